This design comes from an exercise in tuning for small area, a short achievable clock period and few clock cycles per item on the open sky130 flow, not from production work. Where RTL was checked, it was by simulation tests only, not by an equivalence proof against the original. Order is by start time. A run may have started before the one above it ended, and the first run may already hold edits. Some runs may be left out. An edit can pass the tests and still lose a function that they never use. The RTL of runs 3 to 6 and 11 was laid out without a check of its function.

### flow/constraint.sdc
create_clock -name core_clock -period 10.0 [get_ports {clk}]
set_input_delay 2.0000 -clock core_clock [delete_from_list [all_inputs] [get_ports {clk}]]
set_output_delay 2.0000 -clock core_clock [all_outputs]
set_load 0.01 [all_outputs]
### flow/design.v
module xb64_engine (
    input  wire        clk,
    input  wire        rst,
    input  wire        cmd_valid,
    output wire        cmd_ready,
    input  wire [2:0]  cmd_op,
    input  wire [4:0]  cmd_klen,
    input  wire [7:0]  cmd_tlen,
    input  wire        in_valid,
    output wire        in_ready,
    input  wire [7:0]  in_data,
    output wire        out_valid,
    input  wire        out_ready,
    output wire [7:0]  out_data,
    output wire        done,
    output wire [2:0]  err_code,
    output wire [15:0] err_info
);
    localparam OP_XENC = 3'd0, OP_XDEC = 3'd1, OP_BENC = 3'd2, OP_BDEC = 3'd3,
               OP_XSTR = 3'd4;
    localparam ERR_NONE = 3'd0, ERR_INVENC = 3'd2, ERR_EMPTYKEY = 3'd3,
               ERR_BADCMD = 3'd5;
    localparam S_IDLE = 3'd0, S_KEY = 3'd1, S_TXT = 3'd2, S_OUT = 3'd3,
               S_DONE = 3'd4;
    localparam [7:0] PAD = 8'h3d;    
    function is_b64(input [7:0] b);
        is_b64 = (b >= 8'h41 && b <= 8'h5a) || (b >= 8'h61 && b <= 8'h7a) ||
                 (b >= 8'h30 && b <= 8'h39) || b == 8'h2b || b == 8'h2f;
    endfunction
    function [5:0] b64_idx(input [7:0] b);
        if (b >= 8'h41 && b <= 8'h5a)      b64_idx = b[5:0] - 6'd1;         
        else if (b >= 8'h61 && b <= 8'h7a) b64_idx = b[5:0] - 6'd7;         
        else if (b >= 8'h30 && b <= 8'h39) b64_idx = b[5:0] + 6'd4;         
        else if (b == 8'h2b)               b64_idx = 6'd62;
        else                               b64_idx = 6'd63;
    endfunction
    function [7:0] b64_sym(input [5:0] v);
        if (v < 6'd26)      b64_sym = 8'h41 + {2'b00, v};
        else if (v < 6'd52) b64_sym = 8'h47 + {2'b00, v};
        else if (v < 6'd62) b64_sym = {2'b00, v} - 8'h04;
        else if (v == 6'd62) b64_sym = 8'h2b;
        else                 b64_sym = 8'h2f;
    endfunction
    reg [2:0]  state;
    reg [2:0]  op;
    reg [4:0]  klen;
    reg [7:0]  tlen;
    reg [4:0]  kcnt;         
    reg [4:0]  kidx;         
    reg [7:0]  tcnt;         
    reg [7:0]  kbuf [0:30];
    reg [23:0] grp;          
    reg [1:0]  gcnt;         
    reg [2:0]  onum;         
    reg [2:0]  oidx;         
    reg [1:0]  npad;         
    reg        run_v;        
    reg [7:0]  run_start;    
    reg        bad_v;        
    reg [7:0]  bad_idx;
    reg [7:0]  bad_byte;
    reg [2:0]  err_r;
    reg [15:0] info_r;
    wire uses_key = (op == OP_XENC) || (op == OP_XDEC) || (op == OP_XSTR);
    wire is_dec   = (op == OP_XDEC) || (op == OP_BDEC);
    wire is_enc   = (op == OP_XENC) || (op == OP_BENC);
    wire [7:0] kbyte = (op == OP_XENC || op == OP_XSTR || op == OP_XDEC) ? kbuf[kidx] : 8'h00;
    wire [4:0] kidx_next = (kidx == klen - 5'd1) ? 5'd0 : kidx + 5'd1;
    reg [7:0] obyte;
    always @(*) begin
        obyte = 8'h00;
        if (is_enc) begin
            case (oidx)
            3'd0: obyte = b64_sym(grp[23:18]);
            3'd1: obyte = b64_sym(grp[17:12]);
            3'd2: obyte = (npad == 2'd2) ? PAD : b64_sym(grp[11:6]);
            default: obyte = (npad != 2'd0) ? PAD : b64_sym(grp[5:0]);
            endcase
        end else if (is_dec) begin
            obyte = grp[23:16] ^ kbyte;
        end else begin
            obyte = grp[7:0];
        end
    end
    assign cmd_ready = (state == S_IDLE);
    assign in_ready  = (state == S_KEY && uses_key && kcnt != klen) ||
                       (state == S_TXT && tcnt != tlen);
    assign out_valid = (state == S_OUT);
    assign out_data  = obyte;
    assign done      = (state == S_DONE);
    assign err_code  = err_r;
    assign err_info  = info_r;
    wire in_fire  = in_valid && in_ready;
    wire out_fire = out_valid && out_ready;
    wire [7:0] xbyte = in_data ^ kbyte;      
    always @(posedge clk) begin
        if (rst) begin
            state  <= S_IDLE;
            err_r  <= ERR_NONE;
            info_r <= 16'd0;
        end else begin
            case (state)
            S_IDLE: begin
                if (cmd_valid) begin
                    op     <= cmd_op;
                    klen   <= cmd_klen;
                    tlen   <= cmd_tlen;
                    kcnt   <= 5'd0;
                    kidx   <= 5'd0;
                    tcnt   <= 8'd0;
                    gcnt   <= 2'd0;
                    grp    <= 24'd0;
                    npad   <= 2'd0;
                    run_v  <= 1'b0;
                    bad_v  <= 1'b0;
                    err_r  <= ERR_NONE;
                    info_r <= 16'd0;
                    state  <= S_KEY;
                    if (cmd_op > OP_XSTR) begin
                        err_r  <= ERR_BADCMD;
                        info_r <= {13'd0, cmd_op};
                        state  <= S_DONE;
                    end else if ((cmd_op == OP_XENC || cmd_op == OP_XDEC || cmd_op == OP_XSTR) &&
                                 cmd_klen == 5'd0) begin
                        err_r  <= ERR_EMPTYKEY;
                        info_r <= 16'd3;
                    end else if ((cmd_op == OP_XDEC || cmd_op == OP_BDEC) && cmd_tlen[1:0] != 2'd0) begin
                        err_r  <= ERR_INVENC;
                        info_r <= {cmd_tlen, 8'h00};
                    end
                end
            end
            S_KEY: begin
                if (!uses_key || kcnt == klen) begin
                    state <= S_TXT;
                end else if (in_fire) begin
                    kbuf[kcnt] <= in_data;
                    kcnt       <= kcnt + 5'd1;
                end
            end
            S_TXT: begin
                if (tcnt == tlen) begin
                    if (err_r != ERR_NONE) begin
                        state <= S_DONE;
                    end else if (is_enc && gcnt != 2'd0) begin
                        onum  <= 3'd4;
                        oidx  <= 3'd0;
                        npad  <= (gcnt == 2'd1) ? 2'd2 : 2'd1;
                        gcnt  <= 2'd0;
                        state <= S_OUT;
                    end else if (is_dec && run_v && (tlen - run_start) > 8'd2) begin
                        err_r  <= ERR_INVENC;
                        info_r <= {run_start, PAD};
                        state  <= S_DONE;
                    end else if (is_dec && bad_v) begin
                        err_r  <= ERR_INVENC;
                        info_r <= {bad_idx, bad_byte};
                        state  <= S_DONE;
                    end else if (is_dec && run_v) begin
                        grp   <= (gcnt == 2'd2) ? {grp[11:0], 12'd0} : {grp[17:0], 6'd0};
                        onum  <= (gcnt == 2'd2) ? 3'd1 : 3'd2;
                        oidx  <= 3'd0;
                        run_v <= 1'b0;
                        state <= S_OUT;
                    end else begin
                        state <= S_DONE;
                    end
                end else if (in_fire) begin
                    tcnt <= tcnt + 8'd1;
                    if (err_r == ERR_NONE) begin
                        if (is_enc) begin
                            kidx <= kidx_next;
                            case (gcnt)
                            2'd0: grp[23:16] <= xbyte;
                            2'd1: grp[15:8]  <= xbyte;
                            default: grp[7:0] <= xbyte;
                            endcase
                            if (gcnt == 2'd2) begin
                                gcnt  <= 2'd0;
                                onum  <= 3'd4;
                                oidx  <= 3'd0;
                                npad  <= 2'd0;
                                state <= S_OUT;
                            end else begin
                                if (gcnt == 2'd0) grp[15:0] <= 16'd0;
                                if (gcnt == 2'd1) grp[7:0]  <= 8'd0;
                                gcnt <= gcnt + 2'd1;
                            end
                        end else if (is_dec) begin
                            if (in_data == PAD) begin
                                if (!run_v) begin
                                    run_v     <= 1'b1;
                                    run_start <= tcnt;
                                end
                            end else begin
                                if (run_v) begin
                                    run_v <= 1'b0;
                                    if (!bad_v) begin
                                        bad_v    <= 1'b1;
                                        bad_idx  <= run_start;
                                        bad_byte <= PAD;
                                    end
                                end else if (!is_b64(in_data)) begin
                                    if (!bad_v) begin
                                        bad_v    <= 1'b1;
                                        bad_idx  <= tcnt;
                                        bad_byte <= in_data;
                                    end
                                end else if (!bad_v) begin
                                    grp  <= {grp[17:0], b64_idx(in_data)};
                                    gcnt <= gcnt + 2'd1;
                                    if (gcnt == 2'd3) begin
                                        onum  <= 3'd3;
                                        oidx  <= 3'd0;
                                        state <= S_OUT;
                                    end
                                end
                            end
                        end else begin
                            kidx      <= kidx_next;
                            grp[7:0]  <= xbyte;
                            onum      <= 3'd1;
                            oidx      <= 3'd0;
                            state     <= S_OUT;
                        end
                    end
                end
            end
            S_OUT: begin
                if (out_fire) begin
                    if (is_dec) kidx <= kidx_next;
                    if (is_dec) grp <= {grp[15:0], 8'd0};
                    oidx <= oidx + 3'd1;
                    if (oidx == onum - 3'd1)
                        state <= S_TXT;
                end
            end
            S_DONE: state <= S_IDLE;
            default: state <= S_IDLE;
            endcase
        end
    end
endmodule
### flow/run.sh
#!/bin/bash
# synth_recipe.tcl (not shown) runs the flow's synth.tcl, then flattens the netlist and writes it again
# the make line also repeats each setting of config.mk as NAME=value (left out here)
make -C /OpenROAD-flow-scripts/flow DESIGN_CONFIG=/design/flow/config.mk WORK_HOME=/design/flow/orfs CLKGATE_MAP_FILE= SYNTH_SCRIPT=/design/flow/synth_recipe.tcl finish
### flow/config.mk
export PLATFORM = sky130hd
export DESIGN_NAME = xb64_engine
export DESIGN_NICKNAME = xb64_engine
export VERILOG_FILES = /design/flow/design.v
export SDC_FILE = /design/flow/constraint.sdc
export NUM_CORES = 4
export LEC_CHECK = 0
export CAP_MARGIN = 20
export CORE_MARGIN = 2
export CORE_UTILIZATION = 40
export SLEW_MARGIN = 20
==> reports/qor.txt, run 1 <==
Worst Clk Skew: 0.0191 ns
Top delay family on crit path: buffers and inverters
Period Utilization, post-route: 66.6%
status: finished clean
clock-pin slew on the worst setup and hold paths: 0.06 ns
starting density of the core: 40.3%
Post-CTS Setup Bufs: 0
average cell area after synthesis: 12.8 µm²
vias per cell: 5.87
Setup Slack @ Placement: 3.85 ns
WL/cell: 22.3 µm
Post-synth EDFFs: 342
critical path type: reg2out
Max Freq: 0.150 GHz
cell area after synthesis: 18700 µm²
YS warnings: 1
DR DRC count: 0
critical path capture point type: output pin
ys async rst share: 0%
clock tree from TritonCTS: done
GRT Util Overall: 19.8%
final setup TNS: 0 ns
CTS root buffer: clkbuf_16
area growth from synthesis to layout: 12.7%
pin count of the biggest net entering global routing: 48
Post-Syn Nets: 1539
Slowest-stage cell, CP: dfxtp_4
die width: 220 µm
1st-iter DRT viols: 1423
Seq cells post-synth: 369
post-route cell area: 21000 µm²
Crit path buffers/inverters: 2
Critical Path AT: 4.66 ns
worst-margin pin slew: 1.10 ns
clock sink count: 369
Most used DFF post-synth: edfxtp_1
die height: 220 µm
initial antenna violation count: 0
post-route minimum period: 6.66 ns
slew margin rel.: 26.7%
share of cells above drive strength 1: 12.4%
DR vias: 12600
RSZ-0062 raised after global routing: false
Nets: 1582
most frequent cells in the layout: edfxtp_1 (342), nor2_1 (115), nand2_1 (94), a21oi_1 (76), o21ai_0 (69)
crit path max fanout: 33
Hold Path Class: reg2reg
diode count: 0
sequential share of the synthesized area: 57.9%
post_cts resized: 0
Max Slew Vio Count: 0
hpwl dp: 32200 µm
Crit path top cell by count: mux4_2
Slowest Stage Delay on Critical Path: 0.78 ns
Cells after Synth: 1460
port bufs: 59
Netlist cell types: 78
placed cell area: 19800 µm²
Max Cap Viol: 0
H-tree depth: 2
FP Rows: 79
CTS Hold Buffers Added: 0
CP Cell Sequence: buf_4, mux4_2, mux4_2, a22oi_1, xor2_1, a311oi_1, clkdlybuf4s50_1
post-route setup slack: 3.34 ns
router iterations before antenna repair: 5
Routed Antenna Nets: 0
Congestion Overflow GR: 0
Final Setup Violations: 0
most common cell after layout, fill and taps aside: edfxtp_1
global-route wire length before repair: 73300 µm
die area: 48400 µm²
final WL: 47800 µm
data required time at the worst endpoint: 8.00 ns
clock buffer depth: 3
Startpoint Class: flop
vias in the first global route: 12300
clk latency of the worst-skew pair: 0.54 ns
Top Ports: 60
total CTS buffers: 40
routability cong.: 0.930
final hold violations: 0
area of the core: 46300 µm²
## tightest hold or removal path, cell delays in order (launching register included)
cell     delay, ns
dfxtp_1       0.31
o21ai_0       0.06
a21oi_1       0.06
## cell usage after synthesis, types with 19 or more instances
| library cell | instances | area (µm²) |
|---|---|---|
| ha_1 | 49 | 613 |
| xor2_1 | 28 | 245 |
| nor3_1 | 26 | 130 |
| mux4_2 | 62 | 1400 |
| inv_1 | 55 | 206 |
| a31oi_1 | 21 | 131 |
| clkbuf_1 | 59 | 221 |
| o22ai_1 | 22 | 138 |
| nand2_1 | 94 | 353 |
| mux2_2 | 19 | 214 |
| mux2i_1 | 26 | 260 |
| o21ai_0 | 69 | 345 |
| dfxtp_1 | 27 | 541 |
| nand3_1 | 32 | 160 |
| nor2_1 | 116 | 435 |
| a21oi_1 | 76 | 380 |
| xnor2_1 | 37 | 324 |
| edfxtp_1 | 342 | 10300 |
## final timing paths
check        startpoint          end  slack (ns)  depth (start not counted)
max                flop  out_data[6]        3.34                          7
max reg2reg     tlen[0]      oidx[2]        5.91                         11
min           info_r[7]    info_r[7]        0.48                          2
min reg2reg   info_r[7]    info_r[7]        0.48                          2
## metrics by stage
step	std cells	util [%]	hold slack, ns
CTS	2140	45.4	0.480
detailed placement	2067	42.9	0.470
global route	2141	45.5	0.518
floorplan	1460	-	0.476
finish	2141	45.5	0.477
global placement	2066	42.8	0.460
## cell type report
class,count,area (µm²)
Multi-Input combinational cell,952,7300
Fill cell,4151,25200
Sequential cell,369,10800
Clock inverter,24,125
Clock buffer,49,1070
Tap cell,607,759
Inverter,59,221
Timing Repair Buffer,81,746
## flip-flops by register name, summed over array words and instances, names as in the netlist, named ones only
signal     flops
info_r        16
bad_idx        8
gcnt           2
bad_v          1
kbuf         248
grp           24
tlen           8
err_r          3
bad_byte       8
run_v          1
state          3
klen           5
npad           2
kcnt           5
op             3
oidx           3
kidx           5
onum           3
run_start      8
tcnt           8
## routing by layer
| metal | vias up | GRT usage (%) | share of wire [%] |
|---|---|---|---|
| li1 | 5757 | - | - |
| met4 | 0 | 5.59 | 2.5 |
| met2 | 454 | 32.7 | 48 |
| met5 | - | 0 | 0 |
| met1 | 6276 | 27.3 | 43 |
| met3 | 80 | 2.75 | 6.3 |
## logic make-up after synthesis
group	after synthesis	share of synthesized area [%]
DFF	369	57.9
adders and majority gates	50	3.39
muxes	107	10.0
buffers and inverters	139	3.06
xor gates and xnor gates	65	3.05
and+or+nand+nor	384	9.89
AOI/OAI and AO/OA	346	12.7
Testbench counts, summed over its fixed seeds: cycles 47,306, bytes 23,804.
Power of run 1 is not shown: the default activity estimate is doubtful for this run.
==> run 2: changes to the inputs <==
==> flow/design.v (replaced) <==
module xb64_engine (
    input  wire        clk,
    input  wire        rst,
    input  wire        cmd_valid,
    output wire        cmd_ready,
    input  wire [2:0]  cmd_op,
    input  wire [4:0]  cmd_klen,
    input  wire [7:0]  cmd_tlen,
    input  wire        in_valid,
    output wire        in_ready,
    input  wire [7:0]  in_data,
    output wire        out_valid,
    input  wire        out_ready,
    output wire [7:0]  out_data,
    output wire        done,
    output wire [2:0]  err_code,
    output wire [15:0] err_info
);
    localparam [7:0] PAD = 8'h3d;    
    localparam [1:0] P_IDLE = 2'd0, P_KEY = 2'd1, P_TXT = 2'd2;
    function is_b64(input [7:0] b);
        is_b64 = (b >= 8'h41 && b <= 8'h5a) || (b >= 8'h61 && b <= 8'h7a) ||
                 (b >= 8'h30 && b <= 8'h39) || b == 8'h2b || b == 8'h2f;
    endfunction
    function [5:0] b64_idx(input [7:0] b);
        if (b >= 8'h41 && b <= 8'h5a)      b64_idx = b[5:0] - 6'd1;         
        else if (b >= 8'h61 && b <= 8'h7a) b64_idx = b[5:0] - 6'd7;         
        else if (b >= 8'h30 && b <= 8'h39) b64_idx = b[5:0] + 6'd4;         
        else if (b == 8'h2b)               b64_idx = 6'd62;
        else                               b64_idx = 6'd63;
    endfunction
    function [7:0] b64_sym(input [5:0] v);
        if (v < 6'd26)      b64_sym = 8'h41 + {2'b00, v};
        else if (v < 6'd52) b64_sym = 8'h47 + {2'b00, v};
        else if (v < 6'd62) b64_sym = {2'b00, v} - 8'h04;
        else if (v == 6'd62) b64_sym = 8'h2b;
        else                 b64_sym = 8'h2f;
    endfunction
    reg [1:0]   ph;
    reg [2:0]   op;
    reg [4:0]   klen;
    reg [7:0]   tlen;
    reg [7:0]   tcnt;        
    reg         sil;         
    reg [247:0] ring;        
    reg [7:0]   kreg;        
    reg [4:0]   q;           
    reg [4:0]   c;           
    reg [7:0]   a;           
    reg         av;
    reg [7:0]   o, s;        
    reg         ov, sv;
    reg [1:0]   gp;          
    reg [5:0]   lo;          
    reg         padm;        
    reg [23:0]  g;           
    reg         em;          
    reg [1:0]   e;           
    reg [1:0]   elast;       
    reg         dead;        
    reg         prevpad;     
    reg [1:0]   pcnt;        
    reg [7:0]   r;           
    reg [2:0]   code_r;
    reg [15:0]  info_r;
    reg         dpend;       
    reg         done_r;
    wire is_xk  = (op == 3'd0) || (op == 3'd1) || (op == 3'd4);
    wire is_enc = (op == 3'd0) || (op == 3'd2);
    wire is_dec = (op == 3'd1) || (op == 3'd3);
    wire is_bad = (op > 3'd4);
    wire [7:0] tcnt1 = tcnt + 8'd1;
    wire tdone = (tcnt == tlen);
    wire tlast = (tcnt1 == tlen);
    wire fg    = (tcnt[7:2] + 6'd1 == tlen[7:2]);    
    wire [7:0] kx = is_xk ? kreg : 8'h00;
    wire [7:0] kring = ring[{q, 3'b000} +: 8];
    wire klast = (c == klen - 5'd1);
    wire [4:0] q_dec = (q == 5'd0) ? 5'd30 : q - 5'd1;
    wire [5:0] q_sub = {1'b0, q} - {1'b0, klen};
    wire [4:0] q_wrap = q_sub[5] ? q_sub[4:0] + 5'd31 : q_sub[4:0];
    wire run = (ph == P_TXT) && !dpend && !sv;
    wire       d_pad  = (a == PAD);
    wire       d_sym  = is_b64(a);
    wire [5:0] d_idx  = d_sym ? b64_idx(a) : 6'd0;
    wire       d_late = fg && tcnt[1];                  
    wire       d_end  = fg && (tcnt[1:0] == 2'd3);           
    wire       bad_prev = d_end && prevpad && !d_pad;             
    wire       bad_here = (!d_sym && !d_pad) || (d_pad && !d_late);
    wire       bad_now  = bad_prev || bad_here;
    wire [7:0] x = a ^ kx;
    reg  [5:0] esym;
    always @(*) begin
        case (gp)
        2'd0: esym = x[7:2];
        2'd1: esym = tdone ? {lo[1:0], 4'd0} : {lo[1:0], x[7:4]};
        2'd2: esym = tdone ? {lo[3:0], 2'd0} : {lo[3:0], x[7:6]};
        default: esym = lo;
        endcase
    end
    reg [7:0] gsel;
    always @(*) begin
        case (e)
        2'd0: gsel = g[23:16];
        2'd1: gsel = g[21:14];
        default: gsel = g[19:12];
        endcase
    end
    reg        cons;         
    reg        pv;           
    reg [7:0]  y;
    reg        kadv;         
    reg        fin;          
    reg        intake;       
    reg        emit;         
    reg        etail;        
    always @(*) begin
        cons = 1'b0; pv = 1'b0; y = 8'h00; kadv = 1'b0; fin = 1'b0;
        intake = 1'b0; emit = 1'b0; etail = 1'b0;
        if (run) begin
            if (sil) begin
                cons = av && !tdone;
                fin  = tdone;
            end else if (is_enc) begin
                if (gp == 2'd3 && !padm) begin
                    pv = 1'b1;
                    y  = b64_sym(lo);
                end else if (!tdone) begin
                    cons = av;
                    pv   = av;
                    kadv = av;
                    y    = b64_sym(esym);
                end else if (gp == 2'd0 && !padm) begin
                    fin = 1'b1;
                end else begin
                    pv    = 1'b1;
                    etail = 1'b1;
                    y     = padm ? PAD : b64_sym(esym);
                end
            end else if (is_dec) begin
                if (em) begin
                    if (tdone || av) begin
                        emit   = 1'b1;
                        intake = !tdone;
                        pv     = 1'b1;
                        kadv   = 1'b1;
                        y      = gsel ^ kx;
                    end
                end else begin
                    intake = av && !tdone;
                    fin    = tdone;
                end
                cons = intake;
            end else begin
                cons = av && !tdone;
                pv   = cons;
                kadv = cons;
                y    = a ^ kx;
                fin  = tdone;
            end
        end
    end
    wire cons_key = (ph == P_KEY) && av && (c == 5'd0 || q == 5'd0);
    assign in_ready = (ph == P_KEY) ? (!av || (cons_key && (!klast || tlen != 8'd0))) :
                      (ph == P_TXT) ? ((!av && !tdone) || (av && cons && !tlast && !tdone)) :
                      1'b0;
    wire in_fire  = in_valid && in_ready;
    wire cmd_fire = cmd_valid && (ph == P_IDLE);
    wire dgo      = dpend && !sv && (!ov || out_ready);
    assign cmd_ready = (ph == P_IDLE);
    assign out_valid = ov;
    assign out_data  = o;
    assign done      = done_r;
    assign err_code  = code_r;
    assign err_info  = info_r;
    always @(posedge clk)
        ring <= {cons_key ? a : ring[7:0], ring[247:8]};
    always @(posedge clk) begin
        if (rst) begin
            ph     <= P_IDLE;
            av     <= 1'b0;
            ov     <= 1'b0;
            sv     <= 1'b0;
            dpend  <= 1'b0;
            done_r <= 1'b0;
            em     <= 1'b0;
        end else begin
            if (in_fire) begin
                a  <= in_data;
                av <= 1'b1;
            end else if (cons || cons_key) begin
                av <= 1'b0;
            end
            if (sv) begin
                if (out_ready) begin
                    o  <= s;
                    sv <= 1'b0;
                end
            end else if (pv) begin
                if (!ov || out_ready) begin
                    o  <= y;
                    ov <= 1'b1;
                end else begin
                    s  <= y;
                    sv <= 1'b1;
                end
            end else if (out_ready) begin
                ov <= 1'b0;
            end
            done_r <= dgo;
            if (dgo) dpend <= 1'b0;
            if (cons_key) begin
                if (c == 5'd0) kreg <= a;
                if (klast) begin
                    c  <= (klen == 5'd1) ? 5'd0 : 5'd1;
                    q  <= (klen == 5'd1) ? 5'd30 : 5'd0 - klen;
                    ph <= P_TXT;
                end else begin
                    c <= c + 5'd1;
                    q <= 5'd0;
                end
            end else if (kadv) begin
                kreg <= kring;
                if (klast) begin
                    c <= 5'd0;
                    q <= q_wrap;
                end else begin
                    c <= c + 5'd1;
                end
            end else begin
                q <= q_dec;
            end
            if (cmd_fire) begin
                op      <= cmd_op;
                klen    <= cmd_klen;
                tlen    <= (cmd_op > 3'd4) ? 8'd0 : cmd_tlen;
                tcnt    <= 8'd0;
                c       <= 5'd0;
                gp      <= 2'd0;
                padm    <= 1'b0;
                em      <= 1'b0;
                dead    <= 1'b0;
                prevpad <= 1'b0;
                pcnt    <= 2'd0;
                sil     <= (cmd_op > 3'd4) ||
                           ((cmd_op == 3'd0 || cmd_op == 3'd1 || cmd_op == 3'd4) && cmd_klen == 5'd0) ||
                           ((cmd_op == 3'd1 || cmd_op == 3'd3) && cmd_tlen[1:0] != 2'd0);
                if ((cmd_op == 3'd0 || cmd_op == 3'd1 || cmd_op == 3'd4) && cmd_klen != 5'd0)
                    ph <= P_KEY;
                else
                    ph <= P_TXT;
            end
            if (cons) tcnt <= tcnt1;
            if (is_enc && run && !sil) begin
                if (gp == 2'd3 && !padm) begin
                    gp <= 2'd0;
                end else if (!tdone) begin
                    if (av) begin
                        lo <= x[5:0];
                        gp <= gp + 2'd1;
                    end
                end else if (etail) begin
                    padm <= 1'b1;
                    gp   <= gp + 2'd1;
                    if (padm && gp == 2'd3) padm <= 1'b0;
                end
            end
            if (emit) begin
                g <= {g[17:0], intake ? d_idx : 6'd0};
                e <= e + 2'd1;
                if (e == elast) em <= 1'b0;
            end else if (intake) begin
                g <= {g[17:0], d_idx};
            end
            if (intake) begin
                prevpad <= d_pad;
                pcnt    <= !d_pad ? 2'd0 : (pcnt == 2'd3) ? 2'd3 : pcnt + 2'd1;
                if (d_pad && !prevpad) r <= tcnt;
                if (!dead && bad_now) begin
                    dead   <= 1'b1;
                    code_r <= 3'd2;
                    info_r <= bad_prev ? {tcnt - 8'd1, PAD} : {tcnt, a};
                end
                if (tcnt[1:0] == 2'd3 && !dead && !bad_now) begin
                    em    <= 1'b1;
                    e     <= 2'd0;
                    elast <= !d_end ? 2'd2 : !d_pad ? 2'd2 : prevpad ? 2'd0 : 2'd1;
                end
            end
            if (fin) begin
                ph    <= P_IDLE;
                dpend <= 1'b1;
                if (is_bad) begin
                    code_r <= 3'd5;
                    info_r <= {13'd0, op};
                end else if (is_xk && klen == 5'd0) begin
                    code_r <= 3'd3;
                    info_r <= 16'd3;
                end else if (is_dec && tlen[1:0] != 2'd0) begin
                    code_r <= 3'd2;
                    info_r <= {tlen, 8'h00};
                end else if (is_dec && pcnt == 2'd3) begin
                    code_r <= 3'd2;
                    info_r <= {r, PAD};
                end else if (!(is_dec && dead)) begin
                    code_r <= 3'd0;
                    info_r <= 16'd0;
                end
            end
        end
    end
endmodule
==> run 2 against run 1 <==
Compared with the run above:
- still clean
- final area fell by 8.7%
- fmax up 23%
- setup slack improved by 1.3 ns
==> reports/qor.txt, run 2 <==
ys async rst share: 0%
Netlist cell types: 91
Max Freq: 0.185 GHz
end of the worst register-to-register path: o[3]
DR DRC count: 0
Max Cap Viol: 0
cell area after synthesis: 16900 µm²
Most used DFF post-synth: dfxtp_1
RSZ-0062 raised after global routing: false
Period Utilization, post-route: 54.0%
clock-pin slew on the worst setup and hold paths: 0.06 ns
Worst R2R Setup Slack: 5.43 ns
FP Rows: 75
clock tree from TritonCTS: done
clock buffer depth: 3
CTS Hold Buffers Added: 0
DR vias: 11200
CTS root buffer: clkbuf_16
Post-Syn Nets: 1505
area of the core: 41800 µm²
vias in the first global route: 11300
Routed Antenna Nets: 0
share of cells above drive strength 1: 12.5%
Seq cells post-synth: 391
post-route minimum period: 5.40 ns
clock sink count: 391
final hold violations: 0
WL/cell: 19.1 µm
Worst Clk Skew: 0.0166 ns
hold-critical path depth: 0
Congestion Overflow GR: 0
starting density of the core: 40.4%
top cells by area in the synthesized netlist: dfxtp_1 (30%), edfxtp_1 (24%), mux4_2 (9.6%), ha_1 (3.1%), nand2_1 (2.7%)
Top Registers: ring: 248 flops, g: 24 flops, info_r: 16 flops
diode count: 0
most frequent cells in the layout: dfxtp_1 (256), edfxtp_1 (135), nand2_1 (122), nor2_1 (88), a21oi_1 (81)
data required time at the worst endpoint: 8.00 ns
H-tree depth: 2
Post-CTS Setup Bufs: 0
average cell area after synthesis: 11.8 µm²
Nets: 1541
area growth from synthesis to layout: 13.8%
pin count of the biggest net entering global routing: 70
Post-Layout Cell Count: 2038
YS warnings: 1
die height: 209 µm
post_cts resized: 0
Post-synth EDFFs: 135
critical path type: reg2out
sequential share of the synthesized area: 54.4%
most common cell in the netlist: dfxtp_1
global-route wire length before repair: 62500 µm
critical path capture point type: output pin
synth cell count leaders: dfxtp_1 (256), edfxtp_1 (135), nand2_1 (122)
hpwl dp: 26700 µm
r2r worst-path depth: 11
total CTS buffers: 39
Startpoint Class: flop
vias per cell: 5.52
GRT Util Overall: 17.9%
Cells after Synth: 1433
Final Setup Violations: 0
final WL: 38900 µm
1st-iter DRT viols: 849
most common cell after layout, fill and taps aside: dfxtp_1
crit path max fanout: 69
Inst Count DP: 1966
Max Slew Vio Count: 0
Critical Path AT: 3.40 ns
Largest register FFs: 248
Top Ports: 60
worst reg2reg startpoint: op[2]
Worst Hold Path EP: ring[190]
most flop-heavy register: ring
die width: 209 µm
worst-margin pin slew: 1.04 ns
port bufs: 59
Hold Path Class: reg2reg
Worst Hold Launch: ring[198]
status: finished clean
initial antenna violation count: 0
Synth top area share: 30.4%
slew margin rel.: 30.4%
router iterations before antenna repair: 7
clk latency of the worst-skew pair: 0.55 ns
final setup TNS: 0 ns
die area: 43800 µm²
Synth area leader: dfxtp_1
routability cong.: 0.879
==> run 2: worst max-delay path, cell delays in order (launching register included) <==
cell,delay [ns]
edfxtp_1,0.32
buf_4,0.74
inv_1,0.11
ha_1,0.23
nand2b_1,0.13
nor3_1,0.09
nor2_1,0.26
a221oi_1,0.17
a41o_1,0.31
clkdlybuf4s50_1,0.50
==> run 2: layer usage <==
| metal | share of wire (%) | up-vias | GRT usage [%] |
|---|---|---|---|
| li1 | - | 5372 | - |
| met1 | 46 | 5514 | 24.6 |
| met2 | 45 | 281 | 28.4 |
| met3 | 5.8 | 75 | 3.55 |
| met4 | 3.0 | 0 | 6.03 |
| met5 | 0 | - | 0 |
==> run 2: cells by family after synthesis <==
kind of cell,count (synthesis),share of synthesized area (%)
muxes,98,11.2
DFF,391,54.4
AOI/OAI and AO/OA,316,12.6
adders and majority gates,43,3.23
and+or+nand+nor,395,11.8
buffers and inverters,124,3.13
xor gates and xnor gates,66,3.64
==> run 2: final cells by class <==
type | instances | area (µm²)
clock inverters | 14 | 160
fillers | 3769 | 22600
well taps | 539 | 674
inverters | 46 | 173
multi-input cells | 918 | 7170
repair buffers | 73 | 703
clock buffers | 57 | 1130
flip-flops and latches | 391 | 9180
==> run 2: stage by stage <==
step                      hold WS (ns)  util, %  setup slack [ns]  instance area [µm²]
after detailed placement         0.331     42.8              4.99                17900
after global routing             0.351     46.0              4.30                19200
after CTS                        0.345     45.9              4.39                19200
final                            0.344     46.0              4.60                19200
after global placement           0.328     42.8              5.01                17900
after floorplan                  0.326        -              6.00                16900
==> run 2: how the worst max path moves through the flow <==
stage,cells past startpoint,to,start
global route,9,in_ready,q[1]
CTS,8,in_ready,q[0]
floorplan,9,in_ready,q[1]
detailed placement,8,in_ready,q[0]
global placement,8,in_ready,q[0]
finish,9,in_ready,q[1]
Testbench counts for the RTL of run 2, summed over its fixed seeds: cycles 28,186, bytes 23,804.
Power of run 2 is not shown: the default activity estimate is doubtful for this run.
==> run 3: changes to the inputs <==
==> flow/design.v (replaced) <==
module xb64_engine (
    input  wire        clk,
    input  wire        rst,
    input  wire        cmd_valid,
    output wire        cmd_ready,
    input  wire [2:0]  cmd_op,
    input  wire [4:0]  cmd_klen,
    input  wire [7:0]  cmd_tlen,
    input  wire        in_valid,
    output wire        in_ready,
    input  wire [7:0]  in_data,
    output wire        out_valid,
    input  wire        out_ready,
    output wire [7:0]  out_data,
    output wire        done,
    output wire [2:0]  err_code,
    output wire [15:0] err_info
);
    localparam [7:0] PAD = 8'h3d;    
    function [7:0] b64_sym(input [5:0] v);
        case (v)
        6'd0: b64_sym = 8'h41;
        6'd1: b64_sym = 8'h42;
        6'd2: b64_sym = 8'h43;
        6'd3: b64_sym = 8'h44;
        6'd4: b64_sym = 8'h45;
        6'd5: b64_sym = 8'h46;
        6'd6: b64_sym = 8'h47;
        6'd7: b64_sym = 8'h48;
        6'd8: b64_sym = 8'h49;
        6'd9: b64_sym = 8'h4a;
        6'd10: b64_sym = 8'h4b;
        6'd11: b64_sym = 8'h4c;
        6'd12: b64_sym = 8'h4d;
        6'd13: b64_sym = 8'h4e;
        6'd14: b64_sym = 8'h4f;
        6'd15: b64_sym = 8'h50;
        6'd16: b64_sym = 8'h51;
        6'd17: b64_sym = 8'h52;
        6'd18: b64_sym = 8'h53;
        6'd19: b64_sym = 8'h54;
        6'd20: b64_sym = 8'h55;
        6'd21: b64_sym = 8'h56;
        6'd22: b64_sym = 8'h57;
        6'd23: b64_sym = 8'h58;
        6'd24: b64_sym = 8'h59;
        6'd25: b64_sym = 8'h5a;
        6'd26: b64_sym = 8'h61;
        6'd27: b64_sym = 8'h62;
        6'd28: b64_sym = 8'h63;
        6'd29: b64_sym = 8'h64;
        6'd30: b64_sym = 8'h65;
        6'd31: b64_sym = 8'h66;
        6'd32: b64_sym = 8'h67;
        6'd33: b64_sym = 8'h68;
        6'd34: b64_sym = 8'h69;
        6'd35: b64_sym = 8'h6a;
        6'd36: b64_sym = 8'h6b;
        6'd37: b64_sym = 8'h6c;
        6'd38: b64_sym = 8'h6d;
        6'd39: b64_sym = 8'h6e;
        6'd40: b64_sym = 8'h6f;
        6'd41: b64_sym = 8'h70;
        6'd42: b64_sym = 8'h71;
        6'd43: b64_sym = 8'h72;
        6'd44: b64_sym = 8'h73;
        6'd45: b64_sym = 8'h74;
        6'd46: b64_sym = 8'h75;
        6'd47: b64_sym = 8'h76;
        6'd48: b64_sym = 8'h77;
        6'd49: b64_sym = 8'h78;
        6'd50: b64_sym = 8'h79;
        6'd51: b64_sym = 8'h7a;
        6'd52: b64_sym = 8'h30;
        6'd53: b64_sym = 8'h31;
        6'd54: b64_sym = 8'h32;
        6'd55: b64_sym = 8'h33;
        6'd56: b64_sym = 8'h34;
        6'd57: b64_sym = 8'h35;
        6'd58: b64_sym = 8'h36;
        6'd59: b64_sym = 8'h37;
        6'd60: b64_sym = 8'h38;
        6'd61: b64_sym = 8'h39;
        6'd62: b64_sym = 8'h2b;
        6'd63: b64_sym = 8'h2f;
        default: b64_sym = 8'h2f;
        endcase
    endfunction
    function [6:0] b64_dec(input [7:0] b);
        case (b)
        8'h41: b64_dec = {1'b1, 6'd0};
        8'h42: b64_dec = {1'b1, 6'd1};
        8'h43: b64_dec = {1'b1, 6'd2};
        8'h44: b64_dec = {1'b1, 6'd3};
        8'h45: b64_dec = {1'b1, 6'd4};
        8'h46: b64_dec = {1'b1, 6'd5};
        8'h47: b64_dec = {1'b1, 6'd6};
        8'h48: b64_dec = {1'b1, 6'd7};
        8'h49: b64_dec = {1'b1, 6'd8};
        8'h4a: b64_dec = {1'b1, 6'd9};
        8'h4b: b64_dec = {1'b1, 6'd10};
        8'h4c: b64_dec = {1'b1, 6'd11};
        8'h4d: b64_dec = {1'b1, 6'd12};
        8'h4e: b64_dec = {1'b1, 6'd13};
        8'h4f: b64_dec = {1'b1, 6'd14};
        8'h50: b64_dec = {1'b1, 6'd15};
        8'h51: b64_dec = {1'b1, 6'd16};
        8'h52: b64_dec = {1'b1, 6'd17};
        8'h53: b64_dec = {1'b1, 6'd18};
        8'h54: b64_dec = {1'b1, 6'd19};
        8'h55: b64_dec = {1'b1, 6'd20};
        8'h56: b64_dec = {1'b1, 6'd21};
        8'h57: b64_dec = {1'b1, 6'd22};
        8'h58: b64_dec = {1'b1, 6'd23};
        8'h59: b64_dec = {1'b1, 6'd24};
        8'h5a: b64_dec = {1'b1, 6'd25};
        8'h61: b64_dec = {1'b1, 6'd26};
        8'h62: b64_dec = {1'b1, 6'd27};
        8'h63: b64_dec = {1'b1, 6'd28};
        8'h64: b64_dec = {1'b1, 6'd29};
        8'h65: b64_dec = {1'b1, 6'd30};
        8'h66: b64_dec = {1'b1, 6'd31};
        8'h67: b64_dec = {1'b1, 6'd32};
        8'h68: b64_dec = {1'b1, 6'd33};
        8'h69: b64_dec = {1'b1, 6'd34};
        8'h6a: b64_dec = {1'b1, 6'd35};
        8'h6b: b64_dec = {1'b1, 6'd36};
        8'h6c: b64_dec = {1'b1, 6'd37};
        8'h6d: b64_dec = {1'b1, 6'd38};
        8'h6e: b64_dec = {1'b1, 6'd39};
        8'h6f: b64_dec = {1'b1, 6'd40};
        8'h70: b64_dec = {1'b1, 6'd41};
        8'h71: b64_dec = {1'b1, 6'd42};
        8'h72: b64_dec = {1'b1, 6'd43};
        8'h73: b64_dec = {1'b1, 6'd44};
        8'h74: b64_dec = {1'b1, 6'd45};
        8'h75: b64_dec = {1'b1, 6'd46};
        8'h76: b64_dec = {1'b1, 6'd47};
        8'h77: b64_dec = {1'b1, 6'd48};
        8'h78: b64_dec = {1'b1, 6'd49};
        8'h79: b64_dec = {1'b1, 6'd50};
        8'h7a: b64_dec = {1'b1, 6'd51};
        8'h30: b64_dec = {1'b1, 6'd52};
        8'h31: b64_dec = {1'b1, 6'd53};
        8'h32: b64_dec = {1'b1, 6'd54};
        8'h33: b64_dec = {1'b1, 6'd55};
        8'h34: b64_dec = {1'b1, 6'd56};
        8'h35: b64_dec = {1'b1, 6'd57};
        8'h36: b64_dec = {1'b1, 6'd58};
        8'h37: b64_dec = {1'b1, 6'd59};
        8'h38: b64_dec = {1'b1, 6'd60};
        8'h39: b64_dec = {1'b1, 6'd61};
        8'h2b: b64_dec = {1'b1, 6'd62};
        8'h2f: b64_dec = {1'b1, 6'd63};
        default: b64_dec = 7'd0;
        endcase
    endfunction
    reg         idle, pkey, ptxt;    
    reg [2:0]   op;
    reg         m_key;       
    reg         m_enc;       
    reg         m_dec;       
    reg         m_sil;       
    reg         f_ekey;      
    reg         f_elen;      
    reg [7:0]   rem;         
    reg         tdone;       
    reg         tlast;       
    reg [7:0]   tcnt;        
    reg [247:0] ring;        
    reg [7:0]   kreg;        
    reg [4:0]   q;           
    reg         qz;          
    reg [4:0]   c;           
    reg [4:0]   km1;         
    reg         kfirst;      
    reg [7:0]   a;           
    reg         av;
    reg         ir;          
    reg [7:0]   o, s;        
    reg         ov, sv;
    reg [1:0]   gp;          
    reg         padm;        
    reg [23:0]  g;           
    reg         em;          
    reg [1:0]   e;           
    reg [1:0]   elast;       
    reg         dead;        
    reg         prevpad;     
    reg [1:0]   pcnt;        
    reg [7:0]   r;           
    reg [2:0]   code_r;
    reg [15:0]  info_r;
    reg         dpend;       
    reg         done_r;
    assign cmd_ready = idle;
    assign in_ready  = ir;
    assign out_valid = ov;
    assign out_data  = o;
    assign done      = done_r;
    assign err_code  = code_r;
    assign err_info  = info_r;
    wire cmd_fire = cmd_valid && idle;
    wire c_bad  = cmd_op[2] && (cmd_op[1] || cmd_op[0]);
    wire c_xk   = (cmd_op == 3'd0) || (cmd_op == 3'd1) || (cmd_op == 3'd4);
    wire c_ekey = c_xk && (cmd_klen == 5'd0);
    wire c_elen = (cmd_op == 3'd1 || cmd_op == 3'd3) && (cmd_tlen[1:0] != 2'd0);
    wire c_sil  = c_bad || c_ekey || c_elen;
    wire c_key  = c_xk && !c_ekey;
    wire [7:0] kring = ring[{q, 3'b000} +: 8];
    wire klast = (c == 5'd0);
    wire [4:0] q_dec = (q == 5'd0) ? 5'd30 : q - 5'd1;
    wire [5:0] q_sub = {1'b0, q} - {1'b0, km1} - 6'd1;
    wire [4:0] q_wrap = q_sub[5] ? q_sub[4:0] + 5'd31 : q_sub[4:0];
    wire cons_key = pkey && av && (kfirst || qz);
    wire run   = ptxt && !dpend && !sv;
    wire ehold = (gp == 2'd3) && !padm;      
    wire [6:0] dcl    = b64_dec(a);
    wire       d_pad  = (a == PAD);
    wire       d_sym  = dcl[6];
    wire [5:0] d_idx  = dcl[5:0];
    wire       fg     = (rem[7:3] == 5'd0) && (!rem[2] || rem[1:0] == 2'd0);
    wire       d_late = fg && tcnt[1];                
    wire       bad_prev = tlast && prevpad && !d_pad;  
    wire       bad_here = (!d_sym && !d_pad) || (d_pad && !d_late);
    wire       bad_now  = bad_prev || bad_here;
    wire [7:0] x = a ^ kreg;
    reg  [5:0] esym;
    always @(*) begin
        case (gp)
        2'd0: esym = x[7:2];
        2'd1: esym = tdone ? {g[1:0], 4'd0} : {g[1:0], x[7:4]};
        2'd2: esym = tdone ? {g[3:0], 2'd0} : {g[3:0], x[7:6]};
        default: esym = g[5:0];
        endcase
    end
    wire [7:0] ency = (tdone && padm) ? PAD : b64_sym(esym);
    reg [7:0] gsel;
    always @(*) begin
        case (e)
        2'd0: gsel = g[23:16];
        2'd1: gsel = g[21:14];
        default: gsel = g[19:12];
        endcase
    end
    wire [7:0] y = m_enc ? ency : ((m_dec ? gsel : a) ^ kreg);
    wire avt = av && !tdone;                  
    wire s_sil = run && m_sil;
    wire s_enc = run && m_enc;
    wire s_dec = run && m_dec;
    wire s_xs  = run && !m_sil && !m_enc && !m_dec;
    wire e_cons = s_enc && !ehold && avt;
    wire e_tail = s_enc && tdone && !(gp == 2'd0 && !padm);
    wire e_fin  = s_enc && tdone && gp == 2'd0 && !padm;
    wire emit   = s_dec && em && (tdone || av);
    wire intake = s_dec && avt && (em || 1'b1);
    wire d_fin  = s_dec && !em && tdone;
    wire cons = (s_sil && avt) || (s_xs && avt) || e_cons || intake;
    wire pv   = (s_xs && avt) || (s_enc && ehold) || e_cons || e_tail || emit;
    wire kadv = m_key && ((s_xs && avt) || e_cons || emit);
    wire fin  = ((s_sil || s_xs) && tdone) || e_fin || d_fin;
    wire in_fire = in_valid && ir;
    wire ofree   = !ov || out_ready;
    wire dgo     = dpend && !sv && ofree;
    wire av_n     = in_fire || (av && !cons && !cons_key);
    wire sv_n     = sv ? !out_ready : (pv && !ofree);
    wire dpend_n  = fin || (dpend && !dgo);
    wire pkey_n   = cmd_fire ? c_key : (pkey && !(cons_key && klast));
    wire ptxt_n   = cmd_fire ? !c_key : ((ptxt && !fin) || (cons_key && klast));
    wire kfirst_n = cmd_fire || (kfirst && !cons_key);
    wire qz_n     = cons_key ? !klast : (q == 5'd1);
    wire klast_n  = cmd_fire ? (cmd_klen == 5'd1) : cons_key ? (c == 5'd1) : klast;
    wire tdone_n  = cmd_fire ? (c_bad || cmd_tlen == 8'd0) :
                    cons ? tlast : tdone;
    wire tlast_n  = cmd_fire ? (!c_bad && cmd_tlen == 8'd1) :
                    cons ? (rem == 8'd2) : tlast;
    reg [1:0] gp_n;
    reg       padm_n;
    always @(*) begin
        gp_n = gp; padm_n = padm;
        if (cmd_fire) begin
            gp_n = 2'd0; padm_n = 1'b0;
        end else if (s_enc && ehold) begin
            gp_n = 2'd0;
        end else if (e_cons) begin
            gp_n = gp + 2'd1;
        end else if (e_tail) begin
            gp_n = gp + 2'd1;
            padm_n = !(padm && gp == 2'd3);
        end
    end
    wire ehold_n = (gp_n == 2'd3) && !padm_n;
    wire ir_n = (pkey_n && (!av_n || ((kfirst_n || qz_n) && (!klast_n || !tdone_n)))) ||
                (ptxt_n && !tdone_n &&
                 (!av_n || (!dpend_n && !sv_n && !ehold_n && !tlast_n)));
    always @(posedge clk)
        ring <= {cons_key ? a : ring[7:0], ring[247:8]};
    always @(posedge clk) begin
        if (rst) begin
            idle   <= 1'b1;
            pkey   <= 1'b0;
            ptxt   <= 1'b0;
            av     <= 1'b0;
            ir     <= 1'b0;
            ov     <= 1'b0;
            sv     <= 1'b0;
            dpend  <= 1'b0;
            done_r <= 1'b0;
            em     <= 1'b0;
            gp     <= 2'd0;
            padm   <= 1'b0;
        end else begin
            idle   <= !pkey_n && !ptxt_n;
            pkey   <= pkey_n;
            ptxt   <= ptxt_n;
            av     <= av_n;
            ir     <= ir_n;
            sv     <= sv_n;
            dpend  <= dpend_n;
            done_r <= dgo;
            kfirst <= kfirst_n;
            qz     <= qz_n;
            tdone  <= tdone_n;
            tlast  <= tlast_n;
            gp     <= gp_n;
            padm   <= padm_n;
            if (in_fire) a <= in_data;
            if (sv) begin
                if (out_ready) o <= s;
            end else if (pv) begin
                if (ofree) o <= y;
                else       s <= y;
            end
            if (pv && ofree) ov <= 1'b1;
            else if (!sv && out_ready) ov <= 1'b0;
            if (cons_key) begin
                if (kfirst) kreg <= a;
                if (klast) begin
                    c <= (km1 == 5'd0) ? 5'd0 : km1 - 5'd1;
                    q <= (km1 == 5'd0) ? 5'd30 : ~km1;
                end else begin
                    c <= c - 5'd1;
                    q <= 5'd0;
                end
            end else if (kadv) begin
                kreg <= kring;
                if (klast) begin
                    c <= km1;
                    q <= q_wrap;
                end else begin
                    c <= c - 5'd1;
                end
            end else begin
                q <= q_dec;
            end
            if (cons) begin
                tcnt <= tcnt + 8'd1;
                rem  <= rem - 8'd1;
            end
            if (cmd_fire) begin
                op      <= cmd_op;
                m_key   <= c_key;
                m_enc   <= !c_sil && (cmd_op == 3'd0 || cmd_op == 3'd2);
                m_dec   <= !c_sil && (cmd_op == 3'd1 || cmd_op == 3'd3);
                m_sil   <= c_sil;
                f_ekey  <= c_ekey;
                f_elen  <= c_elen;
                km1     <= cmd_klen - 5'd1;
                c       <= cmd_klen - 5'd1;
                kreg    <= 8'h00;
                rem     <= c_bad ? 8'd0 : cmd_tlen;
                tcnt    <= 8'd0;
                em      <= 1'b0;
                dead    <= 1'b0;
                prevpad <= 1'b0;
                pcnt    <= 2'd0;
            end
            if (e_cons) g[5:0] <= x[5:0];
            if (emit) begin
                g <= {g[17:0], intake ? d_idx : 6'd0};
                e <= e + 2'd1;
                if (e == elast) em <= 1'b0;
            end else if (intake) begin
                g <= {g[17:0], d_idx};
            end
            if (intake) begin
                prevpad <= d_pad;
                pcnt    <= !d_pad ? 2'd0 : (pcnt == 2'd3) ? 2'd3 : pcnt + 2'd1;
                if (d_pad && !prevpad) r <= tcnt;
                if (!dead && bad_now) begin
                    dead   <= 1'b1;
                    code_r <= 3'd2;
                    info_r <= bad_prev ? {tcnt[7:2], 2'b10, PAD} : {tcnt, a};
                end
                if (tcnt[1:0] == 2'd3 && !dead && !bad_now) begin
                    em    <= 1'b1;
                    e     <= 2'd0;
                    elast <= !(tlast && d_pad) ? 2'd2 : prevpad ? 2'd0 : 2'd1;
                end
            end
            if (fin) begin
                if (op[2] && op[1:0] != 2'd0) begin
                    code_r <= 3'd5;
                    info_r <= {13'd0, op};
                end else if (f_ekey) begin
                    code_r <= 3'd3;
                    info_r <= 16'd3;
                end else if (f_elen) begin
                    code_r <= 3'd2;
                    info_r <= {tcnt, 8'h00};
                end else if (m_dec && pcnt == 2'd3) begin
                    code_r <= 3'd2;
                    info_r <= {r, PAD};
                end else if (!(m_dec && dead)) begin
                    code_r <= 3'd0;
                    info_r <= 16'd0;
                end
            end
        end
    end
endmodule
==> run 3 against run 2 <==
Compared with the run above:
- via count fell by 8.1%
- hold slack got worse by 0.0083 ns
- register-to-register slack improved by 1.2 ns
- highest routed layer unchanged
- area after synthesis fell by 3.9%
- final area fell by 2.3%
==> reports/qor.txt, run 3 <==
Top delay family on crit path: buffers and inverters
diode count: 0
critical path capture point type: flop
Critical Path AT: 5.19 ns
Cells after Synth: 1314
Congestion Overflow GR: 0
Max Cap Viol: 0
most flop-heavy register: ring
average cell area after synthesis: 12.3 µm²
Most used DFF post-synth: dfxtp_1
GRT Util Overall: 16.9%
DR DRC count: 0
critical path type: in2reg
slew margin rel.: 31.0%
final WL: 34700 µm
Seq cells post-synth: 403
cell area after synthesis: 16200 µm²
share of cells above drive strength 1: 13.7%
clock buffer depth: 3
DR vias: 10300
Worst Hold Launch: ring[15]
CP Cell Sequence: clkdlybuf4s50_1, buf_4, nand3b_1, inv_1, nand2_1, nand2_1, inv_1, ha_1, ha_1, o21ai_0, o21ai_0, a31oi_1, o22ai_1
vias in the first global route: 10300
Top Registers: ring: 248 flops, g: 24 flops, info_r: 16 flops
final setup TNS: 0 ns
most frequent cells in the layout: dfxtp_1 (268), edfxtp_1 (135), nand2_1 (102), nor2_1 (86), mux4_2 (64)
die height: 205 µm
global-route wire length before repair: 56000 µm
Top Ports: 60
most common cell in the netlist: dfxtp_1
1st-iter DRT viols: 685
Netlist cell types: 86
total CTS buffers: 43
Post-synth EDFFs: 135
YS warnings: 1
area of the core: 39900 µm²
pin count of the biggest net entering global routing: 60
Synth top area share: 33.1%
Max Slew Vio Count: 0
area growth from synthesis to layout: 15.6%
Routed Antenna Nets: 0
worst reg2reg startpoint: a[6]
router iterations before antenna repair: 6
post_cts resized: 0
Worst Clk Skew: 0.0232 ns
hpwl dp: 23300 µm
Largest register FFs: 248
Post-Syn Nets: 1379
Worst Hold Path EP: ring[7]
crit path max fanout: 22
Slowest Stage Delay on Critical Path: 0.56 ns
synth cell count leaders: dfxtp_1 (268), edfxtp_1 (135), nand2_1 (102)
Max Freq: 0.211 GHz
final hold violations: 0
Final Setup Violations: 0
clk latency of the worst-skew pair: 0.58 ns
most common cell after layout, fill and taps aside: dfxtp_1
WL/cell: 18.0 µm
ys async rst share: 0%
hold-critical path depth: 0
clock tree from TritonCTS: done
vias per cell: 5.37
Startpoint Class: input port
H-tree depth: 2
Crit path buffers/inverters: 4
top cells by area in the synthesized netlist: dfxtp_1 (33%), edfxtp_1 (25%), mux4_2 (8.9%), ha_1 (2.7%), nand2_1 (2.4%)
Hold Path Class: reg2reg
post-route minimum period: 4.75 ns
sequential share of the synthesized area: 58.1%
initial antenna violation count: 0
RSZ-0062 raised after global routing: false
CTS root buffer: clkbuf_16
r2r worst-path depth: 10
Synth area leader: dfxtp_1
Nets: 1431
die area: 42200 µm²
Period Utilization, post-route: 47.5%
clock-pin slew on the worst setup and hold paths: 0.06 ns
die width: 205 µm
port bufs: 59
status: finished clean
routability cong.: 0.843
CTS Hold Buffers Added: 0
data required time at the worst endpoint: 10.44 ns
starting density of the core: 40.6%
Post-CTS Setup Bufs: 0
Slowest-stage cell, CP: nand3b_1
end of the worst register-to-register path: o[3]
Worst R2R Setup Slack: 6.65 ns
worst-margin pin slew: 1.03 ns
clock sink count: 403
FP Rows: 73
==> run 3: cells by family (layout without fill, tap and decap cells) <==
group                    after synthesis  after routing  synth area share, %
flip-flops                           403            403                 58.1
AND/OR/NAND/NOR                      318            318                 9.40
AO/OA/AOI/OAI                        279            279                 11.4
multiplexers                         121            121                 12.6
buffers and inverters                114            201                 3.23
XOR/XNOR                              43             43                 2.42
adder cells (fa/ha/maj)               36             36                 2.82
==> run 3: worst max-delay path by stage <==
stage               start  endpoint  slack (ns)  cells after the start
floorplan             rst      flop        6.05                     12
global placement      rst      flop        4.62                     13
detailed placement    rst      flop        4.63                     13
CTS                   rst      flop        5.24                     13
global route          rst      flop        4.98                     13
finish                rst      flop        5.25                     13
==> run 3: stage by stage <==
step           util (%)  instances  setup WS, ns  hold slack [ns]  cell area [µm²]
3_5_place_dp       43.2       1845          4.63            0.331            17200
5_1_grt            47.0       1926          4.98            0.330            18700
2_1_floorplan         -       1314          6.05            0.326            16200
3_3_place_gp       43.2       1845          4.62            0.327            17200
4_1_cts            46.9       1925          5.24            0.335            18700
6_report           47.0       1926          5.25            0.336            18700
==> run 3: final cells by class <==
cell class,instances,area (µm²)
clock buffers,58,1230
clock inverters,22,265
multi-input cells,797,6280
fillers,3606,21200
well taps,525,657
inverters,45,176
flip-flops and latches,403,9420
repair buffers,76,726
==> run 3: per-layer routing <==
| layer | vias to the layer above | GRT usage, % | share of wire (%) |
|---|---|---|---|
| li1 | 4995 | - | - |
| met1 | 5049 | 23.2 | 46 |
| met2 | 236 | 26.6 | 46 |
| met3 | 53 | 3.29 | 4.7 |
| met4 | 0 | 6.37 | 2.9 |
| met5 | - | 0 | 0 |
Power of run 3 is not shown: the default activity estimate is doubtful for this run.
==> run 4: changes to the inputs <==
--- a/flow/config.mk
+++ b/flow/config.mk
@@ -5,7 +5,9 @@
 export SDC_FILE = /design/flow/constraint.sdc
 export NUM_CORES = 4
 export LEC_CHECK = 0
+export ABC_CLOCK_PERIOD_IN_PS = 3000
 export CAP_MARGIN = 20
 export CORE_MARGIN = 2
 export CORE_UTILIZATION = 40
+export SETUP_SLACK_MARGIN = 5
 export SLEW_MARGIN = 20
==> run 4 against run 3 <==
Compared with the run above:
- still clean on timing, DRC and antenna
- clock skew about the same
- register-to-register slack barely moved
- final area unchanged
- non-clock buffer count did not move
- via count about the same
- sequential share of layout area is the same
- critical path depth did not move
- core utilization unchanged
- global-route usage unchanged
- largest cell class unchanged
==> reports/qor.txt, run 4 <==
status: finished clean
DR vias: 10300
port bufs: 59
Worst Clk Skew: 0.0230 ns
Post-Syn Nets: 1379
pin count of the biggest net entering global routing: 60
routability cong.: 0.843
Filler Cells Inserted: 3606
Period Utilization, post-route: 46.5%
data required time at the worst endpoint: 10.44 ns
adder-cell share of the synthesized area: 2.82%
Synth top area share: 33.1%
crit path launch: rst
worst reg2reg startpoint: a[6]
initial antenna violation count: 0
Startpoint Class: input port
mux share of post-synthesis cell area: 12.6%
complex-gate fraction of the synthesized area: 11.4%
Synth area leader: dfxtp_1
final hold violations: 0
Worst R2R Setup Slack: 6.64 ns
top cells by area in the synthesized netlist: dfxtp_1 (33%), edfxtp_1 (25%), mux4_2 (8.9%), ha_1 (2.7%), nand2_1 (2.4%)
Top Ports: 60
1st-iter DRT viols: 685
most common cell in the netlist: dfxtp_1
cell area after synthesis: 16200 µm²
Worst Hold Slack: 0.336 ns
Post-CTS Setup Bufs: 0
synth cell count leaders: dfxtp_1 (268), edfxtp_1 (135), nand2_1 (102)
Critical Path AT: 5.09 ns
H-tree depth: 2
post-synthesis xor/xnor area fraction: 2.42%
RSZ-0062 raised after global routing: false
slew margin rel.: 31.0%
DR DRC count: 0
area of the core: 39900 µm²
Post-synth EDFFs: 135
share of cells above drive strength 1: 13.8%
YS warnings: 1
FP Rows: 73
clk latency of the worst-skew pair: 0.58 ns
area growth from synthesis to layout: 15.6%
post-synthesis simple-gate area fraction: 9.40%
vias per cell: 5.37
most flop-heavy register: ring
Most used DFF post-synth: dfxtp_1
sequential share of the synthesized area: 58.1%
total CTS buffers: 43
die height: 205 µm
post-route setup slack: 5.35 ns
Nets: 1431
die width: 205 µm
Post-Layout Cell Count: 1926
Seq cells post-synth: 403
GRT Util Overall: 16.9%
diode count: 0
clock tree from TritonCTS: done
CTS root buffer: clkbuf_16
Hold Path Class: reg2reg
WL/cell: 18.0 µm
starting density of the core: 40.6%
CTS Hold Buffers Added: 0
Routed Antenna Nets: 0
Max Cap Viol: 0
critical path type: in2reg
crit path max fanout: 22
critical path capture point type: flop
Max Slew Vio Count: 0
average cell area after synthesis: 12.3 µm²
most frequent cells in the layout: dfxtp_1 (268), edfxtp_1 (135), nand2_1 (102), nor2_1 (86), mux4_2 (64)
Netlist cell types: 86
ys async rst share: 0%
hpwl dp: 23300 µm
final WL: 34700 µm
worst-margin pin slew: 1.03 ns
most common cell after layout, fill and taps aside: dfxtp_1
vias in the first global route: 10300
Cells after Synth: 1314
final setup TNS: 0 ns
die area: 42200 µm²
Largest register FFs: 248
Worst Hold Launch: ring[15]
Congestion Overflow GR: 0
clock-pin slew on the worst setup and hold paths: 0.06 ns
Top Registers: ring: 248 flops, g: 24 flops, info_r: 16 flops
Max Freq: 0.215 GHz
router iterations before antenna repair: 5
Inst Count DP: 1845
post-route minimum period: 4.65 ns
clock buffer depth: 3
Final Setup Violations: 0
global-route wire length before repair: 56000 µm
clock sink count: 403
largest family of logic cells by synthesized area: multiplexers
Setup Slack @ Placement: 4.63 ns
[run 4: cell counts after synthesis]
No cell type changed its count.
[run 4: final timing paths]
| path | to | cells past startpoint |
|---|---|---|
| worst max-delay path | flop | 13 |
| worst min-delay path | ring[7] | 0 |
| worst max register to register | o[3] | 10 |
| worst min register to register | ring[7] | 0 |
[run 4: metal layers]
metal	track usage (%)	routed length [µm]	up-vias
met5	0	0	-
li1	-	-	4997
met1	23.2	16200	5069
met4	6.37	1020	0
met2	26.6	16000	220
met3	3.29	1510	53
[run 4: kinds of logic (layout without fill, tap and decap cells)]
group	after synthesis	in the layout
xor+xnor	43	43
flops	403	403
compound gates	279	279
mux	121	121
simple gates	318	318
fa+ha+maj	36	36
buf+inv	114	201
[run 4: area by class of cell]
type	instances	area, µm²	share of cell area, %
Clock buffer	58	1230	6.55
Clock inverter	22	265	1.41
Inverter	45	176	0.941
Multi-Input combinational cell	797	6280	33.5
Sequential cell	403	9420	50.2
Tap cell	525	657	3.50
Timing Repair Buffer	76	726	3.87
[run 4: stage by stage]
step                      area, µm²  utilization, %
after global placement        17200            43.2
after CTS                     18700            46.9
after global routing          18700            47.0
after floorplan               16200               -
final                         18700            47.0
after detailed placement      17200            43.2
[run 4: worst max-delay path, stage by stage]
cell and delay [ns]:
clkdlybuf4s50_1 0.40, buf_4 0.22, nand3b_1 0.58, inv_2 0.39, nand2_1 0.08, nand2_1 0.16, inv_1 0.09, ha_1 0.26
ha_1 0.31, o21ai_0 0.17, o21ai_0 0.11, a31oi_1 0.21, o22ai_1 0.10
[run 4: repair_timing]
action                                  CTS  global route
endpoints found under the setup margin    0             3
hold endpoints to repair                  0             0
resized for setup                         0             1
Power of run 4 is not shown: the default activity estimate is doubtful for this run.
==> run 5: changes to the inputs <==
--- a/flow/design.v
+++ b/flow/design.v
@@ -318,103 +318,105 @@
             sv     <= sv_n;
             dpend  <= dpend_n;
             done_r <= dgo;
-            kfirst <= kfirst_n;
-            qz     <= qz_n;
-            tdone  <= tdone_n;
-            tlast  <= tlast_n;
             gp     <= gp_n;
             padm   <= padm_n;
-            if (in_fire) a <= in_data;
-            if (sv) begin
-                if (out_ready) o <= s;
-            end else if (pv) begin
-                if (ofree) o <= y;
-                else       s <= y;
-            end
             if (pv && ofree) ov <= 1'b1;
             else if (!sv && out_ready) ov <= 1'b0;
-            if (cons_key) begin
-                if (kfirst) kreg <= a;
-                if (klast) begin
-                    c <= (km1 == 5'd0) ? 5'd0 : km1 - 5'd1;
-                    q <= (km1 == 5'd0) ? 5'd30 : ~km1;
-                end else begin
-                    c <= c - 5'd1;
-                    q <= 5'd0;
-                end
-            end else if (kadv) begin
-                kreg <= kring;
-                if (klast) begin
-                    c <= km1;
-                    q <= q_wrap;
-                end else begin
-                    c <= c - 5'd1;
-                end
+            if (cmd_fire) em <= 1'b0;
+            else if (emit && e == elast) em <= 1'b0;
+            else if (intake && tcnt[1:0] == 2'd3 && !dead && !bad_now) em <= 1'b1;
+        end
+    end
+    always @(posedge clk) begin
+        kfirst <= kfirst_n;
+        qz     <= qz_n;
+        tdone  <= tdone_n;
+        tlast  <= tlast_n;
+        if (in_fire) a <= in_data;
+        if (sv) begin
+            if (out_ready) o <= s;
+        end else if (pv) begin
+            if (ofree) o <= y;
+            else       s <= y;
+        end
+        if (cons_key) begin
+            if (kfirst) kreg <= a;
+            if (klast) begin
+                c <= (km1 == 5'd0) ? 5'd0 : km1 - 5'd1;
+                q <= (km1 == 5'd0) ? 5'd30 : ~km1;
             end else begin
-                q <= q_dec;
-            end
-            if (cons) begin
-                tcnt <= tcnt + 8'd1;
-                rem  <= rem - 8'd1;
-            end
-            if (cmd_fire) begin
-                op      <= cmd_op;
-                m_key   <= c_key;
-                m_enc   <= !c_sil && (cmd_op == 3'd0 || cmd_op == 3'd2);
-                m_dec   <= !c_sil && (cmd_op == 3'd1 || cmd_op == 3'd3);
-                m_sil   <= c_sil;
-                f_ekey  <= c_ekey;
-                f_elen  <= c_elen;
-                km1     <= cmd_klen - 5'd1;
-                c       <= cmd_klen - 5'd1;
-                kreg    <= 8'h00;
-                rem     <= c_bad ? 8'd0 : cmd_tlen;
-                tcnt    <= 8'd0;
-                em      <= 1'b0;
-                dead    <= 1'b0;
-                prevpad <= 1'b0;
-                pcnt    <= 2'd0;
+                c <= c - 5'd1;
+                q <= 5'd0;
             end
-            if (e_cons) g[5:0] <= x[5:0];
-            if (emit) begin
-                g <= {g[17:0], intake ? d_idx : 6'd0};
-                e <= e + 2'd1;
-                if (e == elast) em <= 1'b0;
-            end else if (intake) begin
-                g <= {g[17:0], d_idx};
+        end else if (kadv) begin
+            kreg <= kring;
+            if (klast) begin
+                c <= km1;
+                q <= q_wrap;
+            end else begin
+                c <= c - 5'd1;
             end
-            if (intake) begin
-                prevpad <= d_pad;
-                pcnt    <= !d_pad ? 2'd0 : (pcnt == 2'd3) ? 2'd3 : pcnt + 2'd1;
-                if (d_pad && !prevpad) r <= tcnt;
-                if (!dead && bad_now) begin
-                    dead   <= 1'b1;
-                    code_r <= 3'd2;
-                    info_r <= bad_prev ? {tcnt[7:2], 2'b10, PAD} : {tcnt, a};
-                end
-                if (tcnt[1:0] == 2'd3 && !dead && !bad_now) begin
-                    em    <= 1'b1;
-                    e     <= 2'd0;
-                    elast <= !(tlast && d_pad) ? 2'd2 : prevpad ? 2'd0 : 2'd1;
-                end
+        end else begin
+            q <= q_dec;
+        end
+        if (cons) begin
+            tcnt <= tcnt + 8'd1;
+            rem  <= rem - 8'd1;
+        end
+        if (cmd_fire) begin
+            op      <= cmd_op;
+            m_key   <= c_key;
+            m_enc   <= !c_sil && (cmd_op == 3'd0 || cmd_op == 3'd2);
+            m_dec   <= !c_sil && (cmd_op == 3'd1 || cmd_op == 3'd3);
+            m_sil   <= c_sil;
+            f_ekey  <= c_ekey;
+            f_elen  <= c_elen;
+            km1     <= cmd_klen - 5'd1;
+            c       <= cmd_klen - 5'd1;
+            kreg    <= 8'h00;
+            rem     <= c_bad ? 8'd0 : cmd_tlen;
+            tcnt    <= 8'd0;
+            dead    <= 1'b0;
+            prevpad <= 1'b0;
+            pcnt    <= 2'd0;
+        end
+        if (e_cons) g[5:0] <= x[5:0];
+        if (emit) begin
+            g <= {g[17:0], intake ? d_idx : 6'd0};
+            e <= e + 2'd1;
+        end else if (intake) begin
+            g <= {g[17:0], d_idx};
+        end
+        if (intake) begin
+            prevpad <= d_pad;
+            pcnt    <= !d_pad ? 2'd0 : (pcnt == 2'd3) ? 2'd3 : pcnt + 2'd1;
+            if (d_pad && !prevpad) r <= tcnt;
+            if (!dead && bad_now) begin
+                dead   <= 1'b1;
+                code_r <= 3'd2;
+                info_r <= bad_prev ? {tcnt[7:2], 2'b10, PAD} : {tcnt, a};
+            end
+            if (tcnt[1:0] == 2'd3 && !dead && !bad_now) begin
+                e     <= 2'd0;
+                elast <= !(tlast && d_pad) ? 2'd2 : prevpad ? 2'd0 : 2'd1;
             end
-            if (fin) begin
-                if (op[2] && op[1:0] != 2'd0) begin
-                    code_r <= 3'd5;
-                    info_r <= {13'd0, op};
-                end else if (f_ekey) begin
-                    code_r <= 3'd3;
-                    info_r <= 16'd3;
-                end else if (f_elen) begin
-                    code_r <= 3'd2;
-                    info_r <= {tcnt, 8'h00};
-                end else if (m_dec && pcnt == 2'd3) begin
-                    code_r <= 3'd2;
-                    info_r <= {r, PAD};
-                end else if (!(m_dec && dead)) begin
-                    code_r <= 3'd0;
-                    info_r <= 16'd0;
-                end
+        end
+        if (fin) begin
+            if (op[2] && op[1:0] != 2'd0) begin
+                code_r <= 3'd5;
+                info_r <= {13'd0, op};
+            end else if (f_ekey) begin
+                code_r <= 3'd3;
+                info_r <= 16'd3;
+            end else if (f_elen) begin
+                code_r <= 3'd2;
+                info_r <= {tcnt, 8'h00};
+            end else if (m_dec && pcnt == 2'd3) begin
+                code_r <= 3'd2;
+                info_r <= {r, PAD};
+            end else if (!(m_dec && dead)) begin
+                code_r <= 3'd0;
+                info_r <= 16'd0;
             end
         end
     end
--- a/flow/config.mk
+++ b/flow/config.mk
@@ -5,9 +5,7 @@
 export SDC_FILE = /design/flow/constraint.sdc
 export NUM_CORES = 4
 export LEC_CHECK = 0
-export ABC_CLOCK_PERIOD_IN_PS = 3000
 export CAP_MARGIN = 20
 export CORE_MARGIN = 2
 export CORE_UTILIZATION = 40
-export SETUP_SLACK_MARGIN = 5
 export SLEW_MARGIN = 20
==> run 5 against run 4 <==
Compared with the run above:
- flip-flop and latch count unchanged
- area after synthesis decreased by 1.0%
- non-clock buffer count increased by 4
- first-iteration DRC count decreased by 9.6%
- critical path type unchanged
==> reports/qor.txt, run 5 <==
status: finished clean
Startpoint Class: input port
routed length on met3: 1830 µm
diode count: 0
average cell area after synthesis: 11.6 µm²
final setup TNS: 0 ns
Final Setup Violations: 0
starting density of the core: 40.5%
sequential share of the synthesized area: 56.1%
Routed Antenna Nets: 0
CP Cell Sequence: clkdlybuf4s50_1, nand2_1, mux2i_1, nand2_1, o22a_1, a31oi_1, o21ai_0
Crit path top cell by count: nand2_1
Max Slew Vio Count: 0
CTS root buffer: clkbuf_16
ys async rst share: 0%
Largest register FFs: 248
RSZ-0062 raised after global routing: false
GRT Util Overall: 17.8%
clock buffer depth: 3
critical path capture point type: flop
post-route minimum period: 4.09 ns
clock tree from TritonCTS: done
DR vias: 10700
WL/cell: 18.4 µm
post_cts resized: 0
vias in the first global route: 10700
most common cell in the netlist: dfxtp_1
total CTS buffers: 42
Max Cap Viol: 0
global-route wire length before repair: 58900 µm
final WL: 36600 µm
Top Ports: 60
most flop-heavy register: ring
Max Freq: 0.245 GHz
Post-Syn Nets: 1451
Top Registers: ring: 248 flops, g: 24 flops, info_r: 16 flops
Period Utilization, post-route: 40.9%
clock-pin slew on the worst setup and hold paths: 0.06 ns
metal2 WL: 16400 µm
most common cell after layout, fill and taps aside: dfxtp_1
area of the core: 39600 µm²
met1 wire length: 17400 µm
clk latency of the worst-skew pair: 0.56 ns
port bufs: 59
uppermost layer routed: met4
final hold violations: 0
slew margin rel.: 23.8%
Critical Path AT: 4.50 ns
vias per cell: 5.39
Most used DFF post-synth: dfxtp_1
Nets: 1497
most frequent cells in the layout: dfxtp_1 (310), nand2_1 (137), edfxtp_1 (93), nor2_1 (88), a21oi_1 (67)
initial antenna violation count: 0
Worst Hold Slack: 0.334 ns
routability cong.: 0.871
crit path max fanout: 12
Post-CTS Setup Bufs: 0
Slowest Stage Delay on Critical Path: 0.90 ns
CTS Hold Buffers Added: 0
hpwl dp: 24800 µm
top cells by area in the synthesized netlist: dfxtp_1 (39%), edfxtp_1 (17%), mux4_2 (9.0%), nand2_1 (3.2%), ha_1 (2.8%)
Post-Layout Cell Count: 1990
die height: 204 µm
final core utilization: 46.8%
Worst Clk Skew: 0.0146 ns
H-tree depth: 2
data required time at the worst endpoint: 10.42 ns
die area: 41700 µm²
share of cells above drive strength 1: 12.8%
Cells after Synth: 1385
DR DRC count: 0
Synth area leader: dfxtp_1
worst-margin pin slew: 1.14 ns
Post-synth EDFFs: 93
synth cell count leaders: dfxtp_1 (310), nand2_1 (137), edfxtp_1 (93)
Slowest-stage cell, CP: mux2i_1
FP Rows: 73
cell area after synthesis: 16000 µm²
critical path type: in2reg
area growth from synthesis to layout: 15.5%
clock sink count: 403
pin count of the biggest net entering global routing: 60
Netlist cell types: 82
1st-iter DRT viols: 619
Synth top area share: 38.7%
Inst Count DP: 1912
router iterations before antenna repair: 4
Congestion Overflow GR: 0
YS warnings: 1
Seq cells post-synth: 403
Hold Path Class: reg2reg
die width: 204 µm
run 5: cell count changes in the layout (fill, tap and decap cells not counted), sizes merged, moves of 8 or more:
cell     delta
edfxtp     -42
o2bb2ai     +8
nand2      +35
a21oi      +13
dfxtp      +42
mux2       -13
mux2i       -8
run 5: worst max-delay path, delay by kind of cell:
kind | cells | cell delay (ns)
muxes | 1 | 0.90
and+or+nand+nor | 2 | 0.68
buffers and inverters | 1 | 0.43
AOI/OAI and AO/OA | 3 | 0.49
run 5: path summary, 6_finish.rpt:
check / startpoint / endpoint / slack [ns] / cells after the start
setup / recovery: in_valid / flop / 5.91 / 7
hold / removal: ring[69] / ring[61] / 0.33 / 0
setup reg to reg: gp[0] / o[0] / 6.65 / 9
hold reg to reg: ring[69] / ring[61] / 0.33 / 0
run 5: area by class of cell:
type | count | area (µm²)
Timing Repair Buffer | 80 | 748
Clock buffer | 65 | 1230
Sequential cell | 403 | 9000
Multi-Input combinational cell | 857 | 6570
Tap cell | 525 | 657
Inverter | 47 | 176
Fill cell | 3633 | 21100
Clock inverter | 13 | 164
run 5: cell families (layout without fill, tap and decap cells):
kind of cell | Yosys count | count (layout) | share of synthesized area (%)
flops | 403 | 403 | 56.1
simple gates | 383 | 383 | 11.9
compound gates | 297 | 297 | 12.6
buf+inv | 125 | 205 | 3.10
mux | 100 | 100 | 11.3
xor+xnor | 40 | 40 | 2.18
fa+ha+maj | 37 | 37 | 2.93
run 5: through the flow:
step / area (µm²) / setup WS, ns
5_1_grt: 18500 / 5.68
3_5_place_dp: 17100 / 5.35
2_1_floorplan: 16000 / 6.10
3_3_place_gp: 17100 / 5.38
6_report: 18500 / 5.91
4_1_cts: 18500 / 5.95
run 5: routing by layer:
layer / global-route usage [%] / vias up
met2: 27.7 / 220
met5: 0 / -
li1: - / 5219
met4: 6.29 / 0
met1: 24.7 / 5243
met3: 3.30 / 53
Power of run 5 is not shown: the default activity estimate is doubtful for this run.
==> run 6: changes to the inputs <==
==> flow/flow/run.sh (new file) <==
#!/bin/bash
# The standard layout, with plain buffers on the ports (instead of the
# delay-cell buffers the resizer picks by default) and repair_timing aiming
# for extra setup slack.  Each tool's output goes to the ORFS logs; make's
# own output goes to standard.log here.
set -euo pipefail
export BUFFER_PORTS_ARGS="-buffer_cell sky130_fd_sc_hd__buf_2"
export SETUP_SLACK_MARGIN=6.5
bash standard.sh > standard.log 2>&1
==> flow/standard.sh (new file) <==
#!/bin/bash
# synth_recipe.tcl (not shown) runs the flow's synth.tcl, then flattens the netlist and writes it again
# the make line also repeats each setting of config.mk as NAME=value (left out here)
make -C /OpenROAD-flow-scripts/flow DESIGN_CONFIG=/design/flow/config.mk WORK_HOME=/design/flow/orfs CLKGATE_MAP_FILE= SYNTH_SCRIPT=/design/flow/synth_recipe.tcl "${@:-finish}"
removed: flow/run.sh
==> run 6 against run 5 <==
Compared with the run above:
- still clean
- synthesized cell count unchanged
- hold slack better by 0.0064 ns
- area after synthesis unchanged
- final area down 0.44%
- clock-buffer cell count down 8
- die area unchanged
- global-route usage down 0.39 points
- first-iteration DRC count up 10%
- via count up 1.6%
- non-clock buffer count up 9
- largest cell class unchanged
- highest routed layer unchanged
==> reports/qor.txt, run 6 <==
CTS root buffer: clkbuf_16
clock-pin slew on the worst setup and hold paths: 0.06 ns
cell area after synthesis: 16000 µm²
YS warnings: 1
CP Cell Sequence: buf_2, nand2_1, buf_4, clkinvlp_4, buf_6, and2_2, nand2_1, o32ai_1, nand4b_1, a22oi_1
status: finished clean
die width: 204 µm
diode count: 0
slew margin rel.: 26.7%
Congestion Overflow GR: 0
most common cell after layout, fill and taps aside: dfxtp_1
total CTS buffers: 42
clk latency of the worst-skew pair: 0.56 ns
Crit path buffers/inverters: 4
RSZ-0062 raised after global routing: true
Final Setup Violations: 0
worst reg2reg startpoint: gp[0]
Hold Path Class: reg2reg
ys async rst share: 0%
FP Rows: 73
H-tree depth: 2
Top Ports: 60
Slowest Stage Delay on Critical Path: 0.36 ns
Cells after Synth: 1385
Max Freq: 0.286 GHz
Startpoint Class: input port
end of the worst register-to-register path: o[3]
Inst Count DP: 1911
Top delay family on crit path: buffers and inverters
CTS Hold Buffers Added: 0
Worst Hold Launch: ring[201]
final hold violations: 0
area of the core: 39600 µm²
Post-Syn Nets: 1451
global-route wire length before repair: 57700 µm
average cell area after synthesis: 11.6 µm²
router iterations before antenna repair: 7
Synth area leader: dfxtp_1
Period Utilization, post-route: 34.9%
Post-synth EDFFs: 93
initial antenna violation count: 0
Nets: 1506
final WL: 35800 µm
die height: 204 µm
Worst R2R Setup Slack: 6.83 ns
final setup TNS: 0 ns
r2r worst-path depth: 10
share of cells above drive strength 1: 18.9%
pin count of the biggest net entering global routing: 60
DR vias: 10900
Critical Path AT: 3.97 ns
vias in the first global route: 10500
routability cong.: 0.883
Crit path top cell by count: nand2_1
Post-Layout Cell Count: 1999
Largest register FFs: 248
Seq cells post-synth: 403
Worst Hold Path EP: ring[193]
Slowest-stage cell, CP: clkinvlp_4
sequential share of the synthesized area: 56.1%
hold-critical path depth: 0
clock sink count: 403
DR DRC count: 0
Max Cap Viol: 0
hpwl dp: 24200 µm
clock tree from TritonCTS: done
most common cell in the netlist: dfxtp_1
1st-iter DRT viols: 681
Max Slew Vio Count: 0
vias per cell: 5.46
area growth from synthesis to layout: 15.0%
Synth top area share: 38.7%
top cells by area in the synthesized netlist: dfxtp_1 (39%), edfxtp_1 (17%), mux4_2 (9.0%), nand2_1 (3.2%), ha_1 (2.8%)
worst-margin pin slew: 1.10 ns
Worst Clk Skew: 0.0193 ns
critical path type: in2reg
synth cell count leaders: dfxtp_1 (310), nand2_1 (137), edfxtp_1 (93)
most frequent cells in the layout: dfxtp_1 (310), nand2_1 (136), edfxtp_1 (93), nor2_1 (87), a21oi_1 (65)
data required time at the worst endpoint: 10.48 ns
clock buffer depth: 3
Routed Antenna Nets: 0
post-route minimum period: 3.49 ns
port bufs: 59
crit path max fanout: 36
Netlist cell types: 82
WL/cell: 17.9 µm
most flop-heavy register: ring
die area: 41700 µm²
Most used DFF post-synth: dfxtp_1
critical path capture point type: flop
GRT Util Overall: 17.4%
starting density of the core: 40.5%
Filler Cells Inserted: 3649
Top Registers: ring: 248 flops, g: 24 flops, info_r: 16 flops
## run 6: cell counts after synthesis
No cell type changed its count.
## run 6: final cells by class
cell class	count	area (µm²)	share of cell area (%)
Sequential cell	403	9000	48.7
Multi-Input combinational cell	857	6660	36.1
Clock buffer	57	1210	6.55
Tap cell	525	657	3.56
Timing Repair Buffer	89	532	2.88
Clock inverter	21	223	1.21
Inverter	47	180	0.976
## run 6: per-stage QoR
stage          cell area, µm²  hold WS [ns]  util [%]  worst slack [ns]
6_report                18500         0.340      46.6              6.51
5_1_grt                 18500         0.338      46.6              6.36
4_1_cts                 18400         0.337      46.3              6.51
3_5_place_dp            16900         0.332      42.6              5.53
3_3_place_gp            16900         0.328      42.6              5.60
2_1_floorplan           16100         0.326         -              6.52
## run 6: cell families after synthesis
logic type      share of synthesized area, %
flops                                   56.1
simple gates                            11.9
compound gates                          12.6
buf+inv                                 3.10
fa+ha+maj                               2.93
mux                                     11.3
xor+xnor                                2.18
## run 6: what timing repair did
action,4_1_cts,5_1_grt
gates resized for setup,5,6
setup buffers,0,10
endpoints found under the hold margin,0,0
endpoints found under the setup margin,11,12
pin swaps,0,1
## run 6: worst max-delay path by stage
stage               from   end  slack [ns]  cells after the start
2_1_floorplan   in_valid  flop        6.52                      9
3_3_place_gp    in_valid  flop        5.60                      8
5_1_grt        cmd_valid    ir        6.36                     10
4_1_cts        cmd_valid    ir        6.51                     10
3_5_place_dp    in_valid  flop        5.53                      8
6_report       cmd_valid    ir        6.51                     10
## run 6: layer usage
| metal | track usage (%) | routed length [µm] | part of all wire [%] |
|---|---|---|---|
| met5 | 0 | 0 | 0 |
| met1 | 23.9 | 16400 | 46 |
| met4 | 6.60 | 1230 | 3.4 |
| met2 | 26.7 | 15900 | 44 |
| met3 | 3.91 | 2260 | 6.3 |
Power of run 6 is not shown: the default activity estimate is doubtful for this run.
==> run 7: changes to the inputs <==
--- a/flow/design.v
+++ b/flow/design.v
@@ -87,73 +87,12 @@
         endcase
     endfunction
     function [6:0] b64_dec(input [7:0] b);
-        case (b)
-        8'h41: b64_dec = {1'b1, 6'd0};
-        8'h42: b64_dec = {1'b1, 6'd1};
-        8'h43: b64_dec = {1'b1, 6'd2};
-        8'h44: b64_dec = {1'b1, 6'd3};
-        8'h45: b64_dec = {1'b1, 6'd4};
-        8'h46: b64_dec = {1'b1, 6'd5};
-        8'h47: b64_dec = {1'b1, 6'd6};
-        8'h48: b64_dec = {1'b1, 6'd7};
-        8'h49: b64_dec = {1'b1, 6'd8};
-        8'h4a: b64_dec = {1'b1, 6'd9};
-        8'h4b: b64_dec = {1'b1, 6'd10};
-        8'h4c: b64_dec = {1'b1, 6'd11};
-        8'h4d: b64_dec = {1'b1, 6'd12};
-        8'h4e: b64_dec = {1'b1, 6'd13};
-        8'h4f: b64_dec = {1'b1, 6'd14};
-        8'h50: b64_dec = {1'b1, 6'd15};
-        8'h51: b64_dec = {1'b1, 6'd16};
-        8'h52: b64_dec = {1'b1, 6'd17};
-        8'h53: b64_dec = {1'b1, 6'd18};
-        8'h54: b64_dec = {1'b1, 6'd19};
-        8'h55: b64_dec = {1'b1, 6'd20};
-        8'h56: b64_dec = {1'b1, 6'd21};
-        8'h57: b64_dec = {1'b1, 6'd22};
-        8'h58: b64_dec = {1'b1, 6'd23};
-        8'h59: b64_dec = {1'b1, 6'd24};
-        8'h5a: b64_dec = {1'b1, 6'd25};
-        8'h61: b64_dec = {1'b1, 6'd26};
-        8'h62: b64_dec = {1'b1, 6'd27};
-        8'h63: b64_dec = {1'b1, 6'd28};
-        8'h64: b64_dec = {1'b1, 6'd29};
-        8'h65: b64_dec = {1'b1, 6'd30};
-        8'h66: b64_dec = {1'b1, 6'd31};
-        8'h67: b64_dec = {1'b1, 6'd32};
-        8'h68: b64_dec = {1'b1, 6'd33};
-        8'h69: b64_dec = {1'b1, 6'd34};
-        8'h6a: b64_dec = {1'b1, 6'd35};
-        8'h6b: b64_dec = {1'b1, 6'd36};
-        8'h6c: b64_dec = {1'b1, 6'd37};
-        8'h6d: b64_dec = {1'b1, 6'd38};
-        8'h6e: b64_dec = {1'b1, 6'd39};
-        8'h6f: b64_dec = {1'b1, 6'd40};
-        8'h70: b64_dec = {1'b1, 6'd41};
-        8'h71: b64_dec = {1'b1, 6'd42};
-        8'h72: b64_dec = {1'b1, 6'd43};
-        8'h73: b64_dec = {1'b1, 6'd44};
-        8'h74: b64_dec = {1'b1, 6'd45};
-        8'h75: b64_dec = {1'b1, 6'd46};
-        8'h76: b64_dec = {1'b1, 6'd47};
-        8'h77: b64_dec = {1'b1, 6'd48};
-        8'h78: b64_dec = {1'b1, 6'd49};
-        8'h79: b64_dec = {1'b1, 6'd50};
-        8'h7a: b64_dec = {1'b1, 6'd51};
-        8'h30: b64_dec = {1'b1, 6'd52};
-        8'h31: b64_dec = {1'b1, 6'd53};
-        8'h32: b64_dec = {1'b1, 6'd54};
-        8'h33: b64_dec = {1'b1, 6'd55};
-        8'h34: b64_dec = {1'b1, 6'd56};
-        8'h35: b64_dec = {1'b1, 6'd57};
-        8'h36: b64_dec = {1'b1, 6'd58};
-        8'h37: b64_dec = {1'b1, 6'd59};
-        8'h38: b64_dec = {1'b1, 6'd60};
-        8'h39: b64_dec = {1'b1, 6'd61};
-        8'h2b: b64_dec = {1'b1, 6'd62};
-        8'h2f: b64_dec = {1'b1, 6'd63};
-        default: b64_dec = 7'd0;
-        endcase
+        if (b >= 8'h41 && b <= 8'h5a)      b64_dec = {1'b1, b[5:0] - 6'd1};    
+        else if (b >= 8'h61 && b <= 8'h7a) b64_dec = {1'b1, b[5:0] - 6'd7};    
+        else if (b >= 8'h30 && b <= 8'h39) b64_dec = {1'b1, b[5:0] + 6'd4};    
+        else if (b == 8'h2b)               b64_dec = {1'b1, 6'd62};
+        else if (b == 8'h2f)               b64_dec = {1'b1, 6'd63};
+        else                               b64_dec = 7'd0;
     endfunction
     reg         idle, pkey, ptxt;    
     reg [2:0]   op;
@@ -251,34 +190,34 @@
     wire s_xs  = run && !m_sil && !m_enc && !m_dec;
     wire e_cons = s_enc && !ehold && avt;
     wire e_tail = s_enc && tdone && !(gp == 2'd0 && !padm);
-    wire e_fin  = s_enc && tdone && gp == 2'd0 && !padm;
+    wire e_fin  = s_enc && tdone && ((gp == 2'd0 && !padm) || gp == 2'd3);
     wire emit   = s_dec && em && (tdone || av);
     wire intake = s_dec && avt && (em || 1'b1);
-    wire d_fin  = s_dec && !em && tdone;
+    wire d_fin  = s_dec && tdone && (!em || e == elast);
     wire cons = (s_sil && avt) || (s_xs && avt) || e_cons || intake;
     wire pv   = (s_xs && avt) || (s_enc && ehold) || e_cons || e_tail || emit;
     wire kadv = m_key && ((s_xs && avt) || e_cons || emit);
-    wire fin  = ((s_sil || s_xs) && tdone) || e_fin || d_fin;
+    wire fin  = (s_sil && tdone) || (s_xs && (tdone || (avt && tlast))) || e_fin || d_fin;
     wire in_fire = in_valid && ir;
     wire ofree   = !ov || out_ready;
     wire dgo     = dpend && !sv && ofree;
     wire av_n     = in_fire || (av && !cons && !cons_key);
     wire sv_n     = sv ? !out_ready : (pv && !ofree);
     wire dpend_n  = fin || (dpend && !dgo);
-    wire pkey_n   = cmd_fire ? c_key : (pkey && !(cons_key && klast));
-    wire ptxt_n   = cmd_fire ? !c_key : ((ptxt && !fin) || (cons_key && klast));
-    wire kfirst_n = cmd_fire || (kfirst && !cons_key);
+    wire pkey_n   = idle ? cmd_fire && c_key : (pkey && !(cons_key && klast));
+    wire ptxt_n   = idle ? cmd_fire && !c_key : ((ptxt && !fin) || (cons_key && klast));
+    wire kfirst_n = idle || (kfirst && !cons_key);
     wire qz_n     = cons_key ? !klast : (q == 5'd1);
-    wire klast_n  = cmd_fire ? (cmd_klen == 5'd1) : cons_key ? (c == 5'd1) : klast;
-    wire tdone_n  = cmd_fire ? (c_bad || cmd_tlen == 8'd0) :
+    wire klast_n  = idle ? (cmd_klen == 5'd1) : cons_key ? (c == 5'd1) : klast;
+    wire tdone_n  = idle ? (c_bad || cmd_tlen == 8'd0) :
                     cons ? tlast : tdone;
-    wire tlast_n  = cmd_fire ? (!c_bad && cmd_tlen == 8'd1) :
+    wire tlast_n  = idle ? (!c_bad && cmd_tlen == 8'd1) :
                     cons ? (rem == 8'd2) : tlast;
     reg [1:0] gp_n;
     reg       padm_n;
     always @(*) begin
         gp_n = gp; padm_n = padm;
-        if (cmd_fire) begin
+        if (idle) begin
             gp_n = 2'd0; padm_n = 1'b0;
         end else if (s_enc && ehold) begin
             gp_n = 2'd0;
@@ -322,7 +261,7 @@
             padm   <= padm_n;
             if (pv && ofree) ov <= 1'b1;
             else if (!sv && out_ready) ov <= 1'b0;
-            if (cmd_fire) em <= 1'b0;
+            if (idle) em <= 1'b0;
             else if (emit && e == elast) em <= 1'b0;
             else if (intake && tcnt[1:0] == 2'd3 && !dead && !bad_now) em <= 1'b1;
         end
@@ -363,7 +302,7 @@
             tcnt <= tcnt + 8'd1;
             rem  <= rem - 8'd1;
         end
-        if (cmd_fire) begin
+        if (idle) begin
             op      <= cmd_op;
             m_key   <= c_key;
             m_enc   <= !c_sil && (cmd_op == 3'd0 || cmd_op == 3'd2);
==> run 7 against run 6 <==
Compared with the run above:
- sequential share of layout area rose by 1.6 points
- fmax rose by 5.2%
- setup slack improved by 0.17 ns
- clock-buffer cell count rose by 2
- still clean
- critical endpoint is now o[1]
- synthesized cell count fell by 9.4%
- hold slack got worse by 0.0031 ns
- non-clock buffer count fell by 19
- via count fell by 9.7%
==> reports/qor.txt, run 7 <==
status: finished clean
critical path capture point type: flop
clock sink count: 396
Nets: 1373
DR DRC count: 0
Top Ports: 60
DR vias: 9850
FP Rows: 71
RSZ-0062 raised after global routing: false
initial antenna violation count: 5
post-route cell area: 17600 µm²
post-route minimum period: 3.32 ns
share of cells above drive strength 1: 17.4%
synth cell count leaders: dfxtp_1 (303), edfxtp_1 (93), nand2_1 (89)
clock buffer depth: 3
1st-iter DRT viols: 552
average cell area after synthesis: 12.3 µm²
total CTS buffers: 40
Critical Path AT: 3.61 ns
critical path type: reg2reg
post-route setup slack: 6.68 ns
CTS root buffer: clkbuf_16
Congestion Overflow GR: 0
top cells by area in the synthesized netlist: dfxtp_1 (39%), edfxtp_1 (18%), mux4_2 (11%), ha_1 (2.8%), o21ai_0 (2.2%)
Max Freq: 0.301 GHz
clock-pin slew on the worst setup and hold paths: 0.06 ns
Final Setup Violations: 0
clock tree from TritonCTS: done
slew margin rel.: 33.1%
vias per cell: 5.31
Period Utilization, post-route: 33.2%
Hold Path Class: reg2reg
die height: 200 µm
Worst Clk Skew: 0.0102 ns
Top Registers: ring: 248 flops, g: 24 flops, info_r: 16 flops
port bufs: 59
Post-Syn Nets: 1320
hpwl dp: 22800 µm
YS warnings: 1
most common cell after layout, fill and taps aside: dfxtp_1
Setup Slack @ Placement: 6.43 ns
crit path max fanout: 9
Max Cap Viol: 0
Routed Antenna Nets: 0
WL/cell: 18.0 µm
cell area after synthesis: 15400 µm²
Seq cells post-synth: 396
most common cell in the netlist: dfxtp_1
die area: 40100 µm²
Largest register FFs: 248
starting density of the core: 40.7%
worst-margin pin slew: 1.00 ns
H-tree depth: 2
placed cell area: 16100 µm²
CTS Hold Buffers Added: 0
area growth from synthesis to layout: 14.1%
area of the core: 37800 µm²
Cells after Synth: 1255
sequential share of the synthesized area: 57.5%
most frequent cells in the layout: dfxtp_1 (302), edfxtp_1 (93), nand2_1 (89), nor2_1 (78), mux4_2 (72)
Netlist cell types: 83
Synth top area share: 39.4%
Max Slew Vio Count: 0
final core utilization: 46.5%
vias in the first global route: 9958
Startpoint Class: flop
routability cong.: 0.848
final WL: 33500 µm
most flop-heavy register: ring
pin count of the biggest net entering global routing: 68
global-route wire length before repair: 54400 µm
data required time at the worst endpoint: 10.29 ns
Post-synth EDFFs: 93
Synth area leader: dfxtp_1
die width: 200 µm
final hold violations: 0
final setup TNS: 0 ns
router iterations before antenna repair: 5
ys async rst share: 0%
Most used DFF post-synth: dfxtp_1
clk latency of the worst-skew pair: 0.55 ns
GRT Util Overall: 16.8%
-- run 7: cell count changes in the layout (fill, tap and decap cells not counted), moves of 8 or more --
cell | previous run | this run
nor2_1 | 87 | 78
a311oi_1 | 13 | 1
nor4_1 | 11 | 3
a211oi_1 | 16 | 8
a22oi_1 | 14 | 30
o21ai_0 | 54 | 68
dfxtp_1 | 310 | 302
a21oi_1 | 65 | 45
o31ai_1 | 13 | 2
buf_4 | 27 | 10
mux4_2 | 64 | 72
nand2_1 | 136 | 89
-- run 7: kinds of logic after synthesis --
kind of cell / share of synthesized area [%]
AO/OA/AOI/OAI: 11.4
XOR/XNOR: 2.73
adder cells (fa/ha/maj): 2.97
buffers and inverters: 2.97
flip-flops: 57.5
multiplexers: 13.3
AND/OR/NAND/NOR: 9.12
-- run 7: layout make-up --
class	instances	area [µm²]
diodes	5	12.5
clock buffers	59	1200
clock inverters	15	198
fillers	3473	20300
inverters	50	190
multi-input cells	750	6100
flip-flops and latches	396	8860
well taps	511	639
repair buffers	70	382
-- run 7: final timing paths --
check / slack, ns / depth (start not counted) / end / startpoint
max reg2reg: 6.68 / 8 / o[1] / a[7]
max: 6.68 / 8 / o[1] / a[7]
min reg2reg: 0.34 / 0 / ring[88] / ring[96]
min: 0.34 / 0 / ring[88] / ring[96]
-- run 7: timing repair --
item,in CTS,in global routing
resized for setup,0,2
setup buffers,0,2
setup endpoints to repair,0,12
-- run 7: through the flow --
step           hold slack [ns]  cells
6_report                 0.337   1856
5_1_grt                  0.348   1855
4_1_cts                  0.338   1849
3_5_place_dp             0.332   1775
3_3_place_gp             0.327   1775
2_1_floorplan            0.326   1255
-- run 7: metal layers --
metal  GRT usage [%]  routed length, µm
met1            22.8              15600
met2            27.0              15500
met3            2.95               1510
met4            5.98                805
met5               0                  0
-- run 7: critical path, cell delays in order (launching register included) --
cell       delay (ns)
edfxtp_1         0.71
xor2_1           0.25
a222oi_1         0.48
mux2i_1          0.28
ha_1             0.44
nor3_2           0.08
a2111oi_4        0.32
o22ai_1          0.19
mux2_4           0.31
Testbench counts for the RTL of run 7, summed over its fixed seeds: cycles 27,994, bytes 23,804.
Power of run 7 is not shown: the default activity estimate is doubtful for this run.
==> run 8: changes to the inputs <==
--- a/flow/flow/run.sh
+++ b/flow/flow/run.sh
@@ -5,5 +5,5 @@
 # own output goes to standard.log here.
 set -euo pipefail
 export BUFFER_PORTS_ARGS="-buffer_cell sky130_fd_sc_hd__buf_2"
-export SETUP_SLACK_MARGIN=6.5
+export SETUP_SLACK_MARGIN=7.0
 bash standard.sh > standard.log 2>&1
==> run 8 against run 7 <==
Compared with the run above:
- setup slack gained 0.26 ns
- area after synthesis is the same
- non-clock buffer count grew 27
- critical path depth grew 1
- synthesized cell count is the same
- core utilization grew 1.1 points
- clock-buffer cell count shrank 5
- first-iteration DRC count shrank 13%
- fmax grew 8.5%
- critical endpoint is now q[3]
- highest routed layer unchanged
==> reports/qor.txt, run 8 <==
YS warnings: 1
average cell area after synthesis: 12.3 µm²
Worst Hold Launch: ring[23]
Synth top area share: 39.4%
worst-margin pin slew: 0.911 ns
routability cong.: 0.835
ys async rst share: 0%
Seq cells post-synth: 396
Max Slew Vio Count: 0
Worst Hold Slack: 0.329 ns
die width: 200 µm
crit path max fanout: 68
RSZ-0062 raised after global routing: true
router iterations before antenna repair: 5
crit path launch: q[1]
most common cell in the netlist: dfxtp_1
Startpoint Class: flop
CTS root buffer: clkbuf_16
DR vias: 9974
1st-iter DRT viols: 479
cell area after synthesis: 15400 µm²
post-synthesis xor/xnor area fraction: 2.73%
Final Setup Violations: 0
most frequent cells in the layout: dfxtp_1 (278), edfxtp_1 (93), nand2_1 (89), nor2_1 (77), mux4_2 (72)
critical path capture point type: flop
Largest register FFs: 248
Cells after Synth: 1255
Critical Path AT: 3.37 ns
end of the worst register-to-register path: q[3]
pin count of the biggest net entering global routing: 69
Worst R2R Setup Slack: 6.94 ns
FP Rows: 71
r2r worst-path depth: 9
Top Ports: 60
Period Utilization, post-route: 30.6%
post-route minimum period: 3.06 ns
Most used DFF post-synth: dfxtp_1
status: finished clean
clock buffer depth: 3
Routed Antenna Nets: 0
vias per cell: 5.31
largest family of logic cells by synthesized area: multiplexers
die area: 40100 µm²
critical path type: reg2reg
Worst Hold Path EP: ring[15]
area growth from synthesis to layout: 16.8%
clock sink count: 396
vias in the first global route: 9926
Max Freq: 0.327 GHz
most flop-heavy register: ring
Synth area leader: dfxtp_1
adder-cell share of the synthesized area: 2.97%
final hold violations: 0
Congestion Overflow GR: 0
hpwl dp: 22200 µm
clk latency of the worst-skew pair: 0.56 ns
clock-pin slew on the worst setup and hold paths: 0.06 ns
data required time at the worst endpoint: 10.31 ns
DR DRC count: 0
area of the core: 37800 µm²
Netlist cell types: 83
Hold Path Class: reg2reg
starting density of the core: 40.7%
Post-synth EDFFs: 93
WL/cell: 17.8 µm
port bufs: 59
die height: 200 µm
share of cells above drive strength 1: 22.1%
global-route wire length before repair: 54200 µm
synth cell count leaders: dfxtp_1 (303), edfxtp_1 (93), nand2_1 (89)
post-synthesis simple-gate area fraction: 9.12%
most common cell after layout, fill and taps aside: dfxtp_1
GRT Util Overall: 16.7%
Top Registers: ring: 248 flops, g: 24 flops, info_r: 16 flops
sequential share of the synthesized area: 57.5%
final WL: 33500 µm
mux share of post-synthesis cell area: 13.3%
Max Cap Viol: 0
total CTS buffers: 40
worst reg2reg startpoint: q[1]
Filler Cells Inserted: 3426
complex-gate fraction of the synthesized area: 11.4%
Worst Clk Skew: 0.0281 ns
CTS Hold Buffers Added: 0
clock tree from TritonCTS: done
hold-critical path depth: 0
final setup TNS: 0 ns
initial antenna violation count: 1
H-tree depth: 2
Post-Syn Nets: 1320
Nets: 1401
top cells by area in the synthesized netlist: dfxtp_1 (39%), edfxtp_1 (18%), mux4_2 (11%), ha_1 (2.8%), o21ai_0 (2.2%)
slew margin rel.: 39.3%
[run 8: cell counts after synthesis]
No cell type changed its count.
[run 8: logic make-up after synthesis]
logic type | count (synthesis)
buffers and inverters | 109
XOR/XNOR | 48
flip-flops | 396
multiplexers | 113
AO/OA/AOI/OAI | 261
adder cells (fa/ha/maj) | 36
AND/OR/NAND/NOR | 292
[run 8: routing by layer]
| metal | part of all wire (%) | wire (µm) | track usage, % | vias up |
|---|---|---|---|---|
| met3 | 4.3 | 1450 | 2.70 | 67 |
| met4 | 2.5 | 828 | 5.66 | 0 |
| li1 | - | - | - | 4796 |
| met1 | 47 | 15900 | 23.6 | 4870 |
| met2 | 46 | 15400 | 26.1 | 241 |
| met5 | 0 | 0 | 0 | - |
[run 8: worst max-delay path, stage by stage, from the launching register on]
cell and delay, ns:
edfxtp_1 0.38, buf_12 0.33, inv_1 0.20, fa_1 0.50
xnor2_1 0.19, or4b_2 0.62, a21oi_1 0.17, xnor2_1 0.13
o21ai_0 0.09, a21o_1 0.19
[run 8: cell type report]
type / count / area (µm²) / area share (%)
flip-flops and latches: 396 / 8890 / 49.4
multi-input cells: 750 / 6210 / 34.5
clock buffers: 54 / 1120 / 6.24
repair buffers: 97 / 748 / 4.16
well taps: 511 / 639 / 3.55
inverters: 50 / 194 / 1.08
clock inverters: 19 / 181 / 1.01
repair inverters: 1 / 5.00 / 0.0278
diodes: 1 / 2.50 / 0.0139
[run 8: repair_timing]
| action | in CTS | in global routing |
|---|---|---|
| pin swaps | 4 | 3 |
| setup buffers | 10 | 18 |
| cloned | 0 | 1 |
| endpoints found under the setup margin | 71 | 107 |
| gates resized for setup | 54 | 28 |
[run 8: how the worst max path moves through the flow]
stage | to | slack, ns | depth (start not counted)
finish | q[3] | 6.94 | 9
global route | q[3] | 6.78 | 9
CTS | q[3] | 6.77 | 9
detailed placement | q[3] | 6.46 | 9
global placement | q[3] | 6.51 | 9
floorplan | ir | 6.89 | 7
[run 8: per-stage QoR]
step                instances  instance area, µm²  worst slack (ns)  utilization [%]
finish                   1879               18000              6.94             47.6
global route             1879               18000              6.78             47.6
CTS                      1859               17700              6.77             46.9
detailed placement       1776               16200              6.46             42.7
global placement         1776               16200              6.51             42.7
floorplan                1255               15400              6.89                -
Power of run 8 is not shown: the default activity estimate is doubtful for this run.
==> run 9: changes to the inputs <==
--- a/flow/config.mk
+++ b/flow/config.mk
@@ -8,4 +8,7 @@
 export CAP_MARGIN = 20
 export CORE_MARGIN = 2
 export CORE_UTILIZATION = 40
+export CTS_BUF_LIST = sky130_fd_sc_hd__clkbuf_16
+export CTS_CLUSTER_DIAMETER = 80
+export CTS_CLUSTER_SIZE = 30
 export SLEW_MARGIN = 20
==> run 9 against run 8 <==
Compared with the run above:
- area after synthesis did not move
- synthesized cell count did not move
- critical path depth did not move
- register-to-register slack barely moved
- die area did not move
- critical endpoint unchanged
==> reports/qor.txt, run 9 <==
status: finished clean
crit path launch: q[1]
die width: 200 µm
most flop-heavy register: ring
worst-margin pin slew: 0.899 ns
initial antenna violation count: 1
Seq cells post-synth: 396
DR vias: 9745
router iterations before antenna repair: 5
Slowest-stage cell, CP: or4b_2
clock tree from TritonCTS: done
Congestion Overflow GR: 0
Worst Clk Skew: 0.0339 ns
critical path type: reg2reg
pin count of the biggest net entering global routing: 69
clk latency of the worst-skew pair: 0.54 ns
starting density of the core: 40.7%
cell area after synthesis: 15400 µm²
Top Ports: 60
1st-iter DRT viols: 495
Nets: 1381
top cells by area in the synthesized netlist: dfxtp_1 (39%), edfxtp_1 (18%), mux4_2 (11%), ha_1 (2.8%), o21ai_0 (2.2%)
Hold Path Class: reg2reg
share of cells above drive strength 1: 20.3%
final setup TNS: 0 ns
YS warnings: 1
area growth from synthesis to layout: 12.2%
Critical Path AT: 3.38 ns
Netlist cell types: 83
ys async rst share: 0%
Top Registers: ring: 248 flops, g: 24 flops, info_r: 16 flops
Top delay family on crit path: simple AND/OR/NAND/NOR gates
critical path capture point type: flop
DR DRC count: 0
average cell area after synthesis: 12.3 µm²
clock-pin slew on the worst setup and hold paths: 0.11 ns
Post-Syn Nets: 1320
Cells after Synth: 1255
most frequent cells in the layout: dfxtp_1 (278), edfxtp_1 (93), nand2_1 (89), nor2_1 (76), mux4_2 (72)
slew margin rel.: 40.0%
H-tree depth: 1
Max Freq: 0.326 GHz
final hold violations: 0
vias in the first global route: 9634
Max Slew Vio Count: 0
Startpoint Class: flop
critical path depth: 9
CTS Hold Buffers Added: 0
Post-synth EDFFs: 93
most common cell in the netlist: dfxtp_1
Synth top area share: 39.4%
hpwl dp: 22200 µm
r2r worst-path depth: 9
global-route wire length before repair: 52900 µm
routability cong.: 0.835
clock buffer depth: 3
Routed Antenna Nets: 0
vias per cell: 5.31
Crit path top cell by count: xnor2_1
Slowest Stage Delay on Critical Path: 0.62 ns
GRT Util Overall: 16.1%
final WL: 32700 µm
post-route minimum period: 3.07 ns
WL/cell: 17.8 µm
Filler Cells Inserted: 3476
port bufs: 59
most common cell after layout, fill and taps aside: dfxtp_1
data required time at the worst endpoint: 10.32 ns
die height: 200 µm
FP Rows: 71
Max Cap Viol: 0
Most used DFF post-synth: dfxtp_1
worst reg2reg startpoint: q[1]
Period Utilization, post-route: 30.7%
Largest register FFs: 248
synth cell count leaders: dfxtp_1 (303), edfxtp_1 (93), nand2_1 (89)
crit path max fanout: 68
Worst R2R Setup Slack: 6.93 ns
total CTS buffers: 18
end of the worst register-to-register path: q[3]
RSZ-0062 raised after global routing: true
Worst setup endpoint: q[3]
final core utilization: 45.7%
CTS root buffer: clkbuf_16
sequential share of the synthesized area: 57.5%
area of the core: 37800 µm²
CP Cell Sequence: buf_12, inv_1, fa_1, xnor2_1, or4b_2, a21oi_1, xnor2_1, o21ai_0, a21o_1
Final Setup Violations: 0
die area: 40100 µm²
Synth area leader: dfxtp_1
Crit path buffers/inverters: 2
clock sink count: 396
[run 9: cell count changes in the layout (fill, tap and decap cells not counted), sizes merged]
cell	delta
clkbuf	-36
clkinvlp	-5
clkinv	-10
bufinv	-1
buf	+3
inv	+6
[run 9: metal layers]
layer	track usage (%)	share of wire [%]	vias to the layer above
met5	0	0	-
met4	3.76	2.2	0
met3	2.07	3.8	44
met2	25.7	46	195
met1	23.4	48	4783
li1	-	-	4723
[run 9: worst min path at each step]
stage / start / end / cells after the start
5_1_grt: ring[86] / ring[78] / 0
3_5_place_dp: ring[125] / ring[117] / 0
2_1_floorplan: ring[112] / ring[104] / 0
3_3_place_gp: ring[207] / ring[199] / 0
4_1_cts: ring[69] / ring[61] / 0
6_report: ring[183] / ring[175] / 0
[run 9: stage by stage]
step           setup slack (ns)  cell area (µm²)  hold WS (ns)  instances
2_1_floorplan              6.89            15400         0.326       1255
3_3_place_gp               6.51            16200         0.327       1776
3_5_place_dp               6.46            16200         0.333       1776
4_1_cts                    6.79            17000         0.338       1815
5_1_grt                    6.79            17300         0.346       1836
6_report                   6.93            17300         0.342       1836
[run 9: logic make-up (layout without fill, tap and decap cells)]
logic type	count (synthesis)	count (layout)	synth area share, %
flops	396	396	57.5
fa+ha+maj	36	36	2.97
buf+inv	109	178	2.97
mux	113	113	13.3
xor+xnor	48	48	2.73
compound gates	261	261	11.4
other cells	0	1	0
simple gates	292	292	9.12
[run 9: timing repair]
action / CTS / global route
gates resized for setup: 57 / 31
hold endpoints to repair: 0 / 0
pin swaps: 5 / 6
endpoints found under the setup margin: 74 / 94
setup buffers: 11 / 20
[run 9: area by class of cell]
| cell class | count | area (µm²) | area share, % |
|---|---|---|---|
| repair buffers | 100 | 771 | 4.46 |
| well taps | 511 | 639 | 3.70 |
| inverters | 50 | 193 | 1.11 |
| diodes | 1 | 2.50 | 0.0145 |
| clock inverters | 10 | 93.8 | 0.543 |
| clock buffers | 18 | 450 | 2.60 |
| multi-input cells | 750 | 6250 | 36.1 |
| flip-flops and latches | 396 | 8890 | 51.4 |
Power of run 9 is not shown: the default activity estimate is doubtful for this run.
==> run 10: changes to the inputs <==
--- a/flow/design.v
+++ b/flow/design.v
@@ -112,6 +112,7 @@
     reg         qz;          
     reg [4:0]   c;           
     reg [4:0]   km1;         
+    reg [4:0]   p0;          
     reg         kfirst;      
     reg [7:0]   a;           
     reg         av;
@@ -149,8 +150,7 @@
     wire [7:0] kring = ring[{q, 3'b000} +: 8];
     wire klast = (c == 5'd0);
     wire [4:0] q_dec = (q == 5'd0) ? 5'd30 : q - 5'd1;
-    wire [5:0] q_sub = {1'b0, q} - {1'b0, km1} - 6'd1;
-    wire [4:0] q_wrap = q_sub[5] ? q_sub[4:0] + 5'd31 : q_sub[4:0];
+    wire [4:0] p0_dec = (p0 == 5'd0) ? 5'd30 : p0 - 5'd1;
     wire cons_key = pkey && av && (kfirst || qz);
     wire run   = ptxt && !dpend && !sv;
     wire ehold = (gp == 2'd3) && !padm;      
@@ -278,11 +278,12 @@
             if (ofree) o <= y;
             else       s <= y;
         end
+        p0 <= (cons_key && kfirst) ? 5'd30 : p0_dec;
         if (cons_key) begin
             if (kfirst) kreg <= a;
             if (klast) begin
                 c <= (km1 == 5'd0) ? 5'd0 : km1 - 5'd1;
-                q <= (km1 == 5'd0) ? 5'd30 : ~km1;
+                q <= (km1 == 5'd0) ? (kfirst ? 5'd30 : p0_dec) : p0;
             end else begin
                 c <= c - 5'd1;
                 q <= 5'd0;
@@ -291,7 +292,7 @@
             kreg <= kring;
             if (klast) begin
                 c <= km1;
-                q <= q_wrap;
+                q <= p0_dec;
             end else begin
                 c <= c - 5'd1;
             end
@@ -321,7 +322,7 @@
         end
         if (e_cons) g[5:0] <= x[5:0];
         if (emit) begin
-            g <= {g[17:0], intake ? d_idx : 6'd0};
+            g <= {g[17:0], tdone ? 6'd0 : d_idx};
             e <= e + 2'd1;
         end else if (intake) begin
             g <= {g[17:0], d_idx};
==> run 10 against run 9 <==
Compared with the run above:
- still clean
- global-route usage up 0.31 points
- register-to-register slack better by 0.18 ns
- area after synthesis decreased by 0.11%
- cell count grew 0.93%
- sequential share of layout area is 0.49 points higher
- routed wire length up 1.8%
- core utilization is 0.18 points higher
- flip-flop and latch count grew 5
- clock skew increased by 0.0012 ns
- critical path depth fell by 8
- fmax rose by 0.23%
- clock-buffer cell count increased by 1
- critical path type is now reg2out
==> reports/qor.txt, run 10 <==
slew margin rel.: 31.0%
FP Rows: 71
Worst R2R Setup Slack: 7.11 ns
port bufs: 59
crit path max fanout: 1
Most used DFF post-synth: dfxtp_1
ys async rst share: 0%
sequential share of the synthesized area: 58.2%
clock-pin slew on the worst setup and hold paths: 0.10 ns
end of the worst register-to-register path: ir
post-route minimum period: 3.06 ns
Max Cap Viol: 0
critical path capture point type: output pin
router iterations before antenna repair: 4
Crit path buffers/inverters: 1
Max Slew Vio Count: 0
global-route wire length before repair: 53900 µm
Slowest-stage cell, CP: edfxtp_1
hpwl dp: 22300 µm
area growth from synthesis to layout: 12.5%
1st-iter DRT viols: 656
data required time at the worst endpoint: 8.00 ns
Worst Hold Path EP: ring[67]
Startpoint Class: flop
Top delay family on crit path: flip-flops
final WL: 33300 µm
Slowest Stage Delay on Critical Path: 0.38 ns
area of the core: 37800 µm²
critical path type: reg2out
DR DRC count: 0
Cells after Synth: 1278
final hold violations: 0
Hold Path Class: reg2reg
clk latency of the worst-skew pair: 0.54 ns
share of cells above drive strength 1: 20.5%
total CTS buffers: 19
vias per cell: 5.39
most common cell in the netlist: dfxtp_1
starting density of the core: 40.8%
Period Utilization, post-route: 30.6%
Post-Syn Nets: 1337
CTS Hold Buffers Added: 0
worst-margin pin slew: 1.03 ns
diode count: 0
clock sink count: 401
cell area after synthesis: 15400 µm²
Netlist cell types: 75
Nets: 1392
final setup TNS: 0 ns
routability cong.: 0.852
YS warnings: 1
Top Ports: 60
Seq cells post-synth: 401
most common cell after layout, fill and taps aside: dfxtp_1
die width: 200 µm
Routed Antenna Nets: 0
DR vias: 9983
worst reg2reg startpoint: sv
synth cell count leaders: dfxtp_1 (308), nand2_1 (105), edfxtp_1 (93)
hold-critical path depth: 0
die area: 40100 µm²
most flop-heavy register: ring
Synth top area share: 40.1%
Congestion Overflow GR: 0
pin count of the biggest net entering global routing: 68
status: finished clean
average cell area after synthesis: 12.0 µm²
Filler Cells Inserted: 3464
Max Freq: 0.327 GHz
most frequent cells in the layout: dfxtp_1 (283), nand2_1 (105), edfxtp_1 (93), nor2_1 (90), o21ai_0 (83)
clock tree from TritonCTS: done
Worst Clk Skew: 0.0351 ns
Largest register FFs: 248
top cells by area in the synthesized netlist: dfxtp_1 (40%), edfxtp_1 (18%), mux4_2 (11%), o21ai_0 (2.7%), nand2_1 (2.6%)
GRT Util Overall: 16.4%
CP Cell Sequence: buf_2
WL/cell: 18.0 µm
Final Setup Violations: 0
CTS root buffer: clkbuf_16
Post-synth EDFFs: 93
Worst Hold Launch: ring[75]
clock buffer depth: 3
initial antenna violation count: 3
die height: 200 µm
Top Registers: ring: 248 flops, g: 24 flops, info_r: 16 flops
vias in the first global route: 9839
RSZ-0062 raised after global routing: true
Synth area leader: dfxtp_1
H-tree depth: 1
r2r worst-path depth: 7
Critical Path AT: 1.06 ns
run 10: cell types whose count changed in the layout (fill, tap and decap cells not counted), moves of 6 or more:
cell and change:
a22oi_1 -11, and2_1 -6, ha_1 -6, mux2i_1 -9, nand2_1 +16, nor2_1 +14
nor3_1 -7, o21ai_0 +17, o22ai_1 +9, o31ai_1 +7, xnor2_1 -8
run 10: metal layers:
| metal | vias up | track usage, % | wire length [µm] |
|---|---|---|---|
| met1 | 4886 | 23.6 | 15900 |
| met2 | 255 | 26.1 | 15100 |
| met5 | - | 0 | 13 |
| li1 | 4793 | - | - |
| met3 | 47 | 2.33 | 1530 |
| met4 | 2 | 3.89 | 782 |
run 10: logic make-up (layout without fill, tap and decap cells):
| family | Yosys count | after routing | share of synthesized area (%) |
|---|---|---|---|
| buffers and inverters | 113 | 176 | 3.01 |
| AND/OR/NAND/NOR | 317 | 317 | 9.77 |
| adder cells (fa/ha/maj) | 30 | 30 | 2.44 |
| multiplexers | 104 | 104 | 12.7 |
| AO/OA/AOI/OAI | 271 | 272 | 11.5 |
| XOR/XNOR | 42 | 42 | 2.39 |
| flip-flops | 401 | 401 | 58.2 |
run 10: worst max path at each step:
stage | to | cells after the start | from
6_report | out_data[6] | 1 | o[6]
5_1_grt | out_data[6] | 1 | o[6]
4_1_cts | out_data[6] | 1 | o[6]
3_5_place_dp | ir | 8 | cmd_klen[1]
3_3_place_gp | ir | 8 | cmd_klen[1]
2_1_floorplan | ir | 9 | cmd_klen[1]
run 10: repair_timing:
action                     CTS  global route
gates resized for setup     56            28
setup buffers               14            19
gates cloned                 0             1
pin swaps                    0             5
setup endpoints to repair   66            64
run 10: through the flow:
| stage | utilization, % | instances | worst slack (ns) | cell area [µm²] | hold slack [ns] |
|---|---|---|---|---|---|
| after floorplan | - | 1278 | 6.75 | 15400 | 0.326 |
| after global placement | 42.8 | 1789 | 6.47 | 16200 | 0.328 |
| after detailed placement | 42.8 | 1789 | 6.44 | 16200 | 0.331 |
| after CTS | 45.2 | 1833 | 6.91 | 17100 | 0.315 |
| after global routing | 45.9 | 1853 | 6.88 | 17300 | 0.324 |
| final | 45.9 | 1853 | 6.94 | 17300 | 0.321 |
run 10: final cells by class:
| type | instances | area, µm² | area share (%) |
|---|---|---|---|
| sequential | 401 | 8990 | 51.9 |
| multi-input combinational | 765 | 6120 | 35.3 |
| timing repair buffer | 100 | 787 | 4.54 |
| tap | 511 | 639 | 3.69 |
| clock buffer | 19 | 475 | 2.74 |
| inverter | 46 | 194 | 1.12 |
| clock inverter | 11 | 119 | 0.686 |
Testbench counts for the RTL of run 10, summed over its fixed seeds: cycles 27,994, bytes 23,804.
Power of run 10 is not shown: the default activity estimate is doubtful for this run.
==> run 11: changes to the inputs <==
--- a/flow/design.v
+++ b/flow/design.v
@@ -94,7 +94,8 @@
         else if (b == 8'h2f)               b64_dec = {1'b1, 6'd63};
         else                               b64_dec = 7'd0;
     endfunction
-    reg         idle, pkey, ptxt;    
+    reg         idle;        
+    reg         pkey, ptxt;  
     reg [2:0]   op;
     reg         m_key;       
     reg         m_enc;       
@@ -121,8 +122,10 @@
     reg         ov, sv;
     reg [1:0]   gp;          
     reg         padm;        
+    reg         etl;         
     reg [23:0]  g;           
     reg         em;          
+    reg         dtl;         
     reg [1:0]   e;           
     reg [1:0]   elast;       
     reg         dead;        
@@ -168,12 +171,12 @@
     always @(*) begin
         case (gp)
         2'd0: esym = x[7:2];
-        2'd1: esym = tdone ? {g[1:0], 4'd0} : {g[1:0], x[7:4]};
-        2'd2: esym = tdone ? {g[3:0], 2'd0} : {g[3:0], x[7:6]};
+        2'd1: esym = etl ? {g[1:0], 4'd0} : {g[1:0], x[7:4]};
+        2'd2: esym = etl ? {g[3:0], 2'd0} : {g[3:0], x[7:6]};
         default: esym = g[5:0];
         endcase
     end
-    wire [7:0] ency = (tdone && padm) ? PAD : b64_sym(esym);
+    wire [7:0] ency = (etl && padm) ? PAD : b64_sym(esym);
     reg [7:0] gsel;
     always @(*) begin
         case (e)
@@ -182,44 +185,49 @@
         default: gsel = g[19:12];
         endcase
     end
-    wire [7:0] y = m_enc ? ency : ((m_dec ? gsel : a) ^ kreg);
+    wire [7:0] y = em ? gsel : (etl || m_enc) ? ency : x;
     wire avt = av && !tdone;                  
     wire s_sil = run && m_sil;
     wire s_enc = run && m_enc;
     wire s_dec = run && m_dec;
     wire s_xs  = run && !m_sil && !m_enc && !m_dec;
+    wire t_enc  = etl && !sv;
+    wire e_hsym = (s_enc || t_enc) && ehold;           
     wire e_cons = s_enc && !ehold && avt;
-    wire e_tail = s_enc && tdone && !(gp == 2'd0 && !padm);
-    wire e_fin  = s_enc && tdone && ((gp == 2'd0 && !padm) || gp == 2'd3);
-    wire emit   = s_dec && em && (tdone || av);
-    wire intake = s_dec && avt && (em || 1'b1);
-    wire d_fin  = s_dec && tdone && (!em || e == elast);
-    wire cons = (s_sil && avt) || (s_xs && avt) || e_cons || intake;
-    wire pv   = (s_xs && avt) || (s_enc && ehold) || e_cons || e_tail || emit;
-    wire kadv = m_key && ((s_xs && avt) || e_cons || emit);
-    wire fin  = (s_sil && tdone) || (s_xs && (tdone || (avt && tlast))) || e_fin || d_fin;
+    wire e_tail = t_enc && !ehold;                     
+    wire intake = s_dec && avt;
+    wire emit   = em && ((dtl && !sv) || intake);
+    wire xs_go  = s_xs && avt;
+    wire cons = (s_sil && avt) || xs_go || e_cons || intake;
+    wire pv   = xs_go || e_hsym || e_cons || e_tail || emit;
+    wire dbyte = intake && tcnt[1:0] != 2'd0;          
+    wire kadv = m_key && (xs_go || e_cons || dbyte);
+    function fin_of(input ph, input dp, input spare, input sil, input td,
+                    input tl, input avl, input hold);
+        fin_of = ph && !dp && !spare && (td || (!sil && tl && avl && !hold));
+    endfunction
+    wire fin = fin_of(ptxt, dpend, sv, m_sil, tdone, tlast, av, ehold);
+    reg [5:0] dmask;
+    always @(*) begin
+        case (tcnt[1:0])
+        2'd0: dmask = kreg[7:2];
+        2'd1: dmask = {kreg[1:0], kring[7:4]};
+        2'd2: dmask = {kreg[3:0], kring[7:6]};
+        default: dmask = kreg[5:0];
+        endcase
+        if (!m_key) dmask = 6'd0;
+    end
+    wire dead_n  = dead || (intake && bad_now);
+    wire gdone   = intake && tcnt[1:0] == 2'd3 && !dead && !bad_now;
+    wire [1:0] pcnt_i = !d_pad ? 2'd0 : (pcnt == 2'd3) ? 2'd3 : pcnt + 2'd1;
     wire in_fire = in_valid && ir;
     wire ofree   = !ov || out_ready;
-    wire dgo     = dpend && !sv && ofree;
-    wire av_n     = in_fire || (av && !cons && !cons_key);
-    wire sv_n     = sv ? !out_ready : (pv && !ofree);
-    wire dpend_n  = fin || (dpend && !dgo);
-    wire pkey_n   = idle ? cmd_fire && c_key : (pkey && !(cons_key && klast));
-    wire ptxt_n   = idle ? cmd_fire && !c_key : ((ptxt && !fin) || (cons_key && klast));
-    wire kfirst_n = idle || (kfirst && !cons_key);
-    wire qz_n     = cons_key ? !klast : (q == 5'd1);
-    wire klast_n  = idle ? (cmd_klen == 5'd1) : cons_key ? (c == 5'd1) : klast;
-    wire tdone_n  = idle ? (c_bad || cmd_tlen == 8'd0) :
-                    cons ? tlast : tdone;
-    wire tlast_n  = idle ? (!c_bad && cmd_tlen == 8'd1) :
-                    cons ? (rem == 8'd2) : tlast;
+    wire em_n    = gdone || (em && !(emit && e == elast));
     reg [1:0] gp_n;
     reg       padm_n;
     always @(*) begin
         gp_n = gp; padm_n = padm;
-        if (idle) begin
-            gp_n = 2'd0; padm_n = 1'b0;
-        end else if (s_enc && ehold) begin
+        if (e_hsym) begin
             gp_n = 2'd0;
         end else if (e_cons) begin
             gp_n = gp + 2'd1;
@@ -228,7 +236,23 @@
             padm_n = !(padm && gp == 2'd3);
         end
     end
+    wire etl_n   = (e_cons && tlast) || (etl && !((e_hsym || e_tail) && gp == 2'd3));
     wire ehold_n = (gp_n == 2'd3) && !padm_n;
+    wire dgo     = dpend && !sv && ofree && !etl && !em;
+    wire av_n     = in_fire || (av && !cons && !cons_key);
+    wire sv_n     = sv ? !out_ready : (pv && !ofree);
+    wire dpend_n  = fin || (dpend && !dgo);
+    wire pkey_n   = idle ? cmd_fire && c_key : (pkey && !(cons_key && klast));
+    wire ptxt_n   = idle ? cmd_fire && !c_key : ((ptxt && !fin) || (cons_key && klast));
+    wire kfirst_n = idle || (kfirst && !cons_key);
+    wire qz_n     = cons_key ? !klast : (q == 5'd1);
+    wire klast_n  = idle ? (cmd_klen == 5'd1) : cons_key ? (c == 5'd1) : klast;
+    wire tdone_n  = idle ? (c_bad || cmd_tlen == 8'd0) :
+                    cons ? tlast : tdone;
+    wire tlast_n  = idle ? (!c_bad && cmd_tlen == 8'd1) :
+                    cons ? (rem == 8'd2) : tlast;
+    wire m_sil_n  = idle ? c_sil : m_sil;
+    wire fin_n = fin_of(ptxt_n, dpend_n, sv_n, m_sil_n, tdone_n, tlast_n, av_n, ehold_n);
     wire ir_n = (pkey_n && (!av_n || ((kfirst_n || qz_n) && (!klast_n || !tdone_n)))) ||
                 (ptxt_n && !tdone_n &&
                  (!av_n || (!dpend_n && !sv_n && !ehold_n && !tlast_n)));
@@ -246,10 +270,12 @@
             dpend  <= 1'b0;
             done_r <= 1'b0;
             em     <= 1'b0;
+            dtl    <= 1'b0;
             gp     <= 2'd0;
             padm   <= 1'b0;
+            etl    <= 1'b0;
         end else begin
-            idle   <= !pkey_n && !ptxt_n;
+            idle   <= (!pkey_n && !ptxt_n) || fin_n;
             pkey   <= pkey_n;
             ptxt   <= ptxt_n;
             av     <= av_n;
@@ -259,11 +285,11 @@
             done_r <= dgo;
             gp     <= gp_n;
             padm   <= padm_n;
+            etl    <= etl_n;
+            em     <= em_n;
+            if (gdone) dtl <= tlast;
             if (pv && ofree) ov <= 1'b1;
             else if (!sv && out_ready) ov <= 1'b0;
-            if (idle) em <= 1'b0;
-            else if (emit && e == elast) em <= 1'b0;
-            else if (intake && tcnt[1:0] == 2'd3 && !dead && !bad_now) em <= 1'b1;
         end
     end
     always @(posedge clk) begin
@@ -303,43 +329,26 @@
             tcnt <= tcnt + 8'd1;
             rem  <= rem - 8'd1;
         end
-        if (idle) begin
-            op      <= cmd_op;
-            m_key   <= c_key;
-            m_enc   <= !c_sil && (cmd_op == 3'd0 || cmd_op == 3'd2);
-            m_dec   <= !c_sil && (cmd_op == 3'd1 || cmd_op == 3'd3);
-            m_sil   <= c_sil;
-            f_ekey  <= c_ekey;
-            f_elen  <= c_elen;
-            km1     <= cmd_klen - 5'd1;
-            c       <= cmd_klen - 5'd1;
-            kreg    <= 8'h00;
-            rem     <= c_bad ? 8'd0 : cmd_tlen;
-            tcnt    <= 8'd0;
-            dead    <= 1'b0;
-            prevpad <= 1'b0;
-            pcnt    <= 2'd0;
-        end
         if (e_cons) g[5:0] <= x[5:0];
-        if (emit) begin
-            g <= {g[17:0], tdone ? 6'd0 : d_idx};
-            e <= e + 2'd1;
-        end else if (intake) begin
-            g <= {g[17:0], d_idx};
+        if (intake) begin
+            g <= {g[17:0], d_idx ^ dmask};
+        end else if (emit) begin
+            g <= {g[17:0], 6'd0};
+        end
+        if (emit) e <= e + 2'd1;
+        if (gdone) begin
+            e     <= 2'd0;
+            elast <= !(tlast && d_pad) ? 2'd2 : prevpad ? 2'd0 : 2'd1;
         end
         if (intake) begin
             prevpad <= d_pad;
-            pcnt    <= !d_pad ? 2'd0 : (pcnt == 2'd3) ? 2'd3 : pcnt + 2'd1;
+            pcnt    <= pcnt_i;
             if (d_pad && !prevpad) r <= tcnt;
             if (!dead && bad_now) begin
                 dead   <= 1'b1;
                 code_r <= 3'd2;
                 info_r <= bad_prev ? {tcnt[7:2], 2'b10, PAD} : {tcnt, a};
             end
-            if (tcnt[1:0] == 2'd3 && !dead && !bad_now) begin
-                e     <= 2'd0;
-                elast <= !(tlast && d_pad) ? 2'd2 : prevpad ? 2'd0 : 2'd1;
-            end
         end
         if (fin) begin
             if (op[2] && op[1:0] != 2'd0) begin
@@ -351,13 +360,30 @@
             end else if (f_elen) begin
                 code_r <= 3'd2;
                 info_r <= {tcnt, 8'h00};
-            end else if (m_dec && pcnt == 2'd3) begin
+            end else if (m_dec && (intake ? pcnt_i : pcnt) == 2'd3) begin
                 code_r <= 3'd2;
                 info_r <= {r, PAD};
-            end else if (!(m_dec && dead)) begin
+            end else if (!(m_dec && dead_n)) begin
                 code_r <= 3'd0;
                 info_r <= 16'd0;
             end
         end
+        if (idle) begin
+            op      <= cmd_op;
+            m_key   <= c_key;
+            m_enc   <= !c_sil && (cmd_op == 3'd0 || cmd_op == 3'd2);
+            m_dec   <= !c_sil && (cmd_op == 3'd1 || cmd_op == 3'd3);
+            m_sil   <= c_sil;
+            f_ekey  <= c_ekey;
+            f_elen  <= c_elen;
+            km1     <= cmd_klen - 5'd1;
+            c       <= cmd_klen - 5'd1;
+            kreg    <= 8'h00;
+            rem     <= c_bad ? 8'd0 : cmd_tlen;
+            tcnt    <= 8'd0;
+            dead    <= 1'b0;
+            prevpad <= 1'b0;
+            pcnt    <= 2'd0;
+        end
     end
 endmodule
==> run 11 against run 10 <==
Compared with the run above:
- routed wire length is 13% higher
- global-route usage is 1.4 points higher
- core utilization hardly changed
- sequential share of layout area is 2.7 points lower
- synthesized cell count is 10% higher
- clock skew is 0.012 ns lower
- fmax is 1.6% lower
- first-iteration DRC count is 21% higher
- area after synthesis is 5.2% higher
- clock-buffer cell count stayed put
- register-to-register slack worse by 0.13 ns
- critical path type unchanged
==> reports/qor.txt, run 11 <==
Largest register FFs: 248
share of cells above drive strength 1: 19.6%
CTS root buffer: clkbuf_16
Max Slew Vio Count: 0
crit path max fanout: 2
H-tree depth: 1
most flop-heavy register: ring
synth cell count leaders: dfxtp_1 (314), nand2_1 (126), edfxtp_1 (89)
clk latency of the worst-skew pair: 0.54 ns
routability cong.: 0.852
Filler Cells Inserted: 3674
die area: 42100 µm²
clock-pin slew on the worst setup and hold paths: 0.11 ns
sequential share of the synthesized area: 55.3%
placed cell area: 16900 µm²
pin count of the biggest net entering global routing: 53
GRT Util Overall: 17.8%
post-route setup slack: 6.89 ns
Post-Syn Nets: 1474
data required time at the worst endpoint: 8.00 ns
Startpoint Class: flop
most common cell after layout, fill and taps aside: dfxtp_1
Top Ports: 60
clock buffer depth: 3
Critical Path AT: 1.11 ns
Worst R2R Setup Slack: 6.98 ns
worst reg2reg startpoint: q[1]
final hold violations: 0
most frequent cells in the layout: dfxtp_1 (290), nand2_1 (124), edfxtp_1 (89), nor2_1 (84), a21oi_1 (60)
1st-iter DRT viols: 797
DR vias: 11200
Congestion Overflow GR: 0
die width: 205 µm
worst-margin pin slew: 0.800 ns
RSZ-0062 raised after global routing: true
final setup TNS: 0 ns
Max Freq: 0.321 GHz
Seq cells post-synth: 403
total CTS buffers: 19
clock sink count: 403
Final Setup Violations: 0
Period Utilization, post-route: 31.1%
Synth top area share: 38.8%
most common cell in the netlist: dfxtp_1
die height: 205 µm
slew margin rel.: 46.4%
router iterations before antenna repair: 6
vias in the first global route: 10700
r2r worst-path depth: 9
crit path launch: idle
Hold Path Class: reg2reg
Cells after Synth: 1408
CTS Hold Buffers Added: 0
end of the worst register-to-register path: g[0]
Setup Slack @ Placement: 6.05 ns
hpwl dp: 25600 µm
initial antenna violation count: 2
status: finished clean
cell area after synthesis: 16200 µm²
clock tree from TritonCTS: done
area growth from synthesis to layout: 12.9%
Nets: 1535
Post-synth EDFFs: 89
Routed Antenna Nets: 0
vias per cell: 5.59
critical path type: reg2out
average cell area after synthesis: 11.5 µm²
DR DRC count: 0
final WL: 37600 µm
port bufs: 59
YS warnings: 1
WL/cell: 18.8 µm
global-route wire length before repair: 59500 µm
Netlist cell types: 89
post-route minimum period: 3.11 ns
critical path capture point type: output pin
area of the core: 39800 µm²
Worst Clk Skew: 0.0230 ns
Synth area leader: dfxtp_1
post-route cell area: 18300 µm²
Most used DFF post-synth: dfxtp_1
Top Registers: ring: 248 flops, g: 24 flops, info_r: 16 flops
starting density of the core: 40.6%
FP Rows: 73
ys async rst share: 0%
Max Cap Viol: 0
top cells by area in the synthesized netlist: dfxtp_1 (39%), edfxtp_1 (17%), mux4_2 (7.4%), mux2i_1 (3.1%), nand2_1 (2.9%)
Worst setup endpoint: cmd_ready
## run 11: cell type report
type                            count  area [µm²]  area share [%]
Tap cell                          525         657            3.60
Sequential cell                   403        9000            49.2
Inverter                           53         209            1.14
Timing Repair Buffer              111         940            5.14
Multi-Input combinational cell    881        6880            37.7
Clock inverter                     11         106           0.582
Antenna cell                        1        2.50          0.0137
Clock buffer                       19         475            2.60
## run 11: logic make-up (layout without fill, tap and decap cells)
group,after synthesis,after routing,share of synthesized area (%)
other,0,1,0
flip-flops,403,403,55.3
AO/OA/AOI/OAI,297,297,12.7
buffers and inverters,124,194,3.49
XOR/XNOR,38,38,2.06
multiplexers,117,117,11.8
adder cells (fa/ha/maj),37,37,2.86
AND/OR/NAND/NOR,392,392,11.8
## run 11: worst min-delay path by stage
stage                   start  depth (start not counted)        end
CTS                 ring[218]                          0  ring[210]
global route        ring[202]                          0  ring[194]
detailed placement  ring[146]                          0  ring[138]
floorplan            ring[22]                          0   ring[14]
finish              ring[218]                          0  ring[210]
global placement     ring[16]                          0    ring[8]
## run 11: repair_timing
action	CTS	global route
endpoints found under the setup margin	93	81
pin swaps	0	6
resized for setup	66	31
setup buffers	22	18
cloned	3	0
## run 11: per-stage QoR
| stage | hold WS (ns) | cells | util (%) |
|---|---|---|---|
| after floorplan | 0.323 | 1408 | - |
| after global placement | 0.328 | 1930 | 42.5 |
| after detailed placement | 0.332 | 1930 | 42.5 |
| after CTS | 0.346 | 1985 | 45.2 |
| after global routing | 0.352 | 2003 | 45.9 |
| final | 0.343 | 2004 | 45.9 |
## run 11: critical path: stages, from the launching register on
cell and delay, ns:
dfxtp_4 0.36, buf_12 0.12, buf_6 0.11
## run 11: metal layers
layer	up-vias	share of wire, %	track usage, %
li1	5302	-	-
met1	5530	48	26.3
met2	315	45	27.2
met3	51	4.7	2.36
met4	0	2.6	5.16
met5	-	0	0
Power of run 11 is not shown: the default activity estimate is doubtful for this run.
==> run 12: changes to the inputs <==
==> flow/design.v: back to that of run 10 <==
--- a/flow/config.mk
+++ b/flow/config.mk
@@ -7,7 +7,7 @@
 export LEC_CHECK = 0
 export CAP_MARGIN = 20
 export CORE_MARGIN = 2
-export CORE_UTILIZATION = 40
+export CORE_UTILIZATION = 60
 export CTS_BUF_LIST = sky130_fd_sc_hd__clkbuf_16
 export CTS_CLUSTER_DIAMETER = 80
 export CTS_CLUSTER_SIZE = 30
==> run 12 against run 11 <==
Compared with the run above:
- hold slack got worse by 0.0020 ns
- final area is 6.6% lower
- still clean on timing, DRC and antenna
- first-iteration DRC count shrank 2.3%
- flip-flop and latch count down 2
- global-route usage rose by 6.6 points
- largest cell class unchanged
- sequential share of layout area is 3.5 points higher
- fmax up 1.9%
- clock skew up 0.0021 ns
==> reports/qor.txt, run 12 <==
status: finished clean
vias per cell: 5.91
pin count of the biggest net entering global routing: 68
Max Slew Vio Count: 0
starting density of the core: 61.1%
Post-Syn Nets: 1337
die area: 27000 µm²
Max Freq: 0.328 GHz
Seq cells post-synth: 401
post-synthesis xor/xnor area fraction: 2.39%
hpwl dp: 22000 µm
average cell area after synthesis: 12.0 µm²
largest family of logic cells by synthesized area: multiplexers
final hold violations: 0
Slowest Stage Delay on Critical Path: 0.38 ns
DR DRC count: 0
slew margin rel.: 31.3%
FP Rows: 58
Post-synth EDFFs: 93
most frequent cells in the layout: dfxtp_1 (284), nand2_1 (105), edfxtp_1 (93), nor2_1 (92), o21ai_0 (83)
post-synthesis simple-gate area fraction: 9.77%
Most used DFF post-synth: dfxtp_1
worst-margin pin slew: 1.03 ns
GRT Util Overall: 24.4%
Top Ports: 60
most common cell in the netlist: dfxtp_1
Worst Clk Skew: 0.0250 ns
multi-input logic area: 6130 µm²
vias in the first global route: 9558
top cells by area in the synthesized netlist: dfxtp_1 (40%), edfxtp_1 (18%), mux4_2 (11%), o21ai_0 (2.7%), nand2_1 (2.6%)
ys async rst share: 0%
Crit path buffers/inverters: 1
router iterations before antenna repair: 5
Final Setup Violations: 0
sequential share of the synthesized area: 58.2%
Filler Cells Inserted: 1895
register area: 8990 µm²
adder-cell share of the synthesized area: 2.44%
critical path capture point type: output pin
port bufs: 59
Top delay family on crit path: flip-flops
Nets: 1388
H-tree depth: 1
crit path max fanout: 1
DR vias: 9852
Startpoint Class: flop
area of the core: 25200 µm²
most flop-heavy register: ring
1st-iter DRT viols: 779
Cells after Synth: 1278
routability cong.: 0.889
Worst R2R Setup Slack: 7.04 ns
die height: 164 µm
YS warnings: 1
post-route minimum period: 3.05 ns
CTS root buffer: clkbuf_16
clock tree from TritonCTS: done
RSZ-0062 raised after global routing: true
clock buffer depth: 3
clk latency of the worst-skew pair: 0.54 ns
cell area after synthesis: 15400 µm²
data required time at the worst endpoint: 8.00 ns
complex-gate fraction of the synthesized area: 11.5%
final WL: 32600 µm
CP Cell Sequence: buf_2
Congestion Overflow GR: 0
Largest register FFs: 248
initial antenna violation count: 2
Slowest-stage cell, CP: edfxtp_1
Top Registers: ring: 248 flops, g: 24 flops, info_r: 16 flops
area growth from synthesis to layout: 10.8%
critical path type: reg2out
Netlist cell types: 75
WL/cell: 19.5 µm
total CTS buffers: 18
global-route wire length before repair: 51700 µm
mux share of post-synthesis cell area: 12.7%
most common cell after layout, fill and taps aside: dfxtp_1
Hold Path Class: reg2reg
clock-pin slew on the worst setup and hold paths: 0.10 ns
Synth top area share: 40.1%
Synth area leader: dfxtp_1
clock sink count: 401
synth cell count leaders: dfxtp_1 (308), nand2_1 (105), edfxtp_1 (93)
die width: 164 µm
Routed Antenna Nets: 0
Period Utilization, post-route: 30.5%
Max Cap Viol: 0
final setup TNS: 0 ns
Critical Path AT: 1.05 ns
share of cells above drive strength 1: 20.1%
run 12: final timing paths:
kind | cells past startpoint | startpoint | to
max | 1 | o[3] | out_data[3]
min reg2reg | 0 | ring[202] | ring[194]
max reg2reg | 10 | a[7] | o[2]
min | 0 | ring[202] | ring[194]
run 12: metal layers:
metal	GRT usage, %	up-vias	wire [µm]
met4	6.34	2	770
met2	38.8	241	15000
met5	0	-	13
met1	34.9	4780	14800
met3	4.29	47	1920
li1	-	4782	-
run 12: final cells by class:
class / instances / share of cell area, %
clock inverters: 8 / 0.389
multi-input cells: 765 / 36.0
clock buffers: 20 / 2.93
repair buffers: 97 / 4.42
inverters: 46 / 1.14
well taps: 330 / 2.42
flip-flops and latches: 401 / 52.7
diodes: 1 / 0.0147
run 12: what timing repair did:
item	in CTS	in global routing
cloned	0	1
gates resized for setup	52	33
hold buffers	0	0
endpoints found under the setup margin	66	72
setup buffers	12	18
hold endpoints to repair	0	0
pin swaps	0	6
run 12: logic make-up after synthesis:
kind of cell / Yosys count
adder cells (fa/ha/maj): 30
flip-flops: 401
multiplexers: 104
AO/OA/AOI/OAI: 271
buffers and inverters: 113
XOR/XNOR: 42
AND/OR/NAND/NOR: 317
run 12: per-stage QoR:
step / cells / cell area [µm²] / hold WS [ns] / util (%) / setup WS (ns)
6_report: 1668 / 17100 / 0.341 / 67.7 / 6.95
3_3_place_gp: 1608 / 15900 / 0.327 / 63.3 / 6.49
4_1_cts: 1648 / 16800 / 0.339 / 66.7 / 6.92
5_1_grt: 1667 / 17100 / 0.347 / 67.7 / 6.89
3_5_place_dp: 1608 / 15900 / 0.331 / 63.3 / 6.47
2_1_floorplan: 1278 / 15400 / 0.326 / - / 6.75
Testbench counts for the RTL of run 12, summed over its fixed seeds: cycles 27,994, bytes 23,804.
Power of run 12 is not shown: the default activity estimate is doubtful for this run.
==> run 13: changes to the inputs <==
==> flow/flow/run.sh (replaced) <==
#!/bin/bash
# The standard layout, with plain buffers on the ports, repair_timing
# aiming for extra setup slack, and a flatter clock tree.  Each tool's output
# goes to the ORFS logs; make's own output goes to standard.log here.
set -euo pipefail
export BUFFER_PORTS_ARGS="-buffer_cell sky130_fd_sc_hd__buf_2"
export SETUP_SLACK_MARGIN=7.0
export CTS_ARGS="-sink_clustering_enable -repair_clock_nets -sink_clustering_size 30 -sink_clustering_max_diameter 80 -buf_list sky130_fd_sc_hd__clkbuf_16 -sink_clustering_levels 1"
bash standard.sh > standard.log 2>&1
--- a/flow/config.mk
+++ b/flow/config.mk
@@ -7,7 +7,7 @@
 export LEC_CHECK = 0
 export CAP_MARGIN = 20
 export CORE_MARGIN = 2
-export CORE_UTILIZATION = 60
+export CORE_UTILIZATION = 40
 export CTS_BUF_LIST = sky130_fd_sc_hd__clkbuf_16
 export CTS_CLUSTER_DIAMETER = 80
 export CTS_CLUSTER_SIZE = 30
==> run 13 against run 12 <==
Compared with the run above:
- global-route usage decreased by 8.0 points
- largest cell class unchanged
- cell count increased by 11%
- highest routed layer unchanged
- non-clock buffer count increased by 3
- critical path depth unchanged
- final area increased by 1.6%
- clock skew increased by 0.010 ns
==> reports/qor.txt, run 13 <==
Max Freq: 0.327 GHz
top cells by area in the synthesized netlist: dfxtp_1 (40%), edfxtp_1 (18%), mux4_2 (11%), o21ai_0 (2.7%), nand2_1 (2.6%)
Slowest-stage cell, CP: edfxtp_1
Synth top area share: 40.1%
most flop-heavy register: ring
Seq cells post-synth: 401
CTS root buffer: clkbuf_16
area of the core: 37800 µm²
Congestion Overflow GR: 0
data required time at the worst endpoint: 8.00 ns
hold-critical path depth: 0
cell area after synthesis: 15400 µm²
placed cell area: 16200 µm²
GRT Util Overall: 16.4%
Largest register FFs: 248
die area: 40100 µm²
Max Cap Viol: 0
clk latency of the worst-skew pair: 0.54 ns
post-route minimum period: 3.06 ns
RSZ-0062 raised after global routing: true
crit path max fanout: 1
Synth area leader: dfxtp_1
worst-margin pin slew: 1.03 ns
total CTS buffers: 19
Cells after Synth: 1278
average cell area after synthesis: 12.0 µm²
critical path capture point type: output pin
CP Cell Sequence: buf_2
vias per cell: 5.39
clock sink count: 401
Slowest Stage Delay on Critical Path: 0.38 ns
vias in the first global route: 9839
sequential share of the synthesized area: 58.2%
clock-pin slew on the worst setup and hold paths: 0.10 ns
Worst R2R Setup Slack: 7.11 ns
synth cell count leaders: dfxtp_1 (308), nand2_1 (105), edfxtp_1 (93)
hpwl dp: 22300 µm
H-tree depth: 1
Final Setup Violations: 0
share of cells above drive strength 1: 20.5%
diode count: 0
Netlist cell types: 75
critical path type: reg2out
pin count of the biggest net entering global routing: 68
1st-iter DRT viols: 656
Most used DFF post-synth: dfxtp_1
starting density of the core: 40.8%
Critical Path AT: 1.06 ns
die height: 200 µm
most frequent cells in the layout: dfxtp_1 (283), nand2_1 (105), edfxtp_1 (93), nor2_1 (90), o21ai_0 (83)
post-route cell area: 17300 µm²
global-route wire length before repair: 53900 µm
Worst Clk Skew: 0.0351 ns
Top delay family on crit path: flip-flops
port bufs: 59
Startpoint Class: flop
initial antenna violation count: 3
clock tree from TritonCTS: done
WL/cell: 18.0 µm
final hold violations: 0
r2r worst-path depth: 7
ys async rst share: 0%
Routed Antenna Nets: 0
most common cell in the netlist: dfxtp_1
Period Utilization, post-route: 30.6%
Top Registers: ring: 248 flops, g: 24 flops, info_r: 16 flops
YS warnings: 1
Hold Path Class: reg2reg
status: finished clean
critical path depth: 1
final WL: 33300 µm
final setup TNS: 0 ns
Filler Cells Inserted: 3464
Top Ports: 60
Max Slew Vio Count: 0
Nets: 1392
most common cell after layout, fill and taps aside: dfxtp_1
DR vias: 9983
FP Rows: 71
clock buffer depth: 3
routability cong.: 0.852
register area: 8990 µm²
router iterations before antenna repair: 4
DR DRC count: 0
slew margin rel.: 31.0%
die width: 200 µm
Post-Syn Nets: 1337
Post-synth EDFFs: 93
multi-input logic area: 6120 µm²
Crit path buffers/inverters: 1
area growth from synthesis to layout: 12.5%
## run 13: cell counts after synthesis
No cell type changed its count.
## run 13: final timing paths
check,start,end
max reg2reg,sv,ir
max,o[6],out_data[6]
min,ring[75],ring[67]
min reg2reg,ring[75],ring[67]
## run 13: final cells by class
class	instances	share of cell area [%]
multi-input combinational	765	35.3
clock buffer	19	2.74
sequential	401	51.9
clock inverter	11	0.686
timing repair buffer	100	4.54
tap	511	3.69
inverter	46	1.12
## run 13: metal layers
| layer | global-route usage (%) | share of wire [%] | vias to the layer above |
|---|---|---|---|
| li1 | - | - | 4793 |
| met1 | 23.6 | 48 | 4886 |
| met2 | 26.1 | 45 | 255 |
| met3 | 2.33 | 4.6 | 47 |
| met4 | 3.89 | 2.3 | 2 |
| met5 | 0 | 0.039 | - |
## run 13: logic make-up after synthesis
kind of cell	count (synthesis)	synth area share, %
compound gates	271	11.5
fa+ha+maj	30	2.44
xor+xnor	42	2.39
flops	401	58.2
mux	104	12.7
buf+inv	113	3.01
simple gates	317	9.77
## run 13: timing repair
action | 4_1_cts | 5_1_grt
pin swaps | 0 | 5
resized for setup | 56 | 28
cloned | 0 | 1
endpoints found under the setup margin | 66 | 64
setup buffers | 14 | 19
hold buffers | 0 | 0
## run 13: stage by stage
stage	hold slack [ns]	utilization [%]	std cells	worst slack, ns
6_report	0.321	45.9	1853	6.94
5_1_grt	0.324	45.9	1853	6.88
4_1_cts	0.315	45.2	1833	6.91
3_5_place_dp	0.331	42.8	1789	6.44
3_3_place_gp	0.328	42.8	1789	6.47
2_1_floorplan	0.326	-	1278	6.75
Power of run 13 is not shown: the default activity estimate is doubtful for this run.
==> run 14: changes to the inputs <==
==> flow/flow/run.sh (replaced) <==
#!/bin/bash
# The standard layout, with plain buffers on the ports (instead of the
# delay-cell buffers the resizer picks by default) and repair_timing aiming
# for extra setup slack.  Each tool's output goes to the ORFS logs; make's
# own output goes to standard.log here.
set -euo pipefail
export BUFFER_PORTS_ARGS="-buffer_cell sky130_fd_sc_hd__buf_2"
export SETUP_SLACK_MARGIN=7.2
bash standard.sh > standard.log 2>&1
==> run 14 against run 13 <==
Compared with the run above:
- still clean on timing, DRC and antenna
- non-clock buffer count up 20
- clock-buffer cell count down 1
- fmax up 0.59%
- critical path depth unchanged
- hold slack better by 0.024 ns
- global-route usage up 0.14 points
- register-to-register slack better by 0.19 ns
- routed wire length up 2.6%
- synthesized cell count unchanged
- critical path type unchanged
- critical endpoint unchanged
- largest cell class unchanged
==> reports/qor.txt, run 14 <==
Top Registers: ring: 248 flops, g: 24 flops, info_r: 16 flops
Worst Hold Slack: 0.345 ns
Final Setup Violations: 0
Largest register FFs: 248
Period Utilization, post-route: 30.4%
Worst Hold Path EP: ring[121]
mux share of post-synthesis cell area: 12.7%
hpwl dp: 22200 µm
clock tree from TritonCTS: done
share of cells above drive strength 1: 23.5%
synth cell count leaders: dfxtp_1 (308), nand2_1 (105), edfxtp_1 (93)
hold-critical path depth: 0
routability cong.: 0.863
H-tree depth: 1
end of the worst register-to-register path: o[2]
post-route cell area: 17700 µm²
status: finished clean
critical path type: reg2out
Synth top area share: 40.1%
DR vias: 10100
1st-iter DRT viols: 530
Congestion Overflow GR: 0
Slowest Stage Delay on Critical Path: 0.37 ns
Max Cap Viol: 0
Top Ports: 60
WL/cell: 18.2 µm
FP Rows: 71
top cells by area in the synthesized netlist: dfxtp_1 (40%), edfxtp_1 (18%), mux4_2 (11%), o21ai_0 (2.7%), nand2_1 (2.6%)
Worst Clk Skew: 0.0208 ns
Cells after Synth: 1278
RSZ-0062 raised after global routing: true
initial antenna violation count: 1
final setup TNS: 0 ns
total CTS buffers: 18
most common cell after layout, fill and taps aside: dfxtp_1
GRT Util Overall: 16.5%
Slowest-stage cell, CP: edfxtp_1
Max Freq: 0.329 GHz
Critical Path AT: 1.04 ns
Startpoint Class: flop
Seq cells post-synth: 401
critical path capture point type: output pin
final hold violations: 0
YS warnings: 1
vias per cell: 5.37
area of the core: 37800 µm²
die height: 200 µm
Top delay family on crit path: flip-flops
router iterations before antenna repair: 5
Synth area leader: dfxtp_1
clock buffer depth: 3
CP Cell Sequence: buf_2
most frequent cells in the layout: dfxtp_1 (282), nand2_1 (105), edfxtp_1 (93), nor2_1 (88), o21ai_0 (79)
Max Slew Vio Count: 0
pin count of the biggest net entering global routing: 68
Most used DFF post-synth: dfxtp_1
clk latency of the worst-skew pair: 0.54 ns
Post-synth EDFFs: 93
crit path max fanout: 1
worst-margin pin slew: 1.02 ns
DR DRC count: 0
Nets: 1412
Hold Path Class: reg2reg
CTS root buffer: clkbuf_16
Routed Antenna Nets: 0
complex-gate fraction of the synthesized area: 11.5%
post-synthesis xor/xnor area fraction: 2.39%
clock sink count: 401
vias in the first global route: 9820
starting density of the core: 40.8%
Crit path buffers/inverters: 1
diode count: 0
global-route wire length before repair: 54200 µm
most common cell in the netlist: dfxtp_1
Post-Syn Nets: 1337
ys async rst share: 0%
sequential share of the synthesized area: 58.2%
post-synthesis simple-gate area fraction: 9.77%
cell area after synthesis: 15400 µm²
Worst R2R Setup Slack: 7.30 ns
clock-pin slew on the worst setup and hold paths: 0.11 ns
r2r worst-path depth: 11
largest family of logic cells by synthesized area: multiplexers
Worst Hold Launch: ring[129]
die width: 200 µm
most flop-heavy register: ring
average cell area after synthesis: 12.0 µm²
final WL: 34200 µm
adder-cell share of the synthesized area: 2.44%
Netlist cell types: 75
slew margin rel.: 32.1%
CTS Hold Buffers Added: 0
post-route minimum period: 3.04 ns
placed cell area: 16200 µm²
port bufs: 59
area growth from synthesis to layout: 15.0%
data required time at the worst endpoint: 8.00 ns
die area: 40100 µm²
worst reg2reg startpoint: gp[0]
==> run 14: repair_timing <==
item,CTS,global route
pin swaps,8,22
endpoints found under the setup margin,118,115
setup buffers,27,26
resized for setup,82,48
cloned,1,1
==> run 14: metal layers <==
layer	GRT usage, %	vias up	wire [µm]
li1	-	4835	-
met2	26.9	207	16000
met1	23.6	4981	16200
met3	2.38	31	1490
met5	0	-	13
met4	3.28	2	466
==> run 14: how the worst max path moves through the flow <==
stage / startpoint / end / slack [ns] / depth (start not counted)
after global routing: o[7] / out_data[7] / 6.92 / 1
after detailed placement: a[0] / info_r[13] / 6.45 / 9
after global placement: cmd_klen[1] / ir / 6.46 / 8
after floorplan: cmd_klen[1] / ir / 6.75 / 9
after CTS: o[6] / out_data[6] / 6.94 / 1
final: o[6] / out_data[6] / 6.96 / 1
==> run 14: area by class of cell <==
type                    count  area, µm²
multi-input cells         766       6350
fillers                  3415      20100
clock buffers              18        450
repair buffers            120        965
flip-flops and latches    401       9000
well taps                 511        639
clock inverters            10        100
inverters                  46        198
==> run 14: metrics by stage <==
stage,setup WS (ns),util [%],cells
2_1_floorplan,6.75,-,1278
5_1_grt,6.92,46.9,1872
3_3_place_gp,6.46,42.8,1789
6_report,6.96,46.9,1872
3_5_place_dp,6.45,42.8,1789
4_1_cts,6.94,45.7,1845
==> run 14: cells by family (layout without fill, tap and decap cells) <==
kind of cell,Yosys count,count (layout)
AOI/OAI and AO/OA,271,273
xor gates and xnor gates,42,42
adders and majority gates,30,30
buffers and inverters,113,194
DFF,401,401
muxes,104,104
and+or+nand+nor,317,317
Power of run 14 is not shown: the default activity estimate is doubtful for this run.
==> run 15: changes to the inputs <==
--- a/flow/flow/run.sh
+++ b/flow/flow/run.sh
@@ -5,5 +5,5 @@
 # own output goes to standard.log here.
 set -euo pipefail
 export BUFFER_PORTS_ARGS="-buffer_cell sky130_fd_sc_hd__buf_2"
-export SETUP_SLACK_MARGIN=7.2
+export SETUP_SLACK_MARGIN=6.8
 bash standard.sh > standard.log 2>&1
==> run 15 against run 14 <==
Compared with the run above:
- still clean on timing, DRC and antenna
- final area shrank 3.2%
- non-clock buffer count decreased by 25
- core utilization fell by 1.5 points
- sequential share of layout area is 1.5 points higher
- critical path depth unchanged
- routed wire length shrank 3.5%
- hold slack got worse by 0.0045 ns
- largest cell class unchanged
==> reports/qor.txt, run 15 <==
1st-iter DRT viols: 676
final WL: 33000 µm
cell area after synthesis: 15400 µm²
Worst R2R Setup Slack: 7.01 ns
Filler Cells Inserted: 3489
Final Setup Violations: 0
Worst Hold Path EP: ring[3]
clock buffer depth: 3
met1 Track Usage GR: 23.1%
Seq cells post-synth: 401
Post-Syn Nets: 1337
met2 usage: 25.5%
clock-pin slew on the worst setup and hold paths: 0.11 ns
global-route wire length before repair: 52800 µm
Routed Antenna Nets: 0
clk latency of the worst-skew pair: 0.56 ns
Synth top area share: 40.1%
ys async rst share: 0%
Crit path buffers/inverters: 1
final setup TNS: 0 ns
most frequent cells in the layout: dfxtp_1 (306), nand2_1 (105), edfxtp_1 (93), nor2_1 (91), o21ai_0 (83)
Critical Path AT: 1.12 ns
most common cell after layout, fill and taps aside: dfxtp_1
Hold Path Class: reg2reg
share of cells above drive strength 1: 17.8%
DR vias: 9985
DR DRC count: 0
slew margin rel.: 31.4%
end of the worst register-to-register path: o[1]
total CTS buffers: 20
Slowest Stage Delay on Critical Path: 0.42 ns
die height: 200 µm
critical path type: reg2out
Nets: 1387
register area: 8960 µm²
CP Cell Sequence: buf_2
r2r worst-path depth: 7
post-route minimum period: 3.12 ns
Netlist cell types: 75
port bufs: 59
Congestion Overflow GR: 0
crit path max fanout: 6
Worst Clk Skew: 0.0385 ns
multi-input logic area: 6060 µm²
Max Slew Vio Count: 0
vias per cell: 5.39
Startpoint Class: flop
Max Freq: 0.320 GHz
worst-margin pin slew: 1.03 ns
die area: 40100 µm²
Period Utilization, post-route: 31.2%
vias in the first global route: 9631
Slowest-stage cell, CP: dfxtp_1
critical path capture point type: output pin
sequential share of the synthesized area: 58.2%
routability cong.: 0.867
synth cell count leaders: dfxtp_1 (308), nand2_1 (105), edfxtp_1 (93)
YS warnings: 1
H-tree depth: 1
Max Cap Viol: 0
area of the core: 37800 µm²
pin count of the biggest net entering global routing: 68
data required time at the worst endpoint: 8.00 ns
GR peak layer: met2
die width: 200 µm
router iterations before antenna repair: 5
most flop-heavy register: ring
worst reg2reg startpoint: a[6]
initial antenna violation count: 2
Synth area leader: dfxtp_1
Cells after Synth: 1278
Top Ports: 60
Largest register FFs: 248
hold-critical path depth: 0
Post-synth EDFFs: 93
average cell area after synthesis: 12.0 µm²
top cells by area in the synthesized netlist: dfxtp_1 (40%), edfxtp_1 (18%), mux4_2 (11%), o21ai_0 (2.7%), nand2_1 (2.6%)
CTS Hold Buffers Added: 0
hpwl dp: 22100 µm
Worst Hold Launch: ring[11]
Top delay family on crit path: flip-flops
RSZ-0062 raised after global routing: false
Most used DFF post-synth: dfxtp_1
status: finished clean
Top Registers: ring: 248 flops, g: 24 flops, info_r: 16 flops
most common cell in the netlist: dfxtp_1
final hold violations: 0
CTS root buffer: clkbuf_16
met3 Usage GRT: 2.47%
starting density of the core: 40.8%
clock sink count: 401
area growth from synthesis to layout: 11.3%
WL/cell: 17.8 µm
clock tree from TritonCTS: done
FP Rows: 71
GRT Util Overall: 16.0%
==> run 15: final cells by class <==
class                      instances  share of cell area, %
timing repair buffer              95                   3.32
clock inverter                    11                  0.906
multi-input combinational        764                   35.4
clock buffer                      22                   3.21
inverter                          46                   1.13
antenna                            1                 0.0146
sequential                       401                   52.3
tap                              511                   3.73
==> run 15: worst reg2reg max path, cell delays in order (launching register included) <==
cell and delay (ns):
edfxtp_1 0.55, xor2_1 0.29, nand2_1 0.11, a22oi_1 0.80, o21ai_0 0.21, a221oi_1 0.39
o32ai_2 0.14, mux2_2 0.27
==> run 15: metal layers <==
| metal | vias up | share of wire (%) |
|---|---|---|
| met3 | 53 | 5.3 |
| li1 | 4783 | - |
| met1 | 4886 | 47 |
| met2 | 261 | 45 |
| met4 | 2 | 2.3 |
| met5 | - | 0.036 |
==> run 15: logic make-up after synthesis <==
kind of cell               after synthesis  synth area share, %
AOI/OAI and AO/OA                      271                 11.5
DFF                                    401                 58.2
muxes                                  104                 12.7
xor gates and xnor gates                42                 2.39
and+or+nand+nor                        317                 9.77
adders and majority gates               30                 2.44
buffers and inverters                  113                 3.01
==> run 15: through the flow <==
| stage | cells | area [µm²] | setup WS [ns] | hold slack [ns] | util [%] |
|---|---|---|---|---|---|
| after floorplan | 1278 | 15400 | 6.75 | 0.326 | - |
| after global placement | 1789 | 16200 | 6.48 | 0.327 | 42.8 |
| after detailed placement | 1789 | 16200 | 6.36 | 0.331 | 42.8 |
| after CTS | 1824 | 16900 | 6.83 | 0.335 | 44.7 |
| after global routing | 1850 | 17100 | 6.78 | 0.342 | 45.4 |
| final | 1851 | 17100 | 6.88 | 0.341 | 45.4 |
==> run 15: worst max path at each step <==
stage | startpoint | to | slack, ns | cells after the start
floorplan | cmd_klen[1] | ir | 6.75 | 9
global placement | cmd_klen[1] | ir | 6.48 | 8
detailed placement | cmd_klen[1] | ir | 6.36 | 8
CTS | a[6] | o[2] | 6.83 | 10
global route | a[1] | info_r[2] | 6.78 | 9
finish | ov | out_valid | 6.88 | 1
==> run 15: what timing repair did <==
| item | in CTS | in global routing |
|---|---|---|
| pin swaps | 0 | 1 |
| gates resized for setup | 5 | 8 |
| setup buffers | 2 | 26 |
| gates cloned | 0 | 0 |
| setup endpoints to repair | 32 | 36 |
Power of run 15 is not shown: the default activity estimate is doubtful for this run.
==> run 16: changes to the inputs <==
--- a/flow/design.v
+++ b/flow/design.v
@@ -95,7 +95,7 @@
         else                               b64_dec = 7'd0;
     endfunction
     reg         idle, pkey, ptxt;    
-    reg [2:0]   op;
+    reg         f_bad;       
     reg         m_key;       
     reg         m_enc;       
     reg         m_dec;       
@@ -111,8 +111,8 @@
     reg [4:0]   q;           
     reg         qz;          
     reg [4:0]   c;           
-    reg [4:0]   km1;         
     reg [4:0]   p0;          
+    reg [4:0]   plast;       
     reg         kfirst;      
     reg [7:0]   a;           
     reg         av;
@@ -151,6 +151,8 @@
     wire klast = (c == 5'd0);
     wire [4:0] q_dec = (q == 5'd0) ? 5'd30 : q - 5'd1;
     wire [4:0] p0_dec = (p0 == 5'd0) ? 5'd30 : p0 - 5'd1;
+    wire [4:0] plast_dec = (plast == 5'd0) ? 5'd30 : plast - 5'd1;
+    wire kwrap = (q == plast);       
     wire cons_key = pkey && av && (kfirst || qz);
     wire run   = ptxt && !dpend && !sv;
     wire ehold = (gp == 2'd3) && !padm;      
@@ -278,24 +280,19 @@
             if (ofree) o <= y;
             else       s <= y;
         end
-        p0 <= (cons_key && kfirst) ? 5'd30 : p0_dec;
+        p0    <= (cons_key && kfirst) ? 5'd30 : p0_dec;
+        plast <= (cons_key && klast) ? 5'd30 : plast_dec;
         if (cons_key) begin
             if (kfirst) kreg <= a;
             if (klast) begin
-                c <= (km1 == 5'd0) ? 5'd0 : km1 - 5'd1;
-                q <= (km1 == 5'd0) ? (kfirst ? 5'd30 : p0_dec) : p0;
+                q <= kfirst ? 5'd30 : p0;
             end else begin
                 c <= c - 5'd1;
                 q <= 5'd0;
             end
         end else if (kadv) begin
             kreg <= kring;
-            if (klast) begin
-                c <= km1;
-                q <= p0_dec;
-            end else begin
-                c <= c - 5'd1;
-            end
+            if (kwrap) q <= p0_dec;
         end else begin
             q <= q_dec;
         end
@@ -304,15 +301,14 @@
             rem  <= rem - 8'd1;
         end
         if (idle) begin
-            op      <= cmd_op;
+            f_bad   <= c_bad;
             m_key   <= c_key;
             m_enc   <= !c_sil && (cmd_op == 3'd0 || cmd_op == 3'd2);
             m_dec   <= !c_sil && (cmd_op == 3'd1 || cmd_op == 3'd3);
             m_sil   <= c_sil;
             f_ekey  <= c_ekey;
             f_elen  <= c_elen;
-            km1     <= cmd_klen - 5'd1;
-            c       <= cmd_klen - 5'd1;
+            c       <= c_bad ? {2'd0, cmd_op} : cmd_klen - 5'd1;
             kreg    <= 8'h00;
             rem     <= c_bad ? 8'd0 : cmd_tlen;
             tcnt    <= 8'd0;
@@ -342,9 +338,9 @@
             end
         end
         if (fin) begin
-            if (op[2] && op[1:0] != 2'd0) begin
+            if (f_bad) begin
                 code_r <= 3'd5;
-                info_r <= {13'd0, op};
+                info_r <= {13'd0, c[2:0]};
             end else if (f_ekey) begin
                 code_r <= 3'd3;
                 info_r <= 16'd3;
--- a/flow/flow/run.sh
+++ b/flow/flow/run.sh
@@ -5,5 +5,5 @@
 # own output goes to standard.log here.
 set -euo pipefail
 export BUFFER_PORTS_ARGS="-buffer_cell sky130_fd_sc_hd__buf_2"
-export SETUP_SLACK_MARGIN=6.8
+export SETUP_SLACK_MARGIN=6.9
 bash standard.sh > standard.log 2>&1
==> run 16 against run 15 <==
Compared with the run above:
- critical path depth increased by 1
- final area decreased by 1.0%
- critical endpoint is now cmd_ready
- non-clock buffer count decreased by 2
- still clean
- hold slack improved by 0.0051 ns
- register-to-register slack improved by 0.08 ns
- global-route usage increased by 0.095 points
- die area increased by 0.28%
==> reports/qor.txt, run 16 <==
Worst Clk Skew: 0.0312 ns
Inst Count DP: 1790
complex-gate fraction of the synthesized area: 11.1%
vias per cell: 5.38
synth cell count leaders: dfxtp_1 (313), nor2_1 (98), edfxtp_1 (86)
Post-Syn Nets: 1341
vias in the first global route: 9554
sequential share of the synthesized area: 57.3%
Worst Hold Launch: ring[9]
critical path capture point type: output pin
placed cell area: 16100 µm²
average cell area after synthesis: 12.1 µm²
die area: 40200 µm²
H-tree depth: 1
worst reg2reg startpoint: sv
pin count of the biggest net entering global routing: 69
Congestion Overflow GR: 0
Max Cap Viol: 0
CP Cell Sequence: buf_12, buf_6
post-synthesis simple-gate area fraction: 10.1%
die width: 200 µm
Post-Layout Cell Count: 1842
clock sink count: 399
Final Setup Violations: 0
final setup TNS: 0 ns
end of the worst register-to-register path: g[1]
top cells by area in the synthesized netlist: dfxtp_1 (41%), edfxtp_1 (17%), mux4_2 (11%), ha_1 (2.6%), nor2_1 (2.4%)
Slowest Stage Delay on Critical Path: 0.37 ns
most common cell in the netlist: dfxtp_1
hold-critical path depth: 0
global-route wire length before repair: 52800 µm
Synth top area share: 40.6%
Most used DFF post-synth: dfxtp_1
status: finished clean
Period Utilization, post-route: 31.4%
Nets: 1384
Hold Path Class: reg2reg
starting density of the core: 40.8%
most frequent cells in the layout: dfxtp_1 (309), nor2_1 (98), edfxtp_1 (86), nand2_1 (81), mux4_2 (72)
Filler Cells Inserted: 3562
Critical Path AT: 1.14 ns
YS warnings: 1
critical path type: reg2out
port bufs: 59
ys async rst share: 0%
Post-synth EDFFs: 86
1st-iter DRT viols: 624
mux share of post-synthesis cell area: 12.9%
Slowest-stage cell, CP: dfxtp_4
clock tree from TritonCTS: done
Synth area leader: dfxtp_1
post-route cell area: 17000 µm²
most flop-heavy register: ring
Routed Antenna Nets: 0
Cells after Synth: 1280
Max Freq: 0.319 GHz
Max Slew Vio Count: 0
hpwl dp: 21800 µm
Largest register FFs: 248
adder-cell share of the synthesized area: 2.59%
DR vias: 9901
cell area after synthesis: 15400 µm²
most common cell after layout, fill and taps aside: dfxtp_1
slew margin rel.: 33.5%
Top Ports: 60
clk latency of the worst-skew pair: 0.54 ns
CTS Hold Buffers Added: 0
area of the core: 37800 µm²
area growth from synthesis to layout: 9.88%
crit path launch: idle
Netlist cell types: 76
data required time at the worst endpoint: 8.00 ns
Worst Hold Path EP: ring[1]
Worst R2R Setup Slack: 7.09 ns
WL/cell: 17.8 µm
routability cong.: 0.835
DR DRC count: 0
clock-pin slew on the worst setup and hold paths: 0.12 ns
CTS root buffer: clkbuf_16
Startpoint Class: flop
initial antenna violation count: 1
worst-margin pin slew: 0.998 ns
largest family of logic cells by synthesized area: multiplexers
post-route minimum period: 3.14 ns
router iterations before antenna repair: 5
die height: 200 µm
crit path max fanout: 2
Seq cells post-synth: 399
RSZ-0062 raised after global routing: true
total CTS buffers: 18
FP Rows: 71
share of cells above drive strength 1: 17.0%
final hold violations: 0
clock buffer depth: 3
r2r worst-path depth: 5
final WL: 32700 µm
post-synthesis xor/xnor area fraction: 2.84%
GRT Util Overall: 16.1%
Top Registers: ring: 248 flops, g: 24 flops, info_r: 16 flops
[run 16: cell count changes after synthesis, sizes merged, moves of 8 or more]
| cell | previous run | this run |
|---|---|---|
| a211oi | 12 | 4 |
| a21oi | 49 | 67 |
| o2bb2ai | 0 | 10 |
| nand2b | 11 | 21 |
| o21ai | 84 | 49 |
| nand2 | 105 | 81 |
[run 16: worst max path at each step]
stage | to | slack [ns] | cells after the start
6_report | cmd_ready | 6.86 | 2
5_1_grt | cmd_ready | 6.83 | 2
4_1_cts | cmd_ready | 6.85 | 2
3_5_place_dp | m_dec | 6.03 | 5
3_3_place_gp | m_dec | 6.06 | 5
2_1_floorplan | ir | 6.64 | 7
[run 16: critical path: cells and delay by family (launching register included)]
| family | cells | cell delay [ns] |
|---|---|---|
| flops | 1 | 0.37 |
| buf+inv | 2 | 0.23 |
[run 16: cell type report]
class                      count  area (µm²)  area share [%]
antenna                        1        2.50          0.0148
clock buffer                  18         450            2.66
clock inverter                 9        87.6           0.516
inverter                      42         158           0.929
multi-input combinational    769        6140            36.2
sequential                   399        8860            52.2
tap                          511         639            3.77
timing repair buffer          93         623            3.67
[run 16: cell families (layout without fill, tap and decap cells)]
kind of cell,count (synthesis),in the layout
XOR/XNOR,50,50
AO/OA/AOI/OAI,259,259
other,0,1
adder cells (fa/ha/maj),32,32
multiplexers,108,108
flip-flops,399,399
AND/OR/NAND/NOR,320,320
buffers and inverters,112,162
[run 16: through the flow]
stage / setup WS [ns] / util (%) / hold slack (ns)
2_1_floorplan: 6.64 / - / 0.326
3_3_place_gp: 6.06 / 42.6 / 0.329
3_5_place_dp: 6.03 / 42.6 / 0.332
4_1_cts: 6.85 / 44.6 / 0.345
5_1_grt: 6.83 / 44.8 / 0.345
6_report: 6.86 / 44.8 / 0.346
[run 16: timing repair]
item	4_1_cts	5_1_grt
gates resized for setup	11	11
gates cloned	2	0
pin swaps	1	0
endpoints found under the setup margin	44	28
setup buffers	13	9
[run 16: layer usage]
layer | share of wire, % | GRT usage, % | vias up
li1 | - | - | 4779
met1 | 49 | 24.0 | 4853
met2 | 45 | 25.1 | 224
met3 | 4.1 | 1.95 | 45
met4 | 2.2 | 3.97 | 0
met5 | 0 | 0 | -
Testbench counts for the RTL of run 16, summed over its fixed seeds: cycles 27,994, bytes 23,804.
Power of run 16 is not shown: the default activity estimate is doubtful for this run.
==> run 17: changes to the inputs <==
==> flow/design.v: back to that of run 10 <==
==> run 17 against run 16 <==
Compared with the run above:
- synthesized cell count is 0.16% lower
- critical endpoint is now o[2]
- die area fell by 0.27%
- core utilization hardly changed
- hold slack lost 0.0015 ns
- critical path type is now reg2reg
==> reports/qor.txt, run 17 <==
Period Utilization, post-route: 30.5%
Routed Antenna Nets: 0
DR vias: 10000
Max Freq: 0.328 GHz
Top Registers: ring: 248 flops, g: 24 flops, info_r: 16 flops
slew margin rel.: 33.5%
worst-margin pin slew: 0.997 ns
Critical Path AT: 3.35 ns
Cells after Synth: 1278
clock sink count: 401
router iterations before antenna repair: 5
pin count of the biggest net entering global routing: 68
global-route wire length before repair: 53900 µm
die area: 40100 µm²
RSZ-0062 raised after global routing: true
DR DRC count: 0
status: finished clean
Congestion Overflow GR: 0
Largest register FFs: 248
average cell area after synthesis: 12.0 µm²
port bufs: 59
synth cell count leaders: dfxtp_1 (308), nand2_1 (105), edfxtp_1 (93)
area of the core: 37800 µm²
1st-iter DRT viols: 661
most common cell in the netlist: dfxtp_1
vias per cell: 5.47
H-tree depth: 1
Synth top area share: 40.1%
critical path capture point type: flop
total CTS buffers: 18
Worst Clk Skew: 0.0177 ns
Top Ports: 60
die height: 200 µm
die width: 200 µm
vias in the first global route: 9821
most flop-heavy register: ring
clk latency of the worst-skew pair: 0.54 ns
critical path type: reg2reg
YS warnings: 1
Netlist cell types: 75
final setup TNS: 0 ns
Max Slew Vio Count: 0
most frequent cells in the layout: dfxtp_1 (301), nand2_1 (105), edfxtp_1 (93), nor2_1 (90), o21ai_0 (83)
Most used DFF post-synth: dfxtp_1
Max Cap Viol: 0
Filler Cells Inserted: 3475
Nets: 1373
Post-synth EDFFs: 93
WL/cell: 17.9 µm
Final Setup Violations: 0
final hold violations: 0
Synth area leader: dfxtp_1
sequential share of the synthesized area: 58.2%
routability cong.: 0.861
clock tree from TritonCTS: done
diode count: 0
initial antenna violation count: 2
crit path max fanout: 7
cell area after synthesis: 15400 µm²
Seq cells post-synth: 401
most common cell after layout, fill and taps aside: dfxtp_1
crit path launch: gp[1]
CTS root buffer: clkbuf_16
final WL: 32800 µm
data required time at the worst endpoint: 10.30 ns
worst reg2reg startpoint: gp[1]
ys async rst share: 0%
FP Rows: 71
hpwl dp: 22300 µm
starting density of the core: 40.8%
GRT Util Overall: 16.3%
CTS Hold Buffers Added: 0
clock buffer depth: 3
share of cells above drive strength 1: 17.3%
area growth from synthesis to layout: 9.92%
Worst Hold Launch: ring[11]
Post-Syn Nets: 1337
post-route minimum period: 3.05 ns
clock-pin slew on the worst setup and hold paths: 0.11 ns
Hold Path Class: reg2reg
Startpoint Class: flop
top cells by area in the synthesized netlist: dfxtp_1 (40%), edfxtp_1 (18%), mux4_2 (11%), o21ai_0 (2.7%), nand2_1 (2.6%)
[run 17: cell types whose count changed in the layout (fill, tap and decap cells not counted), moves of 9 or more]
cell / before / now
nand2_1: 81 / 105
a21oi_1: 63 / 45
o21ai_0: 45 / 83
buf_4: 30 / 21
nand2b_1: 21 / 11
o2bb2ai_1: 10 / 0
[run 17: cell families after synthesis]
logic type,Yosys count,share of synthesized area (%)
adders and majority gates,30,2.44
AOI/OAI and AO/OA,271,11.5
DFF,401,58.2
xor gates and xnor gates,42,2.39
muxes,104,12.7
and+or+nand+nor,317,9.77
buffers and inverters,113,3.01
[run 17: what timing repair did]
item	CTS	global route
gates cloned	0	0
pin swaps	0	1
setup buffers	5	8
endpoints found under the hold margin	0	0
gates resized for setup	8	15
setup endpoints to repair	23	40
[run 17: layout make-up]
type,count,area [µm²],share of cell area (%)
Inverter,46,194,1.15
Clock buffer,18,450,2.66
Multi-Input combinational cell,764,6070,35.9
Clock inverter,10,92.6,0.547
Tap cell,511,639,3.78
Timing Repair Buffer,83,503,2.97
Sequential cell,401,8970,53.0
[run 17: final timing paths]
kind / to / slack [ns] / cells past startpoint
setup / recovery: o[2] / 6.95 / 12
hold reg to reg: ring[3] / 0.34 / 0
hold / removal: ring[3] / 0.34 / 0
setup reg to reg: o[2] / 6.95 / 12
[run 17: critical path, cell delays in order, from the launching register on]
cell and delay [ns]:
dfxtp_1 0.44, inv_1 0.11, ha_1 0.30, nand2b_1 0.12, o21ai_0 0.10, a21oi_2 0.26
ha_1 0.28, inv_1 0.09, a21o_1 0.16, a41oi_1 0.20, a221oi_1 0.11, o32a_2 0.38
mux2_2 0.26
[run 17: metrics by stage]
| step | utilization [%] | instance area (µm²) | hold slack [ns] | cells | worst slack [ns] |
|---|---|---|---|---|---|
| detailed placement | 42.9 | 16200 | 0.331 | 1792 | 6.40 |
| CTS | 44.5 | 16800 | 0.345 | 1825 | 6.79 |
| floorplan | - | 15400 | 0.326 | 1278 | 6.75 |
| global route | 44.8 | 16900 | 0.351 | 1833 | 6.76 |
| global placement | 42.8 | 16200 | 0.328 | 1791 | 6.49 |
| finish | 44.8 | 16900 | 0.344 | 1833 | 6.95 |
[run 17: routing by layer]
layer  track usage (%)  vias to the layer above  wire, µm
met3              2.23                       32      1590
met4              3.07                        2       494
li1                  -                     4741         -
met5                 0                        -        14
met1              23.7                     4999     15500
met2              26.2                      254     15200
Testbench counts for the RTL of run 17, summed over its fixed seeds: cycles 27,994, bytes 23,804.
Power of run 17 is not shown: the default activity estimate is doubtful for this run.
==> run 18: changes to the inputs <==
--- a/flow/design.v
+++ b/flow/design.v
@@ -95,7 +95,7 @@
         else                               b64_dec = 7'd0;
     endfunction
     reg         idle, pkey, ptxt;    
-    reg [2:0]   op;
+    reg         f_bad;       
     reg         m_key;       
     reg         m_enc;       
     reg         m_dec;       
@@ -111,8 +111,8 @@
     reg [4:0]   q;           
     reg         qz;          
     reg [4:0]   c;           
-    reg [4:0]   km1;         
     reg [4:0]   p0;          
+    reg [4:0]   plast;       
     reg         kfirst;      
     reg [7:0]   a;           
     reg         av;
@@ -151,6 +151,8 @@
     wire klast = (c == 5'd0);
     wire [4:0] q_dec = (q == 5'd0) ? 5'd30 : q - 5'd1;
     wire [4:0] p0_dec = (p0 == 5'd0) ? 5'd30 : p0 - 5'd1;
+    wire [4:0] plast_dec = (plast == 5'd0) ? 5'd30 : plast - 5'd1;
+    wire kwrap = (q == plast);       
     wire cons_key = pkey && av && (kfirst || qz);
     wire run   = ptxt && !dpend && !sv;
     wire ehold = (gp == 2'd3) && !padm;      
@@ -229,6 +231,18 @@
         end
     end
     wire ehold_n = (gp_n == 2'd3) && !padm_n;
+    wire gdone    = intake && tcnt[1:0] == 2'd3 && !dead && !bad_now;
+    wire em_n     = !idle && !(emit && e == elast) && (gdone || em);
+    wire eqe_n    = gdone ? (tlast && d_pad && prevpad) :
+                    emit ? (e + 2'd1 == elast) : (e == elast);
+    wire m_sil_n  = idle ? c_sil : m_sil;
+    wire m_enc_n  = idle ? (!c_sil && (cmd_op == 3'd0 || cmd_op == 3'd2)) : m_enc;
+    wire m_dec_n  = idle ? (!c_sil && (cmd_op == 3'd1 || cmd_op == 3'd3)) : m_dec;
+    wire run_n    = ptxt_n && !dpend_n && !sv_n;
+    wire fin_n    = run_n && (m_sil_n ? tdone_n :
+                              m_enc_n ? (tdone_n && ((gp_n == 2'd0 && !padm_n) || gp_n == 2'd3)) :
+                              m_dec_n ? (tdone_n && (!em_n || eqe_n)) :
+                                        (tdone_n || (av_n && tlast_n)));
     wire ir_n = (pkey_n && (!av_n || ((kfirst_n || qz_n) && (!klast_n || !tdone_n)))) ||
                 (ptxt_n && !tdone_n &&
                  (!av_n || (!dpend_n && !sv_n && !ehold_n && !tlast_n)));
@@ -249,7 +263,7 @@
             gp     <= 2'd0;
             padm   <= 1'b0;
         end else begin
-            idle   <= !pkey_n && !ptxt_n;
+            idle   <= (!pkey_n && !ptxt_n) || fin_n;
             pkey   <= pkey_n;
             ptxt   <= ptxt_n;
             av     <= av_n;
@@ -263,7 +277,7 @@
             else if (!sv && out_ready) ov <= 1'b0;
             if (idle) em <= 1'b0;
             else if (emit && e == elast) em <= 1'b0;
-            else if (intake && tcnt[1:0] == 2'd3 && !dead && !bad_now) em <= 1'b1;
+            else if (gdone) em <= 1'b1;
         end
     end
     always @(posedge clk) begin
@@ -278,24 +292,19 @@
             if (ofree) o <= y;
             else       s <= y;
         end
-        p0 <= (cons_key && kfirst) ? 5'd30 : p0_dec;
+        p0    <= (cons_key && kfirst) ? 5'd30 : p0_dec;
+        plast <= (cons_key && klast) ? 5'd30 : plast_dec;
         if (cons_key) begin
             if (kfirst) kreg <= a;
             if (klast) begin
-                c <= (km1 == 5'd0) ? 5'd0 : km1 - 5'd1;
-                q <= (km1 == 5'd0) ? (kfirst ? 5'd30 : p0_dec) : p0;
+                q <= kfirst ? 5'd30 : p0;
             end else begin
                 c <= c - 5'd1;
                 q <= 5'd0;
             end
         end else if (kadv) begin
             kreg <= kring;
-            if (klast) begin
-                c <= km1;
-                q <= p0_dec;
-            end else begin
-                c <= c - 5'd1;
-            end
+            if (kwrap) q <= p0_dec;
         end else begin
             q <= q_dec;
         end
@@ -304,15 +313,14 @@
             rem  <= rem - 8'd1;
         end
         if (idle) begin
-            op      <= cmd_op;
+            f_bad   <= c_bad;
             m_key   <= c_key;
             m_enc   <= !c_sil && (cmd_op == 3'd0 || cmd_op == 3'd2);
             m_dec   <= !c_sil && (cmd_op == 3'd1 || cmd_op == 3'd3);
             m_sil   <= c_sil;
             f_ekey  <= c_ekey;
             f_elen  <= c_elen;
-            km1     <= cmd_klen - 5'd1;
-            c       <= cmd_klen - 5'd1;
+            c       <= c_bad ? {2'd0, cmd_op} : cmd_klen - 5'd1;
             kreg    <= 8'h00;
             rem     <= c_bad ? 8'd0 : cmd_tlen;
             tcnt    <= 8'd0;
@@ -342,9 +350,9 @@
             end
         end
         if (fin) begin
-            if (op[2] && op[1:0] != 2'd0) begin
+            if (f_bad) begin
                 code_r <= 3'd5;
-                info_r <= {13'd0, op};
+                info_r <= {13'd0, c[2:0]};
             end else if (f_ekey) begin
                 code_r <= 3'd3;
                 info_r <= 16'd3;
==> run 18 against run 17 <==
Compared with the run above:
- global-route usage is 0.065 points higher
- clock skew decreased by 0.0037 ns
- sequential share of layout area down 1.8 points
- critical path depth down 11
- area after synthesis is 0.89% higher
- non-clock buffer count rose by 12
- hold slack better by 0.0034 ns
==> reports/qor.txt, run 18 <==
end of the worst register-to-register path: info_r[1]
CTS root buffer: clkbuf_16
Most used DFF post-synth: dfxtp_1
Hold Path Class: reg2reg
Max Slew Vio Count: 0
placed cell area: 16300 µm²
data required time at the worst endpoint: 8.00 ns
clk latency of the worst-skew pair: 0.53 ns
GRT Util Overall: 16.4%
ys async rst share: 0%
hold-critical path depth: 0
Largest register FFs: 248
DR DRC count: 0
Final Setup Violations: 0
YS warnings: 1
register area: 8830 µm²
DR vias: 9967
Max Freq: 0.327 GHz
CP Cell Sequence: buf_2
area growth from synthesis to layout: 10.9%
WL/cell: 18.1 µm
Period Utilization, post-route: 30.6%
routability cong.: 0.864
status: finished clean
clock sink count: 399
Top Registers: ring: 248 flops, g: 24 flops, info_r: 16 flops
average cell area after synthesis: 12.0 µm²
r2r worst-path depth: 8
Worst setup endpoint: cmd_ready
RSZ-0062 raised after global routing: true
diode count: 0
Worst Clk Skew: 0.0141 ns
Seq cells post-synth: 399
global-route wire length before repair: 53300 µm
die area: 40400 µm²
clock buffer depth: 3
FP Rows: 72
crit path launch: idle
worst-margin pin slew: 0.881 ns
Startpoint Class: flop
vias per cell: 5.35
Inst Count DP: 1809
critical path depth: 1
CTS Hold Buffers Added: 0
Filler Cells Inserted: 3609
H-tree depth: 1
Slowest Stage Delay on Critical Path: 0.38 ns
pin count of the biggest net entering global routing: 60
Slowest-stage cell, CP: dfxtp_1
Cells after Synth: 1290
die width: 201 µm
critical path type: reg2out
Netlist cell types: 80
sequential share of the synthesized area: 56.8%
Post-Syn Nets: 1352
Routed Antenna Nets: 0
Top Ports: 60
Critical Path AT: 1.06 ns
cell area after synthesis: 15500 µm²
initial antenna violation count: 0
post-route minimum period: 3.06 ns
Worst R2R Setup Slack: 7.06 ns
Nets: 1398
Crit path buffers/inverters: 1
vias in the first global route: 9542
most frequent cells in the layout: dfxtp_1 (309), nand2_1 (105), edfxtp_1 (83), nor2_1 (74), mux4_2 (72)
final WL: 33700 µm
share of cells above drive strength 1: 18.9%
area of the core: 38500 µm²
Post-synth EDFFs: 83
clock tree from TritonCTS: done
multi-input logic area: 6410 µm²
top cells by area in the synthesized netlist: dfxtp_1 (41%), edfxtp_1 (16%), mux4_2 (10%), ha_1 (2.7%), nand2_1 (2.6%)
hpwl dp: 23300 µm
post-route cell area: 17200 µm²
router iterations before antenna repair: 5
Top delay family on crit path: flip-flops
most common cell in the netlist: dfxtp_1
crit path max fanout: 2
port bufs: 59
final hold violations: 0
worst reg2reg startpoint: rem[4]
Max Cap Viol: 0
Post-Layout Cell Count: 1862
Synth area leader: dfxtp_1
1st-iter DRT viols: 634
critical path capture point type: output pin
slew margin rel.: 41.1%
final setup TNS: 0 ns
most flop-heavy register: ring
Synth top area share: 40.7%
starting density of the core: 40.4%
clock-pin slew on the worst setup and hold paths: 0.11 ns
most common cell after layout, fill and taps aside: dfxtp_1
die height: 201 µm
total CTS buffers: 18
Congestion Overflow GR: 0
synth cell count leaders: dfxtp_1 (316), nand2_1 (106), edfxtp_1 (83)
==> run 18: cell count changes after synthesis, moves of 9 or more <==
cell	before	now
o21ai_0	83	53
nor2_1	92	76
edfxtp_1	93	83
mux2i_1	23	32
a31oi_1	11	27
o2bb2ai_1	0	9
xnor2_1	16	26
==> run 18: how the worst min path moves through the flow <==
stage                   start        end  slack [ns]
finish              ring[206]  ring[198]        0.35
floorplan           ring[112]  ring[104]        0.33
CTS                  ring[53]   ring[45]        0.35
detailed placement   ring[87]   ring[79]        0.33
global route         ring[65]   ring[57]        0.35
global placement    ring[212]  ring[204]        0.33
==> run 18: stage by stage <==
stage	util (%)	setup WS, ns	hold slack [ns]
2_1_floorplan	-	6.75	0.326
3_3_place_gp	42.4	6.15	0.327
3_5_place_dp	42.4	6.08	0.332
4_1_cts	44.3	6.90	0.352
5_1_grt	44.8	6.87	0.352
6_report	44.8	6.94	0.348
==> run 18: logic make-up (layout without fill, tap and decap cells) <==
group / after synthesis / count (layout) / synth area share [%]
AO/OA/AOI/OAI: 276 / 276 / 12.0
buffers and inverters: 116 / 169 / 3.18
AND/OR/NAND/NOR: 301 / 302 / 9.29
flip-flops: 399 / 399 / 56.8
XOR/XNOR: 54 / 54 / 3.05
adder cells (fa/ha/maj): 33 / 33 / 2.66
multiplexers: 111 / 111 / 13.0
==> run 18: metal layers <==
layer | track usage, % | up-vias | wire [µm]
li1 | - | 4833 | -
met5 | 0 | - | 0
met4 | 4.55 | 0 | 833
met1 | 22.8 | 4863 | 15500
met3 | 1.83 | 48 | 1350
met2 | 27.1 | 223 | 16000
==> run 18: area by class of cell <==
type | count | share of cell area, %
inverters | 46 | 1.10
multi-input cells | 776 | 37.2
flip-flops and latches | 399 | 51.3
clock buffers | 18 | 2.61
repair buffers | 95 | 3.54
clock inverters | 10 | 0.479
well taps | 518 | 3.76
==> run 18: worst reg2reg max path, cell delays in order (launching register included) <==
cell,delay [ns]
edfxtp_1,0.45
or4_1,0.57
nor4b_1,0.54
o21ai_1,0.22
a31oi_2,0.41
nor3_4,0.07
buf_12,0.17
mux2i_1,0.12
a211o_1,0.28
==> run 18: repair_timing <==
| item | CTS | global route |
|---|---|---|
| cloned | 1 | 0 |
| gates resized for setup | 19 | 27 |
| pin swaps | 3 | 10 |
| setup endpoints to repair | 45 | 47 |
| setup buffers | 13 | 11 |
Testbench counts for the RTL of run 18, summed over its fixed seeds: cycles 27,810, bytes 23,804.
Power of run 18 is not shown: the default activity estimate is doubtful for this run.
==> run 19: changes to the inputs <==
--- a/flow/design.v
+++ b/flow/design.v
@@ -231,18 +231,6 @@
         end
     end
     wire ehold_n = (gp_n == 2'd3) && !padm_n;
-    wire gdone    = intake && tcnt[1:0] == 2'd3 && !dead && !bad_now;
-    wire em_n     = !idle && !(emit && e == elast) && (gdone || em);
-    wire eqe_n    = gdone ? (tlast && d_pad && prevpad) :
-                    emit ? (e + 2'd1 == elast) : (e == elast);
-    wire m_sil_n  = idle ? c_sil : m_sil;
-    wire m_enc_n  = idle ? (!c_sil && (cmd_op == 3'd0 || cmd_op == 3'd2)) : m_enc;
-    wire m_dec_n  = idle ? (!c_sil && (cmd_op == 3'd1 || cmd_op == 3'd3)) : m_dec;
-    wire run_n    = ptxt_n && !dpend_n && !sv_n;
-    wire fin_n    = run_n && (m_sil_n ? tdone_n :
-                              m_enc_n ? (tdone_n && ((gp_n == 2'd0 && !padm_n) || gp_n == 2'd3)) :
-                              m_dec_n ? (tdone_n && (!em_n || eqe_n)) :
-                                        (tdone_n || (av_n && tlast_n)));
     wire ir_n = (pkey_n && (!av_n || ((kfirst_n || qz_n) && (!klast_n || !tdone_n)))) ||
                 (ptxt_n && !tdone_n &&
                  (!av_n || (!dpend_n && !sv_n && !ehold_n && !tlast_n)));
@@ -263,7 +251,7 @@
             gp     <= 2'd0;
             padm   <= 1'b0;
         end else begin
-            idle   <= (!pkey_n && !ptxt_n) || fin_n;
+            idle   <= !pkey_n && !ptxt_n;
             pkey   <= pkey_n;
             ptxt   <= ptxt_n;
             av     <= av_n;
@@ -277,7 +265,7 @@
             else if (!sv && out_ready) ov <= 1'b0;
             if (idle) em <= 1'b0;
             else if (emit && e == elast) em <= 1'b0;
-            else if (gdone) em <= 1'b1;
+            else if (intake && tcnt[1:0] == 2'd3 && !dead && !bad_now) em <= 1'b1;
         end
     end
     always @(posedge clk) begin
--- a/flow/config.mk
+++ b/flow/config.mk
@@ -12,3 +12,4 @@
 export CTS_CLUSTER_DIAMETER = 80
 export CTS_CLUSTER_SIZE = 30
 export SLEW_MARGIN = 20
+export TNS_END_PERCENT = 10
==> run 19 against run 18 <==
Compared with the run above:
- still clean
- register-to-register slack lost 0.19 ns
- flip-flop and latch count is the same
- critical path depth grew 4
- final area shrank 2.4%
- critical endpoint is now m_dec
- largest cell class unchanged
- highest routed layer unchanged
==> reports/qor.txt, run 19 <==
final hold violations: 0
Worst R2R Setup Slack: 6.87 ns
area growth from synthesis to layout: 8.88%
clock sink count: 399
WL/cell: 17.7 µm
vias in the first global route: 9522
die width: 200 µm
starting density of the core: 40.8%
r2r worst-path depth: 8
DR vias: 9829
most flop-heavy register: ring
CTS root buffer: clkbuf_16
1st-iter DRT viols: 571
slew margin rel.: 35.1%
routability cong.: 0.837
most common cell after layout, fill and taps aside: dfxtp_1
synth cell count leaders: dfxtp_1 (313), nor2_1 (98), edfxtp_1 (86)
Most used DFF post-synth: dfxtp_1
hpwl dp: 22100 µm
RSZ-0062 raised after global routing: true
Final Setup Violations: 0
share of cells above drive strength 1: 15.6%
Slowest-stage cell, CP: o21ai_1
Seq cells post-synth: 399
critical path capture point type: flop
Congestion Overflow GR: 0
Post-Syn Nets: 1341
Max Freq: 0.316 GHz
ys async rst share: 0%
most frequent cells in the layout: dfxtp_1 (313), nor2_1 (98), edfxtp_1 (86), nand2_1 (81), mux4_2 (72)
hold-critical path depth: 0
Nets: 1375
clock buffer depth: 3
Worst Hold Path EP: ring[107]
area of the core: 37800 µm²
Routed Antenna Nets: 0
average cell area after synthesis: 12.1 µm²
Hold Path Class: reg2reg
end of the worst register-to-register path: o[2]
final core utilization: 44.4%
vias per cell: 5.36
Period Utilization, post-route: 31.7%
final setup TNS: 0 ns
global-route wire length before repair: 52400 µm
DR DRC count: 0
worst reg2reg startpoint: a[6]
Slowest Stage Delay on Critical Path: 0.60 ns
die height: 200 µm
total CTS buffers: 18
YS warnings: 1
final WL: 32500 µm
crit path max fanout: 11
Synth top area share: 40.6%
Post-synth EDFFs: 86
initial antenna violation count: 1
clk latency of the worst-skew pair: 0.54 ns
Worst Clk Skew: 0.0305 ns
port bufs: 59
FP Rows: 71
Top Ports: 60
Synth area leader: dfxtp_1
Max Cap Viol: 0
router iterations before antenna repair: 5
most common cell in the netlist: dfxtp_1
critical path type: in2reg
pin count of the biggest net entering global routing: 69
Critical Path AT: 3.55 ns
sequential share of the synthesized area: 57.3%
data required time at the worst endpoint: 10.38 ns
die area: 40200 µm²
cell area after synthesis: 15400 µm²
Top delay family on crit path: simple AND/OR/NAND/NOR gates
worst-margin pin slew: 0.973 ns
post-route minimum period: 3.17 ns
Max Slew Vio Count: 0
Inst Count DP: 1790
H-tree depth: 1
status: finished clean
top cells by area in the synthesized netlist: dfxtp_1 (41%), edfxtp_1 (17%), mux4_2 (11%), ha_1 (2.6%), nor2_1 (2.4%)
Crit path buffers/inverters: 2
clock-pin slew on the worst setup and hold paths: 0.11 ns
Largest register FFs: 248
GRT Util Overall: 16.0%
Worst Hold Launch: ring[115]
Startpoint Class: input port
CP Cell Sequence: buf_2, o21ai_1, inv_1, or3_1, nor3b_1
clock tree from TritonCTS: done
Netlist cell types: 76
Top Registers: ring: 248 flops, g: 24 flops, info_r: 16 flops
Cells after Synth: 1280
Post-Layout Cell Count: 1834
-- run 19: cell types whose count changed after synthesis, sizes merged, moves of 6 or more --
cell    change
a31oi      -12
nand2b      +7
a21oi      +11
nand3b      +6
or3         +9
nor2       +22
nand2      -25
o21ai       -9
-- run 19: layer usage --
| layer | GRT usage (%) | up-vias | routed length [µm] | part of all wire [%] |
|---|---|---|---|---|
| met4 | 3.36 | 0 | 538 | 1.7 |
| met5 | 0 | - | 0 | 0 |
| met3 | 1.88 | 32 | 1580 | 4.9 |
| li1 | - | 4747 | - | - |
| met2 | 25.2 | 213 | 14600 | 45 |
| met1 | 23.8 | 4837 | 15800 | 49 |
-- run 19: layout make-up --
cell class                      instances  area, µm²
Inverter                               42        158
Sequential cell                       399       8850
Clock inverter                         10       98.8
Tap cell                              511        639
Timing Repair Buffer                   84        487
Multi-Input combinational cell        769       6120
Fill cell                            3587      21000
Antenna cell                            1       2.50
Clock buffer                           18        450
-- run 19: cell families after synthesis --
| logic type | Yosys count | synth area share, % |
|---|---|---|
| AO/OA/AOI/OAI | 259 | 11.1 |
| XOR/XNOR | 50 | 2.84 |
| adder cells (fa/ha/maj) | 32 | 2.59 |
| AND/OR/NAND/NOR | 320 | 10.1 |
| flip-flops | 399 | 57.3 |
| multiplexers | 108 | 12.9 |
| buffers and inverters | 112 | 3.19 |
-- run 19: timing repair --
item,CTS,global route
pin swaps,0,1
gates resized for setup,3,1
setup endpoints to repair,44,50
setup buffers,1,14
hold buffers,0,0
-- run 19: worst max-delay path by stage --
stage | startpoint | end | slack [ns] | cells past startpoint
global route | a[6] | o[2] | 6.68 | 10
floorplan | cmd_tlen[3] | ir | 6.64 | 7
detailed placement | cmd_op[0] | m_dec | 5.90 | 5
global placement | cmd_op[0] | m_dec | 6.07 | 5
finish | cmd_op[0] | m_dec | 6.83 | 5
CTS | a[2] | info_r[10] | 6.61 | 10
-- run 19: stage by stage --
step | cell area (µm²) | hold WS [ns] | setup slack (ns)
2_1_floorplan | 15400 | 0.326 | 6.64
3_3_place_gp | 16100 | 0.329 | 6.07
3_5_place_dp | 16100 | 0.331 | 5.90
4_1_cts | 16700 | 0.349 | 6.61
5_1_grt | 16800 | 0.354 | 6.68
6_report | 16800 | 0.344 | 6.83
Testbench counts for the RTL of run 19, summed over its fixed seeds: cycles 27,994, bytes 23,804.
Power of run 19 is not shown: the default activity estimate is doubtful for this run.
==> run 20: changes to the inputs <==
==> flow/flow/run.sh (replaced) <==
#!/bin/bash
# The standard layout, with plain buffers on the ports, repair_timing
# aiming for extra setup slack, and clock tree options.  Each tool's output
# goes to the ORFS logs; make's own output goes to standard.log here.
set -euo pipefail
export BUFFER_PORTS_ARGS="-buffer_cell sky130_fd_sc_hd__buf_2"
export SETUP_SLACK_MARGIN=6.9
export CTS_ARGS="-sink_clustering_enable -repair_clock_nets -sink_clustering_size 30 -sink_clustering_max_diameter 80 -buf_list sky130_fd_sc_hd__clkbuf_16 -distance_between_buffers 1000 -branching_point_buffers_distance 1000"
bash standard.sh > standard.log 2>&1
--- a/flow/config.mk
+++ b/flow/config.mk
@@ -12,4 +12,3 @@
 export CTS_CLUSTER_DIAMETER = 80
 export CTS_CLUSTER_SIZE = 30
 export SLEW_MARGIN = 20
-export TNS_END_PERCENT = 10
==> run 20 against run 19 <==
Compared with the run above:
- hold slack improved by 0.0017 ns
- clock-buffer cell count unchanged
- still clean
- clock skew increased by 0.00080 ns
- final area increased by 0.92%
==> reports/qor.txt, run 20 <==
Cells after Synth: 1280
crit path launch: idle
H-tree depth: 1
Max Freq: 0.319 GHz
vias per cell: 5.38
clk latency of the worst-skew pair: 0.54 ns
share of cells above drive strength 1: 17.0%
sequential share of the synthesized area: 57.3%
most flop-heavy register: ring
Largest register FFs: 248
data required time at the worst endpoint: 8.00 ns
routability cong.: 0.835
GR peak layer: met2
Most used DFF post-synth: dfxtp_1
Worst R2R Setup Slack: 7.09 ns
worst-margin pin slew: 0.998 ns
top cells by area in the synthesized netlist: dfxtp_1 (41%), edfxtp_1 (17%), mux4_2 (11%), ha_1 (2.6%), nor2_1 (2.4%)
Seq cells post-synth: 399
YS warnings: 1
Max Cap Viol: 0
Routed Antenna Nets: 0
placed cell area: 16100 µm²
clock tree from TritonCTS: done
initial antenna violation count: 1
clock sink count: 399
worst reg2reg startpoint: sv
cell area after synthesis: 15400 µm²
1st-iter DRT viols: 624
Top Ports: 60
total CTS buffers: 18
CP Cell Sequence: buf_12, buf_6
RSZ-0062 raised after global routing: true
post-route cell area: 17000 µm²
ys async rst share: 0%
Worst setup endpoint: cmd_ready
average cell area after synthesis: 12.1 µm²
synth cell count leaders: dfxtp_1 (313), nor2_1 (98), edfxtp_1 (86)
Final Setup Violations: 0
met1 Track Usage GR: 24.0%
final core utilization: 44.8%
starting density of the core: 40.8%
Congestion Overflow GR: 0
post-route minimum period: 3.14 ns
port bufs: 59
most frequent cells in the layout: dfxtp_1 (309), nor2_1 (98), edfxtp_1 (86), nand2_1 (81), mux4_2 (72)
die area: 40200 µm²
DR DRC count: 0
crit path max fanout: 2
Startpoint Class: flop
Post-Syn Nets: 1341
critical path capture point type: output pin
Hold Path Class: reg2reg
final setup TNS: 0 ns
area of the core: 37800 µm²
met2 usage: 25.1%
Netlist cell types: 76
Worst Clk Skew: 0.0312 ns
critical path type: reg2out
final hold violations: 0
clock-pin slew on the worst setup and hold paths: 0.12 ns
CTS root buffer: clkbuf_16
most common cell after layout, fill and taps aside: dfxtp_1
WL/cell: 17.8 µm
FP Rows: 71
Nets: 1384
Synth area leader: dfxtp_1
hpwl dp: 21800 µm
Synth top area share: 40.6%
end of the worst register-to-register path: g[1]
DR vias: 9901
area growth from synthesis to layout: 9.88%
clock buffer depth: 3
die height: 200 µm
final WL: 32700 µm
CTS Hold Buffers Added: 0
GRT Util Overall: 16.1%
slew margin rel.: 33.5%
Max Slew Vio Count: 0
vias in the first global route: 9554
Top Registers: ring: 248 flops, g: 24 flops, info_r: 16 flops
Critical Path AT: 1.14 ns
most common cell in the netlist: dfxtp_1
r2r worst-path depth: 5
pin count of the biggest net entering global routing: 69
global-route wire length before repair: 52800 µm
Post-synth EDFFs: 86
status: finished clean
Slowest Stage Delay on Critical Path: 0.37 ns
router iterations before antenna repair: 5
met3 Usage GRT: 1.95%
Period Utilization, post-route: 31.4%
Slowest-stage cell, CP: dfxtp_4
die width: 200 µm
## run 20: changes by cell type in the layout (fill, tap and decap cells not counted), sizes merged
cell and change:
buf +7, inv -1, bufbuf +2
## run 20: worst max-delay path, delay by kind of cell, from the launching register on
kind                   cells  cell delay, ns
flip-flops                 1            0.37
buffers and inverters      2            0.23
## run 20: repair_timing
| action | in CTS | in global routing |
|---|---|---|
| pin swaps | 1 | 0 |
| setup buffers | 13 | 9 |
| setup endpoints to repair | 44 | 28 |
| resized for setup | 11 | 11 |
| cloned | 2 | 0 |
## run 20: how the worst min path moves through the flow
| stage | startpoint | end | slack, ns | depth (start not counted) |
|---|---|---|---|---|
| after floorplan | ring[112] | ring[104] | 0.33 | 0 |
| after detailed placement | ring[99] | ring[91] | 0.33 | 0 |
| after global placement | ring[214] | ring[206] | 0.33 | 0 |
| final | ring[9] | ring[1] | 0.35 | 0 |
| after global routing | ring[97] | ring[89] | 0.34 | 0 |
| after CTS | ring[153] | ring[145] | 0.34 | 0 |
## run 20: cell families after synthesis
family | Yosys count | synth area share (%)
AND/OR/NAND/NOR | 320 | 10.1
adder cells (fa/ha/maj) | 32 | 2.59
flip-flops | 399 | 57.3
buffers and inverters | 112 | 3.19
XOR/XNOR | 50 | 2.84
multiplexers | 108 | 12.9
AO/OA/AOI/OAI | 259 | 11.1
## run 20: final cells by class
cell class | instances | area (µm²)
diodes | 1 | 2.50
clock buffers | 18 | 450
clock inverters | 9 | 87.6
fillers | 3562 | 20900
inverters | 42 | 158
multi-input cells | 769 | 6140
flip-flops and latches | 399 | 8860
well taps | 511 | 639
repair buffers | 93 | 623
## run 20: metrics by stage
step / instances / worst slack [ns] / hold WS [ns]
after floorplan: 1280 / 6.64 / 0.326
after global placement: 1790 / 6.06 / 0.329
after detailed placement: 1790 / 6.03 / 0.332
after CTS: 1832 / 6.85 / 0.345
after global routing: 1842 / 6.83 / 0.345
final: 1842 / 6.86 / 0.346
## run 20: routing by layer
metal  vias up  share of wire [%]
met5         -                  0
met4         0                2.2
met3        45                4.1
met2       224                 45
met1      4853                 49
li1       4779                  -
Power of run 20 is not shown: the default activity estimate is doubtful for this run.
==> run 21: changes to the inputs <==
==> flow/flow/run.sh (replaced) <==
#!/bin/bash
# The standard layout, with plain buffers on the ports, repair_timing
# aiming for extra setup slack, and clock tree options.  Each tool's output
# goes to the ORFS logs; make's own output goes to standard.log here.
set -euo pipefail
export BUFFER_PORTS_ARGS="-buffer_cell sky130_fd_sc_hd__buf_2"
export SETUP_SLACK_MARGIN=6.9
export CTS_ARGS="-sink_clustering_enable -repair_clock_nets -sink_clustering_size 30 -sink_clustering_max_diameter 80 -buf_list sky130_fd_sc_hd__clkbuf_16 -num_static_layers 1"
bash standard.sh > standard.log 2>&1
==> run 21 against run 20 <==
Compared with the run above:
- die area unchanged
- sequential share of layout area did not move
- final area unchanged
- via count is essentially flat
- synthesized cell count stayed put
- area after synthesis unchanged
- first-iteration DRC count down 0.80%
- global-route usage about the same
- flip-flop and latch count is the same
- clock-buffer cell count did not move
- critical path type unchanged
- largest cell class unchanged
==> reports/qor.txt, run 21 <==
largest family of logic cells by synthesized area: multiplexers
Post-Layout Cell Count: 1842
Post-synth EDFFs: 86
YS warnings: 1
pin count of the biggest net entering global routing: 69
DR vias: 9910
die area: 40200 µm²
status: finished clean
Inst Count DP: 1790
Synth area leader: dfxtp_1
hold-critical path depth: 0
final hold violations: 0
most frequent cells in the layout: dfxtp_1 (309), nor2_1 (98), edfxtp_1 (86), nand2_1 (81), mux4_2 (72)
CTS root buffer: clkbuf_16
most flop-heavy register: ring
Period Utilization, post-route: 31.4%
post-route minimum period: 3.14 ns
Hold Path Class: reg2reg
routability cong.: 0.835
ys async rst share: 0%
post-synthesis simple-gate area fraction: 10.1%
hpwl dp: 21800 µm
Seq cells post-synth: 399
Startpoint Class: flop
Routed Antenna Nets: 0
initial antenna violation count: 1
most common cell in the netlist: dfxtp_1
total CTS buffers: 18
Synth top area share: 40.6%
area of the core: 37800 µm²
GRT Util Overall: 16.1%
vias in the first global route: 9537
FP Rows: 71
Final Setup Violations: 0
adder-cell share of the synthesized area: 2.59%
Congestion Overflow GR: 0
die width: 200 µm
RSZ-0062 raised after global routing: true
critical path type: reg2out
post-synthesis xor/xnor area fraction: 2.84%
Critical Path AT: 1.14 ns
Max Slew Vio Count: 0
r2r worst-path depth: 9
clock tree from TritonCTS: done
Largest register FFs: 248
synth cell count leaders: dfxtp_1 (313), nor2_1 (98), edfxtp_1 (86)
Cells after Synth: 1280
clock-pin slew on the worst setup and hold paths: 0.12 ns
WL/cell: 17.8 µm
Worst Clk Skew: 0.0328 ns
data required time at the worst endpoint: 8.00 ns
average cell area after synthesis: 12.1 µm²
worst-margin pin slew: 0.996 ns
final WL: 32800 µm
area growth from synthesis to layout: 9.88%
router iterations before antenna repair: 5
Max Freq: 0.318 GHz
clock buffer depth: 3
DR DRC count: 0
Nets: 1384
starting density of the core: 40.8%
complex-gate fraction of the synthesized area: 11.1%
most common cell after layout, fill and taps aside: dfxtp_1
Top Registers: ring: 248 flops, g: 24 flops, info_r: 16 flops
vias per cell: 5.38
share of cells above drive strength 1: 17.0%
1st-iter DRT viols: 619
port bufs: 59
clock sink count: 399
top cells by area in the synthesized netlist: dfxtp_1 (41%), edfxtp_1 (17%), mux4_2 (11%), ha_1 (2.6%), nor2_1 (2.4%)
slew margin rel.: 33.6%
Most used DFF post-synth: dfxtp_1
clk latency of the worst-skew pair: 0.55 ns
H-tree depth: 1
global-route wire length before repair: 52700 µm
Post-Syn Nets: 1341
crit path max fanout: 2
sequential share of the synthesized area: 57.3%
Max Cap Viol: 0
mux share of post-synthesis cell area: 12.9%
Top Ports: 60
critical path capture point type: output pin
cell area after synthesis: 15400 µm²
Netlist cell types: 76
die height: 200 µm
final setup TNS: 0 ns
-- run 21: cell counts after synthesis --
Identical to the previous run, type by type.
-- run 21: area by class of cell --
type	instances	area (µm²)
fillers	3565	20900
flip-flops and latches	399	8860
multi-input cells	769	6140
well taps	511	639
repair buffers	93	623
clock buffers	18	450
inverters	42	158
clock inverters	9	87.6
diodes	1	2.50
-- run 21: what timing repair did --
action	in CTS	in global routing
setup buffers	13	9
pin swaps	1	0
gates cloned	2	0
resized for setup	11	11
hold buffers	0	0
setup endpoints to repair	43	26
-- run 21: routing by layer --
layer / wire (µm) / global-route usage (%) / up-vias / part of all wire (%)
met5: 0 / 0 / - / 0
met4: 685 / 3.97 / 0 / 2.1
met3: 1370 / 2.18 / 42 / 4.2
met2: 14700 / 25.1 / 231 / 45
met1: 16100 / 23.9 / 4857 / 49
li1: - / - / 4780 / -
-- run 21: final timing paths --
check	from	end	slack [ns]
min reg2reg	ring[9]	ring[1]	0.35
min	ring[9]	ring[1]	0.35
max reg2reg	a[7]	o[1]	7.12
max	idle	cmd_ready	6.86
-- run 21: kinds of logic after synthesis --
group	Yosys count
buffers and inverters	112
AOI/OAI and AO/OA	259
adders and majority gates	32
xor gates and xnor gates	50
muxes	108
and+or+nand+nor	320
DFF	399
-- run 21: worst max-delay path, cell delays in order (launching register included) --
cell and delay, ns:
dfxtp_4 0.37, buf_12 0.12, buf_6 0.11
-- run 21: metrics by stage --
| stage | util (%) | hold WS, ns | worst slack [ns] | cell area [µm²] |
|---|---|---|---|---|
| global placement | 42.6 | 0.329 | 6.06 | 16100 |
| detailed placement | 42.6 | 0.332 | 6.03 | 16100 |
| CTS | 44.6 | 0.345 | 6.85 | 16900 |
| finish | 44.8 | 0.346 | 6.86 | 17000 |
| floorplan | - | 0.326 | 6.64 | 15400 |
| global route | 44.8 | 0.345 | 6.83 | 17000 |
Power of run 21 is not shown: the default activity estimate is doubtful for this run.

==> separate check: timing with driven ports <==
No port has a modelled driver above. Below, the same layouts with a new extraction and two added sets of constraints.
Step 1 assumes that a clkbuf_16 drives the clock port and a buf_2 every other input.
Step 2 moves the port delays by t, midway between the first and last clock arrival at a register: inputs arrive t later, outputs are due t later. That takes back most of the time a late clock gives input paths.
a / b / c = ideal / step 1 / step 2; a / b = the first two.
| run | t (ns) | setup WS [ns] | worst setup path after step 2 | pins driven straight from the clock port |
|---|---|---|---|---|
| run 1 | 0.585 | 3.344 / 3.293 / 3.878 | register to output | 1 |
| run 2 | 0.598 | 4.596 / 4.543 / 5.141 | register to output | 1 |
| run 3 | 0.621 | 5.253 / 5.282 / 4.661 | input to register | 1 |
| run 4 | 0.621 | 5.352 / 5.380 / 4.760 | input to register | 1 |
| run 5 | 0.605 | 5.914 / 5.943 / 5.338 | input to register | 1 |
| run 6 | 0.603 | 6.507 / 6.535 / 5.933 | input to register | 1 |
| run 7 | 0.595 | 6.679 / 6.679 / 6.421 | input to register | 1 |
| run 8 | 0.599 | 6.940 / 6.894 / 6.584 | input to register | 1 |
| run 9 | 0.575 | 6.932 / 6.922 / 6.575 | input to register | 1 |
| run 10 | 0.574 | 6.939 / 6.888 / 6.464 | input to register | 1 |
| run 11 | 0.577 | 6.889 / 6.837 / 6.480 | input to register | 1 |
| run 12 | 0.571 | 6.947 / 6.899 / 6.425 | input to register | 1 |
| run 13 | 0.574 | 6.939 / 6.888 / 6.464 | input to register | 1 |
| run 14 | 0.579 | 6.957 / 6.905 / 6.485 | input to register | 1 |
| run 15 | 0.593 | 6.879 / 6.828 / 6.378 | input to register | 1 |
| run 16 | 0.581 | 6.863 / 6.810 / 6.427 | input to register | 1 |
| run 17 | 0.585 | 6.950 / 6.899 / 6.441 | input to register | 1 |
| run 18 | 0.577 | 6.939 / 6.888 / 6.382 | input to register | 1 |
| run 19 | 0.581 | 6.831 / 6.845 / 6.284 | input to register | 1 |
| run 20 | 0.581 | 6.863 / 6.810 / 6.427 | input to register | 1 |
| run 21 | 0.581 | 6.859 / 6.808 / 6.432 | input to register | 1 |
After both steps setup and hold are still met in every run listed.
